Source: an optimization exercise on an open RTL-to-GDS flow (aim: small area, a short achievable clock period and few clock cycles per item). Production flows keep margins and buffers that such runs may drop.
Only simulation tests tie the RTL to the original design; equivalence was not proved.
Runs are listed by start time; runs that overlapped did not see each other's results, and the first one shown may already differ from the original design.
Not every run is shown, and edits may drop behaviour that the tests do not exercise.
Power is estimated from default activity; no workload was simulated.

$ cat design/flow/design.v
module vs23_quantizer (
    input  wire        clk,
    input  wire        rst,         
    input  wire        in_valid,
    output wire        in_ready,
    input  wire [23:0] in_rgb,      
    output wire        out_valid,
    input  wire        out_ready,
    output wire [7:0]  out_code,
    output wire        out_hit      
);
    reg [31:0] palette [0:255];
    initial $readmemh("palette.hex", palette);
    localparam [1:0] S_IDLE   = 2'd0,
                     S_SEARCH = 2'd1,
                     S_DONE   = 2'd2;
    reg [1:0]        state;
    reg [23:0]       key;
    reg signed [9:0] lo, hi;        
    reg [7:0]        code;
    reg              hit;
    wire signed [9:0] mid       = lo + ((hi - lo) >>> 1);
    wire [31:0]       entry     = palette[mid[7:0]];
    wire [23:0]       entry_rgb = entry[31:8];
    wire [7:0] r = key[23:16];
    wire [7:0] g = key[15:8];
    wire [7:0] b = key[7:0];
    wire [16:0] ysum  = 17'd76 * r + 17'd150 * g + 17'd29 * b + 17'd128;
    wire [3:0]  luma4 = ysum[15:12];
    reg [3:0] sector;
    always @(*) begin
        if      (r >= b && b > g) sector = 4'd1;
        else if (r >= g && g > b) sector = 4'd2;
        else if (b >= r && r > g) sector = 4'd3;
        else if (b >= g && g > r) sector = 4'd4;
        else if (g >= r && r > b) sector = 4'd5;
        else if (g >= b && b > r) sector = 4'd6;
        else if (r > g)           sector = 4'd7;
        else if (g > r)           sector = 4'd8;
        else if (b > r)           sector = 4'd9;
        else                      sector = 4'd0;
    end
    wire [7:0] fallback_code = {sector, luma4};
    always @(posedge clk) begin
        if (rst) begin
            state <= S_IDLE;
        end else begin
            case (state)
                S_IDLE: begin
                    if (in_valid) begin
                        key   <= in_rgb;
                        lo    <= 10'sd0;
                        hi    <= 10'sd255;
                        state <= S_SEARCH;
                    end
                end
                S_SEARCH: begin
                    if (lo > hi) begin
                        code  <= fallback_code;
                        hit   <= 1'b0;
                        state <= S_DONE;
                    end else if (entry_rgb == key) begin
                        code  <= entry[7:0];
                        hit   <= 1'b1;
                        state <= S_DONE;
                    end else if (entry_rgb < key) begin
                        lo <= mid + 10'sd1;
                    end else begin
                        hi <= mid - 10'sd1;
                    end
                end
                S_DONE: begin
                    if (out_ready)
                        state <= S_IDLE;
                end
                default: state <= S_IDLE;
            endcase
        end
    end
    assign in_ready  = (state == S_IDLE);
    assign out_valid = (state == S_DONE);
    assign out_code  = code;
    assign out_hit   = hit;
endmodule
$ cat design/flow/palette.hex
00000000
00a035da
01e912af
01fb39c6
07175e3f
071ae69c
08a0af17
0c565bb2
0dc84c07
0e07d4d1
11111101
117e1658
117f16d3
117f26db
117f66ba
117f6b67
1180335c
11803825
11803dda
12046bbf
120533f2
120573aa
12069f4d
1206af36
1207afa2
1207ef6c
1207f220
1268b52c
159dedf7
1606dae1
16f76860
1aa61c36
1bf2a335
1bf2a892
1bf3a817
1bf3abca
1bf4d713
1bf51793
1bf52748
1bf567ab
22222202
275740b6
27ff8731
27ff8a2b
27ff8cfb
27ff8f3b
280057db
280058c7
280068c9
280078ec
293bfe5f
293bfffc
293d000a
293e2cb0
293ef444
293ef77d
293ff86e
293ffbd8
2abbd182
30302ed7
33333303
36366d9d
36366f97
3636709a
363675b5
363775cb
36377a6b
36387bd4
36394336
3699db8e
3bd9af82
3ca558d2
3ca658e1
3ca69800
3ca6a88f
3ca6e84a
3ca7b067
3ca7b238
3ca8b35f
3e0a1e74
3e0aacba
3e308941
414445c6
414571e7
414581a8
41458209
414584a1
4146849a
4146897f
414789cb
42e18af3
42e28beb
42e38c53
42e391ac
42e4bd92
42e4beec
42e4bf39
42e4c093
44444404
44a90909
459e6d44
463bfa81
46897bbd
469114f5
47df648e
48b8cf79
4df17330
52db0d08
52dbd50d
52dcd5f6
52dd9d82
52dec900
52df0960
52df0aa0
52df1a59
53cba1d3
55555505
59145b8c
5a96d45c
5aefee4c
62743891
62753926
62763a47
62773b89
6277404d
6277801b
6277834a
6278841c
66666606
6a24cfcb
6a9d8c3d
6cf0c16c
6ff2b490
75a135df
77777707
78583fa1
7a8e58f3
7f071fa3
7f44d42d
804070b4
847fe8ff
86f8ad7a
86f8ed68
86f8f022
86f9305b
86f9701a
86f975d4
86f97a3f
86fa7b8a
8771f168
88888808
8d712a9b
8eda7c84
8f866d8a
93532da4
98cfa6ee
99999909
9d08806c
9df3336a
9df45f5c
9df58bd0
9df68b4f
9df78b99
9df85389
9df863fb
9df864f6
9fbdae9d
a0668fb9
a18a6860
a18b68ef
a18c6886
a18c6b3f
a18c6e38
a18d6e22
a18d716c
a18e7238
a1cdf5c0
a1f4be12
a728f4b1
a728f6ee
a728f8a7
a728f980
a728fa68
a729fbd8
a72ac33b
a72bc492
a83b42a1
a9614689
aa64a50c
aaaaaa0a
aac4df8e
ab76e635
ad8a29ec
ae6d5f30
b2382485
b2695323
b29ee2e7
b72603e6
b9bdb7f5
bbbbbb0b
bc014ad8
bc151d99
bd8a1f3c
c1159610
c1ec8507
c42b6606
c42c668b
c42ca682
c42cb6dd
c42cb8b5
c42cb939
c42de52d
c42de865
c5bf567b
c64e5998
ca1c2bae
ca9c43b5
cb560799
cbc30af7
cccccc0c
cefa5261
cf551e78
d0d9befa
d0d9bf34
d0da873d
d0db4f6a
d0dc4f4a
d0dc5f57
d0dc623e
d0dd63a7
d4c536b7
d88c4cde
dd1708f3
dddddd0d
e15fc8a6
e31ee8a0
e45ff423
e4e1e340
e50961f6
e5f67960
e99d70af
e99e38bf
e99e3af8
e99e3fa2
e99e4000
e99e42df
e99e47e8
e99e4acb
eada146e
eeeeee0e
ef09b5fb
f547f1ae
fa3c3e37
feaab4fb
ff4e7632
ffffff0f
$ cat design/flow/run.sh
#!/bin/bash
# synth_recipe.tcl (not shown) runs the flow's synth.tcl, then flattens the netlist and writes it again
# the make line also repeats each setting of config.mk as NAME=value (left out here)
make -C /OpenROAD-flow-scripts/flow DESIGN_CONFIG=/design/flow/config.mk WORK_HOME=/design/flow/orfs CLKGATE_MAP_FILE= SYNTH_SCRIPT=/design/flow/synth_recipe.tcl finish
$ cat design/flow/config.mk
export PLATFORM = sky130hd
export DESIGN_NAME = vs23_quantizer
export DESIGN_NICKNAME = vs23_quantizer
export VERILOG_FILES = /design/flow/design.v
export SDC_FILE = /design/flow/constraint.sdc
export NUM_CORES = 4
export LEC_CHECK = 0
export CAP_MARGIN = 20
export CORE_MARGIN = 2
export CORE_UTILIZATION = 40
export SLEW_MARGIN = 20
export SYNTH_MEMORY_MAX_BITS = 16384
$ cat design/flow/constraint.sdc
create_clock -name core_clock -period 10.0 [get_ports {clk}]
set_input_delay 2.0000 -clock core_clock [delete_from_list [all_inputs] [get_ports {clk}]]
set_output_delay 2.0000 -clock core_clock [all_outputs]
set_load 0.01 [all_outputs]
==> results.toml, run 1 <==
[sta]
clock_skew_ns = 0.0182
slew_headroom_pct = 15.0
finalMaxSlewViolations = 0
hold_violations = 0
period_needed_ns = 8.49
worstMarginPinSlew_ns = 1.28
setup_tns_ns = 0
rsz0062_at_grt = "no"
setup_viol = 0
layout_setup_ws_ns = 1.51
max_freq_mhz = 118
period_share_pct = 84.9

[critical_path]
worstSetupPathType = "reg2reg"
cp_max_fo = 18
endpoint_kind = "register"
setup.worst_path.start_class = "register"
critPathMaxStageDelay_ns = 0.85
cp_data_required_time_ns = 9.95
cpMostUsedCell = "ha_1"
arrival_ns = 8.44
critPathSlowestCell = "nor3_1"
path_cells = "nand2b_1 > inv_1 > fa_1 > inv_1 > ha_1 > fa_1 > ha_1 > clkinv_1 > ha_1 > nor3_1 > o21ai_0 > o311ai_0 > o221ai_1 > o21bai_1 > ha_1 > nand4_1 > nor2_1 > nand2_1 > or3_1 > or4_1 > a21o_1 > nor2_1"

[clocking]
clk_pin_slew_worst_paths_ns = 0.09
cts_buffers = 5
post_cts_resized = 0
ctsRootBufferMaster = "clkbuf_16"
cts_num_sinks = 55
hold_buffers = 0
h-tree-depth = 2
cts_buffer_depth = 2
clk_latency_ns = 0.33
cts_tree = "done"
post_cts_buffers = 0

[logic_synthesis]
ys.flop_type = "edfxtp_1"
synth_comb_area_leader = "compound AO/OA/AOI/OAI gates"
synthMuxAreaShare_pct = 3.04
synth-compound-area-share_pct = 34.2
ys_seq_elements = 55
synth-seq-area-share_pct = 10.3
syn_area_mm2 = 0.0158
synth.avg_cell_area_um2 = 7.38
synth_cells = 2143
ys_types = 90
synth_adder_area_share_pct = 21.3
synth_edf_count = 53
yosysWarnings = 1
synth-simple-area-share_pct = 18.5
synthXorXnorAreaFrac_pct = 2.94
async_flop_share_pct = 0

[floorplan]
core_area_mm2 = 0.0388
rows = 72
die_h_um = 203
io_pins = 39
die_area_mm2 = 0.0412
start_util_pct = 40.7
die_w_um = 203

[placed_design]
placedCellCount = 2582
dp_hpwl_um = 69300
place_ws_ns = 1.89
numPortBuffers = 38
dpl_cell_area_mm2 = 0.0167
gp_congestion = 1.13

[grt]
use_met3_pct = 19.3
antenna_found_initial = 6
met1_usage_pct = 53.1
busiest_layer = "met2"
grt_overflow = 0
first_global_vias = 18600
gr-usage-all-layers_pct = 45.9
grt_max_degree = 155
grt_pass1_wl_um = 136000
use_met2_pct = 66.5

[cells_and_area]
final_area_mm2 = 0.0169
area_growth_pct = 6.65
drive_gt1_share_pct = 7.67
nets = 2343
stdcell_count = 2594

[drt]
wl_per_cell_um = 37.3
postRouteAntennaNets = 0
wirelength_um = 96800
vias = 19500
drt_iter0_drc = 3331
drc = 0
firstDrtPassIters = 8
vias_per_cell = 7.51

[flow_run]
drv_cap = 0

[min_path]
hold_path.class = "reg2reg"

[status]
outcome = "complete, no violations"
## cell families after synthesis
family	after synthesis
xor gates and xnor gates	49
adders and majority gates	244
and+or+nand+nor	632
muxes	30
AOI/OAI and AO/OA	787
buffers and inverters	346
DFF	55
## cells in the final DEF (no fill, tap or decap), types with 16 or more instances in the layout
cell type and n:
o311ai_0 36, buf_4 85, xnor2_1 39, nand2_1 162
nor3_1 90, nand2b_1 17, a211o_1 17, clkdlybuf4s50_1 38
fa_1 42, a211oi_1 61, o22ai_1 16, a21oi_1 160
nand3_1 52, inv_1 136, a311oi_1 35, a31oi_1 48
a221oi_1 22, nor2b_1 16, o21ai_0 131, a21o_1 21
o221ai_1 18, nor2_1 199, ha_1 201, o211ai_1 71
edfxtp_1 53
## cells in the mapped netlist (all sizes together), types with 16 or more instances
| library cell | instances | area, µm² |
|---|---|---|
| a21o | 21 | 158 |
| nor2b | 16 | 100 |
| nor2 | 208 | 806 |
| fa | 42 | 841 |
| nor3 | 95 | 495 |
| a211oi | 61 | 458 |
| o311ai | 43 | 377 |
| o21ai | 142 | 711 |
| ha | 201 | 2510 |
| clkbuf | 58 | 218 |
| o221ai | 18 | 158 |
| o22ai | 17 | 106 |
| a211o | 17 | 149 |
| nand3 | 53 | 270 |
| a31oi | 48 | 300 |
| edfxtp | 53 | 1590 |
| o211ai | 71 | 533 |
| xnor2 | 41 | 374 |
| a221oi | 22 | 193 |
| a311oi | 36 | 315 |
| buf | 148 | 793 |
| nand2b | 17 | 106 |
| nand2 | 165 | 632 |
| a21oi | 160 | 801 |
| inv | 137 | 514 |
## stage by stage
| stage | hold WS, ns | util, % |
|---|---|---|
| final | 0.688 | 43.5 |
| after CTS | 0.694 | 43.4 |
| after global placement | 0.636 | 43.0 |
| after floorplan | 0.506 | - |
| after global routing | 0.712 | 43.4 |
| after detailed placement | 0.693 | 43.0 |
## registers in the layout (all words and copies together) (netlist names)
name	cells
code	8
hi	10
hit	1
key	24
lo	10
state	2
## critical path, delay by kind of cell (launching register included)
| family | cells | cell delay [ns] |
|---|---|---|
| buf+inv | 3 | 0.75 |
| fa+ha+maj | 6 | 3.01 |
| compound gates | 5 | 0.99 |
| simple gates | 8 | 2.91 |
| flops | 1 | 0.41 |
## per-layer routing
layer	share of wire, %	vias to the layer above
met5	0.021	-
met4	11	2
met3	14	614
met2	40	1765
met1	35	9126
li1	-	7966
## path summary, 6_finish.rpt
check | from | end | slack, ns | cells past startpoint
setup / recovery | lo[0]$_SDFFCE_PP0P_ | code[4]$_DFFE_PP_ | 1.51 | 22
hold / removal | state[1]$_SDFFE_PP0P_ | state[0]$_SDFFE_PP0P_ | 0.69 | 1
setup reg to reg | lo[0]$_SDFFCE_PP0P_ | code[4]$_DFFE_PP_ | 1.51 | 22
hold reg to reg | state[1]$_SDFFE_PP0P_ | state[0]$_SDFFE_PP0P_ | 0.69 | 1
## layout make-up
class | count | area (µm²)
Inverter | 140 | 526
Multi-Input combinational cell | 1742 | 12800
Sequential cell | 55 | 1630
Timing Repair Buffer | 128 | 1120
Fill cell | 3976 | 22000
Clock buffer | 5 | 125
Antenna cell | 3 | 7.51
Clock inverter | 3 | 27.5
Tap cell | 518 | 648
Testbench counts, summed over its fixed seeds: cycles 48,650, items 4,800.
Power of run 1 is left out: the tool's default activity adds up to more than one toggle a clock period on the data nets, which glitch-free logic cannot reach.
==> run 2, diff against run 1 <==
==> design/flow/design.v (replaced) <==
module vs23_quantizer (
    input  wire        clk,
    input  wire        rst,
    input  wire        in_valid,
    output wire        in_ready,
    input  wire [23:0] in_rgb,
    output wire        out_valid,
    input  wire        out_ready,
    output wire [7:0]  out_code,
    output wire        out_hit
);
    reg [23:0] q;
    reg        v1;
    reg        rdy;
    reg [8:0]  e0, e1, e2;
    reg        f0, f1, f2;
    wire acc = in_valid & rdy;
    wire pop = f0 & out_ready;
    wire [7:0] r = q[23:16];
    wire [7:0] g = q[15:8];
    wire [7:0] b = q[7:0];
    wire [16:0] ysum  = 17'd76 * r + 17'd150 * g + 17'd29 * b + 17'd128;
    wire [3:0]  luma4 = ysum[15:12];
    reg [3:0] sector;
    always @(*) begin
        if      (r >= b && b > g) sector = 4'd1;
        else if (r >= g && g > b) sector = 4'd2;
        else if (b >= r && r > g) sector = 4'd3;
        else if (b >= g && g > r) sector = 4'd4;
        else if (g >= r && r > b) sector = 4'd5;
        else if (g >= b && b > r) sector = 4'd6;
        else if (r > g)           sector = 4'd7;
        else if (g > r)           sector = 4'd8;
        else if (b > r)           sector = 4'd9;
        else                      sector = 4'd0;
    end
    wire [7:0] fb = {sector, luma4};
    wire [255:0] m;
    assign m[0] = (q == 24'h000000);
    assign m[1] = (q == 24'h00a035);
    assign m[2] = (q == 24'h01e912);
    assign m[3] = (q == 24'h01fb39);
    assign m[4] = (q == 24'h07175e);
    assign m[5] = (q == 24'h071ae6);
    assign m[6] = (q == 24'h08a0af);
    assign m[7] = (q == 24'h0c565b);
    assign m[8] = (q == 24'h0dc84c);
    assign m[9] = (q == 24'h0e07d4);
    assign m[10] = (q == 24'h111111);
    assign m[11] = (q == 24'h117e16);
    assign m[12] = (q == 24'h117f16);
    assign m[13] = (q == 24'h117f26);
    assign m[14] = (q == 24'h117f66);
    assign m[15] = (q == 24'h117f6b);
    assign m[16] = (q == 24'h118033);
    assign m[17] = (q == 24'h118038);
    assign m[18] = (q == 24'h11803d);
    assign m[19] = (q == 24'h12046b);
    assign m[20] = (q == 24'h120533);
    assign m[21] = (q == 24'h120573);
    assign m[22] = (q == 24'h12069f);
    assign m[23] = (q == 24'h1206af);
    assign m[24] = (q == 24'h1207af);
    assign m[25] = (q == 24'h1207ef);
    assign m[26] = (q == 24'h1207f2);
    assign m[27] = (q == 24'h1268b5);
    assign m[28] = (q == 24'h159ded);
    assign m[29] = (q == 24'h1606da);
    assign m[30] = (q == 24'h16f768);
    assign m[31] = (q == 24'h1aa61c);
    assign m[32] = (q == 24'h1bf2a3);
    assign m[33] = (q == 24'h1bf2a8);
    assign m[34] = (q == 24'h1bf3a8);
    assign m[35] = (q == 24'h1bf3ab);
    assign m[36] = (q == 24'h1bf4d7);
    assign m[37] = (q == 24'h1bf517);
    assign m[38] = (q == 24'h1bf527);
    assign m[39] = (q == 24'h1bf567);
    assign m[40] = (q == 24'h222222);
    assign m[41] = (q == 24'h275740);
    assign m[42] = (q == 24'h27ff87);
    assign m[43] = (q == 24'h27ff8a);
    assign m[44] = (q == 24'h27ff8c);
    assign m[45] = (q == 24'h27ff8f);
    assign m[46] = (q == 24'h280057);
    assign m[47] = (q == 24'h280058);
    assign m[48] = (q == 24'h280068);
    assign m[49] = (q == 24'h280078);
    assign m[50] = (q == 24'h293bfe);
    assign m[51] = (q == 24'h293bff);
    assign m[52] = (q == 24'h293d00);
    assign m[53] = (q == 24'h293e2c);
    assign m[54] = (q == 24'h293ef4);
    assign m[55] = (q == 24'h293ef7);
    assign m[56] = (q == 24'h293ff8);
    assign m[57] = (q == 24'h293ffb);
    assign m[58] = (q == 24'h2abbd1);
    assign m[59] = (q == 24'h30302e);
    assign m[60] = (q == 24'h333333);
    assign m[61] = (q == 24'h36366d);
    assign m[62] = (q == 24'h36366f);
    assign m[63] = (q == 24'h363670);
    assign m[64] = (q == 24'h363675);
    assign m[65] = (q == 24'h363775);
    assign m[66] = (q == 24'h36377a);
    assign m[67] = (q == 24'h36387b);
    assign m[68] = (q == 24'h363943);
    assign m[69] = (q == 24'h3699db);
    assign m[70] = (q == 24'h3bd9af);
    assign m[71] = (q == 24'h3ca558);
    assign m[72] = (q == 24'h3ca658);
    assign m[73] = (q == 24'h3ca698);
    assign m[74] = (q == 24'h3ca6a8);
    assign m[75] = (q == 24'h3ca6e8);
    assign m[76] = (q == 24'h3ca7b0);
    assign m[77] = (q == 24'h3ca7b2);
    assign m[78] = (q == 24'h3ca8b3);
    assign m[79] = (q == 24'h3e0a1e);
    assign m[80] = (q == 24'h3e0aac);
    assign m[81] = (q == 24'h3e3089);
    assign m[82] = (q == 24'h414445);
    assign m[83] = (q == 24'h414571);
    assign m[84] = (q == 24'h414581);
    assign m[85] = (q == 24'h414582);
    assign m[86] = (q == 24'h414584);
    assign m[87] = (q == 24'h414684);
    assign m[88] = (q == 24'h414689);
    assign m[89] = (q == 24'h414789);
    assign m[90] = (q == 24'h42e18a);
    assign m[91] = (q == 24'h42e28b);
    assign m[92] = (q == 24'h42e38c);
    assign m[93] = (q == 24'h42e391);
    assign m[94] = (q == 24'h42e4bd);
    assign m[95] = (q == 24'h42e4be);
    assign m[96] = (q == 24'h42e4bf);
    assign m[97] = (q == 24'h42e4c0);
    assign m[98] = (q == 24'h444444);
    assign m[99] = (q == 24'h44a909);
    assign m[100] = (q == 24'h459e6d);
    assign m[101] = (q == 24'h463bfa);
    assign m[102] = (q == 24'h46897b);
    assign m[103] = (q == 24'h469114);
    assign m[104] = (q == 24'h47df64);
    assign m[105] = (q == 24'h48b8cf);
    assign m[106] = (q == 24'h4df173);
    assign m[107] = (q == 24'h52db0d);
    assign m[108] = (q == 24'h52dbd5);
    assign m[109] = (q == 24'h52dcd5);
    assign m[110] = (q == 24'h52dd9d);
    assign m[111] = (q == 24'h52dec9);
    assign m[112] = (q == 24'h52df09);
    assign m[113] = (q == 24'h52df0a);
    assign m[114] = (q == 24'h52df1a);
    assign m[115] = (q == 24'h53cba1);
    assign m[116] = (q == 24'h555555);
    assign m[117] = (q == 24'h59145b);
    assign m[118] = (q == 24'h5a96d4);
    assign m[119] = (q == 24'h5aefee);
    assign m[120] = (q == 24'h627438);
    assign m[121] = (q == 24'h627539);
    assign m[122] = (q == 24'h62763a);
    assign m[123] = (q == 24'h62773b);
    assign m[124] = (q == 24'h627740);
    assign m[125] = (q == 24'h627780);
    assign m[126] = (q == 24'h627783);
    assign m[127] = (q == 24'h627884);
    assign m[128] = (q == 24'h666666);
    assign m[129] = (q == 24'h6a24cf);
    assign m[130] = (q == 24'h6a9d8c);
    assign m[131] = (q == 24'h6cf0c1);
    assign m[132] = (q == 24'h6ff2b4);
    assign m[133] = (q == 24'h75a135);
    assign m[134] = (q == 24'h777777);
    assign m[135] = (q == 24'h78583f);
    assign m[136] = (q == 24'h7a8e58);
    assign m[137] = (q == 24'h7f071f);
    assign m[138] = (q == 24'h7f44d4);
    assign m[139] = (q == 24'h804070);
    assign m[140] = (q == 24'h847fe8);
    assign m[141] = (q == 24'h86f8ad);
    assign m[142] = (q == 24'h86f8ed);
    assign m[143] = (q == 24'h86f8f0);
    assign m[144] = (q == 24'h86f930);
    assign m[145] = (q == 24'h86f970);
    assign m[146] = (q == 24'h86f975);
    assign m[147] = (q == 24'h86f97a);
    assign m[148] = (q == 24'h86fa7b);
    assign m[149] = (q == 24'h8771f1);
    assign m[150] = (q == 24'h888888);
    assign m[151] = (q == 24'h8d712a);
    assign m[152] = (q == 24'h8eda7c);
    assign m[153] = (q == 24'h8f866d);
    assign m[154] = (q == 24'h93532d);
    assign m[155] = (q == 24'h98cfa6);
    assign m[156] = (q == 24'h999999);
    assign m[157] = (q == 24'h9d0880);
    assign m[158] = (q == 24'h9df333);
    assign m[159] = (q == 24'h9df45f);
    assign m[160] = (q == 24'h9df58b);
    assign m[161] = (q == 24'h9df68b);
    assign m[162] = (q == 24'h9df78b);
    assign m[163] = (q == 24'h9df853);
    assign m[164] = (q == 24'h9df863);
    assign m[165] = (q == 24'h9df864);
    assign m[166] = (q == 24'h9fbdae);
    assign m[167] = (q == 24'ha0668f);
    assign m[168] = (q == 24'ha18a68);
    assign m[169] = (q == 24'ha18b68);
    assign m[170] = (q == 24'ha18c68);
    assign m[171] = (q == 24'ha18c6b);
    assign m[172] = (q == 24'ha18c6e);
    assign m[173] = (q == 24'ha18d6e);
    assign m[174] = (q == 24'ha18d71);
    assign m[175] = (q == 24'ha18e72);
    assign m[176] = (q == 24'ha1cdf5);
    assign m[177] = (q == 24'ha1f4be);
    assign m[178] = (q == 24'ha728f4);
    assign m[179] = (q == 24'ha728f6);
    assign m[180] = (q == 24'ha728f8);
    assign m[181] = (q == 24'ha728f9);
    assign m[182] = (q == 24'ha728fa);
    assign m[183] = (q == 24'ha729fb);
    assign m[184] = (q == 24'ha72ac3);
    assign m[185] = (q == 24'ha72bc4);
    assign m[186] = (q == 24'ha83b42);
    assign m[187] = (q == 24'ha96146);
    assign m[188] = (q == 24'haa64a5);
    assign m[189] = (q == 24'haaaaaa);
    assign m[190] = (q == 24'haac4df);
    assign m[191] = (q == 24'hab76e6);
    assign m[192] = (q == 24'had8a29);
    assign m[193] = (q == 24'hae6d5f);
    assign m[194] = (q == 24'hb23824);
    assign m[195] = (q == 24'hb26953);
    assign m[196] = (q == 24'hb29ee2);
    assign m[197] = (q == 24'hb72603);
    assign m[198] = (q == 24'hb9bdb7);
    assign m[199] = (q == 24'hbbbbbb);
    assign m[200] = (q == 24'hbc014a);
    assign m[201] = (q == 24'hbc151d);
    assign m[202] = (q == 24'hbd8a1f);
    assign m[203] = (q == 24'hc11596);
    assign m[204] = (q == 24'hc1ec85);
    assign m[205] = (q == 24'hc42b66);
    assign m[206] = (q == 24'hc42c66);
    assign m[207] = (q == 24'hc42ca6);
    assign m[208] = (q == 24'hc42cb6);
    assign m[209] = (q == 24'hc42cb8);
    assign m[210] = (q == 24'hc42cb9);
    assign m[211] = (q == 24'hc42de5);
    assign m[212] = (q == 24'hc42de8);
    assign m[213] = (q == 24'hc5bf56);
    assign m[214] = (q == 24'hc64e59);
    assign m[215] = (q == 24'hca1c2b);
    assign m[216] = (q == 24'hca9c43);
    assign m[217] = (q == 24'hcb5607);
    assign m[218] = (q == 24'hcbc30a);
    assign m[219] = (q == 24'hcccccc);
    assign m[220] = (q == 24'hcefa52);
    assign m[221] = (q == 24'hcf551e);
    assign m[222] = (q == 24'hd0d9be);
    assign m[223] = (q == 24'hd0d9bf);
    assign m[224] = (q == 24'hd0da87);
    assign m[225] = (q == 24'hd0db4f);
    assign m[226] = (q == 24'hd0dc4f);
    assign m[227] = (q == 24'hd0dc5f);
    assign m[228] = (q == 24'hd0dc62);
    assign m[229] = (q == 24'hd0dd63);
    assign m[230] = (q == 24'hd4c536);
    assign m[231] = (q == 24'hd88c4c);
    assign m[232] = (q == 24'hdd1708);
    assign m[233] = (q == 24'hdddddd);
    assign m[234] = (q == 24'he15fc8);
    assign m[235] = (q == 24'he31ee8);
    assign m[236] = (q == 24'he45ff4);
    assign m[237] = (q == 24'he4e1e3);
    assign m[238] = (q == 24'he50961);
    assign m[239] = (q == 24'he5f679);
    assign m[240] = (q == 24'he99d70);
    assign m[241] = (q == 24'he99e38);
    assign m[242] = (q == 24'he99e3a);
    assign m[243] = (q == 24'he99e3f);
    assign m[244] = (q == 24'he99e40);
    assign m[245] = (q == 24'he99e42);
    assign m[246] = (q == 24'he99e47);
    assign m[247] = (q == 24'he99e4a);
    assign m[248] = (q == 24'heada14);
    assign m[249] = (q == 24'heeeeee);
    assign m[250] = (q == 24'hef09b5);
    assign m[251] = (q == 24'hf547f1);
    assign m[252] = (q == 24'hfa3c3e);
    assign m[253] = (q == 24'hfeaab4);
    assign m[254] = (q == 24'hff4e76);
    assign m[255] = (q == 24'hffffff);
    wire hit = |m;
    wire pc0 = |(m & 256'hb4a31369173f52dc8d140ade108917e63d1c12eb1f6a55077885fcb5304ab754);
    wire pc1 = |(m & 256'hffab55fe44a0f0b8631a2e324a9bb363660861025f8d5cf6dd14fbbe91bcf1de);
    wire pc2 = |(m & 256'h9b2346f98d9b3475d0184e62ad0c1c6d96f031d4a10cd43969ce82059acb817c);
    wire pc3 = |(m & 256'hafe702976aed478179c8dadefafb742ef8e41b49abb16c26a39f78c80a6d6836);
    wire pc4 = |(m & 256'h742641d9e7670f42838698f5808f3934a14c26c35581e099eaac7637909d7af2);
    wire pc5 = |(m & 256'h7d4fdd73f5be047b855cfbb06c28ff8c020326c1ad59b11501aa3e81ffbac094);
    wire pc6 = |(m & 256'h25e4e18e7431017100c94333e825712a54cd22909f0ed98e0bcfd0487255ba0a);
    wire pc7 = |(m & 256'h2cef4de047c3c3754ebd06fd0f941bb2092a61e2eedd05ebee2bd2aa313c72ae);
    wire [7:0] pcode = {pc7, pc6, pc5, pc4, pc3, pc2, pc1, pc0};
    wire [8:0] res = hit ? {1'b1, pcode} : {1'b0, fb};
    wire [1:0] cnt  = {1'b0, f0} + {1'b0, f1} + {1'b0, f2};
    wire [1:0] ncnt = cnt - {1'b0, pop} + {1'b0, v1};
    always @(posedge clk) begin
        q  <= in_rgb;
        e0 <= (!f0 || (pop && !f1)) ? res : (pop ? e1 : e0);
        e1 <= pop ? (f2 ? e2 : res) : (f1 ? e1 : res);
        e2 <= (pop || !f2) ? res : e2;
        if (rst) begin
            v1  <= 1'b0;
            rdy <= 1'b1;
            f0  <= 1'b0;
            f1  <= 1'b0;
            f2  <= 1'b0;
        end else begin
            v1  <= acc;
            rdy <= ({1'b0, ncnt} + {2'b0, acc}) < 3'd3;
            f0  <= ncnt >= 2'd1;
            f1  <= ncnt >= 2'd2;
            f2  <= ncnt == 2'd3;
        end
    end
    assign in_ready  = rdy;
    assign out_valid = f0;
    assign out_code  = e0[7:0];
    assign out_hit   = e0[8];
endmodule
removed: design/flow/palette.hex
==> results.toml, run 2 <==
[status]
error_line = "[ERROR GRT-0116] Global routing finished with congestion. Check the congestion regions in the DRC Viewer."
lastStage = "5_1_grt"
outcome = "aborted with a tool error"

[floorplan]
die_h_um = 185
rows = 66
io_pins = 39
start_util_pct = 40.4
die_w_um = 185

[logic_synthesis]
ys_seq_elements = 56
syn_area_mm2 = 0.0131
yosysTopAreaCellShare_pct = 13.6
yosysWarnings = 1
synth_cells = 1810
synth-seq-area-share_pct = 10.6
synth_area_leaders = "ha_1 (14%), fa_1 (6.3%), nand4_1 (6.2%)"
synth.avg_cell_area_um2 = 7.25
synth_edf_count = 27
yosys.area.top_type = "ha_1"
yosys.cell_count.top_type = "nand2_1"
async_flop_share_pct = 0
ys_types = 86
synth_common_cells = "nand2_1 (163), nor2_1 (154), ha_1 (143)"
ys.flop_type = "dfxtp_1"

[clocking]
cts_num_sinks = 56
hold_buffers = 0
h-tree-depth = 2
cts_buffer_depth = 2
cts_buffers = 5
post_cts_resized = 0
post_cts_buffers = 0
ctsRootBufferMaster = "clkbuf_16"

[placed_design]
numPortBuffers = 38
dpl_cell_area_mm2 = 0.0140
gp_congestion = 1.49
placedCellCount = 2228
dp_hpwl_um = 75600

[grt]
grt_pass1_wl_um = 171000
first_global_vias = 20000
grt_overflow = 100
gr-usage-all-layers_pct = 72.5
grt_max_degree = 38
run 2: changes by cell type after synthesis, moves of 48 or more:
cell,delta
o21ai_0,-99
a211oi_1,-49
nor2_1,-48
nor4_1,+105
a21oi_1,-117
o211ai_1,-65
nand4_1,+116
buf_2,-101
ha_1,-58
run 2: metrics by stage:
step / setup slack [ns] / hold slack, ns
after CTS: 3.31 / 0.560
after detailed placement: 3.34 / 0.541
after floorplan: 4.15 / 0.525
after global placement: 3.47 / 0.527
run 2: how the worst max path moves through the flow:
stage                  startpoint  slack, ns              end
detailed placement  q[20]$_DFF_P_       3.34  e0[3]$_DFFE_PP_
global placement    q[20]$_DFF_P_       3.47  e0[3]$_DFFE_PP_
CTS                 q[20]$_DFF_P_       3.31  e0[3]$_DFFE_PP_
floorplan           q[11]$_DFF_P_       4.15  e1[3]$_DFFE_PP_
run 2: kinds of logic after synthesis:
family | synth area share (%)
simple gates | 44.8
mux | 1.98
buf+inv | 7.68
fa+ha+maj | 19.9
compound gates | 13.4
flops | 10.6
xor+xnor | 1.67
run 2: per-layer routing:
layer	track usage (%)	overflow
met5	46.8	0
met4	65.8	44
met3	62.3	3
met2	84.6	49
met1	73.8	4
Testbench counts for the RTL of run 2, summed over its fixed seeds: cycles 4,816, items 4,800.
==> run 3, diff against run 2 <==
--- a/design/flow/design.v
+++ b/design/flow/design.v
@@ -1,25 +1,19 @@
 module vs23_quantizer (
     input  wire        clk,
-    input  wire        rst,
+    input  wire        rst,         
     input  wire        in_valid,
     output wire        in_ready,
-    input  wire [23:0] in_rgb,
+    input  wire [23:0] in_rgb,      
     output wire        out_valid,
     input  wire        out_ready,
     output wire [7:0]  out_code,
-    output wire        out_hit
+    output wire        out_hit      
 );
     reg [23:0] q;
-    reg        v1;
-    reg        rdy;
-    reg [8:0]  e0, e1, e2;
-    reg        f0, f1, f2;
-    wire acc = in_valid & rdy;
-    wire pop = f0 & out_ready;
+    reg        v1, v2, rdy;
+    wire       acc = in_valid & rdy;
     wire [7:0] r = q[23:16];
     wire [7:0] g = q[15:8];
     wire [7:0] b = q[7:0];
-    wire [16:0] ysum  = 17'd76 * r + 17'd150 * g + 17'd29 * b + 17'd128;
-    wire [3:0]  luma4 = ysum[15:12];
     reg [3:0] sector;
     always @(*) begin
@@ -35,5 +29,278 @@
         else                      sector = 4'd0;
     end
-    wire [7:0] fb = {sector, luma4};
+    wire ly1;
+    wire ly2;
+    assign ly1 = r[0] ^ r[3];
+    assign ly2 = r[0] & r[3];
+    wire ly3;
+    wire ly4;
+    assign ly3 = r[1] ^ r[4] ^ r[5];
+    assign ly4 = (r[1] & r[4]) | (r[1] & r[5]) | (r[4] & r[5]);
+    wire ly5;
+    wire ly6;
+    assign ly5 = g[0] ^ g[3] ^ g[5];
+    assign ly6 = (g[0] & g[3]) | (g[0] & g[5]) | (g[3] & g[5]);
+    wire ly7;
+    wire ly8;
+    assign ly7 = r[2] ^ r[5] ^ r[6];
+    assign ly8 = (r[2] & r[5]) | (r[2] & r[6]) | (r[5] & r[6]);
+    wire ly9;
+    wire ly10;
+    assign ly9 = g[1] ^ g[4];
+    assign ly10 = g[1] & g[4];
+    wire ly11;
+    wire ly12;
+    assign ly11 = r[3] ^ r[6] ^ r[7];
+    assign ly12 = (r[3] & r[6]) | (r[3] & r[7]) | (r[6] & r[7]);
+    wire ly13;
+    wire ly14;
+    assign ly13 = r[0] ^ r[1];
+    assign ly14 = r[0] & r[1];
+    wire ly15;
+    wire ly16;
+    assign ly15 = r[1] ^ r[2] ^ g[0];
+    assign ly16 = (r[1] & r[2]) | (r[1] & g[0]) | (r[2] & g[0]);
+    wire ly17;
+    wire ly18;
+    assign ly17 = g[2] ^ g[3] ^ b[0];
+    assign ly18 = (g[2] & g[3]) | (g[2] & b[0]) | (g[3] & b[0]);
+    wire ly19;
+    wire ly20;
+    assign ly19 = r[2] ^ r[3] ^ g[1];
+    assign ly20 = (r[2] & r[3]) | (r[2] & g[1]) | (r[3] & g[1]);
+    wire ly21;
+    wire ly22;
+    assign ly21 = g[3] ^ g[4] ^ b[1];
+    assign ly22 = (g[3] & g[4]) | (g[3] & b[1]) | (g[4] & b[1]);
+    wire ly23;
+    wire ly24;
+    assign ly23 = b[2] ^ b[3];
+    assign ly24 = b[2] & b[3];
+    wire ly25;
+    wire ly26;
+    assign ly25 = r[4] ^ g[2] ^ g[4];
+    assign ly26 = (r[4] & g[2]) | (r[4] & g[4]) | (g[2] & g[4]);
+    wire ly27;
+    wire ly28;
+    assign ly27 = g[5] ^ b[2] ^ b[3];
+    assign ly28 = (g[5] & b[2]) | (g[5] & b[3]) | (b[2] & b[3]);
+    wire ly29;
+    wire ly30;
+    assign ly29 = b[4] ^ b[6] ^ ly1;
+    assign ly30 = (b[4] & b[6]) | (b[4] & ly1) | (b[6] & ly1);
+    wire ly31;
+    wire ly32;
+    assign ly31 = g[6] ^ b[3] ^ b[4];
+    assign ly32 = (g[6] & b[3]) | (g[6] & b[4]) | (b[3] & b[4]);
+    wire ly33;
+    wire ly34;
+    assign ly33 = ~(b[5] ^ b[7]);
+    assign ly34 = b[5] | b[7];
+    wire ly35;
+    wire ly36;
+    assign ly35 = ly3 ^ ly5 ^ ly2;
+    assign ly36 = (ly3 & ly5) | (ly3 & ly2) | (ly5 & ly2);
+    wire ly37;
+    wire ly38;
+    assign ly37 = g[6] ^ g[7] ^ b[4];
+    assign ly38 = (g[6] & g[7]) | (g[6] & b[4]) | (g[7] & b[4]);
+    wire ly39;
+    wire ly40;
+    assign ly39 = b[5] ^ b[6] ^ ly7;
+    assign ly40 = (b[5] & b[6]) | (b[5] & ly7) | (b[6] & ly7);
+    wire ly41;
+    wire ly42;
+    assign ly41 = ly9 ^ ly4 ^ ly6;
+    assign ly42 = (ly9 & ly4) | (ly9 & ly6) | (ly4 & ly6);
+    wire ly43;
+    wire ly44;
+    assign ly43 = g[2] ^ g[5] ^ g[7];
+    assign ly44 = (g[2] & g[5]) | (g[2] & g[7]) | (g[5] & g[7]);
+    wire ly45;
+    wire ly46;
+    assign ly45 = b[5] ^ b[6] ^ b[7];
+    assign ly46 = (b[5] & b[6]) | (b[5] & b[7]) | (b[6] & b[7]);
+    wire ly47;
+    wire ly48;
+    assign ly47 = ly11 ^ ly8 ^ ly10;
+    assign ly48 = (ly11 & ly8) | (ly11 & ly10) | (ly8 & ly10);
+    wire ly49;
+    wire ly50;
+    assign ly49 = r[4] ^ r[7] ^ g[3];
+    assign ly50 = (r[4] & r[7]) | (r[4] & g[3]) | (r[7] & g[3]);
+    wire ly51;
+    wire ly52;
+    assign ly51 = g[6] ^ b[6] ^ b[7];
+    assign ly52 = (g[6] & b[6]) | (g[6] & b[7]) | (b[6] & b[7]);
+    wire ly53;
+    wire ly54;
+    assign ly53 = r[0] ^ g[0];
+    assign ly54 = r[0] & g[0];
+    wire ly55;
+    wire ly56;
+    assign ly55 = g[1] ^ g[2] ^ b[0];
+    assign ly56 = (g[1] & g[2]) | (g[1] & b[0]) | (g[2] & b[0]);
+    wire ly57;
+    wire ly58;
+    assign ly57 = b[1] ^ b[3];
+    assign ly58 = b[1] & b[3];
+    wire ly59;
+    wire ly60;
+    assign ly59 = b[1] ^ b[2] ^ b[4];
+    assign ly60 = (b[1] & b[2]) | (b[1] & b[4]) | (b[2] & b[4]);
+    wire ly61;
+    wire ly62;
+    assign ly61 = ly15 ^ ly17 ^ ly14;
+    assign ly62 = (ly15 & ly17) | (ly15 & ly14) | (ly17 & ly14);
+    wire ly63;
+    wire ly64;
+    assign ly63 = b[5] ^ ly19 ^ ly21;
+    assign ly64 = (b[5] & ly19) | (b[5] & ly21) | (ly19 & ly21);
+    wire ly65;
+    wire ly66;
+    assign ly65 = ly23 ^ ly16 ^ ly18;
+    assign ly66 = (ly23 & ly16) | (ly23 & ly18) | (ly16 & ly18);
+    wire ly67;
+    wire ly68;
+    assign ly67 = ly25 ^ ly27 ^ ly29;
+    assign ly68 = (ly25 & ly27) | (ly25 & ly29) | (ly27 & ly29);
+    wire ly69;
+    wire ly70;
+    assign ly69 = ly20 ^ ly22 ^ ly24;
+    assign ly70 = (ly20 & ly22) | (ly20 & ly24) | (ly22 & ly24);
+    wire ly71;
+    wire ly72;
+    assign ly71 = ly31 ^ ly33 ^ ly35;
+    assign ly72 = (ly31 & ly33) | (ly31 & ly35) | (ly33 & ly35);
+    wire ly73;
+    wire ly74;
+    assign ly73 = ly26 ^ ly28 ^ ly30;
+    assign ly74 = (ly26 & ly28) | (ly26 & ly30) | (ly28 & ly30);
+    wire ly75;
+    wire ly76;
+    assign ly75 = ly37 ^ ly39 ^ ly41;
+    assign ly76 = (ly37 & ly39) | (ly37 & ly41) | (ly39 & ly41);
+    wire ly77;
+    wire ly78;
+    assign ly77 = ly32 ^ ly34 ^ ly36;
+    assign ly78 = (ly32 & ly34) | (ly32 & ly36) | (ly34 & ly36);
+    wire ly79;
+    wire ly80;
+    assign ly79 = ly43 ^ ly45 ^ ly47;
+    assign ly80 = (ly43 & ly45) | (ly43 & ly47) | (ly45 & ly47);
+    wire ly81;
+    wire ly82;
+    assign ly81 = ly38 ^ ly40 ^ ly42;
+    assign ly82 = (ly38 & ly40) | (ly38 & ly42) | (ly40 & ly42);
+    wire ly83;
+    wire ly84;
+    assign ly83 = ly12 ^ ly49 ^ ly51;
+    assign ly84 = (ly12 & ly49) | (ly12 & ly51) | (ly49 & ly51);
+    wire ly85;
+    wire ly86;
+    assign ly85 = ly44 ^ ly46 ^ ly48;
+    assign ly86 = (ly44 & ly46) | (ly44 & ly48) | (ly46 & ly48);
+    wire ly87;
+    wire ly88;
+    assign ly87 = r[5] ^ g[4] ^ g[7];
+    assign ly88 = (r[5] & g[4]) | (r[5] & g[7]) | (g[4] & g[7]);
+    wire ly89;
+    wire ly90;
+    assign ly89 = b[7] ^ ly50 ^ ly52;
+    assign ly90 = (b[7] & ly50) | (b[7] & ly52) | (ly50 & ly52);
+    wire ly91;
+    wire ly92;
+    assign ly91 = g[1] ^ b[0];
+    assign ly92 = g[1] & b[0];
+    wire ly93;
+    wire ly94;
+    assign ly93 = ly13 ^ ly55 ^ ly57;
+    assign ly94 = (ly13 & ly55) | (ly13 & ly57) | (ly55 & ly57);
+    wire ly95;
+    wire ly96;
+    assign ly95 = ly59 ^ ly61 ^ ly56;
+    assign ly96 = (ly59 & ly61) | (ly59 & ly56) | (ly61 & ly56);
+    wire ly97;
+    wire ly98;
+    assign ly97 = ly63 ^ ly65 ^ ly60;
+    assign ly98 = (ly63 & ly65) | (ly63 & ly60) | (ly65 & ly60);
+    wire ly99;
+    wire ly100;
+    assign ly99 = ly67 ^ ly69 ^ ly64;
+    assign ly100 = (ly67 & ly69) | (ly67 & ly64) | (ly69 & ly64);
+    wire ly101;
+    wire ly102;
+    assign ly101 = ly71 ^ ly73 ^ ly68;
+    assign ly102 = (ly71 & ly73) | (ly71 & ly68) | (ly73 & ly68);
+    wire ly103;
+    wire ly104;
+    assign ly103 = ly75 ^ ly77 ^ ly72;
+    assign ly104 = (ly75 & ly77) | (ly75 & ly72) | (ly77 & ly72);
+    wire ly105;
+    wire ly106;
+    assign ly105 = ly79 ^ ly81 ^ ly76;
+    assign ly106 = (ly79 & ly81) | (ly79 & ly76) | (ly81 & ly76);
+    wire ly107;
+    wire ly108;
+    assign ly107 = ly83 ^ ly85 ^ ly80;
+    assign ly108 = (ly83 & ly85) | (ly83 & ly80) | (ly85 & ly80);
+    wire ly109;
+    wire ly110;
+    assign ly109 = ly87 ^ ly89 ^ ly84;
+    assign ly110 = (ly87 & ly89) | (ly87 & ly84) | (ly89 & ly84);
+    wire ly111;
+    wire ly112;
+    assign ly111 = r[6] ^ g[5] ^ ly88;
+    assign ly112 = (r[6] & g[5]) | (r[6] & ly88) | (g[5] & ly88);
+    wire ly113;
+    wire ly114;
+    assign ly113 = b[2] ^ ly53;
+    assign ly114 = b[2] & ly53;
+    wire ly115;
+    wire ly116;
+    assign ly115 = ly54 ^ ly93 ^ ly92;
+    assign ly116 = (ly54 & ly93) | (ly54 & ly92) | (ly93 & ly92);
+    wire ly117;
+    wire ly118;
+    assign ly117 = ly58 ^ ly95 ^ ly94;
+    assign ly118 = (ly58 & ly95) | (ly58 & ly94) | (ly95 & ly94);
+    wire ly119;
+    wire ly120;
+    assign ly119 = ly62 ^ ly97 ^ ly96;
+    assign ly120 = (ly62 & ly97) | (ly62 & ly96) | (ly97 & ly96);
+    wire ly121;
+    wire ly122;
+    assign ly121 = ly66 ^ ly99 ^ ly98;
+    assign ly122 = (ly66 & ly99) | (ly66 & ly98) | (ly99 & ly98);
+    wire ly123;
+    wire ly124;
+    assign ly123 = ly70 ^ ly101 ^ ly100;
+    assign ly124 = (ly70 & ly101) | (ly70 & ly100) | (ly101 & ly100);
+    wire ly125;
+    wire ly126;
+    assign ly125 = ly74 ^ ly103 ^ ly102;
+    assign ly126 = (ly74 & ly103) | (ly74 & ly102) | (ly103 & ly102);
+    wire ly127;
+    wire ly128;
+    assign ly127 = ly78 ^ ly105 ^ ly104;
+    assign ly128 = (ly78 & ly105) | (ly78 & ly104) | (ly105 & ly104);
+    wire ly129;
+    wire ly130;
+    assign ly129 = ly82 ^ ly107 ^ ly106;
+    assign ly130 = (ly82 & ly107) | (ly82 & ly106) | (ly107 & ly106);
+    wire ly131;
+    wire ly132;
+    assign ly131 = ly86 ^ ly109 ^ ly108;
+    assign ly132 = (ly86 & ly109) | (ly86 & ly108) | (ly109 & ly108);
+    wire ly133;
+    wire ly134;
+    assign ly133 = ly90 ^ ly111 ^ ly110;
+    assign ly134 = (ly90 & ly111) | (ly90 & ly110) | (ly111 & ly110);
+    wire ly135;
+    wire ly136;
+    assign ly135 = r[7] ^ g[6] ^ ly112;
+    assign ly136 = (r[7] & g[6]) | (r[7] & ly112) | (g[6] & ly112);
+    wire [15:0] lyA = {1'b0, g[7], ly135, ly133, ly131, ly129, ly127, ly125, ly123, ly121, ly119, ly117, ly115, ly91, g[0], b[0]};
+    wire [15:0] lyB = {1'b0, ly136, ly134, ly132, ly130, ly128, ly126, ly124, ly122, ly120, ly118, ly116, ly114, ly113, b[1], 1'b0};
     wire [255:0] m;
     assign m[0] = (q == 24'h000000);
@@ -303,28 +570,46 @@
     wire pc7 = |(m & 256'h2cef4de047c3c3754ebd06fd0f941bb2092a61e2eedd05ebee2bd2aa313c72ae);
     wire [7:0] pcode = {pc7, pc6, pc5, pc4, pc3, pc2, pc1, pc0};
-    wire [8:0] res = hit ? {1'b1, pcode} : {1'b0, fb};
-    wire [1:0] cnt  = {1'b0, f0} + {1'b0, f1} + {1'b0, f2};
-    wire [1:0] ncnt = cnt - {1'b0, pop} + {1'b0, v1};
+    reg        s_hit;
+    reg [7:0]  s_pcode;
+    reg [3:0]  s_sector;
+    reg [15:0] s_lyA, s_lyB;
+    wire [15:0] ysum = s_lyA + s_lyB;
+    wire [8:0]  res  = s_hit ? {1'b1, s_pcode} : {1'b0, s_sector, ysum[15:12]};
+    reg [8:0] e0;
+    reg [8:0] e1;
+    reg [8:0] e2;
+    reg [8:0] e3;
+    reg [3:0] f;    
+    wire pop = f[0] & out_ready;
+    wire push = v2;
+    wire [3:0] f_next = (pop & ~push) ? {1'b0, f[3:1]} :
+                         (push & ~pop) ? {f[2:0], 1'b1} : f;
+    wire [2:0] n_fifo = {2'b0, f_next[0]} + {2'b0, f_next[1]} + {2'b0, f_next[2]} + {2'b0, f_next[3]};
+    wire [2:0] n_all  = n_fifo + {2'b0, v1} + {2'b0, acc};
     always @(posedge clk) begin
-        q  <= in_rgb;
-        e0 <= (!f0 || (pop && !f1)) ? res : (pop ? e1 : e0);
-        e1 <= pop ? (f2 ? e2 : res) : (f1 ? e1 : res);
-        e2 <= (pop || !f2) ? res : e2;
+        q        <= in_rgb;
+        s_hit    <= hit;
+        s_pcode  <= pcode;
+        s_sector <= sector;
+        s_lyA    <= lyA;
+        s_lyB    <= lyB;
+        e0 <= pop ? (f[1] ? e1 : res) : (f[0] ? e0 : res);
+        e1 <= pop ? (f[2] ? e2 : res) : (f[1] ? e1 : res);
+        e2 <= pop ? (f[3] ? e3 : res) : (f[2] ? e2 : res);
+        e3 <= pop ? (1'b0 ? res : res) : (f[3] ? e3 : res);
         if (rst) begin
             v1  <= 1'b0;
+            v2  <= 1'b0;
             rdy <= 1'b1;
-            f0  <= 1'b0;
-            f1  <= 1'b0;
-            f2  <= 1'b0;
+            f   <= 4'd0;
         end else begin
             v1  <= acc;
-            rdy <= ({1'b0, ncnt} + {2'b0, acc}) < 3'd3;
-            f0  <= ncnt >= 2'd1;
-            f1  <= ncnt >= 2'd2;
-            f2  <= ncnt == 2'd3;
+            v2  <= v1;
+            rdy <= n_all < 3'd4;
+            f   <= f_next;
         end
     end
     assign in_ready  = rdy;
-    assign out_valid = f0;
+    assign out_valid = f[0];
     assign out_code  = e0[7:0];
     assign out_hit   = e0[8];
--- a/design/flow/config.mk
+++ b/design/flow/config.mk
@@ -6,7 +6,8 @@
 export NUM_CORES = 4
 export LEC_CHECK = 0
+export ABC_CLOCK_PERIOD_IN_PS = 3000
 export CAP_MARGIN = 20
 export CORE_MARGIN = 2
-export CORE_UTILIZATION = 40
+export CORE_UTILIZATION = 30
 export SLEW_MARGIN = 20
 export SYNTH_MEMORY_MAX_BITS = 16384
==> results.toml, run 3 <==
[logic_synthesis]
synth_cells = 1584
synth.avg_cell_area_um2 = 7.60
ys_types = 86
synth_edf_count = 9
yosysWarnings = 1
ys.flop_type = "dfxtp_1"
async_flop_share_pct = 0
syn_area_mm2 = 0.0120
yosys.cell_count.top_type = "nor2_1"
synth-seq-area-share_pct = 18.7
yosys.area.top_type = "dfxtp_1"
synth_common_cells = "nor2_1 (189), nand2_1 (138), nand3_1 (110)"
synth_area_leaders = "dfxtp_1 (16%), fa_1 (10%), ha_1 (6.8%)"
ys_seq_elements = 108
yosysTopAreaCellShare_pct = 16.5

[sta]
finalMaxSlewViolations = 0
rsz0062_at_grt = "no"
max_freq_mhz = 205
clock_skew_ns = 0.0217
whs_ns = 0.473
period_needed_ns = 4.88
setup_viol = 0
hold_violations = 0
worstMarginPinSlew_ns = 1.36
period_share_pct = 48.8
slew_headroom_pct = 7.94
setup_tns_ns = 0

[floorplan]
rows = 73
io_pins = 39
die_area_mm2 = 0.0418
die_h_um = 204
die_w_um = 204
core_area_mm2 = 0.0396
start_util_pct = 30.4

[min_path]
hold_path.class = "reg2reg"

[clocking]
ctsRootBufferMaster = "clkbuf_16"
cts_buffer_depth = 2
hold_buffers = 0
cts_num_sinks = 108
h-tree-depth = 3
clk_pin_slew_worst_paths_ns = 0.10
cts_buffers = 9
clk_latency_ns = 0.42
cts_tree = "done"
post_cts_resized = 0
post_cts_buffers = 0

[drt]
vias_per_cell = 7.38
postRouteAntennaNets = 0
firstDrtPassIters = 9
wirelength_um = 101000
wl_per_cell_um = 47.0
vias = 15800
drc = 0
drt_iter0_drc = 2950

[critical_path]
cp_max_fo = 9
setup.worst_path.start_class = "register"
endpoint_kind = "register"
cp_data_required_time_ns = 10.35
worstSetupPathType = "reg2reg"
arrival_ns = 5.23

[grt]
use_met3_pct = 24.4
grt_max_degree = 37
met1_usage_pct = 56.2
antenna_found_initial = 18
grt_pass1_wl_um = 134000
gr-usage-all-layers_pct = 48.1
grt_overflow = 0
first_global_vias = 15100
use_met2_pct = 65.5
busiest_layer = "met2"

[cells_and_area]
filler_cell_count = 4295
stdcell_count = 2143
mostFrequentLayoutCell = "nor2_1"
nets = 1756
top_regs = "q: 24 flops, s_lyA: 14 flops, s_lyB: 14 flops"
drive_gt1_share_pct = 9.46
multiInputGateArea_mm2 = 0.00898
final_area_mm2 = 0.0135
layout_common_cells = "nor2_1 (188), nand2_1 (138), nand3_1 (110)"
regMostFlops = "q"
seq_area_mm2 = 0.00225
area_growth_pct = 12.2
largest_register_ffs = 24

[pwr]
sw_frac_of_total_pct = 42.2
p_comb_share_pct = 42.6
power_density_mw_per_mm2 = 129
intPower_mw = 1.01
clkPwrFrac_pct = 23.4
p_leak_nw = 5.38
fin_total_pwr_mw = 1.75
vdd_ir_drop_max_mv = 0.147
p_seq_share_pct = 34.0
p_sw_uw = 739

[placed_design]
placedCellCount = 2114
dpl_cell_area_mm2 = 0.0131
numPortBuffers = 38
gp_congestion = 1.22
dp_hpwl_um = 77100

[status]
outcome = "complete, no violations"

[flow_run]
drv_cap = 0
-- run 3: through the flow --
step	setup WS, ns	utilization [%]
2_1_floorplan	6.16	-
3_3_place_gp	5.16	33.1
3_5_place_dp	5.10	33.1
4_1_cts	5.50	33.9
5_1_grt	5.31	34.0
6_report	5.12	34.1
-- run 3: cell type report --
cell class | count | area share, %
repair buffers | 104 | 6.46
clock buffers | 9 | 1.67
multi-input cells | 1272 | 66.5
flip-flops and latches | 108 | 16.7
diodes | 11 | 0.204
well taps | 525 | 4.86
inverters | 107 | 2.97
clock inverters | 7 | 0.676
-- run 3: kinds of logic after synthesis --
| family | Yosys count | synth area share (%) |
|---|---|---|
| compound gates | 215 | 12.1 |
| fa+ha+maj | 126 | 16.9 |
| xor+xnor | 4 | 0.291 |
| buf+inv | 204 | 7.77 |
| flops | 108 | 18.7 |
| mux | 17 | 1.50 |
| simple gates | 910 | 42.8 |
-- run 3: worst paths after layout --
check | end | cells past startpoint | slack [ns] | startpoint
setup / recovery | s_hit$_DFF_P_ | 9 | 5.12 | q[11]$_DFF_P_
hold / removal | e3[3]$_DFF_P_ | 2 | 0.47 | e3[3]$_DFF_P_
setup reg to reg | s_hit$_DFF_P_ | 9 | 5.12 | q[11]$_DFF_P_
hold reg to reg | e3[3]$_DFF_P_ | 2 | 0.47 | e3[3]$_DFF_P_
-- run 3: power groups by stage --
stage          combinational (mW)  clock [mW]  sequential [mW]
6_report                    0.745       0.410            0.595
5_1_grt                     0.803       0.428            0.601
4_1_cts                     0.724       0.414            0.594
3_5_place_dp                0.714           0            0.604
3_3_place_gp                0.673           0            0.599
2_1_floorplan               0.444           0            0.594
-- run 3: critical path, cell delays in order (launching register included) --
cell and delay (ns):
dfxtp_1 0.75, ha_1 0.51, nand3b_1 0.48, nor4_2 1.20, nand2_1 0.74, o2111ai_1 0.59
nor4_1 0.18, nand4b_1 0.17, nor4_1 0.08, nand4_1 0.11
-- run 3: routing by layer --
metal	routed length, µm	part of all wire [%]
met4	10400	10
met1	36600	36
met5	46	0.046
met2	38900	39
met3	14900	15
Testbench counts for the RTL of run 3, summed over its fixed seeds: cycles 4,824, items 4,800.
==> run 4, diff against run 3 <==
==> design/flow/design.v (replaced) <==
module vs23_quantizer (
    input  wire        clk,
    input  wire        rst,         
    input  wire        in_valid,
    output wire        in_ready,
    input  wire [23:0] in_rgb,      
    output wire        out_valid,
    input  wire        out_ready,
    output wire [7:0]  out_code,
    output wire        out_hit      
);
    reg [23:0] q;
    reg        v1, v2, rdy;
    wire       acc = in_valid & rdy;
    wire [7:0] r = q[23:16];
    wire [7:0] g = q[15:8];
    wire [7:0] b = q[7:0];
    reg [3:0] sector;
    always @(*) begin
        if      (r >= b && b > g) sector = 4'd1;
        else if (r >= g && g > b) sector = 4'd2;
        else if (b >= r && r > g) sector = 4'd3;
        else if (b >= g && g > r) sector = 4'd4;
        else if (g >= r && r > b) sector = 4'd5;
        else if (g >= b && b > r) sector = 4'd6;
        else if (r > g)           sector = 4'd7;
        else if (g > r)           sector = 4'd8;
        else if (b > r)           sector = 4'd9;
        else                      sector = 4'd0;
    end
    wire [15:0] lyA, lyB;
    vs23_luma_csa u_csa (.r(r), .g(g), .b(b), .a(lyA), .b2(lyB));
    wire [216:0] l;
    wire [255:0] mn;
    wire        hit, hit_d;
    wire [7:0]  pcode;
    vs23_lines u_lines (.q(q), .l(l));
    vs23_match u_match (.l(l), .mn(mn));
    vs23_enc   u_enc   (.mn(mn), .hit(hit), .hit_d(hit_d), .pcode(pcode));
    reg        s_hit, s_hit_d;
    reg [7:0]  s_pcode;
    reg [3:0]  s_sector;
    reg [15:0] s_lyA, s_lyB;
    wire [15:0] ysum = s_lyA + s_lyB;
    wire [8:0]  res  = {s_hit, s_hit_d ? s_pcode : {s_sector, ysum[15:12]}};
    reg [8:0] e0;
    reg [8:0] e1;
    reg [8:0] e2;
    reg [8:0] e3;
    reg [3:0] f;    
    wire pop  = f[0] & out_ready;
    wire push = v2;
    wire [3:0] f_next = (pop & ~push) ? {1'b0, f[3:1]} :
                         (push & ~pop) ? {f[2:0], 1'b1} : f;
    wire [2:0] n_base = {2'b0, f[0]} + {2'b0, f[1]} + {2'b0, f[2]} + {2'b0, f[3]} + {2'b0, v2} + {2'b0, v1};
    wire rdy_nopop_noacc = n_base < 3'd4;
    wire rdy_nopop_acc   = n_base < 3'd3;
    wire rdy_pop_noacc   = n_base < 3'd5;
    wire rdy_pop_acc     = n_base < 3'd4;
    wire rdy_next = pop ? (acc ? rdy_pop_acc : rdy_pop_noacc)
                        : (acc ? rdy_nopop_acc : rdy_nopop_noacc);
    always @(posedge clk) begin
        q        <= in_rgb;
        s_hit    <= hit;
        s_hit_d  <= hit_d;
        s_pcode  <= pcode;
        s_sector <= sector;
        s_lyA    <= lyA;
        s_lyB    <= lyB;
        e0 <= pop ? (f[1] ? e1 : res) : (f[0] ? e0 : res);
        e1 <= pop ? (f[2] ? e2 : res) : (f[1] ? e1 : res);
        e2 <= pop ? (f[3] ? e3 : res) : (f[2] ? e2 : res);
        e3 <= pop ? (1'b0 ? res : res) : (f[3] ? e3 : res);
        if (rst) begin
            v1  <= 1'b0;
            v2  <= 1'b0;
            rdy <= 1'b1;
            f   <= 4'd0;
        end else begin
            v1  <= acc;
            v2  <= v1;
            rdy <= rdy_next;
            f   <= f_next;
        end
    end
    assign in_ready  = rdy;
    assign out_valid = f[0];
    assign out_code  = e0[7:0];
    assign out_hit   = e0[8];
endmodule
module vs23_luma_csa (
    input  wire [7:0]  r,
    input  wire [7:0]  g,
    input  wire [7:0]  b,
    output wire [15:0] a,
    output wire [15:0] b2
);
    wire t1;
    wire t2;
    assign t1 = r[0] ^ r[3];
    assign t2 = r[0] & r[3];
    wire t3;
    wire t4;
    vs23_fa u_fa4 (.a(r[1]), .b(r[4]), .c(r[5]), .s(t3), .co(t4));
    wire t5;
    wire t6;
    vs23_fa u_fa6 (.a(g[0]), .b(g[3]), .c(g[5]), .s(t5), .co(t6));
    wire t7;
    wire t8;
    vs23_fa u_fa8 (.a(r[2]), .b(r[5]), .c(r[6]), .s(t7), .co(t8));
    wire t9;
    wire t10;
    assign t9 = g[1] ^ g[4];
    assign t10 = g[1] & g[4];
    wire t11;
    wire t12;
    vs23_fa u_fa12 (.a(r[3]), .b(r[6]), .c(r[7]), .s(t11), .co(t12));
    wire t13;
    wire t14;
    assign t13 = r[0] ^ r[1];
    assign t14 = r[0] & r[1];
    wire t15;
    wire t16;
    vs23_fa u_fa16 (.a(r[1]), .b(r[2]), .c(g[0]), .s(t15), .co(t16));
    wire t17;
    wire t18;
    vs23_fa u_fa18 (.a(g[2]), .b(g[3]), .c(b[0]), .s(t17), .co(t18));
    wire t19;
    wire t20;
    vs23_fa u_fa20 (.a(r[2]), .b(r[3]), .c(g[1]), .s(t19), .co(t20));
    wire t21;
    wire t22;
    vs23_fa u_fa22 (.a(g[3]), .b(g[4]), .c(b[1]), .s(t21), .co(t22));
    wire t23;
    wire t24;
    assign t23 = b[2] ^ b[3];
    assign t24 = b[2] & b[3];
    wire t25;
    wire t26;
    vs23_fa u_fa26 (.a(r[4]), .b(g[2]), .c(g[4]), .s(t25), .co(t26));
    wire t27;
    wire t28;
    vs23_fa u_fa28 (.a(g[5]), .b(b[2]), .c(b[3]), .s(t27), .co(t28));
    wire t29;
    wire t30;
    vs23_fa u_fa30 (.a(b[4]), .b(b[6]), .c(t1), .s(t29), .co(t30));
    wire t31;
    wire t32;
    vs23_fa u_fa32 (.a(g[6]), .b(b[3]), .c(b[4]), .s(t31), .co(t32));
    wire t33;
    wire t34;
    assign t33 = ~(b[5] ^ b[7]);
    assign t34 = b[5] | b[7];
    wire t35;
    wire t36;
    vs23_fa u_fa36 (.a(t3), .b(t5), .c(t2), .s(t35), .co(t36));
    wire t37;
    wire t38;
    vs23_fa u_fa38 (.a(g[6]), .b(g[7]), .c(b[4]), .s(t37), .co(t38));
    wire t39;
    wire t40;
    vs23_fa u_fa40 (.a(b[5]), .b(b[6]), .c(t7), .s(t39), .co(t40));
    wire t41;
    wire t42;
    vs23_fa u_fa42 (.a(t9), .b(t4), .c(t6), .s(t41), .co(t42));
    wire t43;
    wire t44;
    vs23_fa u_fa44 (.a(g[2]), .b(g[5]), .c(g[7]), .s(t43), .co(t44));
    wire t45;
    wire t46;
    vs23_fa u_fa46 (.a(b[5]), .b(b[6]), .c(b[7]), .s(t45), .co(t46));
    wire t47;
    wire t48;
    vs23_fa u_fa48 (.a(t11), .b(t8), .c(t10), .s(t47), .co(t48));
    wire t49;
    wire t50;
    vs23_fa u_fa50 (.a(r[4]), .b(r[7]), .c(g[3]), .s(t49), .co(t50));
    wire t51;
    wire t52;
    vs23_fa u_fa52 (.a(g[6]), .b(b[6]), .c(b[7]), .s(t51), .co(t52));
    wire t53;
    wire t54;
    assign t53 = r[0] ^ g[0];
    assign t54 = r[0] & g[0];
    wire t55;
    wire t56;
    vs23_fa u_fa56 (.a(g[1]), .b(g[2]), .c(b[0]), .s(t55), .co(t56));
    wire t57;
    wire t58;
    assign t57 = b[1] ^ b[3];
    assign t58 = b[1] & b[3];
    wire t59;
    wire t60;
    vs23_fa u_fa60 (.a(b[1]), .b(b[2]), .c(b[4]), .s(t59), .co(t60));
    wire t61;
    wire t62;
    vs23_fa u_fa62 (.a(t15), .b(t17), .c(t14), .s(t61), .co(t62));
    wire t63;
    wire t64;
    vs23_fa u_fa64 (.a(b[5]), .b(t19), .c(t21), .s(t63), .co(t64));
    wire t65;
    wire t66;
    vs23_fa u_fa66 (.a(t23), .b(t16), .c(t18), .s(t65), .co(t66));
    wire t67;
    wire t68;
    vs23_fa u_fa68 (.a(t25), .b(t27), .c(t29), .s(t67), .co(t68));
    wire t69;
    wire t70;
    vs23_fa u_fa70 (.a(t20), .b(t22), .c(t24), .s(t69), .co(t70));
    wire t71;
    wire t72;
    vs23_fa u_fa72 (.a(t31), .b(t33), .c(t35), .s(t71), .co(t72));
    wire t73;
    wire t74;
    vs23_fa u_fa74 (.a(t26), .b(t28), .c(t30), .s(t73), .co(t74));
    wire t75;
    wire t76;
    vs23_fa u_fa76 (.a(t37), .b(t39), .c(t41), .s(t75), .co(t76));
    wire t77;
    wire t78;
    vs23_fa u_fa78 (.a(t32), .b(t34), .c(t36), .s(t77), .co(t78));
    wire t79;
    wire t80;
    vs23_fa u_fa80 (.a(t43), .b(t45), .c(t47), .s(t79), .co(t80));
    wire t81;
    wire t82;
    vs23_fa u_fa82 (.a(t38), .b(t40), .c(t42), .s(t81), .co(t82));
    wire t83;
    wire t84;
    vs23_fa u_fa84 (.a(t12), .b(t49), .c(t51), .s(t83), .co(t84));
    wire t85;
    wire t86;
    vs23_fa u_fa86 (.a(t44), .b(t46), .c(t48), .s(t85), .co(t86));
    wire t87;
    wire t88;
    vs23_fa u_fa88 (.a(r[5]), .b(g[4]), .c(g[7]), .s(t87), .co(t88));
    wire t89;
    wire t90;
    vs23_fa u_fa90 (.a(b[7]), .b(t50), .c(t52), .s(t89), .co(t90));
    wire t91;
    wire t92;
    assign t91 = g[1] ^ b[0];
    assign t92 = g[1] & b[0];
    wire t93;
    wire t94;
    vs23_fa u_fa94 (.a(t13), .b(t55), .c(t57), .s(t93), .co(t94));
    wire t95;
    wire t96;
    vs23_fa u_fa96 (.a(t59), .b(t61), .c(t56), .s(t95), .co(t96));
    wire t97;
    wire t98;
    vs23_fa u_fa98 (.a(t63), .b(t65), .c(t60), .s(t97), .co(t98));
    wire t99;
    wire t100;
    vs23_fa u_fa100 (.a(t67), .b(t69), .c(t64), .s(t99), .co(t100));
    wire t101;
    wire t102;
    vs23_fa u_fa102 (.a(t71), .b(t73), .c(t68), .s(t101), .co(t102));
    wire t103;
    wire t104;
    vs23_fa u_fa104 (.a(t75), .b(t77), .c(t72), .s(t103), .co(t104));
    wire t105;
    wire t106;
    vs23_fa u_fa106 (.a(t79), .b(t81), .c(t76), .s(t105), .co(t106));
    wire t107;
    wire t108;
    vs23_fa u_fa108 (.a(t83), .b(t85), .c(t80), .s(t107), .co(t108));
    wire t109;
    wire t110;
    vs23_fa u_fa110 (.a(t87), .b(t89), .c(t84), .s(t109), .co(t110));
    wire t111;
    wire t112;
    vs23_fa u_fa112 (.a(r[6]), .b(g[5]), .c(t88), .s(t111), .co(t112));
    wire t113;
    wire t114;
    assign t113 = b[2] ^ t53;
    assign t114 = b[2] & t53;
    wire t115;
    wire t116;
    vs23_fa u_fa116 (.a(t54), .b(t93), .c(t92), .s(t115), .co(t116));
    wire t117;
    wire t118;
    vs23_fa u_fa118 (.a(t58), .b(t95), .c(t94), .s(t117), .co(t118));
    wire t119;
    wire t120;
    vs23_fa u_fa120 (.a(t62), .b(t97), .c(t96), .s(t119), .co(t120));
    wire t121;
    wire t122;
    vs23_fa u_fa122 (.a(t66), .b(t99), .c(t98), .s(t121), .co(t122));
    wire t123;
    wire t124;
    vs23_fa u_fa124 (.a(t70), .b(t101), .c(t100), .s(t123), .co(t124));
    wire t125;
    wire t126;
    vs23_fa u_fa126 (.a(t74), .b(t103), .c(t102), .s(t125), .co(t126));
    wire t127;
    wire t128;
    vs23_fa u_fa128 (.a(t78), .b(t105), .c(t104), .s(t127), .co(t128));
    wire t129;
    wire t130;
    vs23_fa u_fa130 (.a(t82), .b(t107), .c(t106), .s(t129), .co(t130));
    wire t131;
    wire t132;
    vs23_fa u_fa132 (.a(t86), .b(t109), .c(t108), .s(t131), .co(t132));
    wire t133;
    wire t134;
    vs23_fa u_fa134 (.a(t90), .b(t111), .c(t110), .s(t133), .co(t134));
    wire t135;
    wire t136;
    vs23_fa u_fa136 (.a(r[7]), .b(g[6]), .c(t112), .s(t135), .co(t136));
    assign a  = {1'b0, g[7], t135, t133, t131, t129, t127, t125, t123, t121, t119, t117, t115, t91, g[0], 1'b0};
    assign b2 = {1'b0, t136, t134, t132, t130, t128, t126, t124, t122, t120, t118, t116, t114, t113, b[1], 1'b0};
endmodule
module vs23_fa (input wire a, input wire b, input wire c, output wire s, output wire co);
    assign s  = a ^ b ^ c;
    assign co = (a & b) | (a & c) | (b & c);
endmodule
module vs23_lines (input wire [23:0] q, output wire [216:0] l);
    wire [5:0] x0 = {q[23], q[11], q[10], q[8], q[2], q[1]};
    wire [7:0] h0 = 8'd1 << x0[5:3];
    wire [7:0] w0 = 8'd1 << x0[2:0];
    wire [5:0] x1 = {q[22], q[20], q[14], q[13], q[6], q[5]};
    wire [7:0] h1 = 8'd1 << x1[5:3];
    wire [7:0] w1 = 8'd1 << x1[2:0];
    wire [5:0] x2 = {q[21], q[19], q[15], q[12], q[7], q[3]};
    wire [7:0] h2 = 8'd1 << x2[5:3];
    wire [7:0] w2 = 8'd1 << x2[2:0];
    wire [5:0] x3 = {q[18], q[17], q[16], q[9], q[4], q[0]};
    wire [7:0] h3 = 8'd1 << x3[5:3];
    wire [7:0] w3 = 8'd1 << x3[2:0];
    assign l[0] = h0[0] & w0[0];    
    assign l[1] = h0[0] & w0[1];    
    assign l[2] = h0[0] & w0[2];    
    assign l[3] = h0[0] & w0[3];    
    assign l[4] = h0[0] & w0[4];    
    assign l[5] = h0[0] & w0[5];    
    assign l[6] = h0[0] & w0[6];    
    assign l[7] = h0[1] & w0[0];    
    assign l[8] = h0[1] & w0[1];    
    assign l[9] = h0[1] & w0[2];    
    assign l[10] = h0[1] & w0[3];    
    assign l[11] = h0[1] & w0[4];    
    assign l[12] = h0[1] & w0[5];    
    assign l[13] = h0[1] & w0[6];    
    assign l[14] = h0[1] & w0[7];    
    assign l[15] = h0[2] & w0[1];    
    assign l[16] = h0[2] & w0[2];    
    assign l[17] = h0[2] & w0[3];    
    assign l[18] = h0[2] & w0[4];    
    assign l[19] = h0[2] & w0[5];    
    assign l[20] = h0[2] & w0[6];    
    assign l[21] = h0[2] & w0[7];    
    assign l[22] = h0[3] & w0[0];    
    assign l[23] = h0[3] & w0[2];    
    assign l[24] = h0[3] & w0[3];    
    assign l[25] = h0[3] & w0[4];    
    assign l[26] = h0[3] & w0[5];    
    assign l[27] = h0[3] & w0[6];    
    assign l[28] = h0[3] & w0[7];    
    assign l[29] = h0[4] & w0[0];    
    assign l[30] = h0[4] & w0[4];    
    assign l[31] = h0[4] & w0[5];    
    assign l[32] = h0[4] & w0[6];    
    assign l[33] = h0[4] & w0[7];    
    assign l[34] = h0[5] & w0[0];    
    assign l[35] = h0[5] & w0[1];    
    assign l[36] = h0[5] & w0[2];    
    assign l[37] = h0[5] & w0[3];    
    assign l[38] = h0[5] & w0[4];    
    assign l[39] = h0[5] & w0[5];    
    assign l[40] = h0[5] & w0[6];    
    assign l[41] = h0[5] & w0[7];    
    assign l[42] = h0[6] & w0[0];    
    assign l[43] = h0[6] & w0[1];    
    assign l[44] = h0[6] & w0[2];    
    assign l[45] = h0[6] & w0[3];    
    assign l[46] = h0[6] & w0[4];    
    assign l[47] = h0[6] & w0[5];    
    assign l[48] = h0[6] & w0[6];    
    assign l[49] = h0[6] & w0[7];    
    assign l[50] = h0[7] & w0[0];    
    assign l[51] = h0[7] & w0[1];    
    assign l[52] = h0[7] & w0[2];    
    assign l[53] = h0[7] & w0[3];    
    assign l[54] = h0[7] & w0[4];    
    assign l[55] = h0[7] & w0[5];    
    assign l[56] = h0[7] & w0[6];    
    assign l[57] = h0[7] & w0[7];    
    assign l[58] = h1[0] & w1[0];    
    assign l[59] = h1[0] & w1[1];    
    assign l[60] = h1[0] & w1[2];    
    assign l[61] = h1[0] & w1[3];    
    assign l[62] = h1[0] & w1[4];    
    assign l[63] = h1[0] & w1[5];    
    assign l[64] = h1[0] & w1[6];    
    assign l[65] = h1[0] & w1[7];    
    assign l[66] = h1[1] & w1[2];    
    assign l[67] = h1[1] & w1[3];    
    assign l[68] = h1[1] & w1[4];    
    assign l[69] = h1[1] & w1[5];    
    assign l[70] = h1[1] & w1[6];    
    assign l[71] = h1[1] & w1[7];    
    assign l[72] = h1[2] & w1[0];    
    assign l[73] = h1[2] & w1[1];    
    assign l[74] = h1[2] & w1[2];    
    assign l[75] = h1[2] & w1[3];    
    assign l[76] = h1[2] & w1[4];    
    assign l[77] = h1[2] & w1[5];    
    assign l[78] = h1[2] & w1[6];    
    assign l[79] = h1[2] & w1[7];    
    assign l[80] = h1[3] & w1[1];    
    assign l[81] = h1[3] & w1[4];    
    assign l[82] = h1[3] & w1[5];    
    assign l[83] = h1[3] & w1[6];    
    assign l[84] = h1[3] & w1[7];    
    assign l[85] = h1[4] & w1[0];    
    assign l[86] = h1[4] & w1[1];    
    assign l[87] = h1[4] & w1[2];    
    assign l[88] = h1[4] & w1[3];    
    assign l[89] = h1[4] & w1[4];    
    assign l[90] = h1[4] & w1[5];    
    assign l[91] = h1[4] & w1[6];    
    assign l[92] = h1[4] & w1[7];    
    assign l[93] = h1[5] & w1[0];    
    assign l[94] = h1[5] & w1[2];    
    assign l[95] = h1[5] & w1[3];    
    assign l[96] = h1[5] & w1[4];    
    assign l[97] = h1[5] & w1[5];    
    assign l[98] = h1[5] & w1[6];    
    assign l[99] = h1[5] & w1[7];    
    assign l[100] = h1[6] & w1[0];    
    assign l[101] = h1[6] & w1[2];    
    assign l[102] = h1[6] & w1[5];    
    assign l[103] = h1[7] & w1[0];    
    assign l[104] = h1[7] & w1[1];    
    assign l[105] = h1[7] & w1[2];    
    assign l[106] = h1[7] & w1[3];    
    assign l[107] = h1[7] & w1[7];    
    assign l[108] = h2[0] & w2[0];    
    assign l[109] = h2[0] & w2[1];    
    assign l[110] = h2[0] & w2[2];    
    assign l[111] = h2[0] & w2[3];    
    assign l[112] = h2[0] & w2[4];    
    assign l[113] = h2[0] & w2[5];    
    assign l[114] = h2[0] & w2[6];    
    assign l[115] = h2[0] & w2[7];    
    assign l[116] = h2[1] & w2[0];    
    assign l[117] = h2[1] & w2[1];    
    assign l[118] = h2[1] & w2[2];    
    assign l[119] = h2[1] & w2[3];    
    assign l[120] = h2[1] & w2[4];    
    assign l[121] = h2[1] & w2[5];    
    assign l[122] = h2[1] & w2[6];    
    assign l[123] = h2[1] & w2[7];    
    assign l[124] = h2[2] & w2[2];    
    assign l[125] = h2[2] & w2[4];    
    assign l[126] = h2[2] & w2[5];    
    assign l[127] = h2[3] & w2[1];    
    assign l[128] = h2[3] & w2[2];    
    assign l[129] = h2[3] & w2[3];    
    assign l[130] = h2[3] & w2[4];    
    assign l[131] = h2[3] & w2[5];    
    assign l[132] = h2[3] & w2[6];    
    assign l[133] = h2[3] & w2[7];    
    assign l[134] = h2[4] & w2[0];    
    assign l[135] = h2[4] & w2[2];    
    assign l[136] = h2[4] & w2[3];    
    assign l[137] = h2[4] & w2[4];    
    assign l[138] = h2[4] & w2[5];    
    assign l[139] = h2[4] & w2[6];    
    assign l[140] = h2[4] & w2[7];    
    assign l[141] = h2[5] & w2[0];    
    assign l[142] = h2[5] & w2[1];    
    assign l[143] = h2[5] & w2[2];    
    assign l[144] = h2[5] & w2[5];    
    assign l[145] = h2[5] & w2[6];    
    assign l[146] = h2[5] & w2[7];    
    assign l[147] = h2[6] & w2[0];    
    assign l[148] = h2[6] & w2[1];    
    assign l[149] = h2[6] & w2[2];    
    assign l[150] = h2[6] & w2[3];    
    assign l[151] = h2[6] & w2[4];    
    assign l[152] = h2[6] & w2[5];    
    assign l[153] = h2[6] & w2[6];    
    assign l[154] = h2[6] & w2[7];    
    assign l[155] = h2[7] & w2[1];    
    assign l[156] = h2[7] & w2[2];    
    assign l[157] = h2[7] & w2[3];    
    assign l[158] = h2[7] & w2[4];    
    assign l[159] = h2[7] & w2[5];    
    assign l[160] = h2[7] & w2[6];    
    assign l[161] = h2[7] & w2[7];    
    assign l[162] = h3[0] & w3[0];    
    assign l[163] = h3[0] & w3[1];    
    assign l[164] = h3[0] & w3[2];    
    assign l[165] = h3[0] & w3[3];    
    assign l[166] = h3[0] & w3[4];    
    assign l[167] = h3[0] & w3[5];    
    assign l[168] = h3[1] & w3[0];    
    assign l[169] = h3[1] & w3[1];    
    assign l[170] = h3[1] & w3[2];    
    assign l[171] = h3[1] & w3[3];    
    assign l[172] = h3[1] & w3[4];    
    assign l[173] = h3[1] & w3[5];    
    assign l[174] = h3[1] & w3[6];    
    assign l[175] = h3[1] & w3[7];    
    assign l[176] = h3[2] & w3[0];    
    assign l[177] = h3[2] & w3[1];    
    assign l[178] = h3[2] & w3[2];    
    assign l[179] = h3[2] & w3[3];    
    assign l[180] = h3[2] & w3[4];    
    assign l[181] = h3[2] & w3[5];    
    assign l[182] = h3[2] & w3[6];    
    assign l[183] = h3[2] & w3[7];    
    assign l[184] = h3[3] & w3[1];    
    assign l[185] = h3[3] & w3[3];    
    assign l[186] = h3[3] & w3[4];    
    assign l[187] = h3[3] & w3[5];    
    assign l[188] = h3[3] & w3[7];    
    assign l[189] = h3[4] & w3[0];    
    assign l[190] = h3[4] & w3[1];    
    assign l[191] = h3[4] & w3[2];    
    assign l[192] = h3[4] & w3[3];    
    assign l[193] = h3[4] & w3[4];    
    assign l[194] = h3[4] & w3[6];    
    assign l[195] = h3[4] & w3[7];    
    assign l[196] = h3[5] & w3[0];    
    assign l[197] = h3[5] & w3[1];    
    assign l[198] = h3[5] & w3[3];    
    assign l[199] = h3[5] & w3[4];    
    assign l[200] = h3[5] & w3[5];    
    assign l[201] = h3[5] & w3[6];    
    assign l[202] = h3[5] & w3[7];    
    assign l[203] = h3[6] & w3[1];    
    assign l[204] = h3[6] & w3[2];    
    assign l[205] = h3[6] & w3[3];    
    assign l[206] = h3[6] & w3[4];    
    assign l[207] = h3[6] & w3[5];    
    assign l[208] = h3[6] & w3[6];    
    assign l[209] = h3[6] & w3[7];    
    assign l[210] = h3[7] & w3[0];    
    assign l[211] = h3[7] & w3[2];    
    assign l[212] = h3[7] & w3[3];    
    assign l[213] = h3[7] & w3[4];    
    assign l[214] = h3[7] & w3[5];    
    assign l[215] = h3[7] & w3[6];    
    assign l[216] = h3[7] & w3[7];    
endmodule
module vs23_match (input wire [216:0] l, output wire [255:0] mn);
    assign mn[0] = ~(l[0] & l[58] & l[108] & l[162]);    
    assign mn[1] = ~(l[2] & l[63] & l[116] & l[165]);    
    assign mn[2] = ~(l[19] & l[68] & l[116] & l[170]);    
    assign mn[3] = ~(l[18] & l[69] & l[121] & l[175]);    
    assign mn[4] = ~(l[14] & l[60] & l[113] & l[215]);    
    assign mn[5] = ~(l[17] & l[61] & l[114] & l[213]);    
    assign mn[6] = ~(l[3] & l[63] & l[129] & l[163]);    
    assign mn[7] = ~(l[8] & l[66] & l[126] & l[195]);    
    assign mn[8] = ~(l[16] & l[66] & l[127] & l[196]);    
    assign mn[9] = ~(l[13] & l[60] & l[124] & l[208]);    
    assign mn[10] = ~(l[4] & l[72] & l[112] & l[171]);    
    assign mn[11] = ~(l[24] & l[81] & l[112] & l[174]);    
    assign mn[12] = ~(l[28] & l[81] & l[112] & l[174]);    
    assign mn[13] = ~(l[28] & l[82] & l[112] & l[172]);    
    assign mn[14] = ~(l[28] & l[84] & l[112] & l[172]);    
    assign mn[15] = ~(l[26] & l[84] & l[113] & l[173]);    
    assign mn[16] = ~(l[1] & l[73] & l[116] & l[171]);    
    assign mn[17] = ~(l[0] & l[73] & l[117] & l[170]);    
    assign mn[18] = ~(l[2] & l[73] & l[117] & l[171]);    
    assign mn[19] = ~(l[8] & l[75] & l[109] & l[177]);    
    assign mn[20] = ~(l[12] & l[73] & l[108] & l[179]);    
    assign mn[21] = ~(l[12] & l[75] & l[108] & l[179]);    
    assign mn[22] = ~(l[10] & l[72] & l[111] & l[183]);    
    assign mn[23] = ~(l[10] & l[73] & l[111] & l[181]);    
    assign mn[24] = ~(l[14] & l[73] & l[111] & l[181]);    
    assign mn[25] = ~(l[14] & l[75] & l[111] & l[181]);    
    assign mn[26] = ~(l[12] & l[75] & l[110] & l[182]);    
    assign mn[27] = ~(l[16] & l[82] & l[110] & l[179]);    
    assign mn[28] = ~(l[27] & l[75] & l[123] & l[197]);    
    assign mn[29] = ~(l[8] & l[74] & l[111] & l[208]);    
    assign mn[30] = ~(l[11] & l[84] & l[121] & l[206]);    
    assign mn[31] = ~(l[9] & l[76] & l[127] & l[182]);    
    assign mn[32] = ~(l[1] & l[82] & l[132] & l[187]);    
    assign mn[33] = ~(l[0] & l[82] & l[133] & l[186]);    
    assign mn[34] = ~(l[4] & l[82] & l[133] & l[186]);    
    assign mn[35] = ~(l[5] & l[82] & l[133] & l[187]);    
    assign mn[36] = ~(l[10] & l[83] & l[132] & l[185]);    
    assign mn[37] = ~(l[14] & l[81] & l[130] & l[185]);    
    assign mn[38] = ~(l[14] & l[82] & l[130] & l[184]);    
    assign mn[39] = ~(l[14] & l[84] & l[130] & l[184]);    
    assign mn[40] = ~(l[1] & l[63] & l[134] & l[180]);    
    assign mn[41] = ~(l[11] & l[66] & l[137] & l[213]);    
    assign mn[42] = ~(l[28] & l[68] & l[145] & l[214]);    
    assign mn[43] = ~(l[26] & l[68] & l[146] & l[213]);    
    assign mn[44] = ~(l[27] & l[68] & l[146] & l[213]);    
    assign mn[45] = ~(l[28] & l[68] & l[146] & l[214]);    
    assign mn[46] = ~(l[3] & l[60] & l[147] & l[165]);    
    assign mn[47] = ~(l[0] & l[60] & l[148] & l[164]);    
    assign mn[48] = ~(l[0] & l[61] & l[148] & l[162]);    
    assign mn[49] = ~(l[0] & l[61] & l[148] & l[164]);    
    assign mn[50] = ~(l[21] & l[65] & l[154] & l[174]);    
    assign mn[51] = ~(l[21] & l[65] & l[154] & l[175]);    
    assign mn[52] = ~(l[25] & l[62] & l[151] & l[168]);    
    assign mn[53] = ~(l[23] & l[63] & l[152] & l[172]);    
    assign mn[54] = ~(l[23] & l[65] & l[153] & l[174]);    
    assign mn[55] = ~(l[24] & l[65] & l[153] & l[175]);    
    assign mn[56] = ~(l[25] & l[65] & l[154] & l[174]);    
    assign mn[57] = ~(l[26] & l[65] & l[154] & l[175]);    
    assign mn[58] = ~(l[18] & l[64] & l[160] & l[183]);    
    assign mn[59] = ~(l[3] & l[77] & l[138] & l[162]);    
    assign mn[60] = ~(l[5] & l[77] & l[137] & l[188]);    
    assign mn[61] = ~(l[9] & l[79] & l[138] & l[207]);    
    assign mn[62] = ~(l[10] & l[79] & l[138] & l[207]);    
    assign mn[63] = ~(l[7] & l[79] & l[137] & l[208]);    
    assign mn[64] = ~(l[9] & l[79] & l[137] & l[209]);    
    assign mn[65] = ~(l[13] & l[79] & l[137] & l[209]);    
    assign mn[66] = ~(l[12] & l[79] & l[138] & l[208]);    
    assign mn[67] = ~(l[15] & l[79] & l[138] & l[205]);    
    assign mn[68] = ~(l[19] & l[78] & l[137] & l[203]);    
    assign mn[69] = ~(l[19] & l[74] & l[146] & l[205]);    
    assign mn[70] = ~(l[21] & l[80] & l[161] & l[184]);    
    assign mn[71] = ~(l[11] & l[78] & l[155] & l[191]);    
    assign mn[72] = ~(l[7] & l[78] & l[155] & l[194]);    
    assign mn[73] = ~(l[7] & l[76] & l[157] & l[194]);    
    assign mn[74] = ~(l[7] & l[77] & l[157] & l[193]);    
    assign mn[75] = ~(l[7] & l[79] & l[157] & l[193]);    
    assign mn[76] = ~(l[11] & l[77] & l[156] & l[194]);    
    assign mn[77] = ~(l[12] & l[77] & l[156] & l[194]);    
    assign mn[78] = ~(l[15] & l[77] & l[156] & l[192]);    
    assign mn[79] = ~(l[17] & l[72] & l[148] & l[208]);    
    assign mn[80] = ~(l[16] & l[73] & l[150] & l[206]);    
    assign mn[81] = ~(l[0] & l[76] & l[154] & l[203]);    
    assign mn[82] = ~(l[9] & l[94] & l[108] & l[169]);    
    assign mn[83] = ~(l[11] & l[95] & l[108] & l[171]);    
    assign mn[84] = ~(l[11] & l[93] & l[110] & l[169]);    
    assign mn[85] = ~(l[12] & l[93] & l[110] & l[168]);    
    assign mn[86] = ~(l[13] & l[93] & l[110] & l[168]);    
    assign mn[87] = ~(l[9] & l[93] & l[110] & l[172]);    
    assign mn[88] = ~(l[7] & l[93] & l[111] & l[173]);    
    assign mn[89] = ~(l[11] & l[93] & l[111] & l[173]);    
    assign mn[90] = ~(l[5] & l[96] & l[119] & l[176]);    
    assign mn[91] = ~(l[1] & l[96] & l[119] & l[181]);    
    assign mn[92] = ~(l[6] & l[96] & l[119] & l[180]);    
    assign mn[93] = ~(l[4] & l[96] & l[118] & l[183]);    
    assign mn[94] = ~(l[9] & l[97] & l[119] & l[179]);    
    assign mn[95] = ~(l[10] & l[97] & l[119] & l[178]);    
    assign mn[96] = ~(l[10] & l[97] & l[119] & l[179]);    
    assign mn[97] = ~(l[7] & l[98] & l[118] & l[176]);    
    assign mn[98] = ~(l[9] & l[94] & l[108] & l[189]);    
    assign mn[99] = ~(l[18] & l[89] & l[117] & l[190]);    
    assign mn[100] = ~(l[23] & l[88] & l[121] & l[200]);    
    assign mn[101] = ~(l[19] & l[92] & l[115] & l[208]);    
    assign mn[102] = ~(l[19] & l[88] & l[117] & l[205]);    
    assign mn[103] = ~(l[6] & l[85] & l[120] & l[204]);    
    assign mn[104] = ~(l[27] & l[95] & l[120] & l[213]);    
    assign mn[105] = ~(l[17] & l[91] & l[133] & l[163]);    
    assign mn[106] = ~(l[5] & l[99] & l[130] & l[198]);    
    assign mn[107] = ~(l[20] & l[103] & l[121] & l[181]);    
    assign mn[108] = ~(l[20] & l[105] & l[122] & l[183]);    
    assign mn[109] = ~(l[23] & l[105] & l[122] & l[179]);    
    assign mn[110] = ~(l[27] & l[103] & l[123] & l[179]);    
    assign mn[111] = ~(l[22] & l[105] & l[123] & l[181]);    
    assign mn[112] = ~(l[25] & l[103] & l[121] & l[181]);    
    assign mn[113] = ~(l[26] & l[103] & l[121] & l[180]);    
    assign mn[114] = ~(l[26] & l[103] & l[121] & l[182]);    
    assign mn[115] = ~(l[18] & l[104] & l[118] & l[187]);    
    assign mn[116] = ~(l[13] & l[105] & l[112] & l[198]);    
    assign mn[117] = ~(l[8] & l[101] & l[126] & l[171]);    
    assign mn[118] = ~(l[9] & l[101] & l[132] & l[182]);    
    assign mn[119] = ~(l[28] & l[107] & l[129] & l[180]);    
    assign mn[120] = ~(l[7] & l[97] & l[138] & l[178]);    
    assign mn[121] = ~(l[11] & l[97] & l[138] & l[179]);    
    assign mn[122] = ~(l[8] & l[97] & l[138] & l[182]);    
    assign mn[123] = ~(l[12] & l[97] & l[138] & l[183]);    
    assign mn[124] = ~(l[11] & l[98] & l[137] & l[180]);    
    assign mn[125] = ~(l[11] & l[96] & l[139] & l[180]);    
    assign mn[126] = ~(l[12] & l[96] & l[139] & l[181]);    
    assign mn[127] = ~(l[16] & l[96] & l[139] & l[176]);    
    assign mn[128] = ~(l[10] & l[99] & l[134] & l[206]);    
    assign mn[129] = ~(l[10] & l[91] & l[150] & l[177]);    
    assign mn[130] = ~(l[27] & l[85] & l[161] & l[176]);    
    assign mn[131] = ~(l[0] & l[98] & l[160] & l[190]);    
    assign mn[132] = ~(l[2] & l[97] & l[160] & l[215]);    
    assign mn[133] = ~(l[6] & l[102] & l[141] & l[198]);    
    assign mn[134] = ~(l[14] & l[107] & l[137] & l[216]);    
    assign mn[135] = ~(l[17] & l[104] & l[152] & l[165]);    
    assign mn[136] = ~(l[22] & l[101] & l[155] & l[182]);    
    assign mn[137] = ~(l[14] & l[100] & l[148] & l[216]);    
    assign mn[138] = ~(l[9] & l[105] & l[149] & l[211]);    
    assign mn[139] = ~(l[29] & l[67] & l[108] & l[164]);    
    assign mn[140] = ~(l[54] & l[71] & l[115] & l[193]);    
    assign mn[141] = ~(l[44] & l[69] & l[123] & l[203]);    
    assign mn[142] = ~(l[44] & l[71] & l[123] & l[203]);    
    assign mn[143] = ~(l[42] & l[71] & l[122] & l[204]);    
    assign mn[144] = ~(l[46] & l[69] & l[120] & l[204]);    
    assign mn[145] = ~(l[46] & l[71] & l[120] & l[204]);    
    assign mn[146] = ~(l[48] & l[71] & l[120] & l[205]);    
    assign mn[147] = ~(l[47] & l[71] & l[121] & l[204]);    
    assign mn[148] = ~(l[43] & l[71] & l[121] & l[209]);    
    assign mn[149] = ~(l[30] & l[71] & l[114] & l[212]);    
    assign mn[150] = ~(l[42] & l[58] & l[129] & l[162]);    
    assign mn[151] = ~(l[31] & l[69] & l[126] & l[196]);    
    assign mn[152] = ~(l[44] & l[67] & l[131] & l[208]);    
    assign mn[153] = ~(l[36] & l[61] & l[127] & l[214]);    
    assign mn[154] = ~(l[32] & l[80] & l[113] & l[187]);    
    assign mn[155] = ~(l[57] & l[80] & l[128] & l[166]);    
    assign mn[156] = ~(l[46] & l[72] & l[133] & l[171]);    
    assign mn[157] = ~(l[42] & l[72] & l[124] & l[196]);    
    assign mn[158] = ~(l[31] & l[82] & l[130] & l[202]);    
    assign mn[159] = ~(l[37] & l[83] & l[131] & l[198]);    
    assign mn[160] = ~(l[39] & l[81] & l[133] & l[197]);    
    assign mn[161] = ~(l[35] & l[81] & l[133] & l[200]);    
    assign mn[162] = ~(l[39] & l[81] & l[133] & l[200]);    
    assign mn[163] = ~(l[43] & l[83] & l[130] & l[198]);    
    assign mn[164] = ~(l[43] & l[84] & l[130] & l[197]);    
    assign mn[165] = ~(l[44] & l[84] & l[130] & l[196]);    
    assign mn[166] = ~(l[57] & l[77] & l[133] & l[210]);    
    assign mn[167] = ~(l[37] & l[68] & l[136] & l[167]);    
    assign mn[168] = ~(l[42] & l[61] & l[142] & l[172]);    
    assign mn[169] = ~(l[46] & l[61] & l[142] & l[172]);    
    assign mn[170] = ~(l[50] & l[61] & l[142] & l[168]);    
    assign mn[171] = ~(l[51] & l[61] & l[142] & l[169]);    
    assign mn[172] = ~(l[53] & l[61] & l[142] & l[168]);    
    assign mn[173] = ~(l[57] & l[61] & l[142] & l[168]);    
    assign mn[174] = ~(l[54] & l[61] & l[141] & l[171]);    
    assign mn[175] = ~(l[51] & l[61] & l[141] & l[174]);    
    assign mn[176] = ~(l[56] & l[67] & l[143] & l[171]);    
    assign mn[177] = ~(l[37] & l[69] & l[146] & l[170]);    
    assign mn[178] = ~(l[44] & l[65] & l[135] & l[211]);    
    assign mn[179] = ~(l[45] & l[65] & l[135] & l[211]);    
    assign mn[180] = ~(l[42] & l[65] & l[136] & l[211]);    
    assign mn[181] = ~(l[42] & l[65] & l[136] & l[212]);    
    assign mn[182] = ~(l[43] & l[65] & l[136] & l[211]);    
    assign mn[183] = ~(l[47] & l[65] & l[136] & l[212]);    
    assign mn[184] = ~(l[43] & l[64] & l[135] & l[214]);    
    assign mn[185] = ~(l[48] & l[64] & l[135] & l[213]);    
    assign mn[186] = ~(l[47] & l[64] & l[151] & l[166]);    
    assign mn[187] = ~(l[33] & l[70] & l[147] & l[168]);    
    assign mn[188] = ~(l[36] & l[69] & l[149] & l[177]);    
    assign mn[189] = ~(l[43] & l[63] & l[157] & l[180]);    
    assign mn[190] = ~(l[37] & l[66] & l[157] & l[179]);    
    assign mn[191] = ~(l[37] & l[71] & l[153] & l[186]);    
    assign mn[192] = ~(l[42] & l[59] & l[155] & l[200]);    
    assign mn[193] = ~(l[57] & l[70] & l[148] & l[205]);    
    assign mn[194] = ~(l[44] & l[77] & l[137] & l[176]);    
    assign mn[195] = ~(l[47] & l[83] & l[134] & l[179]);    
    assign mn[196] = ~(l[51] & l[75] & l[145] & l[180]);    
    assign mn[197] = ~(l[35] & l[76] & l[134] & l[214]);    
    assign mn[198] = ~(l[57] & l[77] & l[160] & l[171]);    
    assign mn[199] = ~(l[47] & l[77] & l[161] & l[188]);    
    assign mn[200] = ~(l[31] & l[74] & l[148] & l[189]);    
    assign mn[201] = ~(l[40] & l[72] & l[152] & l[192]);    
    assign mn[202] = ~(l[45] & l[72] & l[155] & l[202]);    
    assign mn[203] = ~(l[41] & l[85] & l[114] & l[170]);    
    assign mn[204] = ~(l[52] & l[96] & l[118] & l[169]);    
    assign mn[205] = ~(l[49] & l[92] & l[108] & l[193]);    
    assign mn[206] = ~(l[53] & l[92] & l[108] & l[189]);    
    assign mn[207] = ~(l[53] & l[90] & l[110] & l[189]);    
    assign mn[208] = ~(l[53] & l[90] & l[110] & l[191]);    
    assign mn[209] = ~(l[50] & l[90] & l[111] & l[191]);    
    assign mn[210] = ~(l[50] & l[90] & l[111] & l[192]);    
    assign mn[211] = ~(l[56] & l[92] & l[110] & l[190]);    
    assign mn[212] = ~(l[54] & l[92] & l[111] & l[189]);    
    assign mn[213] = ~(l[57] & l[91] & l[120] & l[201]);    
    assign mn[214] = ~(l[50] & l[94] & l[109] & l[209]);    
    assign mn[215] = ~(l[51] & l[86] & l[126] & l[177]);    
    assign mn[216] = ~(l[51] & l[87] & l[130] & l[177]);    
    assign mn[217] = ~(l[37] & l[93] & l[125] & l[187]);    
    assign mn[218] = ~(l[31] & l[93] & l[127] & l[186]);    
    assign mn[219] = ~(l[52] & l[94] & l[129] & l[189]);    
    assign mn[220] = ~(l[43] & l[98] & l[130] & l[208]);    
    assign mn[221] = ~(l[41] & l[93] & l[126] & l[211]);    
    assign mn[222] = ~(l[49] & l[104] & l[123] & l[164]);    
    assign mn[223] = ~(l[49] & l[104] & l[123] & l[165]);    
    assign mn[224] = ~(l[45] & l[103] & l[122] & l[167]);    
    assign mn[225] = ~(l[49] & l[105] & l[121] & l[167]);    
    assign mn[226] = ~(l[53] & l[105] & l[121] & l[163]);    
    assign mn[227] = ~(l[53] & l[105] & l[121] & l[165]);    
    assign mn[228] = ~(l[51] & l[106] & l[120] & l[162]);    
    assign mn[229] = ~(l[55] & l[106] & l[120] & l[163]);    
    assign mn[230] = ~(l[41] & l[104] & l[116] & l[191]);    
    assign mn[231] = ~(l[52] & l[101] & l[127] & l[162]);    
    assign mn[232] = ~(l[38] & l[100] & l[126] & l[199]);    
    assign mn[233] = ~(l[56] & l[105] & l[133] & l[198]);    
    assign mn[234] = ~(l[54] & l[94] & l[140] & l[172]);    
    assign mn[235] = ~(l[50] & l[88] & l[140] & l[186]);    
    assign mn[236] = ~(l[56] & l[95] & l[139] & l[194]);    
    assign mn[237] = ~(l[31] & l[99] & l[143] & l[190]);    
    assign mn[238] = ~(l[46] & l[88] & l[134] & l[197]);    
    assign mn[239] = ~(l[34] & l[99] & l[144] & l[202]);    
    assign mn[240] = ~(l[54] & l[88] & l[158] & l[170]);    
    assign mn[241] = ~(l[50] & l[86] & l[159] & l[174]);    
    assign mn[242] = ~(l[51] & l[86] & l[159] & l[174]);    
    assign mn[243] = ~(l[53] & l[86] & l[159] & l[175]);    
    assign mn[244] = ~(l[50] & l[87] & l[158] & l[172]);    
    assign mn[245] = ~(l[51] & l[87] & l[158] & l[172]);    
    assign mn[246] = ~(l[53] & l[87] & l[158] & l[173]);    
    assign mn[247] = ~(l[51] & l[87] & l[159] & l[172]);    
    assign mn[248] = ~(l[44] & l[93] & l[158] & l[182]);    
    assign mn[249] = ~(l[53] & l[99] & l[157] & l[206]);    
    assign mn[250] = ~(l[48] & l[86] & l[149] & l[212]);    
    assign mn[251] = ~(l[38] & l[106] & l[135] & l[202]);    
    assign mn[252] = ~(l[53] & l[102] & l[152] & l[178]);    
    assign mn[253] = ~(l[44] & l[102] & l[156] & l[208]);    
    assign mn[254] = ~(l[53] & l[106] & l[147] & l[215]);    
    assign mn[255] = ~(l[57] & l[107] & l[161] & l[216]);    
endmodule
module vs23_enc (input wire [255:0] mn, output wire hit, output wire hit_d, output wire [7:0] pcode);
    wire hit_s = ~&(mn | ~256'h8200020008000080200000009041004900140004000000001040010000000401);
    assign hit_d = ~&(mn | ~256'h7dfffdfff7ffff7fdfffffff6fbeffb6ffebfffbffffffffefbffefffffffbfe);
    assign hit = hit_d | hit_s;
    assign pcode[0] = ~&(mn | ~256'h34a31169173f525c8d140ade008817a63d0812eb1f6a55076885fcb5304ab354);
    assign pcode[1] = &(mn | ~256'h0054a801b35f0f479ce5d1cd25244c9499e39ef9a072a30922ab04416e430a20);
    assign pcode[2] = ~&(mn | ~256'h192344f9859b3475d0184e622d0c1c2496e031d0a10cd439698e82059acb817c);
    assign pcode[3] = &(mn | ~256'h5018fd689512b87e8637252105048b90070be4b2544e93d94c208637f59293c8);
    assign pcode[4] = &(mn | ~256'h09d9bc261098f03d5c79670a6f30c6825ea3d938aa7e1f66051388c86f62810c);
    assign pcode[5] = &(mn | ~256'h00b0208c0241fb045aa3044f03960032fde8d93a52a64eeaee15c07e00453b6a);
    assign pcode[6] = ~&(mn | ~256'h25e4e18e7431017100c943336824712254c922909f0ed98e0b8fd0487255ba0a);
    assign pcode[7] = &(mn | ~256'h5110b01fb03c3c0a9142f902602ae404f6c19e191122fa1401942c55cec38950);
endmodule
--- a/design/flow/config.mk
+++ b/design/flow/config.mk
@@ -6,8 +6,9 @@
 export NUM_CORES = 4
 export LEC_CHECK = 0
-export ABC_CLOCK_PERIOD_IN_PS = 3000
 export CAP_MARGIN = 20
 export CORE_MARGIN = 2
 export CORE_UTILIZATION = 30
 export SLEW_MARGIN = 20
+export SYNTH_HIERARCHICAL = 1
 export SYNTH_MEMORY_MAX_BITS = 16384
+export SYNTH_MINIMUM_KEEP_SIZE = 0
==> results.toml, run 4 <==
[status]
outcome = "complete, no violations"

[critical_path]
worstSetupPathType = "in2reg"
critPathMaxStageDelay_ns = 0.74
cp_data_required_time_ns = 10.20
path_cells = "clkdlybuf4s50_1 > nand2_1 > inv_1 > nand2_1 > mux2_2"
setup.worst_path.start_class = "primary input"
critPathSlowestCell = "inv_1"
endpoint_kind = "register"
cpMostUsedCell = "nand2_1"
cp_max_fo = 24
arrival_ns = 4.59

[floorplan]
start_util_pct = 30.2
die_area_mm2 = 0.0392
io_pins = 39
die_w_um = 198
core_area_mm2 = 0.0374
rows = 71
die_h_um = 198

[grt]
gr-usage-all-layers_pct = 47.1
antenna_found_initial = 5
grt_max_degree = 30
grt_pass1_wl_um = 123000
first_global_vias = 14300
grt_overflow = 0

[logic_synthesis]
ys_seq_elements = 113
synth-seq-area-share_pct = 20.8
async_flop_share_pct = 0
synth_edf_count = 9
ys_types = 56
yosysTopAreaCellShare_pct = 19.7
ys.flop_type = "dfxtp_1"
synth_common_cells = "nand4_1 (355), nor2_1 (245), dfxtp_1 (104), nand2_1 (104), fa_1 (62)"
yosysWarnings = 7
yosys.area.top_type = "nand4_1"
yosys.cell_count.top_type = "nand4_1"
synth_cells = 1492
syn_area_mm2 = 0.0113
synth_area_leaders = "nand4_1 (20%), dfxtp_1 (18%), fa_1 (11%)"
synth.avg_cell_area_um2 = 7.57

[drt]
vias_per_cell = 7.38
wl_per_cell_um = 45.4
wirelength_um = 92200
firstDrtPassIters = 8
postRouteAntennaNets = 0
drc = 0
drt_iter0_drc = 2563
vias = 15000

[cells_and_area]
final_core_util_pct = 34.4
nets = 1640
area_growth_pct = 13.9
stdcell_count = 2031
top_regs = "q: 24 flops, s_lyA: 16 flops, s_lyB: 16 flops"
drive_gt1_share_pct = 8.86
mostFrequentLayoutCell = "nand4_1"
regMostFlops = "q"
layout_common_cells = "nand4_1 (355), nor2_1 (235), nand2_1 (104), dfxtp_1 (104), buf_4 (69)"
largest_register_ffs = 24

[clocking]
post_cts_buffers = 0
cts_buffers = 17
ctsRootBufferMaster = "clkbuf_16"
cts_num_sinks = 113
clk_latency_ns = 0.47
cts_tree = "done"
cts_buffer_depth = 2
hold_buffers = 0
h-tree-depth = 4
post_cts_resized = 0
clk_pin_slew_worst_paths_ns = 0.07

[sta]
slew_headroom_pct = 16.4
hold_violations = 0
setup_viol = 0
period_share_pct = 43.8
finalMaxSlewViolations = 0
max_freq_mhz = 228
rsz0062_at_grt = "no"
layout_setup_ws_ns = 5.62
setup_tns_ns = 0
clock_skew_ns = 0.0210
period_needed_ns = 4.38
worstMarginPinSlew_ns = 1.25
whs_ns = 0.475

[flow_run]
drv_cap = 0

[min_path]
hold_path.class = "reg2reg"

[pwr]
p_leak_nw = 5.32
power_density_mw_per_mm2 = 166
vdd_ir_drop_max_mv = 0.110

[placed_design]
numPortBuffers = 38
gp_congestion = 1.20
dp_hpwl_um = 72000
place_ws_ns = 5.21
placedCellCount = 1992
==> run 4: cell count changes after synthesis, sizes merged, moves of 11 or more <==
| cell | previous run | this run |
|---|---|---|
| or3b | 12 | 1 |
| nand4 | 100 | 355 |
| and3 | 32 | 4 |
| ha | 65 | 50 |
| nand4bb | 8 | 21 |
| nand2 | 138 | 104 |
| nor3 | 68 | 33 |
| or4 | 22 | 10 |
| nand3 | 113 | 49 |
| nand3b | 30 | 0 |
| buf | 56 | 72 |
| nor4 | 78 | 45 |
| inv | 107 | 33 |
| nor2 | 189 | 245 |
==> run 4: critical path: cells and delay by family <==
kind,cells,cell delay [ns]
buffers and inverters,2,1.22
multiplexers,1,0.40
AND/OR/NAND/NOR,2,0.95
==> run 4: logic make-up after synthesis <==
family / Yosys count / synth area share [%]
other: 1 / 0.0332
buffers and inverters: 154 / 6.92
flip-flops: 113 / 20.8
XOR/XNOR: 1 / 0.0776
multiplexers: 17 / 1.57
AND/OR/NAND/NOR: 943 / 45.6
AO/OA/AOI/OAI: 151 / 8.40
adder cells (fa/ha/maj): 112 / 16.5
==> run 4: Yosys stat by module (local to each module, per instance) <==
module,flip-flops and latches,cells,cell area [µm²],copies in the design
vs23_lines,0,333,1660,1
vs23_match,0,292,1810,1
vs23_fa,0,1,20.0,59
vs23_luma_csa,0,46,372,1
vs23_enc,0,264,1420,1
vs23_quantizer,113,498,4840,1
==> run 4: worst paths after layout <==
check | start | endpoint | slack, ns | cells after the start
setup / recovery | out_ready | e0[8]$_DFFE_PP_ | 5.62 | 5
hold / removal | e3[3]$_DFF_P_ | e3[3]$_DFF_P_ | 0.47 | 2
setup reg to reg | q[14]$_DFF_P_ | s_hit$_DFF_P_ | 5.79 | 8
hold reg to reg | e3[3]$_DFF_P_ | e3[3]$_DFF_P_ | 0.47 | 2
==> run 4: per-layer routing <==
layer / global-route usage (%) / vias up / wire [µm]
met5: 1.28 / - / 92
met4: 32.0 / 6 / 8170
met3: 21.4 / 443 / 12300
met2: 64.7 / 1413 / 35900
met1: 58.2 / 7413 / 35700
li1: - / 5722 / -
==> run 4: final cells by class <==
class	instances	area, µm²
fill	3986	24500
tap	511	639
multi-input combinational	1228	8230
clock inverter	15	168
inverter	33	124
sequential	113	2350
timing repair buffer	107	898
antenna	7	17.5
clock buffer	17	425
==> run 4: through the flow <==
step | power, mW | cell area (µm²)
2_1_floorplan | 1.29 | 11300
3_3_place_gp | 1.40 | 12200
3_5_place_dp | 1.45 | 12200
4_1_cts | 2.12 | 12800
5_1_grt | 2.24 | 12800
6_report | 2.14 | 12900
==> run 4: report_power, final <==
group,internal (mW),switching (mW),leakage [nW]
combinational,0.332,0.515,4.07
clock,0.355,0.303,0.286
sequential,0.571,0.0614,0.968
Testbench counts for the RTL of run 4, summed over its fixed seeds: cycles 4,824, items 4,800.
==> run 5, diff against run 4 <==
--- a/design/flow/design.v
+++ b/design/flow/design.v
@@ -16,16 +16,20 @@
     wire [7:0] g = q[15:8];
     wire [7:0] b = q[7:0];
+    wire r_gt_g, g_gt_r, g_gt_b, b_gt_g, r_gt_b, b_gt_r;
+    vs23_cmp u_cmp_rg (.x(r), .y(g), .gt(r_gt_g), .lt(g_gt_r));
+    vs23_cmp u_cmp_gb (.x(g), .y(b), .gt(g_gt_b), .lt(b_gt_g));
+    vs23_cmp u_cmp_rb (.x(r), .y(b), .gt(r_gt_b), .lt(b_gt_r));
     reg [3:0] sector;
     always @(*) begin
-        if      (r >= b && b > g) sector = 4'd1;
-        else if (r >= g && g > b) sector = 4'd2;
-        else if (b >= r && r > g) sector = 4'd3;
-        else if (b >= g && g > r) sector = 4'd4;
-        else if (g >= r && r > b) sector = 4'd5;
-        else if (g >= b && b > r) sector = 4'd6;
-        else if (r > g)           sector = 4'd7;
-        else if (g > r)           sector = 4'd8;
-        else if (b > r)           sector = 4'd9;
-        else                      sector = 4'd0;
+        if      (!b_gt_r && b_gt_g) sector = 4'd1;    
+        else if (!g_gt_r && g_gt_b) sector = 4'd2;    
+        else if (!r_gt_b && r_gt_g) sector = 4'd3;    
+        else if (!g_gt_b && g_gt_r) sector = 4'd4;    
+        else if (!r_gt_g && r_gt_b) sector = 4'd5;    
+        else if (!b_gt_g && b_gt_r) sector = 4'd6;    
+        else if (r_gt_g)            sector = 4'd7;
+        else if (g_gt_r)            sector = 4'd8;
+        else if (b_gt_r)            sector = 4'd9;
+        else                        sector = 4'd0;
     end
     wire [15:0] lyA, lyB;
@@ -35,5 +39,7 @@
     wire        hit, hit_d;
     wire [7:0]  pcode;
-    vs23_lines u_lines (.q(q), .l(l));
+    wire [31:0] hn, wn;
+    vs23_pre   u_pre   (.q(q), .hn(hn), .wn(wn));
+    vs23_lines u_lines (.hn(hn), .wn(wn), .l(l));
     vs23_match u_match (.l(l), .mn(mn));
     vs23_enc   u_enc   (.mn(mn), .hit(hit), .hit_d(hit_d), .pcode(pcode));
@@ -42,6 +48,7 @@
     reg [3:0]  s_sector;
     reg [15:0] s_lyA, s_lyB;
-    wire [15:0] ysum = s_lyA + s_lyB;
-    wire [8:0]  res  = {s_hit, s_hit_d ? s_pcode : {s_sector, ysum[15:12]}};
+    wire [3:0] luma4;
+    vs23_luma_add u_add (.a(s_lyA), .b(s_lyB), .y(luma4));
+    wire [8:0] res = {s_hit, s_hit_d ? s_pcode : {s_sector, luma4}};
     reg [8:0] e0;
     reg [8:0] e1;
@@ -312,238 +319,283 @@
     assign b2 = {1'b0, t136, t134, t132, t130, t128, t126, t124, t122, t120, t118, t116, t114, t113, b[1], 1'b0};
 endmodule
+module vs23_luma_add (
+    input  wire [15:0] a,
+    input  wire [15:0] b,
+    output wire [3:0]  y
+);
+    wire [15:0] gg = a & b;
+    wire [15:0] pp = a | b;
+    wire [5:0] g2 = {gg[11] | (pp[11] & gg[10]), gg[9] | (pp[9] & gg[8]), gg[7] | (pp[7] & gg[6]),
+                     gg[5] | (pp[5] & gg[4]), gg[3] | (pp[3] & gg[2]), gg[1] | (pp[1] & gg[0])};
+    wire [5:0] p2 = {pp[11] & pp[10], pp[9] & pp[8], pp[7] & pp[6],
+                     pp[5] & pp[4], pp[3] & pp[2], pp[1] & pp[0]};
+    wire g4a = g2[5] | (p2[5] & g2[4]);
+    wire p4a = p2[5] & p2[4];
+    wire g4b = g2[3] | (p2[3] & g2[2]);
+    wire p4b = p2[3] & p2[2];
+    wire c12 = g4a | (p4a & (g4b | (p4b & (g2[1] | (p2[1] & g2[0])))));
+    wire [3:0] s = a[15:12] + b[15:12] + {3'b0, c12};
+    assign y = s;
+endmodule
+module vs23_cmp (
+    input  wire [7:0] x,
+    input  wire [7:0] y,
+    output wire       gt,
+    output wire       lt
+);
+    wire [7:0] g1 = x & ~y;
+    wire [7:0] l1 = ~x & y;
+    wire [3:0] g2, l2;
+    wire [1:0] g4, l4;
+    genvar i;
+    generate
+        for (i = 0; i < 4; i = i + 1) begin : lv2
+            assign g2[i] = g1[2*i+1] | (~l1[2*i+1] & g1[2*i]);
+            assign l2[i] = l1[2*i+1] | (~g1[2*i+1] & l1[2*i]);
+        end
+        for (i = 0; i < 2; i = i + 1) begin : lv4
+            assign g4[i] = g2[2*i+1] | (~l2[2*i+1] & g2[2*i]);
+            assign l4[i] = l2[2*i+1] | (~g2[2*i+1] & l2[2*i]);
+        end
+    endgenerate
+    assign gt = g4[1] | (~l4[1] & g4[0]);
+    assign lt = l4[1] | (~g4[1] & l4[0]);
+endmodule
 module vs23_fa (input wire a, input wire b, input wire c, output wire s, output wire co);
     assign s  = a ^ b ^ c;
     assign co = (a & b) | (a & c) | (b & c);
 endmodule
-module vs23_lines (input wire [23:0] q, output wire [216:0] l);
+module vs23_pre (input wire [23:0] q, output wire [31:0] hn, output wire [31:0] wn);
     wire [5:0] x0 = {q[23], q[11], q[10], q[8], q[2], q[1]};
-    wire [7:0] h0 = 8'd1 << x0[5:3];
-    wire [7:0] w0 = 8'd1 << x0[2:0];
+    assign hn[7:0] = ~(8'd1 << x0[5:3]);
+    assign wn[7:0] = ~(8'd1 << x0[2:0]);
     wire [5:0] x1 = {q[22], q[20], q[14], q[13], q[6], q[5]};
-    wire [7:0] h1 = 8'd1 << x1[5:3];
-    wire [7:0] w1 = 8'd1 << x1[2:0];
+    assign hn[15:8] = ~(8'd1 << x1[5:3]);
+    assign wn[15:8] = ~(8'd1 << x1[2:0]);
     wire [5:0] x2 = {q[21], q[19], q[15], q[12], q[7], q[3]};
-    wire [7:0] h2 = 8'd1 << x2[5:3];
-    wire [7:0] w2 = 8'd1 << x2[2:0];
+    assign hn[23:16] = ~(8'd1 << x2[5:3]);
+    assign wn[23:16] = ~(8'd1 << x2[2:0]);
     wire [5:0] x3 = {q[18], q[17], q[16], q[9], q[4], q[0]};
-    wire [7:0] h3 = 8'd1 << x3[5:3];
-    wire [7:0] w3 = 8'd1 << x3[2:0];
-    assign l[0] = h0[0] & w0[0];    
-    assign l[1] = h0[0] & w0[1];    
-    assign l[2] = h0[0] & w0[2];    
-    assign l[3] = h0[0] & w0[3];    
-    assign l[4] = h0[0] & w0[4];    
-    assign l[5] = h0[0] & w0[5];    
-    assign l[6] = h0[0] & w0[6];    
-    assign l[7] = h0[1] & w0[0];    
-    assign l[8] = h0[1] & w0[1];    
-    assign l[9] = h0[1] & w0[2];    
-    assign l[10] = h0[1] & w0[3];    
-    assign l[11] = h0[1] & w0[4];    
-    assign l[12] = h0[1] & w0[5];    
-    assign l[13] = h0[1] & w0[6];    
-    assign l[14] = h0[1] & w0[7];    
-    assign l[15] = h0[2] & w0[1];    
-    assign l[16] = h0[2] & w0[2];    
-    assign l[17] = h0[2] & w0[3];    
-    assign l[18] = h0[2] & w0[4];    
-    assign l[19] = h0[2] & w0[5];    
-    assign l[20] = h0[2] & w0[6];    
-    assign l[21] = h0[2] & w0[7];    
-    assign l[22] = h0[3] & w0[0];    
-    assign l[23] = h0[3] & w0[2];    
-    assign l[24] = h0[3] & w0[3];    
-    assign l[25] = h0[3] & w0[4];    
-    assign l[26] = h0[3] & w0[5];    
-    assign l[27] = h0[3] & w0[6];    
-    assign l[28] = h0[3] & w0[7];    
-    assign l[29] = h0[4] & w0[0];    
-    assign l[30] = h0[4] & w0[4];    
-    assign l[31] = h0[4] & w0[5];    
-    assign l[32] = h0[4] & w0[6];    
-    assign l[33] = h0[4] & w0[7];    
-    assign l[34] = h0[5] & w0[0];    
-    assign l[35] = h0[5] & w0[1];    
-    assign l[36] = h0[5] & w0[2];    
-    assign l[37] = h0[5] & w0[3];    
-    assign l[38] = h0[5] & w0[4];    
-    assign l[39] = h0[5] & w0[5];    
-    assign l[40] = h0[5] & w0[6];    
-    assign l[41] = h0[5] & w0[7];    
-    assign l[42] = h0[6] & w0[0];    
-    assign l[43] = h0[6] & w0[1];    
-    assign l[44] = h0[6] & w0[2];    
-    assign l[45] = h0[6] & w0[3];    
-    assign l[46] = h0[6] & w0[4];    
-    assign l[47] = h0[6] & w0[5];    
-    assign l[48] = h0[6] & w0[6];    
-    assign l[49] = h0[6] & w0[7];    
-    assign l[50] = h0[7] & w0[0];    
-    assign l[51] = h0[7] & w0[1];    
-    assign l[52] = h0[7] & w0[2];    
-    assign l[53] = h0[7] & w0[3];    
-    assign l[54] = h0[7] & w0[4];    
-    assign l[55] = h0[7] & w0[5];    
-    assign l[56] = h0[7] & w0[6];    
-    assign l[57] = h0[7] & w0[7];    
-    assign l[58] = h1[0] & w1[0];    
-    assign l[59] = h1[0] & w1[1];    
-    assign l[60] = h1[0] & w1[2];    
-    assign l[61] = h1[0] & w1[3];    
-    assign l[62] = h1[0] & w1[4];    
-    assign l[63] = h1[0] & w1[5];    
-    assign l[64] = h1[0] & w1[6];    
-    assign l[65] = h1[0] & w1[7];    
-    assign l[66] = h1[1] & w1[2];    
-    assign l[67] = h1[1] & w1[3];    
-    assign l[68] = h1[1] & w1[4];    
-    assign l[69] = h1[1] & w1[5];    
-    assign l[70] = h1[1] & w1[6];    
-    assign l[71] = h1[1] & w1[7];    
-    assign l[72] = h1[2] & w1[0];    
-    assign l[73] = h1[2] & w1[1];    
-    assign l[74] = h1[2] & w1[2];    
-    assign l[75] = h1[2] & w1[3];    
-    assign l[76] = h1[2] & w1[4];    
-    assign l[77] = h1[2] & w1[5];    
-    assign l[78] = h1[2] & w1[6];    
-    assign l[79] = h1[2] & w1[7];    
-    assign l[80] = h1[3] & w1[1];    
-    assign l[81] = h1[3] & w1[4];    
-    assign l[82] = h1[3] & w1[5];    
-    assign l[83] = h1[3] & w1[6];    
-    assign l[84] = h1[3] & w1[7];    
-    assign l[85] = h1[4] & w1[0];    
-    assign l[86] = h1[4] & w1[1];    
-    assign l[87] = h1[4] & w1[2];    
-    assign l[88] = h1[4] & w1[3];    
-    assign l[89] = h1[4] & w1[4];    
-    assign l[90] = h1[4] & w1[5];    
-    assign l[91] = h1[4] & w1[6];    
-    assign l[92] = h1[4] & w1[7];    
-    assign l[93] = h1[5] & w1[0];    
-    assign l[94] = h1[5] & w1[2];    
-    assign l[95] = h1[5] & w1[3];    
-    assign l[96] = h1[5] & w1[4];    
-    assign l[97] = h1[5] & w1[5];    
-    assign l[98] = h1[5] & w1[6];    
-    assign l[99] = h1[5] & w1[7];    
-    assign l[100] = h1[6] & w1[0];    
-    assign l[101] = h1[6] & w1[2];    
-    assign l[102] = h1[6] & w1[5];    
-    assign l[103] = h1[7] & w1[0];    
-    assign l[104] = h1[7] & w1[1];    
-    assign l[105] = h1[7] & w1[2];    
-    assign l[106] = h1[7] & w1[3];    
-    assign l[107] = h1[7] & w1[7];    
-    assign l[108] = h2[0] & w2[0];    
-    assign l[109] = h2[0] & w2[1];    
-    assign l[110] = h2[0] & w2[2];    
-    assign l[111] = h2[0] & w2[3];    
-    assign l[112] = h2[0] & w2[4];    
-    assign l[113] = h2[0] & w2[5];    
-    assign l[114] = h2[0] & w2[6];    
-    assign l[115] = h2[0] & w2[7];    
-    assign l[116] = h2[1] & w2[0];    
-    assign l[117] = h2[1] & w2[1];    
-    assign l[118] = h2[1] & w2[2];    
-    assign l[119] = h2[1] & w2[3];    
-    assign l[120] = h2[1] & w2[4];    
-    assign l[121] = h2[1] & w2[5];    
-    assign l[122] = h2[1] & w2[6];    
-    assign l[123] = h2[1] & w2[7];    
-    assign l[124] = h2[2] & w2[2];    
-    assign l[125] = h2[2] & w2[4];    
-    assign l[126] = h2[2] & w2[5];    
-    assign l[127] = h2[3] & w2[1];    
-    assign l[128] = h2[3] & w2[2];    
-    assign l[129] = h2[3] & w2[3];    
-    assign l[130] = h2[3] & w2[4];    
-    assign l[131] = h2[3] & w2[5];    
-    assign l[132] = h2[3] & w2[6];    
-    assign l[133] = h2[3] & w2[7];    
-    assign l[134] = h2[4] & w2[0];    
-    assign l[135] = h2[4] & w2[2];    
-    assign l[136] = h2[4] & w2[3];    
-    assign l[137] = h2[4] & w2[4];    
-    assign l[138] = h2[4] & w2[5];    
-    assign l[139] = h2[4] & w2[6];    
-    assign l[140] = h2[4] & w2[7];    
-    assign l[141] = h2[5] & w2[0];    
-    assign l[142] = h2[5] & w2[1];    
-    assign l[143] = h2[5] & w2[2];    
-    assign l[144] = h2[5] & w2[5];    
-    assign l[145] = h2[5] & w2[6];    
-    assign l[146] = h2[5] & w2[7];    
-    assign l[147] = h2[6] & w2[0];    
-    assign l[148] = h2[6] & w2[1];    
-    assign l[149] = h2[6] & w2[2];    
-    assign l[150] = h2[6] & w2[3];    
-    assign l[151] = h2[6] & w2[4];    
-    assign l[152] = h2[6] & w2[5];    
-    assign l[153] = h2[6] & w2[6];    
-    assign l[154] = h2[6] & w2[7];    
-    assign l[155] = h2[7] & w2[1];    
-    assign l[156] = h2[7] & w2[2];    
-    assign l[157] = h2[7] & w2[3];    
-    assign l[158] = h2[7] & w2[4];    
-    assign l[159] = h2[7] & w2[5];    
-    assign l[160] = h2[7] & w2[6];    
-    assign l[161] = h2[7] & w2[7];    
-    assign l[162] = h3[0] & w3[0];    
-    assign l[163] = h3[0] & w3[1];    
-    assign l[164] = h3[0] & w3[2];    
-    assign l[165] = h3[0] & w3[3];    
-    assign l[166] = h3[0] & w3[4];    
-    assign l[167] = h3[0] & w3[5];    
-    assign l[168] = h3[1] & w3[0];    
-    assign l[169] = h3[1] & w3[1];    
-    assign l[170] = h3[1] & w3[2];    
-    assign l[171] = h3[1] & w3[3];    
-    assign l[172] = h3[1] & w3[4];    
-    assign l[173] = h3[1] & w3[5];    
-    assign l[174] = h3[1] & w3[6];    
-    assign l[175] = h3[1] & w3[7];    
-    assign l[176] = h3[2] & w3[0];    
-    assign l[177] = h3[2] & w3[1];    
-    assign l[178] = h3[2] & w3[2];    
-    assign l[179] = h3[2] & w3[3];    
-    assign l[180] = h3[2] & w3[4];    
-    assign l[181] = h3[2] & w3[5];    
-    assign l[182] = h3[2] & w3[6];    
-    assign l[183] = h3[2] & w3[7];    
-    assign l[184] = h3[3] & w3[1];    
-    assign l[185] = h3[3] & w3[3];    
-    assign l[186] = h3[3] & w3[4];    
-    assign l[187] = h3[3] & w3[5];    
-    assign l[188] = h3[3] & w3[7];    
-    assign l[189] = h3[4] & w3[0];    
-    assign l[190] = h3[4] & w3[1];    
-    assign l[191] = h3[4] & w3[2];    
-    assign l[192] = h3[4] & w3[3];    
-    assign l[193] = h3[4] & w3[4];    
-    assign l[194] = h3[4] & w3[6];    
-    assign l[195] = h3[4] & w3[7];    
-    assign l[196] = h3[5] & w3[0];    
-    assign l[197] = h3[5] & w3[1];    
-    assign l[198] = h3[5] & w3[3];    
-    assign l[199] = h3[5] & w3[4];    
-    assign l[200] = h3[5] & w3[5];    
-    assign l[201] = h3[5] & w3[6];    
-    assign l[202] = h3[5] & w3[7];    
-    assign l[203] = h3[6] & w3[1];    
-    assign l[204] = h3[6] & w3[2];    
-    assign l[205] = h3[6] & w3[3];    
-    assign l[206] = h3[6] & w3[4];    
-    assign l[207] = h3[6] & w3[5];    
-    assign l[208] = h3[6] & w3[6];    
-    assign l[209] = h3[6] & w3[7];    
-    assign l[210] = h3[7] & w3[0];    
-    assign l[211] = h3[7] & w3[2];    
-    assign l[212] = h3[7] & w3[3];    
-    assign l[213] = h3[7] & w3[4];    
-    assign l[214] = h3[7] & w3[5];    
-    assign l[215] = h3[7] & w3[6];    
-    assign l[216] = h3[7] & w3[7];    
+    assign hn[31:24] = ~(8'd1 << x3[5:3]);
+    assign wn[31:24] = ~(8'd1 << x3[2:0]);
+endmodule
+module vs23_lines (input wire [31:0] hn, input wire [31:0] wn, output wire [216:0] l);
+    assign l[0] = ~(hn[0] | wn[0]);    
+    assign l[1] = ~(hn[0] | wn[1]);    
+    assign l[2] = ~(hn[0] | wn[2]);    
+    assign l[3] = ~(hn[0] | wn[3]);    
+    assign l[4] = ~(hn[0] | wn[4]);    
+    assign l[5] = ~(hn[0] | wn[5]);    
+    assign l[6] = ~(hn[0] | wn[6]);    
+    assign l[7] = ~(hn[1] | wn[0]);    
+    assign l[8] = ~(hn[1] | wn[1]);    
+    assign l[9] = ~(hn[1] | wn[2]);    
+    assign l[10] = ~(hn[1] | wn[3]);    
+    assign l[11] = ~(hn[1] | wn[4]);    
+    assign l[12] = ~(hn[1] | wn[5]);    
+    assign l[13] = ~(hn[1] | wn[6]);    
+    assign l[14] = ~(hn[1] | wn[7]);    
+    assign l[15] = ~(hn[2] | wn[1]);    
+    assign l[16] = ~(hn[2] | wn[2]);    
+    assign l[17] = ~(hn[2] | wn[3]);    
+    assign l[18] = ~(hn[2] | wn[4]);    
+    assign l[19] = ~(hn[2] | wn[5]);    
+    assign l[20] = ~(hn[2] | wn[6]);    
+    assign l[21] = ~(hn[2] | wn[7]);    
+    assign l[22] = ~(hn[3] | wn[0]);    
+    assign l[23] = ~(hn[3] | wn[2]);    
+    assign l[24] = ~(hn[3] | wn[3]);    
+    assign l[25] = ~(hn[3] | wn[4]);    
+    assign l[26] = ~(hn[3] | wn[5]);    
+    assign l[27] = ~(hn[3] | wn[6]);    
+    assign l[28] = ~(hn[3] | wn[7]);    
+    assign l[29] = ~(hn[4] | wn[0]);    
+    assign l[30] = ~(hn[4] | wn[4]);    
+    assign l[31] = ~(hn[4] | wn[5]);    
+    assign l[32] = ~(hn[4] | wn[6]);    
+    assign l[33] = ~(hn[4] | wn[7]);    
+    assign l[34] = ~(hn[5] | wn[0]);    
+    assign l[35] = ~(hn[5] | wn[1]);    
+    assign l[36] = ~(hn[5] | wn[2]);    
+    assign l[37] = ~(hn[5] | wn[3]);    
+    assign l[38] = ~(hn[5] | wn[4]);    
+    assign l[39] = ~(hn[5] | wn[5]);    
+    assign l[40] = ~(hn[5] | wn[6]);    
+    assign l[41] = ~(hn[5] | wn[7]);    
+    assign l[42] = ~(hn[6] | wn[0]);    
+    assign l[43] = ~(hn[6] | wn[1]);    
+    assign l[44] = ~(hn[6] | wn[2]);    
+    assign l[45] = ~(hn[6] | wn[3]);    
+    assign l[46] = ~(hn[6] | wn[4]);    
+    assign l[47] = ~(hn[6] | wn[5]);    
+    assign l[48] = ~(hn[6] | wn[6]);    
+    assign l[49] = ~(hn[6] | wn[7]);    
+    assign l[50] = ~(hn[7] | wn[0]);    
+    assign l[51] = ~(hn[7] | wn[1]);    
+    assign l[52] = ~(hn[7] | wn[2]);    
+    assign l[53] = ~(hn[7] | wn[3]);    
+    assign l[54] = ~(hn[7] | wn[4]);    
+    assign l[55] = ~(hn[7] | wn[5]);    
+    assign l[56] = ~(hn[7] | wn[6]);    
+    assign l[57] = ~(hn[7] | wn[7]);    
+    assign l[58] = ~(hn[8] | wn[8]);    
+    assign l[59] = ~(hn[8] | wn[9]);    
+    assign l[60] = ~(hn[8] | wn[10]);    
+    assign l[61] = ~(hn[8] | wn[11]);    
+    assign l[62] = ~(hn[8] | wn[12]);    
+    assign l[63] = ~(hn[8] | wn[13]);    
+    assign l[64] = ~(hn[8] | wn[14]);    
+    assign l[65] = ~(hn[8] | wn[15]);    
+    assign l[66] = ~(hn[9] | wn[10]);    
+    assign l[67] = ~(hn[9] | wn[11]);    
+    assign l[68] = ~(hn[9] | wn[12]);    
+    assign l[69] = ~(hn[9] | wn[13]);    
+    assign l[70] = ~(hn[9] | wn[14]);    
+    assign l[71] = ~(hn[9] | wn[15]);    
+    assign l[72] = ~(hn[10] | wn[8]);    
+    assign l[73] = ~(hn[10] | wn[9]);    
+    assign l[74] = ~(hn[10] | wn[10]);    
+    assign l[75] = ~(hn[10] | wn[11]);    
+    assign l[76] = ~(hn[10] | wn[12]);    
+    assign l[77] = ~(hn[10] | wn[13]);    
+    assign l[78] = ~(hn[10] | wn[14]);    
+    assign l[79] = ~(hn[10] | wn[15]);    
+    assign l[80] = ~(hn[11] | wn[9]);    
+    assign l[81] = ~(hn[11] | wn[12]);    
+    assign l[82] = ~(hn[11] | wn[13]);    
+    assign l[83] = ~(hn[11] | wn[14]);    
+    assign l[84] = ~(hn[11] | wn[15]);    
+    assign l[85] = ~(hn[12] | wn[8]);    
+    assign l[86] = ~(hn[12] | wn[9]);    
+    assign l[87] = ~(hn[12] | wn[10]);    
+    assign l[88] = ~(hn[12] | wn[11]);    
+    assign l[89] = ~(hn[12] | wn[12]);    
+    assign l[90] = ~(hn[12] | wn[13]);    
+    assign l[91] = ~(hn[12] | wn[14]);    
+    assign l[92] = ~(hn[12] | wn[15]);    
+    assign l[93] = ~(hn[13] | wn[8]);    
+    assign l[94] = ~(hn[13] | wn[10]);    
+    assign l[95] = ~(hn[13] | wn[11]);    
+    assign l[96] = ~(hn[13] | wn[12]);    
+    assign l[97] = ~(hn[13] | wn[13]);    
+    assign l[98] = ~(hn[13] | wn[14]);    
+    assign l[99] = ~(hn[13] | wn[15]);    
+    assign l[100] = ~(hn[14] | wn[8]);    
+    assign l[101] = ~(hn[14] | wn[10]);    
+    assign l[102] = ~(hn[14] | wn[13]);    
+    assign l[103] = ~(hn[15] | wn[8]);    
+    assign l[104] = ~(hn[15] | wn[9]);    
+    assign l[105] = ~(hn[15] | wn[10]);    
+    assign l[106] = ~(hn[15] | wn[11]);    
+    assign l[107] = ~(hn[15] | wn[15]);    
+    assign l[108] = ~(hn[16] | wn[16]);    
+    assign l[109] = ~(hn[16] | wn[17]);    
+    assign l[110] = ~(hn[16] | wn[18]);    
+    assign l[111] = ~(hn[16] | wn[19]);    
+    assign l[112] = ~(hn[16] | wn[20]);    
+    assign l[113] = ~(hn[16] | wn[21]);    
+    assign l[114] = ~(hn[16] | wn[22]);    
+    assign l[115] = ~(hn[16] | wn[23]);    
+    assign l[116] = ~(hn[17] | wn[16]);    
+    assign l[117] = ~(hn[17] | wn[17]);    
+    assign l[118] = ~(hn[17] | wn[18]);    
+    assign l[119] = ~(hn[17] | wn[19]);    
+    assign l[120] = ~(hn[17] | wn[20]);    
+    assign l[121] = ~(hn[17] | wn[21]);    
+    assign l[122] = ~(hn[17] | wn[22]);    
+    assign l[123] = ~(hn[17] | wn[23]);    
+    assign l[124] = ~(hn[18] | wn[18]);    
+    assign l[125] = ~(hn[18] | wn[20]);    
+    assign l[126] = ~(hn[18] | wn[21]);    
+    assign l[127] = ~(hn[19] | wn[17]);    
+    assign l[128] = ~(hn[19] | wn[18]);    
+    assign l[129] = ~(hn[19] | wn[19]);    
+    assign l[130] = ~(hn[19] | wn[20]);    
+    assign l[131] = ~(hn[19] | wn[21]);    
+    assign l[132] = ~(hn[19] | wn[22]);    
+    assign l[133] = ~(hn[19] | wn[23]);    
+    assign l[134] = ~(hn[20] | wn[16]);    
+    assign l[135] = ~(hn[20] | wn[18]);    
+    assign l[136] = ~(hn[20] | wn[19]);    
+    assign l[137] = ~(hn[20] | wn[20]);    
+    assign l[138] = ~(hn[20] | wn[21]);    
+    assign l[139] = ~(hn[20] | wn[22]);    
+    assign l[140] = ~(hn[20] | wn[23]);    
+    assign l[141] = ~(hn[21] | wn[16]);    
+    assign l[142] = ~(hn[21] | wn[17]);    
+    assign l[143] = ~(hn[21] | wn[18]);    
+    assign l[144] = ~(hn[21] | wn[21]);    
+    assign l[145] = ~(hn[21] | wn[22]);    
+    assign l[146] = ~(hn[21] | wn[23]);    
+    assign l[147] = ~(hn[22] | wn[16]);    
+    assign l[148] = ~(hn[22] | wn[17]);    
+    assign l[149] = ~(hn[22] | wn[18]);    
+    assign l[150] = ~(hn[22] | wn[19]);    
+    assign l[151] = ~(hn[22] | wn[20]);    
+    assign l[152] = ~(hn[22] | wn[21]);    
+    assign l[153] = ~(hn[22] | wn[22]);    
+    assign l[154] = ~(hn[22] | wn[23]);    
+    assign l[155] = ~(hn[23] | wn[17]);    
+    assign l[156] = ~(hn[23] | wn[18]);    
+    assign l[157] = ~(hn[23] | wn[19]);    
+    assign l[158] = ~(hn[23] | wn[20]);    
+    assign l[159] = ~(hn[23] | wn[21]);    
+    assign l[160] = ~(hn[23] | wn[22]);    
+    assign l[161] = ~(hn[23] | wn[23]);    
+    assign l[162] = ~(hn[24] | wn[24]);    
+    assign l[163] = ~(hn[24] | wn[25]);    
+    assign l[164] = ~(hn[24] | wn[26]);    
+    assign l[165] = ~(hn[24] | wn[27]);    
+    assign l[166] = ~(hn[24] | wn[28]);    
+    assign l[167] = ~(hn[24] | wn[29]);    
+    assign l[168] = ~(hn[25] | wn[24]);    
+    assign l[169] = ~(hn[25] | wn[25]);    
+    assign l[170] = ~(hn[25] | wn[26]);    
+    assign l[171] = ~(hn[25] | wn[27]);    
+    assign l[172] = ~(hn[25] | wn[28]);    
+    assign l[173] = ~(hn[25] | wn[29]);    
+    assign l[174] = ~(hn[25] | wn[30]);    
+    assign l[175] = ~(hn[25] | wn[31]);    
+    assign l[176] = ~(hn[26] | wn[24]);    
+    assign l[177] = ~(hn[26] | wn[25]);    
+    assign l[178] = ~(hn[26] | wn[26]);    
+    assign l[179] = ~(hn[26] | wn[27]);    
+    assign l[180] = ~(hn[26] | wn[28]);    
+    assign l[181] = ~(hn[26] | wn[29]);    
+    assign l[182] = ~(hn[26] | wn[30]);    
+    assign l[183] = ~(hn[26] | wn[31]);    
+    assign l[184] = ~(hn[27] | wn[25]);    
+    assign l[185] = ~(hn[27] | wn[27]);    
+    assign l[186] = ~(hn[27] | wn[28]);    
+    assign l[187] = ~(hn[27] | wn[29]);    
+    assign l[188] = ~(hn[27] | wn[31]);    
+    assign l[189] = ~(hn[28] | wn[24]);    
+    assign l[190] = ~(hn[28] | wn[25]);    
+    assign l[191] = ~(hn[28] | wn[26]);    
+    assign l[192] = ~(hn[28] | wn[27]);    
+    assign l[193] = ~(hn[28] | wn[28]);    
+    assign l[194] = ~(hn[28] | wn[30]);    
+    assign l[195] = ~(hn[28] | wn[31]);    
+    assign l[196] = ~(hn[29] | wn[24]);    
+    assign l[197] = ~(hn[29] | wn[25]);    
+    assign l[198] = ~(hn[29] | wn[27]);    
+    assign l[199] = ~(hn[29] | wn[28]);    
+    assign l[200] = ~(hn[29] | wn[29]);    
+    assign l[201] = ~(hn[29] | wn[30]);    
+    assign l[202] = ~(hn[29] | wn[31]);    
+    assign l[203] = ~(hn[30] | wn[25]);    
+    assign l[204] = ~(hn[30] | wn[26]);    
+    assign l[205] = ~(hn[30] | wn[27]);    
+    assign l[206] = ~(hn[30] | wn[28]);    
+    assign l[207] = ~(hn[30] | wn[29]);    
+    assign l[208] = ~(hn[30] | wn[30]);    
+    assign l[209] = ~(hn[30] | wn[31]);    
+    assign l[210] = ~(hn[31] | wn[24]);    
+    assign l[211] = ~(hn[31] | wn[26]);    
+    assign l[212] = ~(hn[31] | wn[27]);    
+    assign l[213] = ~(hn[31] | wn[28]);    
+    assign l[214] = ~(hn[31] | wn[29]);    
+    assign l[215] = ~(hn[31] | wn[30]);    
+    assign l[216] = ~(hn[31] | wn[31]);    
 endmodule
 module vs23_match (input wire [216:0] l, output wire [255:0] mn);
--- a/design/flow/config.mk
+++ b/design/flow/config.mk
@@ -9,4 +9,5 @@
 export CORE_MARGIN = 2
 export CORE_UTILIZATION = 30
+export SETUP_SLACK_MARGIN = 5
 export SLEW_MARGIN = 20
 export SYNTH_HIERARCHICAL = 1
==> results.toml, run 5 <==
[critical_path]
worstSetupPathType = "reg2reg"
cp_max_fo = 17
endpoint_kind = "register"
arrival_ns = 4.78
cp_data_required_time_ns = 10.30
setup.worst_path.start_class = "register"

[grt]
grt_overflow = 0
grt_max_degree = 23
antenna_found_initial = 6
gr-usage-all-layers_pct = 44.4
grt_pass1_wl_um = 114000
first_global_vias = 13200

[status]
outcome = "complete, no violations"

[sta]
setup_viol = 0
worstMarginPinSlew_ns = 1.30
rsz0062_at_grt = "no"
finalMaxSlewViolations = 0
slew_headroom_pct = 13.0
clock_skew_ns = 0.00916
period_needed_ns = 4.48
period_share_pct = 44.8
layout_setup_ws_ns = 5.52
setup_tns_ns = 0
max_freq_mhz = 223
whs_ns = 0.479
hold_violations = 0

[logic_synthesis]
synth.avg_cell_area_um2 = 7.80
ys_types = 64
ys_seq_elements = 113
synth-seq-area-share_pct = 21.7
yosys.cell_count.top_type = "nand4_1"
yosysWarnings = 7
synth_edf_count = 9
synth_cells = 1389
syn_area_mm2 = 0.0108
ys.flop_type = "dfxtp_1"
yosys.area.top_type = "nand4_1"
yosysTopAreaCellShare_pct = 19.7
synth_common_cells = "nand4_1 (342), nor2_1 (272), dfxtp_1 (104)"
async_flop_share_pct = 0
synth_area_leaders = "nand4_1 (20%), dfxtp_1 (19%), fa_1 (12%)"

[clocking]
hold_buffers = 0
h-tree-depth = 4
cts_num_sinks = 113
clk_latency_ns = 0.42
post_cts_buffers = 0
ctsRootBufferMaster = "clkbuf_16"
cts_buffers = 17
post_cts_resized = 0
cts_buffer_depth = 2
cts_tree = "done"
clk_pin_slew_worst_paths_ns = 0.06

[cells_and_area]
largest_register_ffs = 24
regMostFlops = "q"
mostFrequentLayoutCell = "nand4_1"
nets = 1509
top_regs = "q: 24 flops, s_lyA: 16 flops, s_lyB: 16 flops"
drive_gt1_share_pct = 9.32
layout_common_cells = "nand4_1 (342), nor2_1 (265), dfxtp_1 (104)"
final_area_mm2 = 0.0121
stdcell_count = 1883
area_growth_pct = 11.5
final_core_util_pct = 34.0

[placed_design]
numPortBuffers = 38
dpl_cell_area_mm2 = 0.0115
placedCellCount = 1845
place_ws_ns = 5.89
dp_hpwl_um = 68500
gp_congestion = 1.17

[drt]
wl_per_cell_um = 45.3
vias_per_cell = 7.36
drc = 0
firstDrtPassIters = 7
vias = 13900
wirelength_um = 85300
drt_iter0_drc = 2226
postRouteAntennaNets = 0

[floorplan]
die_h_um = 194
core_area_mm2 = 0.0356
die_w_um = 194
die_area_mm2 = 0.0377
start_util_pct = 30.5
rows = 69
io_pins = 39

[pwr]
vdd_ir_drop_max_mv = 0.200
p_leak_nw = 4.92
power_density_mw_per_mm2 = 166
fin_total_pwr_mw = 2.01

[min_path]
hold_path.class = "reg2reg"

[flow_run]
drv_cap = 0
==> run 5: cell types whose count changed in the layout (fill, tap and decap cells not counted), sizes merged, moves of 21 or more <==
| cell | before | now |
|---|---|---|
| or3b | 1 | 24 |
| ha | 50 | 14 |
| nand3b | 0 | 24 |
| a21oi | 47 | 23 |
| nand4bb | 21 | 0 |
| nand2 | 104 | 64 |
| nor2 | 245 | 272 |
==> run 5: routing by layer <==
| metal | global-route usage (%) | part of all wire [%] | vias to the layer above | wire length (µm) |
|---|---|---|---|---|
| met2 | 63.8 | 40 | 1304 | 34400 |
| met3 | 17.8 | 13 | 346 | 11400 |
| met4 | 27.0 | 7.7 | 4 | 6550 |
| met1 | 55.2 | 39 | 6904 | 32800 |
| li1 | - | - | 5298 | - |
| met5 | 0.766 | 0.032 | - | 27 |
==> run 5: modules after synthesis, one instance, submodules excluded <==
| module | flops+latches | cells |
|---|---|---|
| vs23_luma_add | 0 | 36 |
| vs23_quantizer | 113 | 299 |
| vs23_match | 0 | 292 |
| vs23_fa | 0 | 1 |
| vs23_enc | 0 | 264 |
| vs23_pre | 0 | 64 |
| vs23_lines | 0 | 236 |
| vs23_luma_csa | 0 | 46 |
| vs23_cmp | 0 | 31 |
==> run 5: logic make-up (layout without fill, tap and decap cells) <==
| group | Yosys count | count (layout) | synth area share [%] |
|---|---|---|---|
| AO/OA/AOI/OAI | 109 | 109 | 6.73 |
| adder cells (fa/ha/maj) | 96 | 96 | 15.3 |
| buffers and inverters | 132 | 156 | 8.00 |
| other | 1 | 10 | 0.0346 |
| XOR/XNOR | 3 | 3 | 0.242 |
| flip-flops | 113 | 113 | 21.7 |
| multiplexers | 29 | 29 | 3.09 |
| AND/OR/NAND/NOR | 906 | 906 | 44.9 |
==> run 5: power by group <==
group          leakage [nW]  switching (mW)  total, mW  internal (mW)
clock network         0.289           0.246      0.620          0.374
registers             0.967          0.0947      0.677          0.583
logic                  3.66           0.410      0.711          0.301
total                  4.92           0.751       2.01           1.26
==> run 5: final timing paths <==
check | start | slack, ns | cells past startpoint | end
max | q[13]$_DFF_P_ | 5.52 | 8 | s_pcode[2]$_DFF_P_
min | e3[8]$_DFF_P_ | 0.48 | 1 | e3[8]$_DFF_P_
max reg2reg | q[13]$_DFF_P_ | 5.52 | 8 | s_pcode[2]$_DFF_P_
min reg2reg | e3[8]$_DFF_P_ | 0.48 | 1 | e3[8]$_DFF_P_
==> run 5: layout make-up <==
cell class / instances / area [µm²]
Sequential cell: 113 / 2350
Clock inverter: 15 / 173
Multi-Input combinational cell: 1147 / 7650
Timing Repair Buffer: 90 / 771
Antenna cell: 6 / 15.0
Clock buffer: 17 / 425
Tap cell: 461 / 577
Inverter: 34 / 128
Fill cell: 3837 / 23500
==> run 5: worst max-delay path, stage by stage (launching register included) <==
cell     delay (ns)
dfxtp_1        0.80
or3b_1         0.60
nor2_2         0.85
nand4_1        0.82
nand2_1        0.50
nor3_1         0.09
nand3_1        0.29
nor4_1         0.11
nand4_1        0.29
Testbench counts for the RTL of run 5, summed over its fixed seeds: cycles 4,824, items 4,800.
==> run 6, diff against run 5 <==
==> design/flow/flow/run.sh (new file) <==
#!/bin/bash
set -euo pipefail
bash standard.sh SETUP_SLACK_MARGIN=7 finish > standard_flow.log 2>&1
==> design/flow/standard.sh (new file) <==
#!/bin/bash
# synth_recipe.tcl (not shown) runs the flow's synth.tcl, then flattens the netlist and writes it again
# the make line also repeats each setting of config.mk as NAME=value (left out here)
make -C /OpenROAD-flow-scripts/flow DESIGN_CONFIG=/design/flow/config.mk WORK_HOME=/design/flow/orfs CLKGATE_MAP_FILE= SYNTH_SCRIPT=/design/flow/synth_recipe.tcl "${@:-finish}"
removed: design/flow/run.sh
==> results.toml, run 6 <==
[clocking]
cts_buffers = 17
cts_tree = "done"
clk_latency_ns = 0.43
cts_num_sinks = 113
ctsRootBufferMaster = "clkbuf_16"
cts_buffer_depth = 2
hold_buffers = 0
h-tree-depth = 4
clk_pin_slew_worst_paths_ns = 0.06

[flow_run]
drv_cap = 0

[drt]
wl_per_cell_um = 43.1
drc = 0
vias = 14300
wirelength_um = 84600
firstDrtPassIters = 11
vias_per_cell = 7.30
drt_iter0_drc = 2826
postRouteAntennaNets = 0

[cells_and_area]
stdcell_count = 1964
layout_common_cells = "nand4_1 (342), nor2_1 (232), buf_4 (129)"
final_core_util_pct = 37.1
largest_register_ffs = 24
filler_cell_count = 3827
nets = 1589
drive_gt1_share_pct = 22.9
area_growth_pct = 21.7
mostFrequentLayoutCell = "nand4_1"
regMostFlops = "q"
top_regs = "q: 24 flops, s_lyA: 16 flops, s_lyB: 16 flops"

[sta]
worstMarginPinSlew_ns = 1.16
rsz0062_at_grt = "yes"
slew_headroom_pct = 22.6
finalMaxSlewViolations = 0
setup_viol = 0
clock_skew_ns = 0.0143
setup_tns_ns = 0
max_freq_mhz = 315
period_needed_ns = 3.18
hold_violations = 0
period_share_pct = 31.8

[critical_path]
critPathMaxStageDelay_ns = 0.53
critPathSlowestCell = "nor4_1"
cp_data_required_time_ns = 10.27
cp_max_fo = 15
arrival_ns = 3.45
endpoint_kind = "register"
path_cells = "nand3b_1 > nor2_1 > buf_4 > nand4_1 > nand4_1 > nor4_1 > nand4b_1 > nor4_1"
crit_family = "simple AND/OR/NAND/NOR gates"
path_buf_inv = 1
worstSetupPathType = "reg2reg"
setup.worst_path.start_class = "register"

[logic_synthesis]
synth-seq-area-share_pct = 21.7
yosys.cell_count.top_type = "nand4_1"
yosysWarnings = 7
synth_common_cells = "nand4_1 (342), nor2_1 (272), dfxtp_1 (104)"
synth_cells = 1389
synth.avg_cell_area_um2 = 7.80
syn_area_mm2 = 0.0108
async_flop_share_pct = 0
ys.flop_type = "dfxtp_1"
yosys.area.top_type = "nand4_1"
synth_edf_count = 9
yosysTopAreaCellShare_pct = 19.7
ys_seq_elements = 113
ys_types = 64
synth_area_leaders = "nand4_1 (20%), dfxtp_1 (19%), fa_1 (12%)"

[grt]
grt_overflow = 0
grt_max_degree = 23
antenna_found_initial = 3
gr-usage-all-layers_pct = 44.0
first_global_vias = 13600
grt_pass1_wl_um = 114000

[placed_design]
gp_congestion = 1.34
numPortBuffers = 38
placedCellCount = 1843
dp_hpwl_um = 65800

[floorplan]
core_area_mm2 = 0.0356
io_pins = 39
rows = 69
die_h_um = 194
die_w_um = 194
die_area_mm2 = 0.0377
start_util_pct = 30.5

[pwr]
p_leak_nw = 5.40
vdd_ir_drop_max_mv = 0.157
power_density_mw_per_mm2 = 152

[status]
outcome = "complete, no violations"

[min_path]
hold_path.class = "reg2reg"
==> run 6: final timing paths <==
kind / startpoint / end / slack, ns / cells after the start
worst max-delay path: q[0]$_DFF_P_ / s_pcode[1]$_DFF_P_ / 6.82 / 8
worst min register to register: e3[8]$_DFF_P_ / e3[8]$_DFF_P_ / 0.47 / 1
worst min-delay path: e3[8]$_DFF_P_ / e3[8]$_DFF_P_ / 0.47 / 1
worst max register to register: q[0]$_DFF_P_ / s_pcode[1]$_DFF_P_ / 6.82 / 8
==> run 6: kinds of logic after synthesis <==
kind of cell | share of synthesized area, %
AO/OA/AOI/OAI | 6.73
XOR/XNOR | 0.242
adder cells (fa/ha/maj) | 15.3
buffers and inverters | 8.00
flip-flops | 21.7
multiplexers | 3.09
other | 0.0346
AND/OR/NAND/NOR | 44.9
==> run 6: per-module statistics from Yosys, one instance, submodules excluded, excerpt <==
module / times used / cell area [µm²]
vs23_luma_csa: 1 / 372
vs23_luma_add: 1 / 274
vs23_pre: 1 / 480
vs23_match: 1 / 1810
vs23_quantizer: 1 / 3600
vs23_cmp: 3 / 224
==> run 6: report_power, final <==
part	switching, mW	internal (mW)	leakage, nW
Combinational	0.406	0.311	4.13
Clock	0.233	0.381	0.298
Sequential	0.0894	0.580	0.976
==> run 6: area by class of cell <==
| type | instances | area (µm²) | share of cell area [%] |
|---|---|---|---|
| antenna | 7 | 17.5 | 0.133 |
| clock buffer | 21 | 492 | 3.73 |
| clock inverter | 11 | 111 | 0.844 |
| inverter | 34 | 135 | 1.02 |
| multi-input combinational | 1148 | 8080 | 61.3 |
| sequential | 113 | 2450 | 18.6 |
| tap | 461 | 577 | 4.37 |
| timing repair buffer | 169 | 1330 | 10.1 |
==> run 6: layer usage <==
metal / routed length, µm / track usage, % / part of all wire, %
met1: 31600 / 52.5 / 37
met2: 32800 / 60.6 / 39
met3: 12500 / 24.1 / 15
met4: 7500 / 27.8 / 8.9
met5: 174 / 2.04 / 0.21
==> run 6: per-stage QoR <==
step	power, mW	instance area, µm²	setup slack (ns)	hold WS [ns]
final	2.00	13200	6.82	0.465
after global routing	2.12	13200	6.93	0.489
after CTS	1.98	12800	7.00	0.473
after detailed placement	1.34	11500	6.03	0.451
after global placement	1.32	11500	6.03	0.433
after floorplan	1.22	10900	7.00	0.426
==> run 6: repair_timing <==
item                       4_1_cts  5_1_grt
setup buffers                   52       29
setup endpoints to repair       53       22
cloned                           1        0
pin swaps                        8       10
gates resized for setup        137       46
==> run 7, diff against run 6 <==
--- a/design/flow/design.v
+++ b/design/flow/design.v
@@ -35,4 +35,7 @@
     wire [15:0] lyA, lyB;
     vs23_luma_csa u_csa (.r(r), .g(g), .b(b), .a(lyA), .b2(lyB));
+    wire [4:0] ly_g;
+    wire [3:0] ly_p;
+    vs23_luma_gp u_gp (.a(lyA), .b(lyB), .gq(ly_g), .pq(ly_p));
     wire [216:0] l;
     wire [255:0] mn;
@@ -47,7 +50,9 @@
     reg [7:0]  s_pcode;
     reg [3:0]  s_sector;
-    reg [15:0] s_lyA, s_lyB;
+    reg [4:0]  s_ly_g;
+    reg [3:0]  s_ly_p;
+    reg [2:0]  s_ly_a, s_ly_b;
     wire [3:0] luma4;
-    vs23_luma_add u_add (.a(s_lyA), .b(s_lyB), .y(luma4));
+    vs23_luma_add u_add (.gq(s_ly_g), .pq(s_ly_p), .a(s_ly_a), .b(s_ly_b), .y(luma4));
     wire [8:0] res = {s_hit, s_hit_d ? s_pcode : {s_sector, luma4}};
     reg [8:0] e0;
@@ -73,6 +78,8 @@
         s_pcode  <= pcode;
         s_sector <= sector;
-        s_lyA    <= lyA;
-        s_lyB    <= lyB;
+        s_ly_g   <= ly_g;
+        s_ly_p   <= ly_p;
+        s_ly_a   <= lyA[14:12];
+        s_ly_b   <= lyB[14:12];
         e0 <= pop ? (f[1] ? e1 : res) : (f[0] ? e0 : res);
         e1 <= pop ? (f[2] ? e2 : res) : (f[1] ? e1 : res);
@@ -319,22 +326,30 @@
     assign b2 = {1'b0, t136, t134, t132, t130, t128, t126, t124, t122, t120, t118, t116, t114, t113, b[1], 1'b0};
 endmodule
-module vs23_luma_add (
+module vs23_luma_gp (
     input  wire [15:0] a,
     input  wire [15:0] b,
-    output wire [3:0]  y
+    output wire [4:0]  gq,
+    output wire [3:0]  pq
+);
+    wire [11:0] gg = a[11:0] & b[11:0];
+    wire [11:0] pp = a[11:0] | b[11:0];
+    assign gq[0] = gg[3] | (pp[3] & (gg[2] | (pp[2] & gg[1])));
+    genvar i;
+    generate
+        for (i = 0; i < 4; i = i + 1) begin : pr
+            assign gq[i+1] = gg[2*i+5] | (pp[2*i+5] & gg[2*i+4]);
+            assign pq[i]   = pp[2*i+5] & pp[2*i+4];
+        end
+    endgenerate
+endmodule
+module vs23_luma_add (
+    input  wire [4:0] gq,
+    input  wire [3:0] pq,
+    input  wire [2:0] a,
+    input  wire [2:0] b,
+    output wire [3:0] y
 );
-    wire [15:0] gg = a & b;
-    wire [15:0] pp = a | b;
-    wire [5:0] g2 = {gg[11] | (pp[11] & gg[10]), gg[9] | (pp[9] & gg[8]), gg[7] | (pp[7] & gg[6]),
-                     gg[5] | (pp[5] & gg[4]), gg[3] | (pp[3] & gg[2]), gg[1] | (pp[1] & gg[0])};
-    wire [5:0] p2 = {pp[11] & pp[10], pp[9] & pp[8], pp[7] & pp[6],
-                     pp[5] & pp[4], pp[3] & pp[2], pp[1] & pp[0]};
-    wire g4a = g2[5] | (p2[5] & g2[4]);
-    wire p4a = p2[5] & p2[4];
-    wire g4b = g2[3] | (p2[3] & g2[2]);
-    wire p4b = p2[3] & p2[2];
-    wire c12 = g4a | (p4a & (g4b | (p4b & (g2[1] | (p2[1] & g2[0])))));
-    wire [3:0] s = a[15:12] + b[15:12] + {3'b0, c12};
-    assign y = s;
+    wire c12 = gq[4] | (pq[3] & (gq[3] | (pq[2] & (gq[2] | (pq[1] & (gq[1] | (pq[0] & gq[0])))))));
+    assign y = {1'b0, a} + {1'b0, b} + {3'b0, c12};
 endmodule
 module vs23_cmp (
==> results.toml, run 7 <==
[status]
outcome = "complete, no violations"

[grt]
first_global_vias = 13400
grt_overflow = 0
gr-usage-all-layers_pct = 45.4
grt_max_degree = 24
antenna_found_initial = 8
grt_pass1_wl_um = 111000

[clocking]
h-tree-depth = 3
hold_buffers = 0
cts_buffers = 9
cts_num_sinks = 96
cts_buffer_depth = 2
clk_latency_ns = 0.37
cts_tree = "done"
ctsRootBufferMaster = "clkbuf_16"
clk_pin_slew_worst_paths_ns = 0.08

[sta]
max_freq_mhz = 303
slew_headroom_pct = 30.9
rsz0062_at_grt = "yes"
period_needed_ns = 3.30
clock_skew_ns = 0.0109
setup_tns_ns = 0
setup_viol = 0
worstMarginPinSlew_ns = 1.03
period_share_pct = 33.0
hold_violations = 0
finalMaxSlewViolations = 0

[pwr]
vdd_ir_drop_max_mv = 0.227
intPower_mw = 1.01
p_comb_share_pct = 45.9
p_seq_share_pct = 32.3
clkPwrFrac_pct = 21.8
p_sw_uw = 662
sw_frac_of_total_pct = 39.5
power_density_mw_per_mm2 = 129
p_leak_nw = 5.31

[placed_design]
numPortBuffers = 38
placedCellCount = 1809
gp_congestion = 1.25
dp_hpwl_um = 64000

[critical_path]
cp_data_required_time_ns = 10.24
setup.worst_path.start_class = "register"
endpoint_kind = "register"
worstSetupPathType = "reg2reg"
arrival_ns = 3.54
r2r_slack_ns = 6.70
cp_max_fo = 15
ff2ff_path_depth = 8
rr_endpoint = "s_pcode[3]$_DFF_P_"
r2r-start = "q[0]$_DFF_P_"

[drt]
wl_met2_um = 31500
drc = 0
wl_per_cell_um = 42.6
wl_met1_um = 30300
wirelength_um = 82800
firstDrtPassIters = 11
dr_wl_met3_um = 12800
top_layer_used = "met5"
postRouteAntennaNets = 0
drt_iter0_drc = 2695
vias_per_cell = 7.34
vias = 14300

[floorplan]
die_w_um = 190
io_pins = 39
start_util_pct = 30.3
die_h_um = 190
die_area_mm2 = 0.0362
rows = 68
core_area_mm2 = 0.0344

[logic_synthesis]
synth.avg_cell_area_um2 = 7.64
synth_cells = 1363
yosysWarnings = 7
syn_area_mm2 = 0.0104

[cells_and_area]
regMostFlops = "q"
area_growth_pct = 24.7
nets = 1586
final_core_util_pct = 37.8
stdcell_count = 1944
mostFrequentLayoutCell = "nand4_1"
layout_common_cells = "nand4_1 (342), nor2_1 (228), buf_4 (139)"
drive_gt1_share_pct = 24.4
largest_register_ffs = 24

[min_path]
hold_path.class = "reg2reg"
min_delay_path_depth = 1
hold_end = "v2$_SDFF_PP0_"
hold_start = "v1$_SDFF_PP0_"

[flow_run]
drv_cap = 0
[run 7: what timing repair did]
action | in CTS | in global routing
pin swaps | 34 | 40
setup buffers | 59 | 55
endpoints found under the setup margin | 58 | 29
resized for setup | 119 | 79
gates cloned | 1 | 0
[run 7: through the flow]
stage	hold WS (ns)	total power, mW	setup WS [ns]	instance area (µm²)
after floorplan	0.426	1.12	6.78	10500
after global placement	0.459	1.22	5.95	11100
after detailed placement	0.467	1.25	5.90	11100
after CTS	0.486	1.65	6.79	12200
after global routing	0.503	1.79	6.75	13000
final	0.480	1.67	6.70	13000
[run 7: power by group through the flow]
stage          combinational, mW  clock, mW  sequential, mW
6_report                   0.768      0.365           0.541
5_1_grt                    0.842      0.395           0.551
4_1_cts                    0.731      0.374           0.541
3_5_place_dp               0.694          0           0.559
3_3_place_gp               0.664          0           0.557
2_1_floorplan              0.577          0           0.546
[run 7: per-layer routing]
metal	vias up	GRT usage, %
met5	-	0
met4	6	30.9
met3	504	24.8
met2	1405	62.0
met1	6930	53.8
li1	5424	-
[run 7: worst max-delay path by stage]
stage / startpoint / to / slack [ns] / cells past startpoint
4_1_cts: q[11]$_DFF_P_ / s_ly_p[1]$_DFF_P_ / 6.79 / 6
6_report: q[0]$_DFF_P_ / s_pcode[3]$_DFF_P_ / 6.70 / 8
2_1_floorplan: q[20]$_DFF_P_ / s_ly_p[1]$_DFF_P_ / 6.78 / 7
5_1_grt: q[18]$_DFF_P_ / s_ly_g[3]$_DFF_P_ / 6.75 / 7
3_5_place_dp: out_ready / f[1]$_SDFFE_PP0P_ / 5.90 / 7
3_3_place_gp: out_ready / f[2]$_SDFFE_PP0P_ / 5.95 / 7
[run 7: layout make-up]
cell class | count | area (µm²)
diodes | 4 | 10.0
multi-input cells | 1140 | 8120
fillers | 3659 | 21400
flip-flops and latches | 96 | 2090
well taps | 455 | 569
repair buffers | 199 | 1750
clock inverters | 7 | 91.3
clock buffers | 9 | 225
inverters | 34 | 135
[run 7: worst max-delay path, cell delays in order, from the launching register on]
cell and delay [ns]:
dfxtp_2 0.54, or3b_1 0.54, nor2_1 0.63, nand4_1 0.45, nand2_1 0.42, nor3_1 0.16
nand3_1 0.20, nand4b_1 0.14, nor4_1 0.09
Testbench counts for the RTL of run 7, summed over its fixed seeds: cycles 4,824, items 4,800.
==> run 8, diff against run 7 <==
--- a/design/flow/design.v
+++ b/design/flow/design.v
@@ -35,25 +35,25 @@
     wire [15:0] lyA, lyB;
     vs23_luma_csa u_csa (.r(r), .g(g), .b(b), .a(lyA), .b2(lyB));
-    wire [4:0] ly_g;
-    wire [3:0] ly_p;
-    vs23_luma_gp u_gp (.a(lyA), .b(lyB), .gq(ly_g), .pq(ly_p));
     wire [216:0] l;
     wire [255:0] mn;
-    wire        hit, hit_d;
-    wire [7:0]  pcode;
+    wire        hit_s;
+    wire [1:0]  hit_d;
+    wire [7:0]  pc_a, pc_b;
     wire [31:0] hn, wn;
     vs23_pre   u_pre   (.q(q), .hn(hn), .wn(wn));
     vs23_lines u_lines (.hn(hn), .wn(wn), .l(l));
     vs23_match u_match (.l(l), .mn(mn));
-    vs23_enc   u_enc   (.mn(mn), .hit(hit), .hit_d(hit_d), .pcode(pcode));
-    reg        s_hit, s_hit_d;
-    reg [7:0]  s_pcode;
+    vs23_enc   u_enc   (.mn(mn), .hit_s(hit_s), .hit_d(hit_d), .pc_a(pc_a), .pc_b(pc_b));
+    reg        s_hit_s;
+    reg [1:0]  s_hit_d;
+    reg [7:0]  s_pc_a, s_pc_b;
     reg [3:0]  s_sector;
-    reg [4:0]  s_ly_g;
-    reg [3:0]  s_ly_p;
-    reg [2:0]  s_ly_a, s_ly_b;
+    reg [15:0] s_lyA, s_lyB;
     wire [3:0] luma4;
-    vs23_luma_add u_add (.gq(s_ly_g), .pq(s_ly_p), .a(s_ly_a), .b(s_ly_b), .y(luma4));
-    wire [8:0] res = {s_hit, s_hit_d ? s_pcode : {s_sector, luma4}};
+    vs23_luma_add u_add (.a(s_lyA), .b(s_lyB), .y(luma4));
+    wire       hit_d2 = s_hit_d[0] | s_hit_d[1];
+    wire       hit2   = hit_d2 | s_hit_s;
+    wire [7:0] pcode  = (s_pc_a | s_pc_b) ^ 8'hba;
+    wire [8:0] res = {hit2, hit_d2 ? pcode : {s_sector, luma4}};
     reg [8:0] e0;
     reg [8:0] e1;
@@ -74,12 +74,11 @@
     always @(posedge clk) begin
         q        <= in_rgb;
-        s_hit    <= hit;
+        s_hit_s  <= hit_s;
         s_hit_d  <= hit_d;
-        s_pcode  <= pcode;
+        s_pc_a   <= pc_a;
+        s_pc_b   <= pc_b;
         s_sector <= sector;
-        s_ly_g   <= ly_g;
-        s_ly_p   <= ly_p;
-        s_ly_a   <= lyA[14:12];
-        s_ly_b   <= lyB[14:12];
+        s_lyA    <= lyA;
+        s_lyB    <= lyB;
         e0 <= pop ? (f[1] ? e1 : res) : (f[0] ? e0 : res);
         e1 <= pop ? (f[2] ? e2 : res) : (f[1] ? e1 : res);
@@ -326,30 +325,22 @@
     assign b2 = {1'b0, t136, t134, t132, t130, t128, t126, t124, t122, t120, t118, t116, t114, t113, b[1], 1'b0};
 endmodule
-module vs23_luma_gp (
+module vs23_luma_add (
     input  wire [15:0] a,
     input  wire [15:0] b,
-    output wire [4:0]  gq,
-    output wire [3:0]  pq
-);
-    wire [11:0] gg = a[11:0] & b[11:0];
-    wire [11:0] pp = a[11:0] | b[11:0];
-    assign gq[0] = gg[3] | (pp[3] & (gg[2] | (pp[2] & gg[1])));
-    genvar i;
-    generate
-        for (i = 0; i < 4; i = i + 1) begin : pr
-            assign gq[i+1] = gg[2*i+5] | (pp[2*i+5] & gg[2*i+4]);
-            assign pq[i]   = pp[2*i+5] & pp[2*i+4];
-        end
-    endgenerate
-endmodule
-module vs23_luma_add (
-    input  wire [4:0] gq,
-    input  wire [3:0] pq,
-    input  wire [2:0] a,
-    input  wire [2:0] b,
-    output wire [3:0] y
+    output wire [3:0]  y
 );
-    wire c12 = gq[4] | (pq[3] & (gq[3] | (pq[2] & (gq[2] | (pq[1] & (gq[1] | (pq[0] & gq[0])))))));
-    assign y = {1'b0, a} + {1'b0, b} + {3'b0, c12};
+    wire [15:0] gg = a & b;
+    wire [15:0] pp = a | b;
+    wire [5:0] g2 = {gg[11] | (pp[11] & gg[10]), gg[9] | (pp[9] & gg[8]), gg[7] | (pp[7] & gg[6]),
+                     gg[5] | (pp[5] & gg[4]), gg[3] | (pp[3] & gg[2]), gg[1] | (pp[1] & gg[0])};
+    wire [5:0] p2 = {pp[11] & pp[10], pp[9] & pp[8], pp[7] & pp[6],
+                     pp[5] & pp[4], pp[3] & pp[2], pp[1] & pp[0]};
+    wire g4a = g2[5] | (p2[5] & g2[4]);
+    wire p4a = p2[5] & p2[4];
+    wire g4b = g2[3] | (p2[3] & g2[2]);
+    wire p4b = p2[3] & p2[2];
+    wire c12 = g4a | (p4a & (g4b | (p4b & (g2[1] | (p2[1] & g2[0])))));
+    wire [3:0] s = a[15:12] + b[15:12] + {3'b0, c12};
+    assign y = s;
 endmodule
 module vs23_cmp (
@@ -872,15 +863,24 @@
     assign mn[255] = ~(l[57] & l[107] & l[161] & l[216]);    
 endmodule
-module vs23_enc (input wire [255:0] mn, output wire hit, output wire hit_d, output wire [7:0] pcode);
-    wire hit_s = ~&(mn | ~256'h8200020008000080200000009041004900140004000000001040010000000401);
-    assign hit_d = ~&(mn | ~256'h7dfffdfff7ffff7fdfffffff6fbeffb6ffebfffbffffffffefbffefffffffbfe);
-    assign hit = hit_d | hit_s;
-    assign pcode[0] = ~&(mn | ~256'h34a31169173f525c8d140ade008817a63d0812eb1f6a55076885fcb5304ab354);
-    assign pcode[1] = &(mn | ~256'h0054a801b35f0f479ce5d1cd25244c9499e39ef9a072a30922ab04416e430a20);
-    assign pcode[2] = ~&(mn | ~256'h192344f9859b3475d0184e622d0c1c2496e031d0a10cd439698e82059acb817c);
-    assign pcode[3] = &(mn | ~256'h5018fd689512b87e8637252105048b90070be4b2544e93d94c208637f59293c8);
-    assign pcode[4] = &(mn | ~256'h09d9bc261098f03d5c79670a6f30c6825ea3d938aa7e1f66051388c86f62810c);
-    assign pcode[5] = &(mn | ~256'h00b0208c0241fb045aa3044f03960032fde8d93a52a64eeaee15c07e00453b6a);
-    assign pcode[6] = ~&(mn | ~256'h25e4e18e7431017100c943336824712254c922909f0ed98e0b8fd0487255ba0a);
-    assign pcode[7] = &(mn | ~256'h5110b01fb03c3c0a9142f902602ae404f6c19e191122fa1401942c55cec38950);
+module vs23_enc (input wire [255:0] mn, output wire hit_s, output wire [1:0] hit_d,
+                 output wire [7:0] pc_a, output wire [7:0] pc_b);
+    assign hit_s = ~&(mn | ~256'h8200020008000080200000009041004900140004000000001040010000000401);
+    assign hit_d[0] = ~&(mn | ~256'h000000000000000000000000000000001febfffbffffffffefbffefffffffbfe);
+    assign hit_d[1] = ~&(mn | ~256'h7dfffdfff7ffff7fdfffffff6fbeffb6e0000000000000000000000000000000);
+    assign pc_a[0] = ~&(mn | ~256'h00000000000000000000000000000000050812eb1f6a55076885fcb5304ab354);
+    assign pc_b[0] = ~&(mn | ~256'h34a31169173f525c8d140ade008817a638000000000000000000000000000000);
+    assign pc_a[1] = ~&(mn | ~256'h0000000000000000000000000000000499e39ef9a072a30922ab04416e430a20);
+    assign pc_b[1] = ~&(mn | ~256'h0054a801b35f0f479ce5d1cd25244c9000000000000000000000000000000000);
+    assign pc_a[2] = ~&(mn | ~256'h0000000000000000000000000000000016e031d0a10cd439698e82059acb817c);
+    assign pc_b[2] = ~&(mn | ~256'h192344f9859b3475d0184e622d0c1c2480000000000000000000000000000000);
+    assign pc_a[3] = ~&(mn | ~256'h00000000000000000000000000000000000be4b2544e93d94c208637f59293c8);
+    assign pc_b[3] = ~&(mn | ~256'h5018fd689512b87e8637252105048b9007000000000000000000000000000000);
+    assign pc_a[4] = ~&(mn | ~256'h000000000000000000000000000000001ea3d938aa7e1f66051388c86f62810c);
+    assign pc_b[4] = ~&(mn | ~256'h09d9bc261098f03d5c79670a6f30c68240000000000000000000000000000000);
+    assign pc_a[5] = ~&(mn | ~256'h000000000000000000000000000000000000593a52a64eeaee15c07e00453b6a);
+    assign pc_b[5] = ~&(mn | ~256'h00b0208c0241fb045aa3044f03960032fde88000000000000000000000000000);
+    assign pc_a[6] = ~&(mn | ~256'h00000000000000000000000000000000004922909f0ed98e0b8fd0487255ba0a);
+    assign pc_b[6] = ~&(mn | ~256'h25e4e18e7431017100c943336824712254800000000000000000000000000000);
+    assign pc_a[7] = ~&(mn | ~256'h0000000000000000000000000000000006c19e191122fa1401942c55cec38950);
+    assign pc_b[7] = ~&(mn | ~256'h5110b01fb03c3c0a9142f902602ae404f0000000000000000000000000000000);
 endmodule
==> results.toml, run 8 <==
[status]
outcome = "complete, no violations"

[cells_and_area]
largest_register_ffs = 24
num_antenna_cells = 0
drive_gt1_share_pct = 17.9
layout_common_cells = "nand4_1 (335), nor2_1 (233), dfxtp_1 (89)"
area_growth_pct = 17.2
top_regs = "q: 24 flops, s_lyA: 16 flops, s_lyB: 16 flops"
regMostFlops = "q"
final_area_mm2 = 0.0131
mostFrequentLayoutCell = "nand4_1"
nets = 1614

[clocking]
clk_pin_slew_worst_paths_ns = 0.07
cts_num_sinks = 122
h-tree-depth = 4
ctsRootBufferMaster = "clkbuf_16"
cts_buffers = 17
clk_latency_ns = 0.45
cts_buffer_depth = 2
cts_tree = "done"

[min_path]
min_delay_path_depth = 2
hold_path.class = "reg2reg"

[drt]
wirelength_um = 76700
drc = 0
vias = 14100
wl_per_cell_um = 38.6
firstDrtPassIters = 6
vias_per_cell = 7.10
drt_iter0_drc = 2228
postRouteAntennaNets = 0

[pwr]
power_density_mw_per_mm2 = 152
vdd_ir_drop_max_mv = 0.0974
p_leak_nw = 5.39

[critical_path]
rr_endpoint = "s_pc_b[2]$_DFF_P_"
cp_max_fo = 16
critPathMaxStageDelay_ns = 0.72
worst-path-stages = 7
critPathLaunch = "q[5]$_DFF_P_"
cpMostUsedCell = "nand4_1"
critPathSlowestCell = "nor2_1"
arrival_ns = 3.51
cp_data_required_time_ns = 10.36
crit_family = "simple AND/OR/NAND/NOR gates"
path_cells = "or3b_1 > nor2_1 > nand4_1 > nand4_1 > nor4_1 > nand4_1 > or3_1"
setup.worst_path.start_class = "register"
endpoint = "s_pc_b[2]$_DFF_P_"
r2r-start = "q[5]$_DFF_P_"
path_buf_inv = 0
worstSetupPathType = "reg2reg"
ff2ff_path_depth = 7
r2r_slack_ns = 6.85
endpoint_kind = "register"

[logic_synthesis]
synth.avg_cell_area_um2 = 7.68
yosys.area.top_type = "dfxtp_1"
synth_edf_count = 9
synth_common_cells = "nand4_1 (335), nor2_1 (281), dfxtp_1 (113)"
async_flop_share_pct = 0
yosysTopAreaCellShare_pct = 20.3
synth_area_leaders = "dfxtp_1 (20%), nand4_1 (19%), fa_1 (11%)"
yosysWarnings = 7
ys_types = 61
synth_cells = 1453
ys.flop_type = "dfxtp_1"
ys_seq_elements = 122
synth-seq-area-share_pct = 22.7
syn_area_mm2 = 0.0112
yosys.cell_count.top_type = "nand4_1"

[placed_design]
numPortBuffers = 38
dpl_cell_area_mm2 = 0.0116
gp_congestion = 1.11
dp_hpwl_um = 57800

[floorplan]
io_pins = 39
die_area_mm2 = 0.0388
rows = 70
core_area_mm2 = 0.0366
start_util_pct = 30.5
die_h_um = 197
die_w_um = 197

[sta]
slew_headroom_pct = 25.6
clock_skew_ns = 0.0217
rsz0062_at_grt = "yes"
setup_viol = 0
period_needed_ns = 3.15
hold_violations = 0
worstMarginPinSlew_ns = 1.11
setup_tns_ns = 0
period_share_pct = 31.5
max_freq_mhz = 317
finalMaxSlewViolations = 0

[grt]
grt_overflow = 0
grt_max_degree = 19
grt_pass1_wl_um = 106000
first_global_vias = 13700
gr-usage-all-layers_pct = 39.4
antenna_found_initial = 1

[flow_run]
drv_cap = 0
==> run 8: cell type report <==
type                            count  area (µm²)
Clock inverter                      8        82.6
Timing Repair inverter              1        6.26
Timing Repair Buffer              129        1080
Fill cell                        3904       23500
Sequential cell                   122        2610
Clock buffer                       24         503
Tap cell                          468         586
Multi-Input combinational cell   1201        8070
Inverter                           36         143
==> run 8: power by group <==
| group | switching (mW) | internal (mW) |
|---|---|---|
| Sequential | 0.0788 | 0.617 |
| Combinational | 0.385 | 0.296 |
| Clock | 0.239 | 0.378 |
==> run 8: routing by layer <==
layer	GRT usage, %	wire length, µm
met1	42.9	26700
met5	0.639	0
met4	33.7	8600
met3	14.8	9250
met2	60.6	32200
==> run 8: cells by family after synthesis <==
logic type / after synthesis / share of synthesized area, %
AOI/OAI and AO/OA: 136 / 7.75
xor gates and xnor gates: 3 / 0.235
adders and majority gates: 96 / 14.9
buffers and inverters: 134 / 7.63
DFF: 122 / 22.7
muxes: 12 / 1.30
other: 1 / 0.0336
and+or+nand+nor: 949 / 45.5
==> run 8: per-stage QoR <==
| step | total power [mW] | setup WS [ns] | instances | util [%] | hold slack [ns] |
|---|---|---|---|---|---|
| after CTS | 1.98 | 7.00 | 1952 | 34.5 | 0.468 |
| after global routing | 2.11 | 6.96 | 1989 | 35.7 | 0.497 |
| final | 1.99 | 6.85 | 1989 | 35.7 | 0.461 |
| after global placement | 1.33 | 5.90 | 1885 | 31.8 | 0.444 |
| after floorplan | 1.24 | 7.00 | 1456 | - | 0.425 |
| after detailed placement | 1.36 | 5.83 | 1885 | 31.8 | 0.453 |
==> run 8: how the worst min path moves through the flow <==
stage                        start            end  slack, ns
detailed placement   e3[0]$_DFF_P_  e3[0]$_DFF_P_       0.45
global placement     e3[6]$_DFF_P_  e3[6]$_DFF_P_       0.44
CTS                  e3[0]$_DFF_P_  e3[0]$_DFF_P_       0.47
finish              rdy$_SDFF_PP1_  v1$_SDFF_PP0_       0.46
floorplan            e3[0]$_DFF_P_  e3[0]$_DFF_P_       0.43
global route        rdy$_SDFF_PP1_  v1$_SDFF_PP0_       0.50
==> run 8: repair_timing <==
action | CTS | global route
endpoints found under the hold margin | 0 | 0
hold buffers | 0 | 0
pin swaps | 4 | 9
gates resized for setup | 101 | 51
endpoints found under the setup margin | 76 | 27
cloned | 2 | 0
setup buffers | 33 | 37
==> run 8: Yosys stat by module, one instance, submodules excluded <==
module / flops+latches / cell area, µm² / cells inside / copies in the design
vs23_quantizer: 122 / 3750 / 333 / 1
vs23_match: 0 / 1810 / 292 / 1
vs23_enc: 0 / 1590 / 294 / 1
vs23_lines: 0 / 1030 / 236 / 1
vs23_pre: 0 / 480 / 64 / 1
vs23_luma_csa: 0 / 372 / 46 / 1
vs23_luma_add: 0 / 274 / 36 / 1
vs23_cmp: 0 / 224 / 31 / 3
vs23_fa: 0 / 20.0 / 1 / 59
==> run 8: tightest hold or removal path: stages, from the launching register on <==
cell	delay (ns)
dfxtp_1	0.30
nand2_1	0.07
nor2_1	0.04
Testbench counts for the RTL of run 8, summed over its fixed seeds: cycles 4,824, items 4,800.
==> run 9, diff against run 8 <==
==> design/flow/flow/run.sh (replaced) <==
#!/bin/bash
set -euo pipefail
bash standard.sh SETUP_SLACK_MARGIN=7.2 finish > standard_flow.log 2>&1
==> results.toml, run 9 <==
[clocking]
cts_buffers = 17
h-tree-depth = 4
clk_latency_ns = 0.45
ctsRootBufferMaster = "clkbuf_16"
cts_buffer_depth = 2
hold_buffers = 0
cts_num_sinks = 122
clk_pin_slew_worst_paths_ns = 0.06
cts_tree = "done"

[sta]
clock_skew_ns = 0.0206
hold_violations = 0
worstMarginPinSlew_ns = 0.889
slew_headroom_pct = 40.5
period_share_pct = 30.2
rsz0062_at_grt = "yes"
period_needed_ns = 3.02
max_freq_mhz = 331
setup_tns_ns = 0
finalMaxSlewViolations = 0
setup_viol = 0

[drt]
wirelength_um = 82000
vias_per_cell = 6.94
wl_met1_um = 29200
vias = 14200
top_layer_used = "met5"
wl_per_cell_um = 40.0
drt_iter0_drc = 1855
drc = 0
postRouteAntennaNets = 0
wl_met2_um = 35200
dr_wl_met3_um = 8530
firstDrtPassIters = 6

[logic_synthesis]
synth_common_cells = "nand4_1 (335), nor2_1 (281), dfxtp_1 (113)"
yosys.cell_count.top_type = "nand4_1"
ys.flop_type = "dfxtp_1"
ys_seq_elements = 122
synth_adder_area_share_pct = 14.9
syn_area_mm2 = 0.0112
synth_comb_area_leader = "simple AND/OR/NAND/NOR gates"
synth-compound-area-share_pct = 7.75
synth-seq-area-share_pct = 22.7
synth_edf_count = 9
yosysTopAreaCellShare_pct = 20.3
async_flop_share_pct = 0
synth_area_leaders = "dfxtp_1 (20%), nand4_1 (19%), fa_1 (11%)"
synth.avg_cell_area_um2 = 7.68
yosys.area.top_type = "dfxtp_1"
synthXorXnorAreaFrac_pct = 0.235
synthMuxAreaShare_pct = 1.30
synth_cells = 1453
synth-simple-area-share_pct = 45.5
ys_types = 61
yosysWarnings = 7

[floorplan]
io_pins = 39
die_area_mm2 = 0.0388
die_h_um = 197
rows = 70
die_w_um = 197
start_util_pct = 30.5
core_area_mm2 = 0.0366

[pwr]
p_seq_share_pct = 33.0
sw_frac_of_total_pct = 35.7
power_density_mw_per_mm2 = 150
p_leak_nw = 5.79
p_comb_share_pct = 35.8
clkPwrFrac_pct = 31.2
vdd_ir_drop_max_mv = 0.104
p_sw_uw = 757
intPower_mw = 1.36
fin_total_pwr_mw = 2.12

[cells_and_area]
drive_gt1_share_pct = 27.3
mostFrequentLayoutCell = "nand4_1"
area_growth_pct = 26.2
largest_register_ffs = 24
regMostFlops = "q"
final_core_util_pct = 38.5
top_regs = "q: 24 flops, s_lyA: 16 flops, s_lyB: 16 flops"
layout_common_cells = "nand4_1 (335), nor2_1 (201), buf_4 (136)"
nets = 1674

[grt]
antenna_found_initial = 1
grt_max_degree = 24
gr-usage-all-layers_pct = 42.0
grt_overflow = 0
first_global_vias = 13900
grt_pass1_wl_um = 111000

[placed_design]
numPortBuffers = 38
dp_hpwl_um = 63000
gp_congestion = 1.14

[critical_path]
endpoint_kind = "register"
cp_max_fo = 4
worstSetupPathType = "reg2reg"
arrival_ns = 3.33
cp_data_required_time_ns = 10.31
setup.worst_path.start_class = "register"

[flow_run]
drv_cap = 0

[status]
outcome = "complete, no violations"

[min_path]
hold_path.class = "reg2reg"
## run 9: through the flow
| step | instances | setup slack [ns] | hold slack (ns) | area (µm²) |
|---|---|---|---|---|
| 2_1_floorplan | 1456 | 7.00 | 0.425 | 11300 |
| 3_3_place_gp | 1896 | 6.23 | 0.438 | 11800 |
| 3_5_place_dp | 1896 | 6.22 | 0.446 | 11800 |
| 4_1_cts | 1996 | 6.98 | 0.463 | 13200 |
| 5_1_grt | 2049 | 6.95 | 0.483 | 14100 |
| 6_report | 2051 | 6.98 | 0.459 | 14100 |
## run 9: timing repair
action                     CTS  global route
gates cloned                 0             1
resized for setup          144           130
setup buffers               68            52
setup endpoints to repair   87            63
pin swaps                    8            55
## run 9: final cells by class
cell class	count	area [µm²]
diodes	2	5.00
repair buffers	190	1590
clock inverters	11	131
multi-input cells	1201	8510
flip-flops and latches	122	2640
fillers	3786	22500
well taps	468	586
inverters	36	148
clock buffers	21	493
## run 9: path summary, 6_finish.rpt
kind / startpoint / end / slack, ns / cells after the start
max: q[19]$_DFF_P_ / s_lyA[9]$_DFF_P_ / 6.98 / 5
min: e3[6]$_DFF_P_ / e3[6]$_DFF_P_ / 0.46 / 2
max reg2reg: q[19]$_DFF_P_ / s_lyA[9]$_DFF_P_ / 6.98 / 5
min reg2reg: e3[6]$_DFF_P_ / e3[6]$_DFF_P_ / 0.46 / 2
## run 9: cells by family after synthesis
family                   count (synthesis)
flip-flops                             122
adder cells (fa/ha/maj)                 96
multiplexers                            12
buffers and inverters                  134
AO/OA/AOI/OAI                          136
XOR/XNOR                                 3
AND/OR/NAND/NOR                        949
other                                    1
## run 9: power groups by stage
stage	sequential, mW	clock (mW)	combinational (mW)
finish	0.700	0.661	0.759
global route	0.710	0.692	0.839
CTS	0.699	0.669	0.701
detailed placement	0.720	0	0.653
global placement	0.717	0	0.618
floorplan	0.694	0	0.545
## run 9: worst max-delay path, cell delays in order (launching register included)
cell     delay, ns
dfxtp_4       0.44
fa_1          0.46
fa_1          0.52
fa_2          0.45
fa_2          0.57
fa_2          0.44
## run 9: routing by layer
| layer | global-route usage, % | up-vias |
|---|---|---|
| li1 | - | 5691 |
| met1 | 46.5 | 6949 |
| met2 | 65.3 | 1124 |
| met3 | 13.3 | 465 |
| met4 | 36.0 | 2 |
| met5 | 0 | - |
## run 9: Yosys stat by module, one instance, submodules excluded
module,cells,flops+latches
vs23_lines,236,0
vs23_quantizer,333,122
vs23_pre,64,0
vs23_luma_csa,46,0
vs23_fa,1,0
vs23_enc,294,0
vs23_match,292,0
vs23_cmp,31,0
vs23_luma_add,36,0
==> run 10, diff against run 9 <==
==> design/flow/flow/run.sh (replaced) <==
#!/bin/bash
set -euo pipefail
bash standard.sh SETUP_SLACK_MARGIN=7.0 cts > standard_flow_cts.log 2>&1
bash standard.sh SETUP_SLACK_MARGIN=7.3 finish > standard_flow_finish.log 2>&1
==> results.toml, run 10 <==
[placed_design]
gp_congestion = 1.11
dp_hpwl_um = 57800
numPortBuffers = 38

[logic_synthesis]
synth_area_leaders = "dfxtp_1 (20%), nand4_1 (19%), fa_1 (11%)"
synth.avg_cell_area_um2 = 7.68
yosys.area.top_type = "dfxtp_1"
synth_cells = 1453
synth-seq-area-share_pct = 22.7
ys_seq_elements = 122
yosysTopAreaCellShare_pct = 20.3
async_flop_share_pct = 0
ys_types = 61
syn_area_mm2 = 0.0112
synth_edf_count = 9
ys.flop_type = "dfxtp_1"
yosys.cell_count.top_type = "nand4_1"
synth_common_cells = "nand4_1 (335), nor2_1 (281), dfxtp_1 (113)"
yosysWarnings = 7

[drt]
wirelength_um = 77500
postRouteAntennaNets = 0
vias_per_cell = 7.08
drc = 0
wl_per_cell_um = 38.5
firstDrtPassIters = 8
drt_iter0_drc = 2253
vias = 14200

[cells_and_area]
multiInputGateArea_mm2 = 0.00845
filler_cell_count = 3842
regMostFlops = "q"
top_regs = "q: 24 flops, s_lyA: 16 flops, s_lyB: 16 flops"
area_growth_pct = 22.9
final_core_util_pct = 37.5
nets = 1637
mostFrequentLayoutCell = "nand4_1"
seq_area_mm2 = 0.00263
layout_common_cells = "nand4_1 (335), nor2_1 (203), buf_4 (100)"
num_antenna_cells = 0
largest_register_ffs = 24
drive_gt1_share_pct = 24.3

[floorplan]
io_pins = 39
rows = 70
die_area_mm2 = 0.0388
core_area_mm2 = 0.0366
start_util_pct = 30.5
die_h_um = 197
die_w_um = 197

[clocking]
cts_buffer_depth = 2
cts_tree = "done"
clk_latency_ns = 0.45
ctsRootBufferMaster = "clkbuf_16"
hold_buffers = 0
cts_buffers = 17
clk_pin_slew_worst_paths_ns = 0.07
cts_num_sinks = 122
h-tree-depth = 4

[pwr]
power_density_mw_per_mm2 = 151
vdd_ir_drop_max_mv = 0.0976
intPower_mw = 1.33
fin_total_pwr_mw = 2.08
p_comb_share_pct = 36.5
clkPwrFrac_pct = 29.7
p_leak_nw = 5.56
p_seq_share_pct = 33.8
sw_frac_of_total_pct = 35.7
p_sw_uw = 742

[min_path]
hold_path.class = "reg2reg"
hold_start = "e3[6]$_DFF_P_"

[sta]
finalMaxSlewViolations = 0
period_needed_ns = 3.03
hold_violations = 0
period_share_pct = 30.3
setup_tns_ns = 0
clock_skew_ns = 0.0212
rsz0062_at_grt = "yes"
max_freq_mhz = 330
worstMarginPinSlew_ns = 0.875
slew_headroom_pct = 41.5
setup_viol = 0

[critical_path]
worstSetupPathType = "reg2reg"
critPathSlowestCell = "nor2_1"
cp_data_required_time_ns = 10.34
arrival_ns = 3.37
endpoint_kind = "register"
path_cells = "buf_4 > or3_1 > nor2_1 > nand4_1 > nand3_1 > nor4_2 > nand3_1 > or4_1"
cp_max_fo = 8
critPathMaxStageDelay_ns = 0.66
setup.worst_path.start_class = "register"
cpMostUsedCell = "nand3_1"
r2r-start = "q[22]$_DFF_P_"
critPathLaunch = "q[22]$_DFF_P_"

[flow_run]
drv_cap = 0

[grt]
grt_max_degree = 19
grt_overflow = 0
gr-usage-all-layers_pct = 39.4
antenna_found_initial = 0
first_global_vias = 13700
grt_pass1_wl_um = 106000

[status]
outcome = "complete, no violations"
## run 10: cell count changes in the layout (fill, tap and decap cells not counted), sizes merged
cell      previous run  this run
buf                163       125
diode                2         0
clkinvlp             0         2
inv                 38        39
clkbuf              22        25
clkinv               7         3
bufinv               2         1
## run 10: Yosys stat by module, one instance, submodules excluded, a selection
module | times used | flip-flops and latches | cells
vs23_luma_csa | 1 | 0 | 46
vs23_luma_add | 1 | 0 | 36
vs23_match | 1 | 0 | 292
vs23_pre | 1 | 0 | 64
vs23_fa | 59 | 0 | 1
vs23_enc | 1 | 0 | 294
vs23_lines | 1 | 0 | 236
## run 10: power by group through the flow
stage	clock (mW)	sequential, mW	combinational (mW)
2_1_floorplan	0	0.694	0.542
3_3_place_gp	0	0.712	0.615
3_5_place_dp	0	0.715	0.641
4_1_cts	0.626	0.701	0.652
5_1_grt	0.649	0.712	0.829
6_report	0.617	0.701	0.758
## run 10: metrics by stage
| step | cell area (µm²) | hold WS [ns] | cells | setup WS [ns] |
|---|---|---|---|---|
| after floorplan | 11200 | 0.425 | 1456 | 7.00 |
| final | 13700 | 0.477 | 2012 | 6.97 |
| after global routing | 13700 | 0.508 | 2012 | 6.97 |
| after detailed placement | 11600 | 0.453 | 1885 | 5.83 |
| after CTS | 12600 | 0.468 | 1952 | 7.00 |
| after global placement | 11600 | 0.444 | 1885 | 5.90 |
## run 10: area by class of cell
cell class | count | share of cell area, %
Sequential cell | 122 | 19.2
Clock buffer | 24 | 3.67
Tap cell | 468 | 4.27
Inverter | 36 | 1.04
Clock inverter | 8 | 0.602
Timing Repair inverter | 1 | 0.0456
Timing Repair Buffer | 152 | 9.58
Multi-Input combinational cell | 1201 | 61.6
## run 10: kinds of logic (layout without fill, tap and decap cells)
kind of cell	Yosys count	in the layout	synth area share, %
multiplexers	12	12	1.30
AND/OR/NAND/NOR	949	950	45.5
buffers and inverters	134	221	7.63
XOR/XNOR	3	3	0.235
flip-flops	122	122	22.7
AO/OA/AOI/OAI	136	136	7.75
other	1	4	0.0336
adder cells (fa/ha/maj)	96	96	14.9
## run 10: worst paths after layout
check                                         end  slack [ns]  cells past startpoint
worst max register to register  s_pc_b[0]$_DFF_P_        6.97                      8
worst min register to register      e3[6]$_DFF_P_        0.48                      2
worst max-delay path            s_pc_b[0]$_DFF_P_        6.97                      8
worst min-delay path                e3[6]$_DFF_P_        0.48                      2
## run 10: layer usage
metal / up-vias / GRT usage, % / share of wire (%)
met5: - / 0.639 / 0
met4: 0 / 33.7 / 11
met3: 496 / 14.8 / 12
met2: 1272 / 60.6 / 42
met1: 6848 / 42.9 / 35
li1: 5625 / - / -
## run 10: worst max-delay path: cells and delay by family, from the launching register on
kind          cells  cell delay [ns]
buf+inv           1             0.17
simple gates      7             2.37
flops             1             0.39
## run 10: repair_timing
| action | 4_1_cts | 5_1_grt |
|---|---|---|
| setup endpoints to repair | 76 | 79 |
| resized for setup | 101 | 171 |
| pin swaps | 4 | 40 |
| setup buffers | 33 | 60 |
| cloned | 2 | 0 |
==> run 11, diff against run 10 <==
==> design/flow/flow/run.sh (replaced) <==
#!/bin/bash
set -euo pipefail
bash standard.sh SETUP_SLACK_MARGIN=6.5 cts > standard_flow_cts.log 2>&1
bash standard.sh SETUP_SLACK_MARGIN=7.3 finish > standard_flow_finish.log 2>&1
==> results.toml, run 11 <==
[logic_synthesis]
syn_area_mm2 = 0.0112
yosys.cell_count.top_type = "nand4_1"
synth_edf_count = 9
yosysWarnings = 7
synth.avg_cell_area_um2 = 7.68
async_flop_share_pct = 0
yosys.area.top_type = "dfxtp_1"
synth_common_cells = "nand4_1 (335), nor2_1 (281), dfxtp_1 (113)"
ys_types = 61
synth-seq-area-share_pct = 22.7
ys_seq_elements = 122
synth_area_leaders = "dfxtp_1 (20%), nand4_1 (19%), fa_1 (11%)"
ys.flop_type = "dfxtp_1"
yosysTopAreaCellShare_pct = 20.3
synth_cells = 1453

[clocking]
cts_buffers = 17
cts_num_sinks = 122
clk_latency_ns = 0.43
ctsRootBufferMaster = "clkbuf_16"
cts_buffer_depth = 2
cts_tree = "done"
hold_buffers = 0
h-tree-depth = 4
clk_pin_slew_worst_paths_ns = 0.06

[critical_path]
cp_max_fo = 7
r2r-start = "q[21]$_DFF_P_"
setup.worst_path.start_class = "register"
critPathSlowestCell = "or4_1"
arrival_ns = 3.30
worstSetupPathType = "reg2reg"
r2r_slack_ns = 6.95
critPathMaxStageDelay_ns = 0.70
cpMostUsedCell = "nand4_1"
rr_endpoint = "s_hit_d[1]$_DFF_P_"
path_cells = "buf_4 > nand3_1 > nor2_1 > nand4_1 > nand4_1 > nor4_1 > nand4_1 > or4_1"
endpoint_kind = "register"
ff2ff_path_depth = 8
cp_data_required_time_ns = 10.25

[cells_and_area]
layout_common_cells = "nand4_1 (335), nor2_1 (207), buf_4 (118)"
filler_cell_count = 3877
multiInputGateArea_mm2 = 0.00848
regMostFlops = "q"
final_core_util_pct = 38.1
nets = 1659
mostFrequentLayoutCell = "nand4_1"
top_regs = "q: 24 flops, s_lyA: 16 flops, s_lyB: 16 flops"
drive_gt1_share_pct = 26.2
seq_area_mm2 = 0.00264
largest_register_ffs = 24
area_growth_pct = 24.8

[floorplan]
die_h_um = 197
die_w_um = 197
rows = 70
die_area_mm2 = 0.0388
core_area_mm2 = 0.0366
io_pins = 39
start_util_pct = 30.5

[sta]
setup_viol = 0
clock_skew_ns = 0.0102
period_share_pct = 30.5
worstMarginPinSlew_ns = 0.821
setup_tns_ns = 0
finalMaxSlewViolations = 0
slew_headroom_pct = 45.0
rsz0062_at_grt = "yes"
hold_violations = 0
period_needed_ns = 3.05
max_freq_mhz = 328

[drt]
wl_per_cell_um = 36.5
wirelength_um = 74200
vias_per_cell = 6.92
drt_iter0_drc = 2179
vias = 14100
firstDrtPassIters = 9
postRouteAntennaNets = 0
drc = 0

[placed_design]
dp_hpwl_um = 56100
gp_congestion = 1.18
numPortBuffers = 38

[flow_run]
drv_cap = 0

[pwr]
vdd_ir_drop_max_mv = 0.0859
power_density_mw_per_mm2 = 149
p_leak_nw = 5.69

[grt]
grt_overflow = 0
first_global_vias = 13500
grt_pass1_wl_um = 101000
gr-usage-all-layers_pct = 37.5
antenna_found_initial = 6
grt_max_degree = 24

[min_path]
hold_end = "s_lyB[1]$_DFF_P_"
hold_start = "q[1]$_DFF_P_"
min_delay_path_depth = 0
hold_path.class = "reg2reg"

[status]
outcome = "complete, no violations"
-- run 11: cell types whose count changed in the layout (fill, tap and decap cells not counted), sizes merged --
| cell | previous run | this run |
|---|---|---|
| buf | 125 | 138 |
| clkbuf | 25 | 28 |
| clkinv | 3 | 4 |
| clkinvlp | 2 | 7 |
| diode | 0 | 2 |
-- run 11: worst max path at each step --
stage / startpoint / end / slack [ns] / cells after the start
detailed placement: out_ready / f[2]$_SDFFE_PP0P_ / 5.57 / 7
global placement: out_ready / e0[4]$_DFFE_PP_ / 5.62 / 6
finish: q[21]$_DFF_P_ / s_hit_d[1]$_DFF_P_ / 6.95 / 8
CTS: q[8]$_DFF_P_ / s_hit_d[1]$_DFF_P_ / 6.52 / 7
global route: q[21]$_DFF_P_ / s_hit_d[1]$_DFF_P_ / 6.90 / 8
floorplan: q[20]$_DFF_P_ / s_lyA[7]$_DFF_P_ / 6.62 / 6
-- run 11: cells by family after synthesis --
family / after synthesis / synth area share, %
other cells: 1 / 0.0336
flops: 122 / 22.7
fa+ha+maj: 96 / 14.9
buf+inv: 134 / 7.63
simple gates: 949 / 45.5
mux: 12 / 1.30
xor+xnor: 3 / 0.235
compound gates: 136 / 7.75
-- run 11: routing by layer --
metal,vias up,global-route usage (%),part of all wire [%]
li1,5674,-,-
met1,6777,42.1,36
met2,1168,56.6,42
met3,471,13.3,11
met4,6,32.3,11
met5,-,1.02,0.10
-- run 11: repair_timing --
item | CTS | global route
gates resized for setup | 18 | 268
gates cloned | 1 | 1
setup buffers | 4 | 107
pin swaps | 0 | 54
hold endpoints to repair | 0 | 0
endpoints found under the setup margin | 33 | 102
-- run 11: final cells by class --
type	instances	share of cell area, %
clock buffer	18	3.15
sequential	122	19.0
inverter	36	0.997
timing repair inverter	1	0.0359
clock inverter	14	0.862
antenna	2	0.0359
timing repair buffer	174	10.9
tap	468	4.20
multi-input combinational	1201	60.8
-- run 11: metrics by stage --
| stage | total power [mW] | instances | hold WS [ns] | cell area [µm²] | setup slack [ns] |
|---|---|---|---|---|---|
| final | 2.07 | 2036 | 0.484 | 13900 | 6.95 |
| after global routing | 2.19 | 2035 | 0.498 | 13900 | 6.90 |
| after CTS | 1.95 | 1925 | 0.477 | 12200 | 6.52 |
| after detailed placement | 1.35 | 1888 | 0.458 | 11600 | 5.57 |
| after global placement | 1.33 | 1888 | 0.442 | 11600 | 5.62 |
| after floorplan | 1.24 | 1456 | 0.425 | 11200 | 6.62 |
-- run 11: modules after synthesis, one instance, submodules excluded, excerpt --
module	area, µm²	times used
vs23_luma_add	274	1
vs23_quantizer	3750	1
vs23_fa	20.0	59
vs23_cmp	224	3
vs23_enc	1590	1
vs23_lines	1030	1
vs23_luma_csa	372	1
vs23_match	1810	1
-- run 11: report_power, final --
part / switching, mW / total [mW] / internal [mW]
clock: 0.236 / 0.583 / 0.347
combinational: 0.420 / 0.784 / 0.365
sequential: 0.0878 / 0.706 / 0.618
total: 0.743 / 2.07 / 1.33
-- run 11: critical path: cells and delay by family, from the launching register on --
family	cells	cell delay, ns
and+or+nand+nor	7	2.31
buffers and inverters	1	0.16
DFF	1	0.40
==> run 12, diff against run 11 <==
==> design/flow/flow/run.sh (replaced) <==
#!/bin/bash
# Standard ORFS layout (standard.sh, unchanged synthesis), with
#  - every port still buffered, but with buf_2 instead of the delay buffer
#    (clkdlybuf4s50_1) that buffer_ports picks on its own.
set -euo pipefail
bash standard.sh SETUP_SLACK_MARGIN=7 "BUFFER_PORTS_ARGS=-buffer_cell sky130_fd_sc_hd__buf_2" finish > standard_flow.log 2>&1
==> results.toml, run 12 <==
[status]
outcome = "complete, no violations"

[drt]
drc = 0
wirelength_um = 81500
vias = 14100
postRouteAntennaNets = 0
drt_iter0_drc = 2046
vias_per_cell = 7.09
firstDrtPassIters = 10
wl_per_cell_um = 41.0

[critical_path]
setup.worst_path.start_class = "register"
r2r-start = "q[3]$_DFF_P_"
arrival_ns = 3.52
worstSetupPathType = "reg2reg"
cp_max_fo = 18
critPathMaxStageDelay_ns = 0.70
path_buf_inv = 0
crit_family = "simple AND/OR/NAND/NOR gates"
r2r_slack_ns = 6.81
path_cells = "or3b_1 > nor2_1 > nand4_1 > and3_1 > nand3_1 > nor4_1 > nand4b_1"
critPathSlowestCell = "nor2_1"
rr_endpoint = "s_pc_b[6]$_DFF_P_"
endpoint_kind = "register"
cp_data_required_time_ns = 10.33
ff2ff_path_depth = 7

[logic_synthesis]
synth_area_leaders = "dfxtp_1 (20%), nand4_1 (19%), fa_1 (11%)"
ys.flop_type = "dfxtp_1"
synth_cells = 1453
yosysTopAreaCellShare_pct = 20.3
synth-seq-area-share_pct = 22.7
ys_types = 61
syn_area_mm2 = 0.0112
ys_seq_elements = 122
yosys.cell_count.top_type = "nand4_1"
synth.avg_cell_area_um2 = 7.68
yosys.area.top_type = "dfxtp_1"
async_flop_share_pct = 0
synth_edf_count = 9
synth_common_cells = "nand4_1 (335), nor2_1 (281), dfxtp_1 (113)"
yosysWarnings = 7

[clocking]
cts_num_sinks = 122
cts_buffers = 17
hold_buffers = 0
clk_pin_slew_worst_paths_ns = 0.06
clk_latency_ns = 0.47
h-tree-depth = 4
ctsRootBufferMaster = "clkbuf_16"
cts_buffer_depth = 2
cts_tree = "done"

[min_path]
min_delay_path_depth = 2
hold_path.class = "reg2reg"
hold_start = "e3[0]$_DFF_P_"
hold_end = "e3[0]$_DFF_P_"

[grt]
antenna_found_initial = 1
grt_overflow = 0
grt_max_degree = 24
first_global_vias = 13800
gr-usage-all-layers_pct = 42.1
grt_pass1_wl_um = 111000

[sta]
clock_skew_ns = 0.0319
slew_headroom_pct = 22.5
setup_viol = 0
worstMarginPinSlew_ns = 1.16
finalMaxSlewViolations = 0
max_freq_mhz = 314
hold_violations = 0
rsz0062_at_grt = "yes"
layout_setup_ws_ns = 6.81
setup_tns_ns = 0
period_needed_ns = 3.19
whs_ns = 0.457
period_share_pct = 31.9

[pwr]
vdd_ir_drop_max_mv = 0.0821
power_density_mw_per_mm2 = 155
p_leak_nw = 5.39
clkPwrFrac_pct = 31.6
sw_frac_of_total_pct = 35.4
fin_total_pwr_mw = 2.00
p_seq_share_pct = 35.1
p_sw_uw = 708
p_comb_share_pct = 33.3
intPower_mw = 1.29

[placed_design]
placedCellCount = 1896
dpl_cell_area_mm2 = 0.0115
numPortBuffers = 38
place_ws_ns = 6.20
dp_hpwl_um = 62700
gp_congestion = 1.11

[floorplan]
core_area_mm2 = 0.0366
start_util_pct = 30.5
die_w_um = 197
rows = 70
die_h_um = 197
die_area_mm2 = 0.0388
io_pins = 39

[cells_and_area]
final_core_util_pct = 35.2
nets = 1611
filler_cell_count = 3972
drive_gt1_share_pct = 19.2
regMostFlops = "q"
stdcell_count = 1986
final_area_mm2 = 0.0129
multiInputGateArea_mm2 = 0.00803
mostFrequentLayoutCell = "nand4_1"
layout_common_cells = "nand4_1 (335), nor2_1 (238), dfxtp_1 (86)"
seq_area_mm2 = 0.00261
top_regs = "q: 24 flops, s_lyA: 16 flops, s_lyB: 16 flops"
num_antenna_cells = 0
area_growth_pct = 15.4
largest_register_ffs = 24

[flow_run]
drv_cap = 0
run 12: timing repair:
item	4_1_cts	5_1_grt
setup endpoints to repair	50	41
setup buffers	27	31
resized for setup	41	54
pin swaps	0	2
run 12: layout make-up:
type | count | share of cell area (%)
inverter | 36 | 1.11
clock inverter | 10 | 0.894
tap | 468 | 4.55
sequential | 122 | 20.3
timing repair buffer | 128 | 7.11
multi-input combinational | 1200 | 62.4
clock buffer | 22 | 3.68
run 12: how the worst max path moves through the flow:
stage	from	to	slack, ns	depth (start not counted)
2_1_floorplan	q[20]$_DFF_P_	s_lyA[7]$_DFF_P_	7.00	6
3_3_place_gp	out_ready	f[0]$_SDFFE_PP0P_	6.23	7
3_5_place_dp	out_ready	f[2]$_SDFFE_PP0P_	6.20	7
4_1_cts	q[1]$_DFF_P_	s_hit_d[1]$_DFF_P_	6.98	7
5_1_grt	q[2]$_DFF_P_	s_hit_d[1]$_DFF_P_	6.85	8
6_report	q[3]$_DFF_P_	s_pc_b[6]$_DFF_P_	6.81	7
run 12: power by group through the flow:
stage | combinational [mW] | sequential (mW) | clock [mW]
2_1_floorplan | 0.542 | 0.694 | 0
3_3_place_gp | 0.605 | 0.716 | 0
3_5_place_dp | 0.621 | 0.719 | 0
4_1_cts | 0.645 | 0.704 | 0.641
5_1_grt | 0.741 | 0.714 | 0.663
6_report | 0.667 | 0.702 | 0.632
run 12: worst min-delay path, stage by stage, from the launching register on:
cell     delay (ns)
dfxtp_1        0.32
nand2_1        0.04
o21ai_0        0.06
run 12: modules after synthesis, one instance, submodules excluded:
module	cell area, µm²	cells	copies in the design	flops+latches
vs23_fa	20.0	1	59	0
vs23_luma_csa	372	46	1	0
vs23_cmp	224	31	3	0
vs23_pre	480	64	1	0
vs23_quantizer	3750	333	1	122
vs23_enc	1590	294	1	0
vs23_match	1810	292	1	0
vs23_luma_add	274	36	1	0
vs23_lines	1030	236	1	0
run 12: cells by family after synthesis:
group	Yosys count	share of synthesized area, %
adder cells (fa/ha/maj)	96	14.9
other	1	0.0336
AND/OR/NAND/NOR	949	45.5
flip-flops	122	22.7
AO/OA/AOI/OAI	136	7.75
XOR/XNOR	3	0.235
multiplexers	12	1.30
buffers and inverters	134	7.63
run 12: metal layers:
| layer | vias to the layer above | GRT usage, % | part of all wire [%] |
|---|---|---|---|
| met3 | 474 | 15.7 | 12 |
| li1 | 5560 | - | - |
| met1 | 6836 | 46.5 | 36 |
| met2 | 1209 | 63.5 | 42 |
| met4 | 2 | 36.8 | 11 |
| met5 | - | 1.28 | 0.038 |
==> run 13, diff against run 12 <==
--- a/design/flow/config.mk
+++ b/design/flow/config.mk
@@ -8,5 +8,5 @@
 export CAP_MARGIN = 20
 export CORE_MARGIN = 2
-export CORE_UTILIZATION = 30
+export CORE_UTILIZATION = 45
 export SETUP_SLACK_MARGIN = 5
 export SLEW_MARGIN = 20
==> results.toml, run 13 <==
[critical_path]
r2r-start = "q[9]$_DFF_P_"
rr_endpoint = "s_pc_b[5]$_DFF_P_"
ff2ff_path_depth = 8
cp_data_required_time_ns = 10.28
cp_max_fo = 17
r2r_slack_ns = 6.87
worstSetupPathType = "reg2reg"
setup.worst_path.start_class = "register"
endpoint_kind = "register"
arrival_ns = 3.41

[logic_synthesis]
ys.flop_type = "dfxtp_1"
ys_types = 61
yosys.area.top_type = "dfxtp_1"
synth.avg_cell_area_um2 = 7.68
yosys.cell_count.top_type = "nand4_1"
ys_seq_elements = 122
async_flop_share_pct = 0
synth_common_cells = "nand4_1 (335), nor2_1 (281), dfxtp_1 (113)"
synth_area_leaders = "dfxtp_1 (20%), nand4_1 (19%), fa_1 (11%)"
yosysWarnings = 7
synth_cells = 1453
synth_edf_count = 9
yosysTopAreaCellShare_pct = 20.3
synth-seq-area-share_pct = 22.7
syn_area_mm2 = 0.0112

[cells_and_area]
nets = 1591
regMostFlops = "q"
mostFrequentLayoutCell = "nand4_1"
largest_register_ffs = 24
area_growth_pct = 12.1
drive_gt1_share_pct = 18.4
top_regs = "q: 24 flops, s_lyA: 16 flops, s_lyB: 16 flops"
layout_common_cells = "nand4_1 (335), nor2_1 (238), dfxtp_1 (86)"

[drt]
wirelength_um = 72500
wl_per_cell_um = 39.7
firstDrtPassIters = 17
vias = 14900
drt_iter0_drc = 3705
drc = 0
postRouteAntennaNets = 0
vias_per_cell = 8.14

[placed_design]
numPortBuffers = 38
dp_hpwl_um = 52400
place_ws_ns = 6.24
gp_congestion = 1.21

[pwr]
p_comb_share_pct = 35.0
sw_frac_of_total_pct = 38.3
vdd_ir_drop_max_mv = 0.150
p_seq_share_pct = 33.8
p_sw_uw = 806
power_density_mw_per_mm2 = 168
p_leak_nw = 5.26
intPower_mw = 1.30
clkPwrFrac_pct = 31.2

[grt]
grt_overflow = 0
antenna_found_initial = 3
grt_pass1_wl_um = 102000
gr-usage-all-layers_pct = 54.7
first_global_vias = 14500
grt_max_degree = 24

[min_path]
min_delay_path_depth = 2
hold_end = "e3[2]$_DFF_P_"
hold_path.class = "reg2reg"
hold_start = "e3[2]$_DFF_P_"

[sta]
setup_viol = 0
finalMaxSlewViolations = 0
clock_skew_ns = 0.0215
period_share_pct = 31.3
setup_tns_ns = 0
worstMarginPinSlew_ns = 1.04
rsz0062_at_grt = "yes"
hold_violations = 0
max_freq_mhz = 320
slew_headroom_pct = 30.2
layout_setup_ws_ns = 6.87
period_needed_ns = 3.13

[floorplan]
die_h_um = 161
io_pins = 39
die_area_mm2 = 0.0261
rows = 57
start_util_pct = 45.9
die_w_um = 161
core_area_mm2 = 0.0243

[clocking]
cts_num_sinks = 122
cts_tree = "done"
hold_buffers = 0
cts_buffer_depth = 2
clk_pin_slew_worst_paths_ns = 0.07
ctsRootBufferMaster = "clkbuf_16"
cts_buffers = 17
clk_latency_ns = 0.43
h-tree-depth = 4

[flow_run]
drv_cap = 0

[status]
outcome = "complete, no violations"
[run 13: cell counts after synthesis]
No cell type changed its count.
[run 13: kinds of logic after synthesis]
| kind of cell | Yosys count | synth area share [%] |
|---|---|---|
| simple gates | 949 | 45.5 |
| other cells | 1 | 0.0336 |
| fa+ha+maj | 96 | 14.9 |
| compound gates | 136 | 7.75 |
| buf+inv | 134 | 7.63 |
| xor+xnor | 3 | 0.235 |
| mux | 12 | 1.30 |
| flops | 122 | 22.7 |
[run 13: layout make-up]
cell class	count	area (µm²)
diodes	2	5.00
clock buffers	17	425
multi-input cells	1200	8050
repair buffers	108	713
clock inverters	15	165
flip-flops and latches	122	2620
well taps	324	405
inverters	36	138
fillers	2307	11800
[run 13: worst max-delay path by stage]
stage	slack, ns	to	depth (start not counted)	start
after global placement	6.33	f[0]$_SDFFE_PP0P_	7	out_ready
after global routing	6.88	e1[1]$_DFF_P_	9	s_lyB[4]$_DFF_P_
after floorplan	7.00	s_lyA[7]$_DFF_P_	6	q[20]$_DFF_P_
after CTS	6.96	s_pc_b[4]$_DFF_P_	7	q[7]$_DFF_P_
after detailed placement	6.24	e0[5]$_DFFE_PP_	6	out_ready
final	6.87	s_pc_b[5]$_DFF_P_	8	q[9]$_DFF_P_
[run 13: timing repair]
item                       4_1_cts  5_1_grt
gates resized for setup         32       73
setup buffers                   26       33
pin swaps                        0       12
setup endpoints to repair       47       45
hold endpoints to repair         0        0
[run 13: per-layer routing]
layer	track usage (%)	share of wire (%)
met1	58.2	32
met2	79.1	40
met3	26.6	16
met4	49.5	12
met5	6.06	0.14
[run 13: modules after synthesis, one instance, submodules excluded]
module	cells inside	times used
vs23_enc	294	1
vs23_cmp	31	3
vs23_lines	236	1
vs23_luma_add	36	1
vs23_pre	64	1
vs23_luma_csa	46	1
vs23_match	292	1
vs23_fa	1	59
vs23_quantizer	333	1
[run 13: worst max-delay path: stages (launching register included)]
cell	delay [ns]
dfxtp_4	0.49
nand3b_1	0.43
nor2_1	0.10
buf_4	0.19
nand4_1	0.29
nand4_1	0.37
nor2_1	0.35
nand4_1	0.19
or4_1	0.57
[run 13: metrics by stage]
stage	cells	util (%)	power (mW)	cell area, µm²	hold WS (ns)
after global routing	1822	51.4	2.17	12500	0.506
after detailed placement	1731	46.0	1.37	11200	0.454
after floorplan	1456	-	1.24	11200	0.425
after CTS	1789	49.5	2.02	12000	0.470
final	1824	51.5	2.10	12500	0.476
after global placement	1731	46.0	1.30	11200	0.437
[run 13: power groups by stage]
stage / logic [mW] / clock network, mW / registers (mW)
after floorplan: 0.542 / 0 / 0.694
after global placement: 0.586 / 0 / 0.713
after detailed placement: 0.646 / 0 / 0.724
after CTS: 0.666 / 0.651 / 0.706
after global routing: 0.772 / 0.675 / 0.718
final: 0.737 / 0.655 / 0.710
==> run 14, diff against run 13 <==
--- a/design/flow/design.v
+++ b/design/flow/design.v
@@ -84,5 +84,5 @@
         e1 <= pop ? (f[2] ? e2 : res) : (f[1] ? e1 : res);
         e2 <= pop ? (f[3] ? e3 : res) : (f[2] ? e2 : res);
-        e3 <= pop ? (1'b0 ? res : res) : (f[3] ? e3 : res);
+        e3 <= (pop || !f[3]) ? res : e3;
         if (rst) begin
             v1  <= 1'b0;
--- a/design/flow/config.mk
+++ b/design/flow/config.mk
@@ -8,5 +8,6 @@
 export CAP_MARGIN = 20
 export CORE_MARGIN = 2
-export CORE_UTILIZATION = 45
+export CORE_UTILIZATION = 30
+export CTS_BUF_LIST = sky130_fd_sc_hd__clkbuf_8
 export SETUP_SLACK_MARGIN = 5
 export SLEW_MARGIN = 20
==> results.toml, run 14 <==
[sta]
period_share_pct = 32.9
worstMarginPinSlew_ns = 1.09
layout_setup_ws_ns = 6.71
clock_skew_ns = 0.0291
slew_headroom_pct = 26.9
finalMaxSlewViolations = 0
hold_violations = 0
rsz0062_at_grt = "yes"
period_needed_ns = 3.29
setup_viol = 0
setup_tns_ns = 0
max_freq_mhz = 304

[placed_design]
dpl_cell_area_mm2 = 0.0115
placedCellCount = 1873
numPortBuffers = 38
dp_hpwl_um = 63400
gp_congestion = 1.11
place_ws_ns = 6.14

[grt]
antenna_found_initial = 2
grt_max_degree = 28
grt_pass1_wl_um = 111000
gr-usage-all-layers_pct = 41.7
first_global_vias = 13700
grt_overflow = 0

[critical_path]
r2r_slack_ns = 6.71
setup.worst_path.start_class = "register"
cp_data_required_time_ns = 10.35
critPathLaunch = "q[21]$_DFF_P_"
critPathMaxStageDelay_ns = 0.66
cp_max_fo = 6
endpoint_kind = "register"
worstSetupPathType = "reg2reg"
rr_endpoint = "s_pc_b[3]$_DFF_P_"
cpMostUsedCell = "nand4_1"
path_cells = "buf_2 > buf_4 > or3b_1 > nor2_1 > nand4_1 > nand4_1 > nor3_1 > nand3_1 > nand4b_1"
endpoint = "s_pc_b[3]$_DFF_P_"
ff2ff_path_depth = 9
r2r-start = "q[21]$_DFF_P_"
arrival_ns = 3.64
critPathSlowestCell = "nor2_1"

[cells_and_area]
area_growth_pct = 13.3
nets = 1592
regMostFlops = "q"
top_regs = "q: 24 flops, s_lyA: 16 flops, s_lyB: 16 flops"
largest_register_ffs = 24
stdcell_count = 1968
layout_common_cells = "nand4_1 (335), nor2_1 (243), buf_4 (83)"
drive_gt1_share_pct = 20.0
final_area_mm2 = 0.0127
mostFrequentLayoutCell = "nand4_1"

[logic_synthesis]
ys_seq_elements = 122
synth_cells = 1437
synth.avg_cell_area_um2 = 7.81
ys.flop_type = "dfxtp_1"
synthMuxAreaShare_pct = 0.981
synth-seq-area-share_pct = 23.4
syn_area_mm2 = 0.0112
synth_comb_area_leader = "simple AND/OR/NAND/NOR gates"
yosysWarnings = 7
yosys.cell_count.top_type = "nand4_1"
ys_types = 62
synth-compound-area-share_pct = 7.74
synth_area_leaders = "nand4_1 (19%), dfxtp_1 (19%), fa_1 (11%)"
yosysTopAreaCellShare_pct = 18.7
synth_adder_area_share_pct = 14.8
async_flop_share_pct = 0
yosys.area.top_type = "nand4_1"
synth_edf_count = 18
synth-simple-area-share_pct = 45.0
synthXorXnorAreaFrac_pct = 0.234
synth_common_cells = "nand4_1 (335), nor2_1 (280), dfxtp_1 (104)"

[status]
outcome = "complete, no violations"

[clocking]
ctsRootBufferMaster = "clkbuf_8"
cts_tree = "done"
cts_num_sinks = 122
clk_latency_ns = 0.50
cts_buffer_depth = 2
hold_buffers = 0
clk_pin_slew_worst_paths_ns = 0.08
h-tree-depth = 4
cts_buffers = 17

[drt]
wl_per_cell_um = 41.2
vias = 13900
firstDrtPassIters = 6
wirelength_um = 81100
vias_per_cell = 7.07
postRouteAntennaNets = 0
drt_iter0_drc = 2029
drc = 0

[pwr]
p_leak_nw = 5.23
fin_total_pwr_mw = 1.80
vdd_ir_drop_max_mv = 0.0816
power_density_mw_per_mm2 = 142

[floorplan]
die_h_um = 197
die_w_um = 197
core_area_mm2 = 0.0367
die_area_mm2 = 0.0390
start_util_pct = 30.6
rows = 70
io_pins = 39

[flow_run]
drv_cap = 0

[min_path]
hold_path.class = "reg2reg"
==> run 14: worst min path at each step <==
stage                    start             to  slack (ns)  cells past startpoint
6_report        rdy$_SDFF_PP1_  v1$_SDFF_PP0_        0.49                      2
2_1_floorplan  e3[7]$_DFFE_PP_  e2[7]$_DFF_P_        0.47                      2
3_5_place_dp    rdy$_SDFF_PP1_  v1$_SDFF_PP0_        0.48                      2
5_1_grt         rdy$_SDFF_PP1_  v1$_SDFF_PP0_        0.51                      2
3_3_place_gp    rdy$_SDFF_PP1_  v1$_SDFF_PP0_        0.48                      2
4_1_cts         rdy$_SDFF_PP1_  v1$_SDFF_PP0_        0.49                      2
==> run 14: modules after synthesis (local to each module, per instance) <==
| module | flops+latches | times used | cells |
|---|---|---|---|
| vs23_cmp | 0 | 3 | 31 |
| vs23_enc | 0 | 1 | 294 |
| vs23_fa | 0 | 59 | 1 |
| vs23_lines | 0 | 1 | 236 |
| vs23_luma_add | 0 | 1 | 36 |
| vs23_luma_csa | 0 | 1 | 46 |
| vs23_match | 0 | 1 | 292 |
| vs23_pre | 0 | 1 | 64 |
| vs23_quantizer | 122 | 1 | 317 |
==> run 14: area by class of cell <==
class                      count  area, µm²
clock buffer                  17        234
clock inverter                15        103
antenna                        1       2.50
inverter                      40        154
tap                          468        586
fill                        3949      24000
timing repair inverter         1       5.00
sequential                   122       2710
timing repair buffer         126        911
multi-input combinational   1178       8010
==> run 14: timing repair <==
item,4_1_cts,5_1_grt
cloned,1,0
setup buffers,38,23
endpoints found under the setup margin,53,39
resized for setup,60,48
pin swaps,1,5
==> run 14: logic make-up (layout without fill, tap and decap cells) <==
family,after synthesis,count (layout)
other,1,5
AOI/OAI and AO/OA,127,127
DFF,122,122
adders and majority gates,96,96
and+or+nand+nor,942,942
muxes,6,6
buffers and inverters,140,199
xor gates and xnor gates,3,3
==> run 14: power breakdown <==
group | switching, mW | internal, mW
Clock | 0.225 | 0.169
Combinational | 0.394 | 0.303
Sequential | 0.0824 | 0.628
Total | 0.702 | 1.10
==> run 14: worst max-delay path: cells and delay by family, from the launching register on <==
family                 cells  cell delay [ns]
buffers and inverters      2             0.36
DFF                        1             0.40
and+or+nand+nor            7             2.39
==> run 14: per-stage QoR <==
stage,util (%),hold slack [ns]
final,34.7,0.491
after global routing,34.7,0.511
after CTS,33.6,0.489
after detailed placement,31.4,0.482
after global placement,31.4,0.480
after floorplan,-,0.466
==> run 14: routing by layer <==
metal	track usage [%]	part of all wire [%]	wire length (µm)	vias up
li1	-	-	-	5513
met4	36.3	11	8980	4
met1	45.8	36	28900	6843
met5	0.128	0.036	29	-
met3	13.6	10	8280	419
met2	64.8	43	34900	1126
Testbench counts for the RTL of run 14, summed over its fixed seeds: cycles 4,824, items 4,800.
==> run 15, diff against run 14 <==
--- a/design/flow/config.mk
+++ b/design/flow/config.mk
@@ -9,5 +9,5 @@
 export CORE_MARGIN = 2
 export CORE_UTILIZATION = 30
-export CTS_BUF_LIST = sky130_fd_sc_hd__clkbuf_8
+export PLACE_DENSITY = 0.75
 export SETUP_SLACK_MARGIN = 5
 export SLEW_MARGIN = 20
==> results.toml, run 15 <==
[critical_path]
endpoint_kind = "register"
cp_data_required_time_ns = 10.32
crit_family = "simple AND/OR/NAND/NOR gates"
setup.worst_path.start_class = "register"
path_buf_inv = 0
path_cells = "or3b_1 > nor2_1 > nand4_1 > nand4_1 > nor2_1 > nand3_1 > nand4b_1"
critPathSlowestCell = "nand4_1"
cp_max_fo = 16
arrival_ns = 3.44
worstSetupPathType = "reg2reg"
critPathMaxStageDelay_ns = 0.62

[clocking]
cts_buffers = 17
hold_buffers = 0
ctsRootBufferMaster = "clkbuf_16"
clk_pin_slew_worst_paths_ns = 0.08
cts_buffer_depth = 2
cts_num_sinks = 122
h-tree-depth = 4
clk_latency_ns = 0.45
cts_tree = "done"

[pwr]
power_density_mw_per_mm2 = 154
p_leak_nw = 5.46
vdd_ir_drop_max_mv = 0.104

[min_path]
hold_path.class = "reg2reg"

[sta]
rsz0062_at_grt = "yes"
finalMaxSlewViolations = 0
clock_skew_ns = 0.0267
worstMarginPinSlew_ns = 0.985
period_share_pct = 31.2
slew_headroom_pct = 34.1
period_needed_ns = 3.12
setup_tns_ns = 0
whs_ns = 0.504
max_freq_mhz = 321
setup_viol = 0
hold_violations = 0

[floorplan]
rows = 70
die_w_um = 197
die_h_um = 197
die_area_mm2 = 0.0390
io_pins = 39
core_area_mm2 = 0.0367
start_util_pct = 30.6

[placed_design]
dp_hpwl_um = 65900
numPortBuffers = 38
gp_congestion = 1.18

[drt]
drc = 0
vias_per_cell = 7.07
drt_iter0_drc = 2046
firstDrtPassIters = 10
wirelength_um = 85200
wl_per_cell_um = 42.7
vias = 14100
postRouteAntennaNets = 0

[cells_and_area]
num_antenna_cells = 0
top_regs = "q: 24 flops, s_lyA: 16 flops, s_lyB: 16 flops"
mostFrequentLayoutCell = "nand4_1"
layout_common_cells = "nand4_1 (335), nor2_1 (218), buf_4 (108)"
nets = 1619
largest_register_ffs = 24
filler_cell_count = 3864
area_growth_pct = 18.4
regMostFlops = "q"
drive_gt1_share_pct = 22.9

[status]
outcome = "complete, no violations"

[logic_synthesis]
yosys.cell_count.top_type = "nand4_1"
synth_edf_count = 18
synth-seq-area-share_pct = 23.4
synth_area_leaders = "nand4_1 (19%), dfxtp_1 (19%), fa_1 (11%)"
synth.avg_cell_area_um2 = 7.81
async_flop_share_pct = 0
ys_types = 62
yosys.area.top_type = "nand4_1"
ys_seq_elements = 122
ys.flop_type = "dfxtp_1"
synth_cells = 1437
syn_area_mm2 = 0.0112
yosysTopAreaCellShare_pct = 18.7
synth_common_cells = "nand4_1 (335), nor2_1 (280), dfxtp_1 (104)"
yosysWarnings = 7

[grt]
first_global_vias = 13900
antenna_found_initial = 3
grt_overflow = 0
grt_pass1_wl_um = 115000
grt_max_degree = 28
gr-usage-all-layers_pct = 43.6

[flow_run]
drv_cap = 0
[run 15: cell counts after synthesis]
No cell type changed its count.
[run 15: final timing paths]
| check | startpoint | endpoint | slack, ns | cells after the start |
|---|---|---|---|---|
| max | q[5]$_DFF_P_ | s_pc_b[6]$_DFF_P_ | 6.88 | 7 |
| min | e1[7]$_DFF_P_ | e1[7]$_DFF_P_ | 0.50 | 2 |
| max reg2reg | q[5]$_DFF_P_ | s_pc_b[6]$_DFF_P_ | 6.88 | 7 |
| min reg2reg | e1[7]$_DFF_P_ | e1[7]$_DFF_P_ | 0.50 | 2 |
[run 15: tightest hold or removal path, delay by kind of cell (launching register included)]
| family | cells | cell delay [ns] |
|---|---|---|
| DFF | 1 | 0.31 |
| and+or+nand+nor | 1 | 0.07 |
| AOI/OAI and AO/OA | 1 | 0.07 |
[run 15: logic make-up (layout without fill, tap and decap cells)]
group                      count (synthesis)  in the layout  synth area share, %
adders and majority gates                 96             96                 14.8
other                                      1              4               0.0334
buffers and inverters                    140            226                 7.92
DFF                                      122            122                 23.4
muxes                                      6              6                0.981
and+or+nand+nor                          942            942                 45.0
AOI/OAI and AO/OA                        127            127                 7.74
xor gates and xnor gates                   3              3                0.234
[run 15: through the flow]
step	setup slack (ns)	area [µm²]	total power, mW	std cells	utilization (%)
after CTS	6.88	12700	2.03	1950	34.5
after floorplan	7.00	11300	1.27	1440	-
after global placement	5.93	11600	1.34	1884	31.7
final	6.88	13300	2.05	1994	36.2
after detailed placement	6.13	11600	1.38	1884	31.7
after global routing	6.95	13300	2.15	1994	36.2
[run 15: final cells by class]
type | instances | area [µm²] | area share, %
inverter | 40 | 154 | 1.16
clock inverter | 11 | 115 | 0.866
multi-input combinational | 1178 | 8150 | 61.3
timing repair inverter | 1 | 5.00 | 0.0376
sequential | 122 | 2710 | 20.4
tap | 468 | 586 | 4.40
clock buffer | 21 | 462 | 3.47
timing repair buffer | 153 | 1120 | 8.40
[run 15: routing by layer]
metal	GRT usage (%)	vias up	wire (µm)
li1	-	5558	-
met1	46.9	6852	29800
met2	65.1	1177	35500
met3	18.1	501	10200
met4	39.2	6	9580
met5	3.32	-	87
[run 15: what timing repair did]
action                                  4_1_cts  5_1_grt
hold endpoints to repair                      0        0
gates resized for setup                      71       73
endpoints found under the setup margin       46       37
cloned                                        1        0
pin swaps                                     2        9
setup buffers                                33       44
[run 15: power breakdown]
part	total (mW)	internal, mW	switching [mW]
registers	0.709	0.629	0.0804
clock network	0.627	0.380	0.247
logic	0.714	0.310	0.404
total	2.05	1.32	0.732
[run 15: Yosys stat by module, one instance, submodules excluded, excerpt]
module | flip-flops and latches | times used | cell area, µm²
vs23_luma_csa | 0 | 1 | 372
vs23_enc | 0 | 1 | 1590
vs23_fa | 0 | 59 | 20.0
vs23_cmp | 0 | 3 | 224
vs23_lines | 0 | 1 | 1030
vs23_luma_add | 0 | 1 | 274
==> run 16, diff against run 15 <==
--- a/design/flow/config.mk
+++ b/design/flow/config.mk
@@ -8,6 +8,5 @@
 export CAP_MARGIN = 20
 export CORE_MARGIN = 2
-export CORE_UTILIZATION = 30
-export PLACE_DENSITY = 0.75
+export CORE_UTILIZATION = 40
 export SETUP_SLACK_MARGIN = 5
 export SLEW_MARGIN = 20
==> results.toml, run 16 <==
[status]
outcome = "complete, no violations"

[floorplan]
io_pins = 39
die_area_mm2 = 0.0294
start_util_pct = 40.5
die_w_um = 172
die_h_um = 172
rows = 61
core_area_mm2 = 0.0277

[critical_path]
arrival_ns = 3.64
critPathSlowestCell = "nand4_1"
endpoint_kind = "register"
r2r_slack_ns = 6.73
setup.worst_path.start_class = "register"
path_cells = "or3b_1 > nor2_2 > nand4_1 > nand4_1 > nor3_1 > and2_1 > nand4_1"
r2r-start = "q[16]$_DFF_P_"
critPathMaxStageDelay_ns = 0.63
path_buf_inv = 0
cpMostUsedCell = "nand4_1"
ff2ff_path_depth = 7
cp_max_fo = 15
crit_family = "simple AND/OR/NAND/NOR gates"
rr_endpoint = "s_pc_b[4]$_DFF_P_"
worstSetupPathType = "reg2reg"
cp_data_required_time_ns = 10.37
worst-path-stages = 7

[grt]
first_global_vias = 13900
antenna_found_initial = 3
grt_pass1_wl_um = 104000
grt_max_degree = 28
gr-usage-all-layers_pct = 51.3
grt_overflow = 0

[logic_synthesis]
synth-compound-area-share_pct = 7.74
ys.flop_type = "dfxtp_1"
yosys.cell_count.top_type = "nand4_1"
yosys.area.top_type = "nand4_1"
synth_cells = 1437
synth_common_cells = "nand4_1 (335), nor2_1 (280), dfxtp_1 (104)"
synth-simple-area-share_pct = 45.0
synth.avg_cell_area_um2 = 7.81
async_flop_share_pct = 0
ys_seq_elements = 122
synth_area_leaders = "nand4_1 (19%), dfxtp_1 (19%), fa_1 (11%)"
yosysWarnings = 7
yosysTopAreaCellShare_pct = 18.7
ys_types = 62
synth_edf_count = 18
synthXorXnorAreaFrac_pct = 0.234
synth_comb_area_leader = "simple AND/OR/NAND/NOR gates"
syn_area_mm2 = 0.0112
synth_adder_area_share_pct = 14.8
synth-seq-area-share_pct = 23.4
synthMuxAreaShare_pct = 0.981

[pwr]
power_density_mw_per_mm2 = 161
vdd_ir_drop_max_mv = 0.101
clkPwrFrac_pct = 31.6
sw_frac_of_total_pct = 35.9
p_sw_uw = 731
fin_total_pwr_mw = 2.04
intPower_mw = 1.31
p_leak_nw = 5.20
p_seq_share_pct = 35.0
p_comb_share_pct = 33.4

[cells_and_area]
layout_common_cells = "nand4_1 (335), nor2_1 (231), dfxtp_1 (76)"
largest_register_ffs = 24
multiInputGateArea_mm2 = 0.00796
mostFrequentLayoutCell = "nand4_1"
nets = 1569
drive_gt1_share_pct = 18.6
filler_cell_count = 2758
seq_area_mm2 = 0.00270
final_area_mm2 = 0.0126
regMostFlops = "q"
area_growth_pct = 12.3
top_regs = "q: 24 flops, s_lyA: 16 flops, s_lyB: 16 flops"

[drt]
drt_iter0_drc = 3212
firstDrtPassIters = 17
wl_per_cell_um = 40.3
vias = 14400
wirelength_um = 74700
dr_wl_met3_um = 10800
drc = 0
top_layer_used = "met5"
wl_met2_um = 30000
postRouteAntennaNets = 0
vias_per_cell = 7.74
wl_met1_um = 24600

[sta]
max_freq_mhz = 306
hold_violations = 0
setup_viol = 0
worstMarginPinSlew_ns = 1.22
clock_skew_ns = 0.0227
finalMaxSlewViolations = 0
slew_headroom_pct = 18.4
period_share_pct = 32.7
setup_tns_ns = 0
rsz0062_at_grt = "yes"
period_needed_ns = 3.27

[placed_design]
dpl_cell_area_mm2 = 0.0113
dp_hpwl_um = 55400
gp_congestion = 1.17
numPortBuffers = 38

[clocking]
clk_pin_slew_worst_paths_ns = 0.07
cts_buffers = 17
cts_buffer_depth = 2
cts_num_sinks = 122
clk_latency_ns = 0.42
h-tree-depth = 4
ctsRootBufferMaster = "clkbuf_16"
hold_buffers = 0
cts_tree = "done"

[min_path]
hold_end = "v1$_SDFF_PP0_"
hold_path.class = "reg2reg"
hold_start = "rdy$_SDFF_PP1_"
min_delay_path_depth = 2

[flow_run]
drv_cap = 0
[run 16: worst max-delay path by stage]
stage                            from           endpoint  slack [ns]
finish                  q[16]$_DFF_P_  s_pc_b[4]$_DFF_P_        6.73
floorplan               q[20]$_DFF_P_   s_lyA[7]$_DFF_P_        7.00
CTS                 f[0]$_SDFFE_PP0P_          out_valid        7.00
detailed placement          out_ready  f[1]$_SDFFE_PP0P_        6.18
global placement            out_ready  f[2]$_SDFFE_PP0P_        6.22
global route            q[16]$_DFF_P_  s_pc_a[2]$_DFF_P_        6.90
[run 16: metal layers]
layer	vias to the layer above	global-route usage, %
met4	4	47.3
li1	5458	-
met1	6736	54.6
met2	1545	73.8
met3	619	25.1
met5	-	2.96
[run 16: area by class of cell]
| type | instances | area share [%] |
|---|---|---|
| clock buffers | 21 | 3.91 |
| diodes | 2 | 0.0397 |
| flip-flops and latches | 122 | 21.4 |
| repair inverters | 1 | 0.0397 |
| clock inverters | 11 | 0.864 |
| inverters | 40 | 1.22 |
| repair buffers | 103 | 5.58 |
| multi-input cells | 1178 | 63.2 |
| well taps | 378 | 3.75 |
[run 16: timing repair]
action                                  in CTS  in global routing
cloned                                       1                  0
setup buffers                               16                 34
endpoints found under the setup margin      43                 29
pin swaps                                    1                  9
resized for setup                           35                 62
[run 16: cell families (layout without fill, tap and decap cells)]
| family | after synthesis | count (layout) |
|---|---|---|
| compound gates | 127 | 127 |
| xor+xnor | 3 | 3 |
| fa+ha+maj | 96 | 96 |
| buf+inv | 140 | 176 |
| flops | 122 | 122 |
| mux | 6 | 6 |
| other cells | 1 | 6 |
| simple gates | 942 | 942 |
[run 16: power groups by stage]
stage / Clock, mW / Combinational, mW / Sequential (mW)
floorplan: 0 / 0.560 / 0.707
global route: 0.667 / 0.742 / 0.725
CTS: 0.646 / 0.646 / 0.715
global placement: 0 / 0.597 / 0.723
detailed placement: 0 / 0.632 / 0.729
finish: 0.643 / 0.679 / 0.713
[run 16: per-module statistics from Yosys, one instance, submodules excluded]
module          times used  area [µm²]  flip-flops and latches
vs23_fa                 59        20.0                       0
vs23_luma_csa            1         372                       0
vs23_quantizer           1        3810                     122
vs23_match               1        1810                       0
vs23_lines               1        1030                       0
vs23_pre                 1         480                       0
vs23_cmp                 3         224                       0
vs23_enc                 1        1590                       0
vs23_luma_add            1         274                       0
[run 16: worst register-to-register path: stages (launching register included)]
cell and delay (ns):
dfxtp_2 0.53, or3b_1 0.59, nor2_2 0.62, nand4_1 0.63
nand4_1 0.48, nor3_1 0.12, and2_1 0.17, nand4_1 0.08
[run 16: per-stage QoR]
step	hold slack, ns	std cells	worst slack, ns	util [%]
after floorplan	0.466	1440	7.00	-
after global placement	0.450	1770	6.22	40.8
after detailed placement	0.462	1770	6.18	40.8
after CTS	0.467	1819	7.00	43.8
after global routing	0.483	1854	6.90	45.5
final	0.468	1856	6.73	45.5

[port drivers added, routing unchanged]
How much do the figures lean on ideal ports? The routed layouts below were timed once more, with nothing changed but the port constraints. Step 1 sets driving cells, clkbuf_16 on the clock port and buf_2 on the other inputs (assumed; they add their load-dependent delay and slew). Step 2 adds t to the input delays and takes it off the output delays; t is the mean of the earliest and latest rising clock arrival at the registers after step 1. Input paths then give back, and output paths get back, about the clock's delay inside the block. Three values: ideal, step 1, step 2; two values: the first two.
| run | shift t [ns] | slack for setup (ns) | hold WS [ns] | clock arrival spread, ns |
|---|---|---|---|---|
| run 1 | 0.362 | 1.511 / 1.511 / 1.511 | 0.688 / 0.688 / 0.688 | 0.018 / 0.018 |
| run 3 | 0.461 | 5.121 / 5.121 / 5.037 | 0.473 / 0.473 / 0.473 | 0.022 / 0.023 |
| run 4 | 0.520 | 5.616 / 5.620 / 5.101 | 0.475 / 0.475 / 0.475 | 0.021 / 0.021 |
| run 5 | 0.468 | 5.521 / 5.521 / 5.521 | 0.479 / 0.479 / 0.479 | 0.010 / 0.009 |
| run 6 | 0.461 | 6.821 / 6.821 / 6.616 | 0.465 / 0.465 / 0.465 | 0.015 / 0.014 |
| run 7 | 0.415 | 6.699 / 6.699 / 6.699 | 0.480 / 0.480 / 0.480 | 0.011 / 0.011 |
| run 8 | 0.490 | 6.849 / 6.849 / 6.714 | 0.461 / 0.461 / 0.461 | 0.021 / 0.022 |
| run 9 | 0.497 | 6.981 / 6.963 / 6.888 | 0.459 / 0.459 / 0.459 | 0.021 / 0.021 |
| run 10 | 0.490 | 6.969 / 6.969 / 6.969 | 0.477 / 0.477 / 0.477 | 0.022 / 0.022 |
| run 11 | 0.476 | 6.950 / 6.950 / 6.816 | 0.484 / 0.484 / 0.484 | 0.011 / 0.011 |
| run 12 | 0.498 | 6.813 / 6.813 / 6.760 | 0.457 / 0.457 / 0.457 | 0.032 / 0.032 |
| run 13 | 0.469 | 6.873 / 6.873 / 6.702 | 0.476 / 0.476 / 0.476 | 0.023 / 0.023 |
| run 14 | 0.528 | 6.714 / 6.714 / 6.599 | 0.491 / 0.491 / 0.491 | 0.030 / 0.029 |
| run 15 | 0.494 | 6.883 / 6.883 / 6.683 | 0.504 / 0.504 / 0.504 | 0.027 / 0.027 |
| run 16 | 0.471 | 6.729 / 6.729 / 6.729 | 0.468 / 0.468 / 0.468 | 0.024 / 0.025 |
After both steps setup and hold are still met in every run listed. For run 4, which loses most, drivers alone change the setup slack by +0.004 ns; drivers and shift together by -0.515 ns.
